Source: an optimization exercise on an open RTL-to-GDS flow (aim: small area and a short achievable clock period). Production flows keep margins and buffers that such runs may drop. At most, simulation tests tie the RTL to the original design; equivalence was not proved. The runs stand in the order in which they began. Some may have run side by side, so a run need not build on the results above it, and the first need not be the original design. Some runs may be left out. An edit can pass the tests and still lose a function that they never use. For runs 1 and 2, only the layout was checked, not whether the RTL still works.

<file path="design/flow/config.mk">
export PLATFORM = sky130hd
export DESIGN_NAME = ign_engine
export DESIGN_NICKNAME = ign_engine
export VERILOG_FILES = /design/flow/design.v
export SDC_FILE = /design/flow/constraint.sdc
export NUM_CORES = 4
export LEC_CHECK = 0
export CAP_MARGIN = 20
export CORE_MARGIN = 2
export CORE_UTILIZATION = 30
export PLACE_DENSITY = 0.4
export SLEW_MARGIN = 20
</file>
<file path="design/flow/constraint.sdc">
create_clock -name core_clock -period 420.0 [get_ports {clk}]
set_input_delay 84.0000 -clock core_clock [delete_from_list [all_inputs] [get_ports {clk}]]
set_output_delay 84.0000 -clock core_clock [all_outputs]
set_load 0.01 [all_outputs]
</file>
<file path="design/flow/design.v">
module ign_engine (
    input  wire        clk,
    input  wire        rst,           
    input  wire        edge_in,       
    input  wire        cmd_valid,     
    input  wire [2:0]  cmd_op,
    input  wire [31:0] cmd_data,
    output reg  [1:0]  spark,         
    output reg  [1:0]  sync_state,    
    output reg  [1:0]  phase,         
    output reg         busy,
    output reg         ign_en,
    output reg  [1:0]  tidx,
    output reg  [1:0]  ref_idx,
    output reg  [15:0] rps,
    output reg  [15:0] rpm
);
    localparam N_SLOTS        = 11;
    localparam SENSE_CYCLES   = 2;
    localparam STALL_OVF      = 2;
    localparam SENSIBLE_MAX   = 100000;
    localparam MAX_WAIT       = 65535;
    localparam [1:0] S_UNSYNC = 2'd0, S_SYNCING = 2'd1, S_SYNCED = 2'd2;
    localparam [1:0] P_IDLE = 2'd0, P_DELAY = 2'd1, P_DWELL = 2'd2;
    localparam [2:0] OP_METER_START = 3'd0;
    localparam [2:0] OP_METER_STOP  = 3'd1;
    localparam [2:0] OP_SET_RECORD  = 3'd2;
    localparam [2:0] OP_SET_SHIFT   = 3'd3;
    localparam [2:0] OP_IGN_INIT    = 3'd4;
    localparam [2:0] DWELL_PSEL = 3'd1;
    localparam [7:0] DWELL_TOP  = 8'd199;
    function [3:0] psc_shift;
        input [2:0] p;
        case (p)
            3'd0:    psc_shift = 4'd0;
            3'd1:    psc_shift = 4'd3;
            3'd2:    psc_shift = 4'd6;
            3'd3:    psc_shift = 4'd8;
            default: psc_shift = 4'd10;
        endcase
    endfunction
    function [9:0] psc_last;
        input [2:0] p;
        psc_last = (10'd1 << psc_shift(p)) - 10'd1;
    endfunction
    reg        meter;         
    reg        run0;
    reg [2:0]  psel0;
    reg [15:0] cnt0;
    reg [31:0] ext0;
    reg [9:0]  psc0;
    reg        primed;
    reg        run1;
    reg [2:0]  psel1;
    reg [7:0]  cnt1;
    reg [7:0]  top1;
    reg [9:0]  psc1;
    reg        ch;
    reg [15:0] waitk;
    reg [15:0] cyc;
    reg [7:0]  scnt;
    reg [31:0] win0, win1, win2, win3;
    reg [15:0] tbl_speed  [0:N_SLOTS-1];
    reg [7:0]  tbl_timing [0:N_SLOTS-1];
    reg [7:0]  shift_r;
    reg        n_meter, n_run0, n_primed;
    reg [2:0]  n_psel0;
    reg [15:0] n_cnt0;
    reg [31:0] n_ext0;
    reg [9:0]  n_psc0;
    reg        n_run1, n_ch, n_busy, n_ign_en;
    reg [2:0]  n_psel1;
    reg [7:0]  n_cnt1, n_top1;
    reg [9:0]  n_psc1;
    reg [15:0] n_waitk, n_cyc;
    reg [1:0]  n_phase, n_sstate, n_tidx, n_ref;
    reg [7:0]  n_scnt;
    reg [31:0] n_win0, n_win1, n_win2, n_win3;
    reg [15:0] n_rps, n_rpm;
    reg [1:0]  n_spark;
    reg [47:0] dur_full;
    reg [31:0] dur;
    reg [1:0]  pos;
    reg        was_synced;
    reg [1:0]  r;
    reg [31:0] rmin;
    reg [33:0] rev_sum;
    reg [23:0] freq0;
    reg [29:0] freq0_x60;
    reg [33:0] q_rps, q_rpm;
    reg        fire;
    reg        fire_ch;
    reg [3:0]  li;
    reg        found;
    reg [7:0]  timing;
    reg signed [9:0] diff;
    reg [7:0]  value;
    reg [51:0] dprod;
    reg [51:0] dcyc;
    reg        arm_ok;
    reg [2:0]  arm_p;
    reg [7:0]  arm_top;
    reg [15:0] arm_k;
    reg [51:0] t_div;
    reg [41:0] t_chain;
    reg [33:0] k_chain;
    reg [41:0] c_chain;
    integer    p, j;
    task stall_action;
        begin
            n_sstate = S_UNSYNC; n_tidx = 2'd0; n_scnt = 8'd0; n_ref = 2'd0;
            n_win0 = 32'd0; n_win1 = 32'd0; n_win2 = 32'd0; n_win3 = 32'd0;
            n_rps = 16'd0; n_rpm = 16'd0;
            n_spark = 2'b00;
            if (n_ign_en) begin
                n_phase = P_IDLE; n_busy = 1'b0;
                n_run1 = 1'b0; n_cnt1 = 8'd0; n_psc1 = 10'd0;
                n_cyc = 16'd0; n_waitk = 16'd0;
            end
        end
    endtask
    task start_dwell;
        begin
            n_spark[n_ch] = 1'b1;
            n_phase = P_DWELL;
            n_psel1 = DWELL_PSEL; n_top1 = DWELL_TOP;
            n_cnt1 = 8'd0; n_psc1 = 10'd0;
            n_cyc = 16'd0; n_waitk = 16'd1;
            n_run1 = 1'b1;
        end
    endtask
    always @* begin
        n_meter = meter; n_run0 = run0; n_primed = primed; n_psel0 = psel0;
        n_cnt0 = cnt0; n_ext0 = ext0; n_psc0 = psc0;
        n_run1 = run1; n_ch = ch; n_busy = busy; n_ign_en = ign_en;
        n_psel1 = psel1; n_cnt1 = cnt1; n_top1 = top1; n_psc1 = psc1;
        n_waitk = waitk; n_cyc = cyc;
        n_phase = phase; n_sstate = sync_state; n_tidx = tidx; n_ref = ref_idx;
        n_scnt = scnt;
        n_win0 = win0; n_win1 = win1; n_win2 = win2; n_win3 = win3;
        n_rps = rps; n_rpm = rpm; n_spark = spark;
        dur_full = 48'd0; dur = 32'd0; pos = 2'd0; was_synced = 1'b0;
        r = 2'd0; rmin = 32'd0; rev_sum = 34'd0;
        freq0 = 24'd0; freq0_x60 = 30'd0; q_rps = 34'd0; q_rpm = 34'd0;
        fire = 1'b0; fire_ch = 1'b0; li = 4'd0; found = 1'b0; timing = 8'd0;
        diff = 10'sd0; value = 8'd0; dprod = 52'd0; dcyc = 52'd0;
        arm_ok = 1'b0; arm_p = 3'd0; arm_top = 8'd0; arm_k = 16'd0;
        t_div = 52'd0; t_chain = 42'd0; k_chain = 34'd0; c_chain = 42'd0;
        if (n_meter && n_run0) begin
            if (n_psc0 != psc_last(n_psel0)) begin
                n_psc0 = n_psc0 + 10'd1;
            end else begin
                n_psc0 = 10'd0;
                if (n_cnt0 == 16'hFFFF) begin
                    n_cnt0 = 16'd0;
                    n_ext0 = n_ext0 + 32'd1;
                    if (n_ext0 >= STALL_OVF) begin
                        n_primed = 1'b0;
                        stall_action;
                    end
                end else begin
                    n_cnt0 = n_cnt0 + 16'd1;
                end
            end
        end
        if (n_ign_en && n_run1) begin
            if (n_psc1 != psc_last(n_psel1)) begin
                n_psc1 = n_psc1 + 10'd1;
            end else begin
                n_psc1 = 10'd0;
                if (n_cnt1 == n_top1) begin
                    n_cnt1 = 8'd0;
                    n_cyc = n_cyc + 16'd1;
                    if (n_cyc >= n_waitk) begin
                        if (n_phase == P_DELAY) begin
                            start_dwell;
                        end else if (n_phase == P_DWELL) begin
                            n_spark[n_ch] = 1'b0;
                            n_run1 = 1'b0; n_cnt1 = 8'd0; n_psc1 = 10'd0;
                            n_cyc = 16'd0; n_waitk = 16'd0;
                            n_phase = P_IDLE;
                            n_busy = 1'b0;
                        end
                    end
                end else begin
                    n_cnt1 = n_cnt1 + 8'd1;
                end
            end
        end
        if (edge_in && n_meter && n_run0) begin
            dur_full = {32'd0, n_cnt0} + ({16'd0, n_ext0} << 16);
            dur = (dur_full > 48'h0000_FFFF_FFFF) ? 32'hFFFF_FFFF : dur_full[31:0];
            n_cnt0 = 16'd0; n_ext0 = 32'd0; n_psc0 = 10'd0;
            if (!n_primed) begin
                n_primed = 1'b1;
            end else if (dur > SENSIBLE_MAX) begin
                stall_action;
            end else begin
                pos = n_tidx;
                was_synced = (n_sstate == S_SYNCED);
                case (pos)
                    2'd0: n_win0 = dur;
                    2'd1: n_win1 = dur;
                    2'd2: n_win2 = dur;
                    default: n_win3 = dur;
                endcase
                n_tidx = pos + 2'd1;
                if (n_sstate == S_UNSYNC)
                    n_sstate = S_SYNCING;
                rev_sum = {2'b00, n_win0} + {2'b00, n_win1} + {2'b00, n_win2} + {2'b00, n_win3};
                freq0 = 24'd16000000 >> psc_shift(n_psel0);
                freq0_x60 = freq0 * 30'd60;
                if (n_sstate == S_SYNCING && n_tidx == 2'd0) begin
                    n_scnt = n_scnt + 8'd1;
                    if (n_scnt == SENSE_CYCLES) begin
                        r = 2'd0; rmin = n_win0;
                        if (n_win1 < rmin) begin r = 2'd1; rmin = n_win1; end
                        if (n_win2 < rmin) begin r = 2'd2; rmin = n_win2; end
                        if (n_win3 < rmin) begin r = 2'd3; rmin = n_win3; end
                        n_ref = r;
                        n_sstate = S_SYNCED;
                    end
                end
                if (n_sstate == S_SYNCED) begin
                    if (rev_sum == 34'd0) begin
                        n_rps = 16'hFFFF; n_rpm = 16'hFFFF;
                    end else begin
                        q_rps = {10'd0, freq0} / rev_sum;
                        q_rpm = {4'd0, freq0_x60} / rev_sum;
                        n_rps = (q_rps > 34'h0FFFF) ? 16'hFFFF : q_rps[15:0];
                        n_rpm = (q_rpm > 34'h0FFFF) ? 16'hFFFF : q_rpm[15:0];
                    end
                end
                if (was_synced && n_ign_en) begin
                    if (pos == n_ref) begin
                        fire = 1'b1; fire_ch = 1'b0;
                    end else if (pos == n_ref + 2'd2) begin
                        fire = 1'b1; fire_ch = 1'b1;
                    end
                end
                if (fire && !n_busy) begin
                    n_busy = 1'b1;
                    n_ch = fire_ch;
                    li = N_SLOTS; found = 1'b0;
                    for (j = 0; j < N_SLOTS; j = j + 1) begin
                        if (!found && tbl_speed[j] > n_rps) begin
                            li = j; found = 1'b1;
                        end
                    end
                    if (li == 4'd0)            timing = tbl_timing[0];
                    else if (li == N_SLOTS)    timing = tbl_timing[N_SLOTS-1];
                    else                       timing = tbl_timing[li - 4'd1];
                    diff = $signed({2'b00, shift_r}) - $signed({2'b00, timing});
                    if (diff < 0)              value = 8'd0;
                    else if (diff > 180)       value = 8'd180;
                    else                       value = diff[7:0];
                    if (value == 8'd0) begin
                        start_dwell;
                    end else begin
                        dprod = (value * rev_sum) << psc_shift(n_psel0);
                        dcyc  = dprod / 52'd360;
                        arm_ok = 1'b0;
                        if (dcyc >= 52'd2) begin
                            for (p = 4; p >= 0; p = p - 1) begin
                                t_div = dcyc >> psc_shift(p);
                                if (t_div >= 52'd1 && t_div <= 52'd256) begin
                                    arm_ok = 1'b1; arm_p = p; arm_top = t_div - 52'd1; arm_k = 16'd1;
                                end
                            end
                            if (!arm_ok) begin
                                t_chain = dcyc >> 10;
                                k_chain = (t_chain + 42'd255) >> 8;
                                if (t_chain != 42'd0 && k_chain <= MAX_WAIT) begin
                                    c_chain = t_chain / k_chain;
                                    arm_ok = 1'b1; arm_p = 3'd4;
                                    arm_top = c_chain - 42'd1; arm_k = k_chain[15:0];
                                end
                            end
                        end
                        if (arm_ok) begin
                            n_psel1 = arm_p; n_top1 = arm_top;
                            n_cnt1 = 8'd0; n_psc1 = 10'd0;
                            n_cyc = 16'd0; n_waitk = arm_k;
                            n_run1 = 1'b1;
                            n_phase = P_DELAY;
                        end else begin
                            n_busy = 1'b0;
                        end
                    end
                end
            end
        end
        if (cmd_valid) begin
            case (cmd_op)
                OP_METER_START: if (cmd_data[2:0] <= 3'd4) begin
                    n_meter = 1'b1; n_run0 = 1'b1; n_psel0 = cmd_data[2:0];
                    n_cnt0 = 16'd0; n_ext0 = 32'd0; n_psc0 = 10'd0; n_primed = 1'b0;
                    stall_action;
                end
                OP_METER_STOP: if (n_meter) begin
                    n_run0 = 1'b0;
                    stall_action;
                end
                OP_IGN_INIT: begin
                    if (cmd_data[0] && !n_ign_en) begin
                        n_run1 = 1'b0; n_cnt1 = 8'd0; n_psc1 = 10'd0;
                        n_psel1 = 3'd0; n_top1 = 8'd0;
                        n_phase = P_IDLE; n_busy = 1'b0; n_ch = 1'b0;
                        n_cyc = 16'd0; n_waitk = 16'd0;
                        n_ign_en = 1'b1;
                    end else if (!cmd_data[0] && n_ign_en) begin
                        n_spark = 2'b00;
                        n_phase = P_IDLE; n_busy = 1'b0;
                        n_cyc = 16'd0; n_waitk = 16'd0;
                        n_run1 = 1'b0; n_cnt1 = 8'd0; n_psc1 = 10'd0;
                        n_psel1 = 3'd0; n_top1 = 8'd0;
                        n_ign_en = 1'b0;
                    end
                end
                default: ;
            endcase
        end
    end
    always @(posedge clk) begin
        if (rst) begin
            meter <= 1'b0; run0 <= 1'b0; primed <= 1'b0; psel0 <= 3'd0;
            cnt0 <= 16'd0; ext0 <= 32'd0; psc0 <= 10'd0;
            run1 <= 1'b0; ch <= 1'b0; busy <= 1'b0; ign_en <= 1'b0;
            psel1 <= 3'd0; cnt1 <= 8'd0; top1 <= 8'd0; psc1 <= 10'd0;
            waitk <= 16'd0; cyc <= 16'd0;
            phase <= P_IDLE; sync_state <= S_UNSYNC; tidx <= 2'd0; ref_idx <= 2'd0;
            scnt <= 8'd0;
            win0 <= 32'd0; win1 <= 32'd0; win2 <= 32'd0; win3 <= 32'd0;
            rps <= 16'd0; rpm <= 16'd0; spark <= 2'b00;
        end else begin
            meter <= n_meter; run0 <= n_run0; primed <= n_primed; psel0 <= n_psel0;
            cnt0 <= n_cnt0; ext0 <= n_ext0; psc0 <= n_psc0;
            run1 <= n_run1; ch <= n_ch; busy <= n_busy; ign_en <= n_ign_en;
            psel1 <= n_psel1; cnt1 <= n_cnt1; top1 <= n_top1; psc1 <= n_psc1;
            waitk <= n_waitk; cyc <= n_cyc;
            phase <= n_phase; sync_state <= n_sstate; tidx <= n_tidx; ref_idx <= n_ref;
            scnt <= n_scnt;
            win0 <= n_win0; win1 <= n_win1; win2 <= n_win2; win3 <= n_win3;
            rps <= n_rps; rpm <= n_rpm; spark <= n_spark;
        end
    end
    always @(posedge clk) begin
        if (cmd_valid && cmd_op == OP_SET_RECORD &&
            cmd_data[27:24] < N_SLOTS && cmd_data[23:16] <= 8'd180) begin
            tbl_speed[cmd_data[27:24]]  <= cmd_data[15:0];
            tbl_timing[cmd_data[27:24]] <= cmd_data[23:16];
        end
        if (cmd_valid && cmd_op == OP_SET_SHIFT && cmd_data[7:0] <= 8'd180)
            shift_r <= cmd_data[7:0];
    end
endmodule
</file>
<file path="design/flow/run.sh">
#!/bin/bash
# synth_recipe.tcl (not shown) runs the flow's synth.tcl, then flattens the netlist and writes it again
# the make line also repeats each setting of config.mk as NAME=value (left out here)
make -C /OpenROAD-flow-scripts/flow DESIGN_CONFIG=/design/flow/config.mk WORK_HOME=/design/flow/orfs CLKGATE_MAP_FILE= SYNTH_SCRIPT=/design/flow/synth_recipe.tcl finish
</file>
==> results.json, run 1 <==
{
  "maxCapViolCount": 0,
  "global_route_congestion_overflow_total": 0,
  "timing.critical_path.from": "psel0[2]$_SDFFE_PP0P_",
  "critical_path_cell_count": 727,
  "port_buffers": 78,
  "post_synth_fa_ha_maj_area_fraction_pct": 22.0,
  "insertion_delay_ps": 710,
  "avgRoutedWirePerCell_um": 21.1,
  "antenna_left": 0,
  "path_delay_family": "compound AO/OA/AOI/OAI gates",
  "final_util_pct": 33.5,
  "timing.max_slew.rel_slack_pct": 25.4,
  "number_of_levels_the_h_tree_was_split_into": 3,
  "worst_hold_path.endpoint": "waitk[15]$_SDFF_PP0_",
  "cts-root-buf": "sky130_fd_sc_hd__clkbuf_16",
  "synth_comb_area_leader": "compound AO/OA/AOI/OAI gates",
  "die-height_um": 753,
  "cp.buffers_inverters": 41,
  "syn_inst": 23160,
  "drt-pass1-iter-count": 6,
  "yosys.area_share.xor_xnor_pct": 9.52,
  "grt_start_max_net_pins": 169,
  "critPathKind": "reg2reg",
  "postSynthRegisterBits": 579,
  "track_usage_pct": 21.9,
  "final_sum_of_negative_setup_slack_ps": 0,
  "setup_viol": 0,
  "cts_made_buffers": 66,
  "run_status": "no timing/DRC/antenna violations",
  "gp_congestion": 0.890,
  "timing.critical_path.fanout_max": 54,
  "ios": 83,
  "share_of_final_layout_standard_cells_stronger_than_drive_strength_1_pct": 11.3,
  "synthMuxAreaShare_pct": 5.32,
  "cts_tree": "done",
  "worstHoldStart": "waitk[15]$_SDFF_PP0_",
  "cp_slowest_cell": "sky130_fd_sc_hd__fa_1",
  "highest_clock_rate_ghz": 0.00262,
  "first_pass_grt_wire_length_um": 983000,
  "ys.flop_type": "sky130_fd_sc_hd__dfxtp_1",
  "synth-warning-count": 1,
  "hold_path.class": "reg2reg",
  "ys_seq_area_share_pct": 8.50,
  "clock-skew-final_ps": 67.4,
  "numClockSinks": 579,
  "synth_compound_area_share_pct": 26.3,
  "final.period_utilization_pct": 91.0,
  "clk_pin_slew_ps": 60,
  "worstSetupEndpoint": "top1[2]$_SDFF_PP0_",
  "initial_util_pct": 30.1,
  "first_global_vias": 158119,
  "cts_hold_repair.buffers": 0,
  "synthesis.area_um2": 168000,
  "timing.critical_path.required_ps": 420550,
  "finalWirelength_um": 654000,
  "slowest_delay_ps": 630,
  "worstSetupStartpointType": "flop",
  "syn_avg_cell_area_um2": 7.27,
  "die_w_um": 753,
  "finalHoldViolCount": 0,
  "dpl.hpwl_um": 514000,
  "postPlaceCellArea_um2": 181000,
  "yosys.cell_types.count": 202,
  "residual_drc_count": 0,
  "synth_simple_gate_area_share_pct": 22.5,
  "post_route_worst_hold_slack_ps": 489,
  "timing.critical_path.arrival_ps": 382870,
  "initialDrtViolationCount": 10582,
  "critPathMostFrequentCell": "sky130_fd_sc_hd__o21a_1",
  "synth-edff-count": 272,
  "clock_path_buffers": 3,
  "placementRows": 275,
  "floorplan.core_area_um2": 560000,
  "worst_hold_path.num_cells": 2,
  "final_cell_area_um2": 188000,
  "routed_via_density": 5.38,
  "grt_antenna_before_repair": 48,
  "async_flop_share_pct": 0,
  "synthToLayoutAreaGrowth_pct": 11.5,
  "endpoint_kind": "flop",
  "nets": 26248,
  "finalMaxSlewViolations": 0,
  "design.die.area_um2": 567000,
  "tmin_final_ps": 382320,
  "route.vias.total": 166740
}
==> registers in the layout, summed over array words and instances, names as in the netlist, 3 cells and up <==
register / count
ext0: 32
cyc: 16
win1: 32
scnt: 8
cnt1: 8
win2: 32
psc0: 10
shift_r: 8
rps: 16
psel0: 3
psel1: 3
win0: 32
psc1: 10
cnt0: 16
waitk: 16
tbl_timing: 88
rpm: 16
win3: 32
tbl_speed: 176
top1: 8
==> placed cells by master, fill, tap and decap left out, types with 120 or more instances in the layout <==
cell type / n
sky130_fd_sc_hd__inv_1: 1388
sky130_fd_sc_hd__nor3_1: 758
sky130_fd_sc_hd__a31oi_1: 150
sky130_fd_sc_hd__nand2_1: 1695
sky130_fd_sc_hd__a21oi_1: 2271
sky130_fd_sc_hd__o21a_1: 699
sky130_fd_sc_hd__or3_1: 144
sky130_fd_sc_hd__nand2b_1: 446
sky130_fd_sc_hd__a21o_1: 546
sky130_fd_sc_hd__and2_1: 257
sky130_fd_sc_hd__nand4_1: 286
sky130_fd_sc_hd__buf_4: 880
sky130_fd_sc_hd__xnor2_1: 1099
sky130_fd_sc_hd__a21oi_2: 134
sky130_fd_sc_hd__o21bai_1: 157
sky130_fd_sc_hd__edfxtp_1: 272
sky130_fd_sc_hd__dfxtp_1: 304
sky130_fd_sc_hd__or2_2: 215
sky130_fd_sc_hd__mux2_2: 439
sky130_fd_sc_hd__nor2_1: 2747
sky130_fd_sc_hd__nand3_1: 369
sky130_fd_sc_hd__o31ai_1: 305
sky130_fd_sc_hd__mux2i_1: 285
sky130_fd_sc_hd__a22oi_1: 193
sky130_fd_sc_hd__and3_1: 129
sky130_fd_sc_hd__fa_1: 285
sky130_fd_sc_hd__xor2_1: 629
sky130_fd_sc_hd__o211ai_1: 120
sky130_fd_sc_hd__ha_1: 2471
sky130_fd_sc_hd__o21ai_0: 1152
sky130_fd_sc_hd__nor4_1: 125
sky130_fd_sc_hd__nor2b_1: 303
==> kinds of logic (layout without fill, tap and decap cells) <==
kind of cell	after synthesis	after routing
flip-flops	579	579
AND/OR/NAND/NOR	7964	7967
AO/OA/AOI/OAI	6896	6900
XOR/XNOR	1797	1797
multiplexers	801	801
adder cells (fa/ha/maj)	2795	2795
other	2	61
buffers and inverters	2326	2591
==> metal layers <==
layer | vias up | global-route usage [%] | part of all wire [%]
met5 | - | 0 | 0.0066
met4 | 8 | 2.86 | 1.6
met3 | 416 | 1.30 | 3.5
met2 | 2758 | 37.7 | 47
met1 | 79400 | 30.7 | 48
li1 | 84158 | - | -
==> area by class of cell <==
cell class	instances	area, um^2
Inverter	1452	5560
Clock inverter	35	439
Antenna cell	5	12.5
Timing Repair inverter	3	18.8
Tap cell	7479	9360
Multi-Input combinational cell	20316	148000
Sequential cell	579	14300
Timing Repair Buffer	1018	8350
Fill cell	60416	372000
Clock buffer	83	1790
==> Yosys cell counts, types with 109 or more instances <==
cell	number	area [um^2]
sky130_fd_sc_hd__nand4_1	286	1790
sky130_fd_sc_hd__mux2i_1	311	3110
sky130_fd_sc_hd__o21a_1	705	5290
sky130_fd_sc_hd__edfxtp_1	272	8170
sky130_fd_sc_hd__o21ai_0	1207	6040
sky130_fd_sc_hd__o211ai_1	120	901
sky130_fd_sc_hd__a21oi_1	2405	12000
sky130_fd_sc_hd__fa_1	286	5730
sky130_fd_sc_hd__o21bai_1	160	1200
sky130_fd_sc_hd__dfxtp_1	307	6150
sky130_fd_sc_hd__and3_1	136	851
sky130_fd_sc_hd__a31oi_1	156	976
sky130_fd_sc_hd__a211oi_1	110	826
sky130_fd_sc_hd__nand2_1	1719	6450
sky130_fd_sc_hd__o31ai_1	313	2350
sky130_fd_sc_hd__and2_1	262	1640
sky130_fd_sc_hd__a21o_1	548	4110
sky130_fd_sc_hd__mux2_2	439	4940
sky130_fd_sc_hd__or3_1	150	938
sky130_fd_sc_hd__clkbuf_1	558	2090
sky130_fd_sc_hd__nand2b_1	458	2870
sky130_fd_sc_hd__nor3_1	788	3940
sky130_fd_sc_hd__xor2_1	633	5540
sky130_fd_sc_hd__nor2_1	2800	10500
sky130_fd_sc_hd__or2_2	216	1350
sky130_fd_sc_hd__nand3_1	376	1880
sky130_fd_sc_hd__nor4_1	143	895
sky130_fd_sc_hd__xnor2_1	1137	9960
sky130_fd_sc_hd__a22oi_1	195	1460
sky130_fd_sc_hd__ha_1	2487	31100
sky130_fd_sc_hd__inv_1	1408	5290
sky130_fd_sc_hd__nor2b_1	308	1930
sky130_fd_sc_hd__buf_1	109	409
==> what timing repair did <==
action / CTS / global route
gates cloned: 0 / 15
gates resized for setup: 1 / 672
pin swaps: 0 / 91
setup endpoints to repair: 3 / 8
setup buffers: 0 / 179
==> through the flow <==
stage	setup slack [ps]	cells
2_1_floorplan	44480	23214
3_3_place_gp	2480	30652
3_5_place_dp	2070	30652
4_1_cts	147	30770
5_1_grt	-960	30967
6_report	37680	30970
Power of run 1 is not shown: the default activity estimate is doubtful for this run.
==> run 2: changes to the inputs <==
==> design/flow/design.v (replaced) <==
module ign_engine (
    input  wire        clk,
    input  wire        rst,           
    input  wire        edge_in,       
    input  wire        cmd_valid,     
    input  wire [2:0]  cmd_op,
    input  wire [31:0] cmd_data,
    output wire [1:0]  spark,         
    output reg  [1:0]  sync_state,    
    output reg  [1:0]  phase,         
    output wire        busy,
    output reg         ign_en,
    output reg  [1:0]  tidx,
    output reg  [1:0]  ref_idx,
    output reg  [15:0] rps,
    output reg  [15:0] rpm
);
    localparam N_SLOTS = 11;
    localparam [1:0] S_UNSYNC = 2'd0, S_SYNCING = 2'd1, S_SYNCED = 2'd2;
    localparam [1:0] P_IDLE = 2'd0, P_DELAY = 2'd1, P_DWELL = 2'd2;
    localparam [2:0] OP_METER_START = 3'd0;
    localparam [2:0] OP_METER_STOP  = 3'd1;
    localparam [2:0] OP_SET_RECORD  = 3'd2;
    localparam [2:0] OP_SET_SHIFT   = 3'd3;
    localparam [2:0] OP_IGN_INIT    = 3'd4;
    reg        meter;         
    reg        run0;
    reg [2:0]  psel0;
    reg [15:0] cnt0;
    reg        e0;            
    reg        e1;            
    reg [9:0]  psc0;
    reg        primed;
    reg        ch;
    reg [9:0]  psc1;          
    reg [2:0]  dsel;          
    reg        chain;         
    reg        dv;            
    reg [36:0] X;
    reg [9:0]  kreg;          
    reg [9:0]  cyc;           
    reg        scnt1;
    reg [16:0] win0, win1, win2, win3;
    reg [15:0] tbl_speed  [0:N_SLOTS-1];
    reg [7:0]  tbl_timing [0:N_SLOTS-1];
    reg [7:0]  shift_r;
    assign busy  = phase != P_IDLE;
    assign spark = {phase[1] & ch, phase[1] & ~ch};
    reg [9:0] mask0;
    always @* begin
        case (psel0)
            3'd0:    mask0 = 10'd0;
            3'd1:    mask0 = 10'd7;
            3'd2:    mask0 = 10'd63;
            3'd3:    mask0 = 10'd255;
            default: mask0 = 10'd1023;
        endcase
    end
    wire tick0 = run0 && ((psc0 & mask0) == mask0);
    wire [16:0] dur = {e0, cnt0} + {16'd0, tick0};
    wire [16:0] w0s = (tidx == 2'd0) ? dur : win0;
    wire [16:0] w1s = (tidx == 2'd1) ? dur : win1;
    wire [16:0] w2s = (tidx == 2'd2) ? dur : win2;
    wire [16:0] w3s = (tidx == 2'd3) ? dur : win3;
    wire [18:0] S = ({2'b0, w0s} + {2'b0, w1s}) + ({2'b0, w2s} + {2'b0, w3s});
    wire        l1 = win1 < win0;
    wire [16:0] m01 = l1 ? win1 : win0;
    wire        l2 = win2 < m01;
    wire [16:0] m012 = l2 ? win2 : m01;
    wire        l3 = dur < m012;
    wire [1:0]  lock_ref = l3 ? 2'd3 : l2 ? 2'd2 : l1 ? 2'd1 : 2'd0;
    reg [23:0] f;
    always @* begin
        case (psel0)
            3'd0:    f = 24'd16000000;
            3'd1:    f = 24'd2000000;
            3'd2:    f = 24'd250000;
            3'd3:    f = 24'd62500;
            default: f = 24'd15625;
        endcase
    end
    wire sat = {16'd0, f[23:16]} >= S;
    wire [18:0] rr [0:16];
    wire [15:0] q;
    assign rr[16] = {11'd0, f[23:16]};
    genvar gi;
    generate
        for (gi = 0; gi < 16; gi = gi + 1) begin : g_div
            localparam [18:0] M = (gi <= 5) ? 19'h7FFFF : ((19'd1 << (24 - gi)) - 19'd1);
            wire [19:0] rin = {rr[gi+1], f[gi]};
            wire        ge  = rin >= {1'b0, S};
            wire [19:0] dif = rin - {1'b0, S};
            wire [19:0] nx  = ge ? dif : rin;
            assign q[gi] = ge;
            assign rr[gi] = nx[18:0] & M;
        end
    endgenerate
    wire [18:0] fr [0:6];
    wire [5:0]  g;
    assign fr[0] = rr[0];
    generate
        for (gi = 1; gi <= 6; gi = gi + 1) begin : g_frac
            wire [19:0] rin = {fr[gi-1], 1'b0};
            wire        ge  = rin >= {1'b0, S};
            wire [19:0] dif = rin - {1'b0, S};
            wire [19:0] nx  = ge ? dif : rin;
            assign g[6-gi] = ge;
            assign fr[gi] = nx[18:0];
        end
    endgenerate
    wire [5:0]  q2 = g - {4'd0, g[5:4]} - {5'd0, (fr[6] < fr[2])};
    wire [21:0] rpm_full = {q, q2} - {4'd0, q, 2'b00};
    wire [15:0] rps_new = sat ? 16'hFFFF : q;
    wire [15:0] rpm_new = (sat || rpm_full[21:16] != 6'd0) ? 16'hFFFF : rpm_full[15:0];
    reg [7:0] timing;
    integer j;
    always @* begin
        timing = tbl_timing[N_SLOTS-1];
        for (j = N_SLOTS - 1; j >= 1; j = j - 1)
            if (tbl_speed[j] > rps_new) timing = tbl_timing[j-1];
        if (tbl_speed[0] > rps_new) timing = tbl_timing[0];
    end
    wire [8:0] diff = {1'b0, shift_r} - {1'b0, timing};
    wire [7:0] value = diff[8] ? 8'd0 : (diff[7:0] > 8'd180) ? 8'd180 : diff[7:0];
    wire [26:0] u = value * S;
    reg  [36:0] P;
    always @* begin
        case (psel0)
            3'd0:    P = {10'd0, u};
            3'd1:    P = {7'd0, u, 3'd0};
            3'd2:    P = {4'd0, u, 6'd0};
            3'd3:    P = {2'd0, u, 8'd0};
            default: P = {u, 10'd0};
        endcase
    end
    wire arm_ok = P >= 37'd720;
    wire lt1    = P < 37'd92520;
    wire lt8    = P < 37'd740160;
    wire lt64   = P < 37'd5921280;
    wire lt256  = P < 37'd23685120;
    wire lt1024 = P < 37'd94740480;
    wire [2:0] arm_dsel = lt1 ? 3'd0 : lt8 ? 3'd1 : lt64 ? 3'd2 : lt256 ? 3'd3 : 3'd4;
    reg [9:0]  mask1;
    reg [36:0] thr1;
    always @* begin
        case (dsel)
            3'd0:    begin mask1 = 10'd0;    thr1 = 37'd720;    end
            3'd1:    begin mask1 = 10'd7;    thr1 = 37'd3240;   end
            3'd2:    begin mask1 = 10'd63;   thr1 = 37'd23400;  end
            3'd3:    begin mask1 = 10'd255;  thr1 = 37'd92520;  end
            default: begin mask1 = 10'd1023; thr1 = 37'd369000; end
        endcase
    end
    wire blk1 = (psc1 & mask1) == mask1;
    wire [36:0] X_sub = X - (chain ? 37'd1024 : 37'd360);
    wire [9:0]  cyc_inc = cyc + 10'd1;
    wire [9:0]  r_sh  = {cyc[8:0], X[36]};
    wire        r_ge  = r_sh >= 10'd360;
    reg        n_meter, n_run0, n_primed, n_e0, n_e1;
    reg [2:0]  n_psel0;
    reg [15:0] n_cnt0;
    reg [9:0]  n_psc0;
    reg        n_ch, n_ign_en, n_chain, n_dv;
    reg [9:0]  n_psc1, n_kreg, n_cyc;
    reg [2:0]  n_dsel;
    reg [36:0] n_X;
    reg [1:0]  n_phase, n_sstate, n_tidx, n_ref;
    reg        n_scnt1;
    reg [16:0] n_win0, n_win1, n_win2, n_win3;
    reg [15:0] n_rps, n_rpm;
    reg        ev, fire, fire_ch;
    task stall_action;
        begin
            n_sstate = S_UNSYNC; n_tidx = 2'd0; n_scnt1 = 1'b0; n_ref = 2'd0;
            n_win0 = 17'd0; n_win1 = 17'd0; n_win2 = 17'd0; n_win3 = 17'd0;
            n_rps = 16'd0; n_rpm = 16'd0;
            n_phase = P_IDLE;    
        end
    endtask
    task start_dwell;    
        begin
            n_phase = P_DWELL;
            n_dsel = 3'd0; n_chain = 1'b0; n_dv = 1'b0;
            n_X = 37'd576000; n_psc1 = 10'd0;
        end
    endtask
    always @* begin
        n_meter = meter; n_run0 = run0; n_primed = primed; n_psel0 = psel0;
        n_cnt0 = cnt0; n_e0 = e0; n_e1 = e1; n_psc0 = psc0;
        n_ch = ch; n_ign_en = ign_en; n_chain = chain; n_dv = dv;
        n_psc1 = psc1; n_kreg = kreg; n_cyc = cyc; n_dsel = dsel; n_X = X;
        n_phase = phase; n_sstate = sync_state; n_tidx = tidx; n_ref = ref_idx;
        n_scnt1 = scnt1;
        n_win0 = win0; n_win1 = win1; n_win2 = win2; n_win3 = win3;
        n_rps = rps; n_rpm = rpm;
        ev = 1'b0; fire = 1'b0; fire_ch = 1'b0;
        if (run0) begin
            if (!tick0) begin
                n_psc0 = psc0 + 10'd1;
            end else begin
                n_psc0 = 10'd0;
                if (cnt0 == 16'hFFFF) begin
                    n_cnt0 = 16'd0;
                    n_e0 = ~e0; n_e1 = e1 | e0;
                    if (e0 | e1) begin
                        n_primed = 1'b0;
                        stall_action;
                    end
                end else begin
                    n_cnt0 = cnt0 + 16'd1;
                end
            end
        end
        if (n_phase != P_IDLE) begin
            n_psc1 = psc1 + 10'd1;
            if (!chain) begin
                n_X = X_sub;
                if (blk1 && X < thr1) ev = 1'b1;
            end else if (dv) begin
                if (psc1 == 10'd37) begin
                    n_kreg = X[27:18] + {9'd0, |X[17:10]};
                    n_cyc = 10'd0;
                    n_dv = 1'b0;
                end else begin
                    n_cyc = {1'b0, r_ge ? r_sh[8:0] - 9'd360 : r_sh[8:0]};
                    n_X = {X[35:0], r_ge};
                end
            end else if (blk1) begin
                n_X = X_sub;
                if (cyc_inc == kreg) begin
                    n_cyc = 10'd0;
                    if (X_sub[27:10] < {8'd0, kreg}) ev = 1'b1;
                end else begin
                    n_cyc = cyc_inc;
                end
            end
            if (ev) begin
                if (phase == P_DELAY) start_dwell;
                else n_phase = P_IDLE;
            end
        end
        if (edge_in && run0) begin
            n_cnt0 = 16'd0; n_e0 = 1'b0; n_e1 = 1'b0; n_psc0 = 10'd0;
            if (!n_primed) begin
                n_primed = 1'b1;
            end else if (dur > 17'd100000) begin
                stall_action;
            end else begin
                case (tidx)
                    2'd0: n_win0 = dur;
                    2'd1: n_win1 = dur;
                    2'd2: n_win2 = dur;
                    default: n_win3 = dur;
                endcase
                n_tidx = tidx + 2'd1;
                if (sync_state == S_UNSYNC)
                    n_sstate = S_SYNCING;
                if (n_sstate == S_SYNCING && tidx == 2'd3) begin
                    n_scnt1 = 1'b1;
                    if (scnt1) begin
                        n_ref = lock_ref;
                        n_sstate = S_SYNCED;
                    end
                end
                if (n_sstate == S_SYNCED) begin
                    n_rps = rps_new; n_rpm = rpm_new;
                end
                if (sync_state == S_SYNCED && ign_en) begin
                    if (tidx == ref_idx) begin
                        fire = 1'b1; fire_ch = 1'b0;
                    end else if (tidx == ref_idx + 2'd2) begin
                        fire = 1'b1; fire_ch = 1'b1;
                    end
                end
                if (fire && n_phase == P_IDLE) begin
                    n_ch = fire_ch;
                    if (value == 8'd0) begin
                        start_dwell;
                    end else if (arm_ok) begin
                        n_phase = P_DELAY;
                        n_X = P; n_psc1 = 10'd0; n_cyc = 10'd0;
                        n_dsel = arm_dsel;
                        n_chain = !lt1024; n_dv = !lt1024;
                    end
                end
            end
        end
        if (cmd_valid) begin
            case (cmd_op)
                OP_METER_START: if (cmd_data[2:0] <= 3'd4) begin
                    n_meter = 1'b1; n_run0 = 1'b1; n_psel0 = cmd_data[2:0];
                    n_cnt0 = 16'd0; n_e0 = 1'b0; n_e1 = 1'b0; n_psc0 = 10'd0;
                    n_primed = 1'b0;
                    stall_action;
                end
                OP_METER_STOP: if (meter) begin
                    n_run0 = 1'b0;
                    stall_action;
                end
                OP_IGN_INIT: begin
                    if (cmd_data[0] != ign_en) begin
                        n_phase = P_IDLE;
                        n_ign_en = cmd_data[0];
                    end
                end
                default: ;
            endcase
        end
    end
    always @(posedge clk) begin
        if (rst) begin
            meter <= 1'b0; run0 <= 1'b0; primed <= 1'b0; psel0 <= 3'd0;
            cnt0 <= 16'd0; e0 <= 1'b0; e1 <= 1'b0; psc0 <= 10'd0;
            ign_en <= 1'b0; phase <= P_IDLE;
            sync_state <= S_UNSYNC; tidx <= 2'd0; ref_idx <= 2'd0; scnt1 <= 1'b0;
            win0 <= 17'd0; win1 <= 17'd0; win2 <= 17'd0; win3 <= 17'd0;
            rps <= 16'd0; rpm <= 16'd0;
        end else begin
            meter <= n_meter; run0 <= n_run0; primed <= n_primed; psel0 <= n_psel0;
            cnt0 <= n_cnt0; e0 <= n_e0; e1 <= n_e1; psc0 <= n_psc0;
            ign_en <= n_ign_en; phase <= n_phase;
            sync_state <= n_sstate; tidx <= n_tidx; ref_idx <= n_ref; scnt1 <= n_scnt1;
            win0 <= n_win0; win1 <= n_win1; win2 <= n_win2; win3 <= n_win3;
            rps <= n_rps; rpm <= n_rpm;
        end
    end
    always @(posedge clk) begin
        ch <= n_ch; psc1 <= n_psc1; dsel <= n_dsel; chain <= n_chain; dv <= n_dv;
        X <= n_X; kreg <= n_kreg; cyc <= n_cyc;
    end
    always @(posedge clk) begin
        if (cmd_valid && cmd_op == OP_SET_RECORD &&
            cmd_data[27:24] < N_SLOTS && cmd_data[23:16] <= 8'd180) begin
            tbl_speed[cmd_data[27:24]]  <= cmd_data[15:0];
            tbl_timing[cmd_data[27:24]] <= cmd_data[23:16];
        end
        if (cmd_valid && cmd_op == OP_SET_SHIFT && cmd_data[7:0] <= 8'd180)
            shift_r <= cmd_data[7:0];
    end
endmodule
==> run 2 against run 1 <==
Net effect: clock skew decreased by 2.4 ps; cell area is 65% lower; core utilization is 0.18 points higher; synthesized cell count shrank 69%; critical path type unchanged; via count is 68% lower; global-route usage increased by 0.35 points; setup slack better by 290000 ps.
==> results.json, run 2 <==
{
  "timing.critical_path.required_ps": 420540,
  "die_w_um": 444,
  "grt_antenna_before_repair": 1,
  "critPathMostFrequentCell": "sky130_fd_sc_hd__a21o_1",
  "post-synth-top-count-cell": "sky130_fd_sc_hd__nor2_1",
  "synth.largest_area_cell": "sky130_fd_sc_hd__ha_1",
  "final.period_utilization_pct": 22.7,
  "ys.flop_type": "sky130_fd_sc_hd__edfxtp_1",
  "worst_pin_slew_ps": 1080,
  "clock_path_buffers": 3,
  "synthesis.area_um2": 58200,
  "cts-root-buf": "sky130_fd_sc_hd__clkbuf_16",
  "netlist_top_cells_area": "sky130_fd_sc_hd__ha_1 16%, sky130_fd_sc_hd__edfxtp_1 15%, sky130_fd_sc_hd__dfxtp_1 7.1%",
  "port_buffers": 78,
  "finalHoldViolCount": 0,
  "run_status": "no timing/DRC/antenna violations",
  "yosys.cell_types.count": 120,
  "design.die.area_um2": 198000,
  "postSynthRegisterBits": 489,
  "async_flop_share_pct": 0,
  "tmin_final_ps": 95240,
  "worstSetupStartpointType": "flop",
  "yosys.area_share.xor_xnor_pct": 5.67,
  "route.met2.wl_um": 105000,
  "timing.max_slew.rel_slack_pct": 27.3,
  "fillers": 20333,
  "cp_slowest_cell": "sky130_fd_sc_hd__o41ai_1",
  "first_pass_grt_wire_length_um": 337000,
  "routed_via_density": 5.46,
  "cts_made_buffers": 66,
  "cts_tree": "done",
  "top_layer_in_use": "met5",
  "synth_compound_area_share_pct": 23.8,
  "synth_comb_area_leader": "compound AO/OA/AOI/OAI gates",
  "ys_seq_area_share_pct": 21.7,
  "endpoint_kind": "flop",
  "synthMuxAreaShare_pct": 4.23,
  "post_synth_fa_ha_maj_area_fraction_pct": 21.2,
  "finalMaxSlewViolations": 0,
  "highest_clock_rate_ghz": 0.0105,
  "avgRoutedWirePerCell_um": 23.0,
  "dpl.hpwl_um": 170000,
  "worst-r2r-setup-slack_ps": 324760,
  "grt_start_max_net_pins": 82,
  "clk_pin_slew_ps": 60,
  "final_cell_area_um2": 64900,
  "ios": 83,
  "unrepaired_setup_endpoints_after_global_routing": "no",
  "gp_congestion": 0.926,
  "initial_util_pct": 30.2,
  "timing.critical_path.fanout_max": 25,
  "syn_avg_cell_area_um2": 8.14,
  "final_sum_of_negative_setup_slack_ps": 0,
  "numClockSinks": 489,
  "hold_path.class": "reg2reg",
  "synth-warning-count": 1,
  "number_of_levels_the_h_tree_was_split_into": 3,
  "share_of_final_layout_standard_cells_stronger_than_drive_strength_1_pct": 7.52,
  "postPlaceCellArea_um2": 62600,
  "synthToLayoutAreaGrowth_pct": 11.4,
  "residual_drc_count": 0,
  "postCtsSetupRepairBufs": 0,
  "critPathKind": "reg2reg",
  "largest_register_ffs": 176,
  "layout_common_cells": "739 x sky130_fd_sc_hd__nor2_1, 733 x sky130_fd_sc_hd__ha_1, 652 x sky130_fd_sc_hd__nand2_1, 538 x sky130_fd_sc_hd__a21oi_1, 488 x sky130_fd_sc_hd__o21ai_0",
  "initialDrtViolationCount": 3786,
  "synth-edff-count": 283,
  "timing.critical_path.arrival_ps": 95780,
  "synth_simple_gate_area_share_pct": 18.5,
  "post_cts_resized": 0,
  "antenna_left": 0,
  "die-height_um": 444,
  "first_global_vias": 52210,
  "insertion_delay_ps": 710,
  "cts_hold_repair.buffers": 0,
  "setup_viol": 0,
  "met1_length_um": 106000,
  "finalWirelength_um": 225000,
  "post_synth_most_frequent_cells": "750 x sky130_fd_sc_hd__nor2_1, 735 x sky130_fd_sc_hd__ha_1, 652 x sky130_fd_sc_hd__nand2_1, 542 x sky130_fd_sc_hd__a21oi_1, 488 x sky130_fd_sc_hd__o21ai_0",
  "maxCapViolCount": 0,
  "syn_inst": 7146,
  "global_route_congestion_overflow_total": 0,
  "placementRows": 161,
  "mostFrequentLayoutCell": "sky130_fd_sc_hd__nor2_1",
  "clock-skew-final_ps": 65.0,
  "track_usage_pct": 22.2,
  "drt-pass1-iter-count": 6,
  "floorplan.core_area_um2": 193000,
  "met3RoutedLength_um": 7530,
  "nets": 8150,
  "synth_top_area_share_pct": 15.8,
  "route.vias.total": 53533,
  "slowest_delay_ps": 890
}
## run 2: cell count changes in the layout (fill, tap and decap cells not counted), moves of 286 or more
cell | previous run | this run
sky130_fd_sc_hd__nand2b_1 | 446 | 119
sky130_fd_sc_hd__ha_1 | 2471 | 733
sky130_fd_sc_hd__a21o_1 | 546 | 260
sky130_fd_sc_hd__a21oi_1 | 2271 | 538
sky130_fd_sc_hd__xor2_1 | 629 | 160
sky130_fd_sc_hd__nor3_1 | 758 | 132
sky130_fd_sc_hd__o21ai_0 | 1152 | 488
sky130_fd_sc_hd__nor2_1 | 2747 | 739
sky130_fd_sc_hd__mux2_2 | 439 | 128
sky130_fd_sc_hd__inv_1 | 1388 | 472
sky130_fd_sc_hd__buf_4 | 880 | 167
sky130_fd_sc_hd__nand2_1 | 1695 | 652
sky130_fd_sc_hd__xnor2_1 | 1099 | 212
sky130_fd_sc_hd__o21a_1 | 699 | 96
## run 2: worst paths after layout
| check | end | startpoint | cells after the start |
|---|---|---|---|
| max | rpm[12]$_SDFF_PP0_ | psel0[1]$_SDFFE_PP0P_ | 374 |
| min | rpm[6]$_SDFF_PP0_ | rpm[6]$_SDFF_PP0_ | 2 |
| max reg2reg | rpm[12]$_SDFF_PP0_ | psel0[1]$_SDFFE_PP0P_ | 374 |
| min reg2reg | rpm[6]$_SDFF_PP0_ | rpm[6]$_SDFF_PP0_ | 2 |
## run 2: through the flow
step	hold WS (ps)	utilization [%]	setup WS [ps]	std cells
floorplan	460	-	332930	7146
global placement	468	32.5	325390	9677
detailed placement	473	32.5	325630	9677
CTS	483	33.7	325110	9799
global route	512	33.7	318200	9799
finish	480	33.7	324760	9800
## run 2: final cells by class
type | instances | area, um^2 | share of cell area, %
inverter | 499 | 1880 | 2.89
clock buffer | 89 | 1780 | 2.74
multi-input combinational | 5918 | 42900 | 66.1
sequential | 489 | 12600 | 19.5
timing repair buffer | 245 | 2030 | 3.14
antenna | 1 | 2.50 | 0.00386
tap | 2526 | 3160 | 4.87
clock inverter | 33 | 502 | 0.774
## run 2: critical path: cells and delay by family (launching register included)
family                     cells  cell delay [ps]
xor gates and xnor gates       3             1590
muxes                          9             3280
adders and majority gates     31            10610
buffers and inverters         41            10840
and+or+nand+nor               73            15820
AOI/OAI and AO/OA            217            52260
DFF                            1              330
## run 2: per-layer routing
layer	global-route usage (%)	up-vias
li1	-	26123
met1	30.4	26224
met2	37.3	965
met3	2.25	219
met4	5.78	2
met5	0	-
## run 2: logic make-up (layout without fill, tap and decap cells)
| kind of cell | after synthesis | in the layout |
|---|---|---|
| flip-flops | 489 | 489 |
| AO/OA/AOI/OAI | 2125 | 2125 |
| AND/OR/NAND/NOR | 2301 | 2301 |
| other | 0 | 1 |
| buffers and inverters | 739 | 866 |
| adder cells (fa/ha/maj) | 892 | 892 |
| XOR/XNOR | 376 | 376 |
| multiplexers | 224 | 224 |
Power of run 2 is not shown: default switching activity piles up to over one toggle a cycle in this logic, so the estimate is an artifact.
==> run 3: changes to the inputs <==
--- a/design/flow/design.v
+++ b/design/flow/design.v
@@ -72,24 +72,26 @@
     reg [23:0] f;
+    reg [13:0] c_sat;
     always @* begin
         case (psel0)
-            3'd0:    f = 24'd16000000;
-            3'd1:    f = 24'd2000000;
-            3'd2:    f = 24'd250000;
-            3'd3:    f = 24'd62500;
-            default: f = 24'd15625;
+            3'd0:    begin f = 24'd16000000; c_sat = 14'd14648; end
+            3'd1:    begin f = 24'd2000000;  c_sat = 14'd1831;  end
+            3'd2:    begin f = 24'd250000;   c_sat = 14'd228;   end
+            3'd3:    begin f = 24'd62500;    c_sat = 14'd57;    end
+            default: begin f = 24'd15625;    c_sat = 14'd14;    end
         endcase
     end
-    wire sat = {16'd0, f[23:16]} >= S;
-    wire [18:0] rr [0:16];
-    wire [15:0] q;
-    assign rr[16] = {11'd0, f[23:16]};
+    wire        big = S <= {5'd0, c_sat};
+    wire [29:0] N = big ? {6'd0, f} : {f, 6'd0};
+    wire [18:0] rr [0:17];
+    wire [16:0] Q;
+    assign rr[17] = {6'd0, N[29:17]};
     genvar gi;
     generate
-        for (gi = 0; gi < 16; gi = gi + 1) begin : g_div
-            localparam [18:0] M = (gi <= 5) ? 19'h7FFFF : ((19'd1 << (24 - gi)) - 19'd1);
-            wire [19:0] rin = {rr[gi+1], f[gi]};
-            wire        ge  = rin >= {1'b0, S};
-            wire [19:0] dif = rin - {1'b0, S};
-            wire [19:0] nx  = ge ? dif : rin;
-            assign q[gi] = ge;
+        for (gi = 0; gi < 17; gi = gi + 1) begin : g_div
+            localparam [18:0] M = (gi <= 11) ? 19'h7FFFF : ((19'd1 << (30 - gi)) - 19'd1);
+            wire [19:0] rin = {rr[gi+1], N[gi]};
+            wire [20:0] dd  = {1'b0, rin} - {2'b0, S};
+            wire        ge  = ~dd[20];
+            wire [19:0] nx  = ge ? dd[19:0] : rin;
+            assign Q[gi] = ge;
             assign rr[gi] = nx[18:0] & M;
@@ -97,19 +99,7 @@
     endgenerate
-    wire [18:0] fr [0:6];
-    wire [5:0]  g;
-    assign fr[0] = rr[0];
-    generate
-        for (gi = 1; gi <= 6; gi = gi + 1) begin : g_frac
-            wire [19:0] rin = {fr[gi-1], 1'b0};
-            wire        ge  = rin >= {1'b0, S};
-            wire [19:0] dif = rin - {1'b0, S};
-            wire [19:0] nx  = ge ? dif : rin;
-            assign g[6-gi] = ge;
-            assign fr[gi] = nx[18:0];
-        end
-    endgenerate
-    wire [5:0]  q2 = g - {4'd0, g[5:4]} - {5'd0, (fr[6] < fr[2])};
-    wire [21:0] rpm_full = {q, q2} - {4'd0, q, 2'b00};
-    wire [15:0] rps_new = sat ? 16'hFFFF : q;
-    wire [15:0] rpm_new = (sat || rpm_full[21:16] != 6'd0) ? 16'hFFFF : rpm_full[15:0];
+    wire [10:0] qs = Q[16:6];
+    wire [5:0]  q2 = Q[5:0] - {4'd0, Q[5:4]} - {5'd0, (rr[0] < rr[4])};
+    wire [16:0] rpm_full = {qs, q2} - {4'd0, qs, 2'b00};
+    wire [15:0] rps_new = !big ? {5'd0, qs} : Q[16] ? 16'hFFFF : Q[15:0];
+    wire [15:0] rpm_new = big ? 16'hFFFF : rpm_full[15:0];
     reg [7:0] timing;
==> run 3 against run 2 <==
Net effect: highest routed layer is now met4; core utilization increased by 0.084 points; first-iteration DRC count decreased by 13%; register-to-register slack improved by 6300 ps; cell count decreased by 7.0%; routed wire length decreased by 8.9%; fmax increased by 7.1%; largest cell class unchanged; still clean on timing, DRC and antenna; worst hold slack got worse by 19 ps; synthesized area decreased by 6.0%; clock skew decreased by 15 ps; critical path type unchanged.
==> results.json, run 3 <==
{
  "run_status": "no timing/DRC/antenna violations",
  "synth-edff-count": 283,
  "mostFrequentLayoutCell": "sky130_fd_sc_hd__nor2_1",
  "layout_common_cells": "797 x sky130_fd_sc_hd__nor2_1, 688 x sky130_fd_sc_hd__ha_1, 517 x sky130_fd_sc_hd__nand2_1, 508 x sky130_fd_sc_hd__a21oi_1, 451 x sky130_fd_sc_hd__o21ai_0",
  "grt_antenna_before_repair": 3,
  "syn_avg_cell_area_um2": 8.28,
  "global_route_congestion_overflow_total": 0,
  "placementRows": 156,
  "postCtsSetupRepairBufs": 0,
  "yosys.cell_types.count": 111,
  "timing.critical_path.fanout_max": 32,
  "slowest_delay_ps": 800,
  "worstHoldStart": "win3[7]$_SDFF_PP0_",
  "die-height_um": 431,
  "worst-r2r-setup-slack_ps": 331100,
  "post_cts_resized": 0,
  "initial_util_pct": 30.2,
  "timing.max_slew.rel_slack_pct": 19.1,
  "route.vias.total": 49316,
  "grt_start_max_net_pins": 71,
  "clock-skew-final_ps": 50.3,
  "final_sum_of_negative_setup_slack_ps": 0,
  "yosys.area_share.xor_xnor_pct": 5.30,
  "critPathMostFrequentCell": "sky130_fd_sc_hd__o21ai_0",
  "unrepaired_setup_endpoints_after_global_routing": "no",
  "cts-root-buf": "sky130_fd_sc_hd__clkbuf_16",
  "synth-warning-count": 1,
  "final.period_utilization_pct": 21.2,
  "synth_comb_area_leader": "compound AO/OA/AOI/OAI gates",
  "synth.largest_area_cell": "sky130_fd_sc_hd__ha_1",
  "share_of_final_layout_standard_cells_stronger_than_drive_strength_1_pct": 8.26,
  "finalHoldViolCount": 0,
  "track_usage_pct": 21.5,
  "routed_via_density": 5.41,
  "hold_path.class": "reg2reg",
  "cts_hold_repair.buffers": 0,
  "critPathKind": "reg2reg",
  "initialDrtViolationCount": 3277,
  "worst_pin_slew_ps": 1210,
  "number_of_levels_the_h_tree_was_split_into": 2,
  "residual_drc_count": 0,
  "synth_simple_gate_area_share_pct": 17.7,
  "finalMaxSlewViolations": 0,
  "first_global_vias": 48618,
  "clk_pin_slew_ps": 60,
  "maxCapViolCount": 0,
  "synthMuxAreaShare_pct": 5.33,
  "design.die.area_um2": 186000,
  "gp_congestion": 0.897,
  "nets": 7576,
  "worstSetupStartpointType": "flop",
  "highest_clock_rate_ghz": 0.0112,
  "cts_made_buffers": 60,
  "clock_path_buffers": 3,
  "synth_top_area_share_pct": 15.7,
  "timing.critical_path.from": "psel0[0]$_SDFFE_PP0P_",
  "postSynthRegisterBits": 489,
  "finalWirelength_um": 205000,
  "ys_seq_area_share_pct": 23.1,
  "synthesis.area_um2": 54700,
  "dpl.hpwl_um": 156000,
  "async_flop_share_pct": 0,
  "port_buffers": 78,
  "synth_compound_area_share_pct": 22.4,
  "largest_register_ffs": 176,
  "ys.flop_type": "sky130_fd_sc_hd__edfxtp_1",
  "netlist_top_cells_area": "sky130_fd_sc_hd__ha_1 16%, sky130_fd_sc_hd__edfxtp_1 16%, sky130_fd_sc_hd__dfxtp_1 7.5%",
  "timing.critical_path.arrival_ps": 89480,
  "r2r_start": "psel0[0]$_SDFFE_PP0P_",
  "post_synth_most_frequent_cells": "811 x sky130_fd_sc_hd__nor2_1, 688 x sky130_fd_sc_hd__ha_1, 517 x sky130_fd_sc_hd__nand2_1, 510 x sky130_fd_sc_hd__a21oi_1, 455 x sky130_fd_sc_hd__o21ai_0",
  "floorplan.core_area_um2": 181000,
  "avgRoutedWirePerCell_um": 22.5,
  "numClockSinks": 489,
  "syn_inst": 6609,
  "cts_tree": "done",
  "drt-pass1-iter-count": 6,
  "cp_slowest_cell": "sky130_fd_sc_hd__o41ai_1",
  "die_w_um": 431,
  "post_synth_fa_ha_maj_area_fraction_pct": 21.5,
  "antenna_left": 0,
  "timing.critical_path.required_ps": 420580,
  "insertion_delay_ps": 700,
  "first_pass_grt_wire_length_um": 305000,
  "endpoint_kind": "flop",
  "tmin_final_ps": 88900,
  "ios": 83,
  "post-synth-top-count-cell": "sky130_fd_sc_hd__nor2_1",
  "synthToLayoutAreaGrowth_pct": 11.6,
  "setup_viol": 0
}
[run 3: cell families (layout without fill, tap and decap cells)]
kind of cell             count (synthesis)  after routing
other                                    0              4
AND/OR/NAND/NOR                       2106           2106
XOR/XNOR                               331            331
buffers and inverters                  666            800
adder cells (fa/ha/maj)                846            846
AO/OA/AOI/OAI                         1909           1909
flip-flops                             489            489
multiplexers                           262            262
[run 3: per-layer routing]
layer / part of all wire (%) / up-vias / track usage (%)
met5: 0 / - / 0
met4: 2.7 / 0 / 5.52
met3: 4.9 / 233 / 3.12
met2: 47 / 1102 / 37.0
met1: 45 / 23837 / 28.0
li1: - / 24144 / -
[run 3: worst paths after layout]
kind                        endpoint  cells past startpoint
setup / recovery     dsel[2]$_DFF_P_                    346
hold reg to reg   win3[7]$_SDFF_PP0_                      2
setup reg to reg     dsel[2]$_DFF_P_                    346
hold / removal    win3[7]$_SDFF_PP0_                      2
[run 3: through the flow]
| stage | cell area, um^2 | instances | hold WS [ps] | worst slack [ps] | utilization, % |
|---|---|---|---|---|---|
| 2_1_floorplan | 54700 | 6609 | 432 | 333060 | - |
| 3_3_place_gp | 59100 | 8999 | 440 | 331900 | 32.7 |
| 3_5_place_dp | 59100 | 9000 | 449 | 331760 | 32.7 |
| 4_1_cts | 61100 | 9113 | 457 | 331320 | 33.8 |
| 5_1_grt | 61100 | 9113 | 486 | 324870 | 33.8 |
| 6_report | 61100 | 9117 | 461 | 331100 | 33.8 |
[run 3: worst max-delay path, delay by kind of cell, from the launching register on]
family / cells / cell delay (ps)
AO/OA/AOI/OAI: 198 / 46890
AND/OR/NAND/NOR: 61 / 15190
adder cells (fa/ha/maj): 31 / 10990
buffers and inverters: 38 / 9300
multiplexers: 16 / 4850
XOR/XNOR: 2 / 680
flip-flops: 1 / 340
[run 3: layout make-up]
type / instances / area (um^2)
Timing Repair Buffer: 238 / 1990
Multi-Input combinational cell: 5454 / 39900
Sequential cell: 489 / 12600
Clock inverter: 36 / 312
Tap cell: 2370 / 2970
Fill cell: 18896 / 120000
Clock buffer: 77 / 1640
Antenna cell: 4 / 10.0
Inverter: 449 / 1690
Power of run 3 is left out for the same reason.
==> run 4: changes to the inputs <==
--- a/design/flow/config.mk
+++ b/design/flow/config.mk
@@ -7,2 +7,3 @@
 export LEC_CHECK = 0
+export ABC_AREA = 1
 export CAP_MARGIN = 20
==> run 4 against run 3 <==
Net effect: worst hold slack worse by 10 ps; fmax up 1.0%; sequential cell count unchanged; cell area down 1.7%; clock skew down 6.3 ps; cell count up 8.1%; non-clock buffer count down 50; register-to-register slack better by 7500 ps; critical endpoint is now X[21]$_DFF_P_; highest routed layer unchanged.
==> results.json, run 4 <==
{
  "largest_register_ffs": 176,
  "post-synth-top-count-cell": "sky130_fd_sc_hd__nand2_1",
  "slowest_delay_ps": 530,
  "grt_antenna_before_repair": 3,
  "post_cts_resized": 0,
  "finalMaxSlewViolations": 0,
  "finalWirelength_um": 193000,
  "tmin_final_ps": 88010,
  "post_synth_most_frequent_cells": "1,476 x sky130_fd_sc_hd__nand2_1, 909 x sky130_fd_sc_hd__inv_1, 688 x sky130_fd_sc_hd__ha_1, 670 x sky130_fd_sc_hd__a21oi_1, 634 x sky130_fd_sc_hd__nor2_1",
  "worst-r2r-setup-slack_ps": 338610,
  "initial_util_pct": 30.1,
  "final_util_pct": 33.3,
  "cts-root-buf": "sky130_fd_sc_hd__clkbuf_16",
  "clk_pin_slew_ps": 60,
  "run_status": "no timing/DRC/antenna violations",
  "design.die.area_um2": 184000,
  "route.vias.total": 49790,
  "avgRoutedWirePerCell_um": 19.6,
  "r2r_start": "psel0[2]$_SDFFE_PP0P_",
  "highest_clock_rate_ghz": 0.0114,
  "synthesis.area_um2": 54300,
  "layout_common_cells": "1,476 x sky130_fd_sc_hd__nand2_1, 908 x sky130_fd_sc_hd__inv_1, 688 x sky130_fd_sc_hd__ha_1, 670 x sky130_fd_sc_hd__a21oi_1, 621 x sky130_fd_sc_hd__nor2_1",
  "fillers": 19320,
  "finalHoldViolCount": 0,
  "die_w_um": 429,
  "cts_hold_repair.buffers": 0,
  "antenna_left": 0,
  "route.met2.wl_um": 92200,
  "drt-pass1-iter-count": 6,
  "cp_slowest_cell": "sky130_fd_sc_hd__nor2_1",
  "synth_top_area_share_pct": 15.9,
  "timing.critical_path.fanout_max": 32,
  "placed_cells": 9736,
  "floorplan.core_area_um2": 180000,
  "global_route_congestion_overflow_total": 0,
  "async_flop_share_pct": 0,
  "maxCapViolCount": 0,
  "ios": 83,
  "nets": 8313,
  "number_of_levels_the_h_tree_was_split_into": 2,
  "placementRows": 156,
  "met1_length_um": 89400,
  "clock-skew-final_ps": 44.0,
  "mostFrequentLayoutCell": "sky130_fd_sc_hd__nand2_1",
  "residual_drc_count": 0,
  "syn_inst": 7380,
  "die-height_um": 429,
  "worst_pin_slew_ps": 1130,
  "initialDrtViolationCount": 2813,
  "ys_seq_area_share_pct": 23.3,
  "cts_tree": "done",
  "synth.largest_area_cell": "sky130_fd_sc_hd__ha_1",
  "share_of_final_layout_standard_cells_stronger_than_drive_strength_1_pct": 6.14,
  "port_buffers": 78,
  "netlist_top_cells_area": "sky130_fd_sc_hd__ha_1 16%, sky130_fd_sc_hd__edfxtp_1 16%, sky130_fd_sc_hd__nand2_1 10%",
  "final.period_utilization_pct": 21.0,
  "met3RoutedLength_um": 6580,
  "timing.critical_path.arrival_ps": 88640,
  "stdcell_count": 9851,
  "worst_r2r_endpoint": "X[33]$_DFF_P_",
  "yosys.cell_types.count": 79,
  "track_usage_pct": 20.7,
  "hold_path.class": "reg2reg",
  "top_layer_in_use": "met4",
  "endpoint_kind": "flop",
  "first_pass_grt_wire_length_um": 297000,
  "combined_area_of_the_multi_input_logic_cells_um2": 37100,
  "area.sequential_um2": 12600,
  "worst_hold_path.num_cells": 2,
  "cts_made_buffers": 61,
  "ys.flop_type": "sky130_fd_sc_hd__edfxtp_1",
  "syn_avg_cell_area_um2": 7.35,
  "setup_viol": 0,
  "routed_via_density": 5.05,
  "timing.critical_path.required_ps": 420630,
  "synth-warning-count": 1,
  "synth-edff-count": 283,
  "worstHoldStart": "psc0[9]$_SDFF_PP0_",
  "final_sum_of_negative_setup_slack_ps": 0,
  "numClockSinks": 489,
  "dpl.hpwl_um": 147000,
  "worstSetupStartpointType": "input pin",
  "timing.max_slew.rel_slack_pct": 24.3,
  "postCtsSetupRepairBufs": 0,
  "unrepaired_setup_endpoints_after_global_routing": "no",
  "grt_start_max_net_pins": 67,
  "first_global_vias": 49354,
  "timing.critical_path.from": "edge_in",
  "clock_path_buffers": 3,
  "worst_hold_path.endpoint": "psc0[9]$_SDFF_PP0_",
  "timing.critical_path.cells": "clkdlybuf4s50_1, nand2_1, nor2_1, buf_4, inv_1, buf_4, nor2_2, buf_4, inv_2, nor2_1, buf_4, inv_1, nor2_1, inv_1, a21oi_1, o21ai_0, nand2_1",
  "postSynthRegisterBits": 489,
  "rr_worst_depth": 412,
  "synthToLayoutAreaGrowth_pct": 10.7,
  "insertion_delay_ps": 710,
  "gp_congestion": 0.887,
  "critPathMostFrequentCell": "sky130_fd_sc_hd__buf_4",
  "critPathKind": "in2reg"
}
## run 4: cell count changes after synthesis, sizes merged, moves of 88 or more
cell / before / now
o21ai: 475 / 598
xnor2: 207 / 115
inv: 442 / 931
xor2: 124 / 248
nand2b: 109 / 0
mux2i: 96 / 8
a21o: 169 / 31
nand3: 111 / 325
a21oi: 513 / 674
nor2: 812 / 640
nand2: 518 / 1533
nor2b: 103 / 0
mux2: 163 / 3
## run 4: worst max path at each step
| stage | cells after the start | slack (ps) | to |
|---|---|---|---|
| floorplan | 6 | 333380 | tbl_speed[3][0]$_DFFE_PP_ |
| global placement | 17 | 331320 | X[21]$_DFF_P_ |
| detailed placement | 17 | 331250 | X[21]$_DFF_P_ |
| CTS | 17 | 331990 | X[21]$_DFF_P_ |
| global route | 414 | 329730 | X[33]$_DFF_P_ |
| finish | 17 | 331990 | X[21]$_DFF_P_ |
## run 4: cells by family after synthesis
kind of cell | synth area share [%]
flops | 23.3
compound gates | 18.7
xor+xnor | 5.86
simple gates | 21.7
fa+ha+maj | 21.7
mux | 0.210
buf+inv | 8.60
## run 4: area by class of cell
type	instances	area share, %
Clock inverter	41	0.758
Multi-Input combinational cell	5733	61.8
Inverter	956	6.00
Sequential cell	489	21.0
Clock buffer	73	2.74
Antenna cell	1	0.00417
Tap cell	2370	4.94
Timing Repair Buffer	188	2.71
## run 4: through the flow
step                      area [um^2]  worst slack [ps]  hold WS (ps)
final                           60100            331990           451
after detailed placement        58000            331250           451
after global routing            60000            329730           492
after floorplan                 54300            333380           426
after CTS                       60000            331990           459
after global placement          57900            331320           439
## run 4: critical path, delay by kind of cell
family          cells  cell delay (ps)
compound gates      2              570
simple gates        6             1310
buf+inv             9             2730
## run 4: per-layer routing
metal  up-vias  global-route usage, %
met1     23570                   27.3
met3       199                   1.77
met4         0                   5.54
met2       832                   35.9
li1      25189                      -
met5         -                      0
Power of run 4 is left out for the same reason.
==> run 5: changes to the inputs <==
--- a/design/flow/design.v
+++ b/design/flow/design.v
@@ -42,3 +42,3 @@
     reg        scnt1;
-    reg [16:0] win0, win1, win2, win3;
+    reg [16:0] h1, h2, h3;      
     reg [15:0] tbl_speed  [0:N_SLOTS-1];
@@ -48,2 +48,73 @@
     assign spark = {phase[1] & ch, phase[1] & ~ch};
+    function [20:0] bksub20;
+        input [19:0] a;
+        input [19:0] b;
+        integer i, l;
+        reg [19:0] gg, pp;
+        begin
+            gg = ~a & b;          
+            pp = ~(a ^ b);        
+            for (l = 1; l < 32; l = l * 2)
+                for (i = 2 * l - 1; i < 20; i = i + 2 * l) begin
+                    gg[i] = gg[i] | (pp[i] & gg[i - l]);
+                    pp[i] = pp[i] & pp[i - l];
+                end
+            for (l = 16; l >= 1; l = l / 2)
+                for (i = 3 * l - 1; i < 20; i = i + 2 * l) begin
+                    gg[i] = gg[i] | (pp[i] & gg[i - l]);
+                    pp[i] = pp[i] & pp[i - l];
+                end
+            bksub20 = {gg[19], a ^ b ^ {gg[18:0], 1'b0}};
+        end
+    endfunction
+    function [18:0] bkadd19;
+        input [18:0] a;
+        input [18:0] b;
+        input        ci;
+        integer i, l;
+        reg [18:0] gg, pp;
+        begin
+            gg = a & b;
+            pp = a ^ b;
+            gg[0] = gg[0] | (pp[0] & ci);
+            for (l = 1; l < 32; l = l * 2)
+                for (i = 2 * l - 1; i < 19; i = i + 2 * l) begin
+                    gg[i] = gg[i] | (pp[i] & gg[i - l]);
+                    pp[i] = pp[i] & pp[i - l];
+                end
+            for (l = 16; l >= 1; l = l / 2)
+                for (i = 3 * l - 1; i < 19; i = i + 2 * l) begin
+                    gg[i] = gg[i] | (pp[i] & gg[i - l]);
+                    pp[i] = pp[i] & pp[i - l];
+                end
+            bkadd19 = a ^ b ^ {gg[17:0], ci};
+        end
+    endfunction
+    function lt17;
+        input [16:0] a;
+        input [16:0] b;
+        integer i;
+        reg l;
+        begin
+            l = 1'b0;
+            for (i = 0; i < 17; i = i + 1)
+                l = (~a[i] & b[i]) | (~(a[i] ^ b[i]) & l);
+            lt17 = l;
+        end
+    endfunction
+    function [36:0] rsub37;
+        input [36:0] a;
+        input [36:0] b;
+        integer i;
+        reg br;
+        reg [36:0] d;
+        begin
+            br = 1'b0;
+            for (i = 0; i < 37; i = i + 1) begin
+                d[i] = a[i] ^ b[i] ^ br;
+                br = (~a[i] & b[i]) | (~(a[i] ^ b[i]) & br);
+            end
+            rsub37 = d;
+        end
+    endfunction
     reg [9:0] mask0;
@@ -60,12 +131,15 @@
     wire [16:0] dur = {e0, cnt0} + {16'd0, tick0};
-    wire [16:0] w0s = (tidx == 2'd0) ? dur : win0;
-    wire [16:0] w1s = (tidx == 2'd1) ? dur : win1;
-    wire [16:0] w2s = (tidx == 2'd2) ? dur : win2;
-    wire [16:0] w3s = (tidx == 2'd3) ? dur : win3;
-    wire [18:0] S = ({2'b0, w0s} + {2'b0, w1s}) + ({2'b0, w2s} + {2'b0, w3s});
-    wire        l1 = win1 < win0;
-    wire [16:0] m01 = l1 ? win1 : win0;
-    wire        l2 = win2 < m01;
-    wire [16:0] m012 = l2 ? win2 : m01;
-    wire        l3 = dur < m012;
+    wire [16:0] cs_s1 = h3 ^ h2 ^ h1;
+    wire [16:0] cs_c1 = (h3 & h2) | (h3 & h1) | (h2 & h1);
+    wire [17:0] cs_a  = {1'b0, cs_s1};
+    wire [17:0] cs_b  = {cs_c1, 1'b0};
+    wire [17:0] cs_d  = {1'b0, e0, cnt0};
+    wire [17:0] cs_s2 = cs_a ^ cs_b ^ cs_d;
+    wire [17:0] cs_c2 = (cs_a & cs_b) | (cs_a & cs_d) | (cs_b & cs_d);
+    wire [18:0] S = bkadd19({1'b0, cs_s2}, {cs_c2, 1'b0}, tick0);
+    wire        l1 = lt17(h2, h3);
+    wire [16:0] m01 = l1 ? h2 : h3;
+    wire        l2 = lt17(h1, m01);
+    wire [16:0] m012 = l2 ? h1 : m01;
+    wire        l3 = lt17(dur, m012);
     wire [1:0]  lock_ref = l3 ? 2'd3 : l2 ? 2'd2 : l1 ? 2'd1 : 2'd0;
@@ -92,3 +166,3 @@
             wire [19:0] rin = {rr[gi+1], N[gi]};
-            wire [20:0] dd  = {1'b0, rin} - {2'b0, S};
+            wire [20:0] dd  = bksub20(rin, {1'b0, S});
             wire        ge  = ~dd[20];
@@ -104,2 +178,16 @@
     wire [15:0] rpm_new = big ? 16'hFFFF : rpm_full[15:0];
+    function gt16;
+        input [15:0] a;
+        input [15:0] b;
+        integer i;
+        reg g, e;
+        begin
+            g = 1'b0; e = 1'b1;
+            for (i = 15; i >= 0; i = i - 1) begin
+                g = g | (e & a[i] & ~b[i]);
+                e = e & ~(a[i] & ~b[i]) & ~(~a[i] & b[i]);
+            end
+            gt16 = g;
+        end
+    endfunction
     reg [7:0] timing;
@@ -109,4 +197,4 @@
         for (j = N_SLOTS - 1; j >= 1; j = j - 1)
-            if (tbl_speed[j] > rps_new) timing = tbl_timing[j-1];
-        if (tbl_speed[0] > rps_new) timing = tbl_timing[0];
+            if (gt16(tbl_speed[j], rps_new)) timing = tbl_timing[j-1];
+        if (gt16(tbl_speed[0], rps_new)) timing = tbl_timing[0];
     end
@@ -144,3 +232,3 @@
     wire blk1 = (psc1 & mask1) == mask1;
-    wire [36:0] X_sub = X - (chain ? 37'd1024 : 37'd360);
+    wire [36:0] X_sub = rsub37(X, chain ? 37'd1024 : 37'd360);
     wire [9:0]  cyc_inc = cyc + 10'd1;
@@ -158,5 +246,4 @@
     reg        n_scnt1;
-    reg [16:0] n_win0, n_win1, n_win2, n_win3;
     reg [15:0] n_rps, n_rpm;
-    reg        ev, fire, fire_ch;
+    reg        ev, fire, fire_ch, dlv;
     task stall_action;
@@ -164,3 +251,2 @@
             n_sstate = S_UNSYNC; n_tidx = 2'd0; n_scnt1 = 1'b0; n_ref = 2'd0;
-            n_win0 = 17'd0; n_win1 = 17'd0; n_win2 = 17'd0; n_win3 = 17'd0;
             n_rps = 16'd0; n_rpm = 16'd0;
@@ -183,5 +269,4 @@
         n_scnt1 = scnt1;
-        n_win0 = win0; n_win1 = win1; n_win2 = win2; n_win3 = win3;
         n_rps = rps; n_rpm = rpm;
-        ev = 1'b0; fire = 1'b0; fire_ch = 1'b0;
+        ev = 1'b0; fire = 1'b0; fire_ch = 1'b0; dlv = 1'b0;
         if (run0) begin
@@ -238,8 +323,3 @@
             end else begin
-                case (tidx)
-                    2'd0: n_win0 = dur;
-                    2'd1: n_win1 = dur;
-                    2'd2: n_win2 = dur;
-                    default: n_win3 = dur;
-                endcase
+                dlv = 1'b1;
                 n_tidx = tidx + 2'd1;
@@ -301,14 +381,10 @@
         if (rst) begin
-            meter <= 1'b0; run0 <= 1'b0; primed <= 1'b0; psel0 <= 3'd0;
-            cnt0 <= 16'd0; e0 <= 1'b0; e1 <= 1'b0; psc0 <= 10'd0;
+            meter <= 1'b0; run0 <= 1'b0;
             ign_en <= 1'b0; phase <= P_IDLE;
             sync_state <= S_UNSYNC; tidx <= 2'd0; ref_idx <= 2'd0; scnt1 <= 1'b0;
-            win0 <= 17'd0; win1 <= 17'd0; win2 <= 17'd0; win3 <= 17'd0;
             rps <= 16'd0; rpm <= 16'd0;
         end else begin
-            meter <= n_meter; run0 <= n_run0; primed <= n_primed; psel0 <= n_psel0;
-            cnt0 <= n_cnt0; e0 <= n_e0; e1 <= n_e1; psc0 <= n_psc0;
+            meter <= n_meter; run0 <= n_run0;
             ign_en <= n_ign_en; phase <= n_phase;
             sync_state <= n_sstate; tidx <= n_tidx; ref_idx <= n_ref; scnt1 <= n_scnt1;
-            win0 <= n_win0; win1 <= n_win1; win2 <= n_win2; win3 <= n_win3;
             rps <= n_rps; rpm <= n_rpm;
@@ -317,2 +393,7 @@
     always @(posedge clk) begin
+        primed <= n_primed; psel0 <= n_psel0;
+        cnt0 <= n_cnt0; e0 <= n_e0; e1 <= n_e1; psc0 <= n_psc0;
+        if (dlv) begin
+            h3 <= h2; h2 <= h1; h1 <= dur;
+        end
         ch <= n_ch; psc1 <= n_psc1; dsel <= n_dsel; chain <= n_chain; dv <= n_dv;
==> run 5 against run 4 <==
Net effect: cell area is 7.7% lower; critical path type unchanged; highest routed layer is now met5; critical endpoint is now cnt0[13]$_DFF_P_; global-route usage is 1.2 points lower; via count is 14% lower.
==> results.json, run 5 <==
{
  "ios": 83,
  "synth-warning-count": 1,
  "yosys.cell_types.count": 87,
  "syn_inst": 6371,
  "worst-r2r-setup-slack_ps": 340950,
  "maxCapViolCount": 0,
  "initialDrtViolationCount": 2700,
  "layout_common_cells": "1,163 x sky130_fd_sc_hd__nand2_1, 902 x sky130_fd_sc_hd__inv_1, 670 x sky130_fd_sc_hd__nor2_1, 557 x sky130_fd_sc_hd__o21ai_0, 529 x sky130_fd_sc_hd__ha_1",
  "die-height_um": 412,
  "worst_pin_slew_ps": 1100,
  "global_route_congestion_overflow_total": 0,
  "share_of_final_layout_standard_cells_stronger_than_drive_strength_1_pct": 5.91,
  "post-synth-top-count-cell": "sky130_fd_sc_hd__nand2_1",
  "synthToLayoutAreaGrowth_pct": 10.7,
  "fillers": 17464,
  "worstSetupStartpointType": "input pin",
  "gp_congestion": 0.831,
  "cts_hold_repair.buffers": 0,
  "largest_register_ffs": 176,
  "insertion_delay_ps": 690,
  "path_delay_family": "compound AO/OA/AOI/OAI gates",
  "clock-skew-final_ps": 77.4,
  "finalMaxSlewViolations": 0,
  "final_cell_area_um2": 55400,
  "critical_path_cell_count": 12,
  "cts_made_buffers": 61,
  "first_global_vias": 42355,
  "timing.critical_path.cells": "clkdlybuf4s50_1, o21ai_0, inv_1, a21oi_1, inv_1, nor2_1, inv_1, nor2_1, nor2_1, nand2_1, o21bai_1, a21oi_1",
  "nets": 7295,
  "timing.critical_path.arrival_ps": 87720,
  "timing.max_slew.rel_slack_pct": 26.3,
  "numClockSinks": 472,
  "number_of_diodes_added_for_antenna_fixing": 0,
  "syn_avg_cell_area_um2": 7.86,
  "timing.critical_path.required_ps": 420560,
  "post_cts_resized": 0,
  "post-route-worst-setup-slack_ps": 332840,
  "postSynthRegisterBits": 472,
  "floorplan.core_area_um2": 165000,
  "run_status": "no timing/DRC/antenna violations",
  "worstHoldStart": "psc0[9]$_DFF_P_",
  "tmin_final_ps": 87160,
  "r2r_start": "psel0[2]$_DFFE_PP_",
  "track_usage_pct": 19.4,
  "cts_tree": "done",
  "endpoint_kind": "flop",
  "ys_seq_area_share_pct": 25.6,
  "mostFrequentLayoutCell": "sky130_fd_sc_hd__nand2_1",
  "netlist_top_cells_area": "sky130_fd_sc_hd__edfxtp_1 20%, sky130_fd_sc_hd__ha_1 13%, sky130_fd_sc_hd__fa_1 12%",
  "hold_path.class": "reg2reg",
  "avgRoutedWirePerCell_um": 19.1,
  "worst_hold_path.endpoint": "psc0[9]$_DFF_P_",
  "grt_antenna_before_repair": 2,
  "unrepaired_setup_endpoints_after_global_routing": "no",
  "antenna_left": 0,
  "grt_start_max_net_pins": 50,
  "design.die.area_um2": 170000,
  "timing.critical_path.fanout_max": 14,
  "synth.largest_area_cell": "sky130_fd_sc_hd__edfxtp_1",
  "final.period_utilization_pct": 20.8,
  "ys.flop_type": "sky130_fd_sc_hd__edfxtp_1",
  "async_flop_share_pct": 0,
  "post_synth_most_frequent_cells": "1,164 x sky130_fd_sc_hd__nand2_1, 907 x sky130_fd_sc_hd__inv_1, 687 x sky130_fd_sc_hd__nor2_1, 558 x sky130_fd_sc_hd__o21ai_0, 529 x sky130_fd_sc_hd__ha_1",
  "residual_drc_count": 0,
  "clock_path_buffers": 3,
  "critPathKind": "in2reg",
  "setup_viol": 0,
  "port_buffers": 78,
  "initial_util_pct": 30.3,
  "dpl.hpwl_um": 127000,
  "placementRows": 149,
  "synth_top_area_share_pct": 20.2,
  "drt-pass1-iter-count": 5,
  "synthesis.area_um2": 50100,
  "cp.buffers_inverters": 4,
  "worst_hold_path.num_cells": 2,
  "worst_r2r_endpoint": "X[28]$_DFF_P_",
  "rr_worst_depth": 400,
  "slowest_delay_ps": 920,
  "stdcell_count": 8668,
  "routed_via_density": 4.95,
  "synth-edff-count": 337,
  "postCtsSetupRepairBufs": 0,
  "die_w_um": 412,
  "cp_slowest_cell": "sky130_fd_sc_hd__o21ai_0",
  "pre_cts_ws_ps": 332050,
  "clk_pin_slew_ps": 60,
  "number_of_levels_the_h_tree_was_split_into": 2,
  "placed_cells": 8554,
  "final_sum_of_negative_setup_slack_ps": 0,
  "route.vias.total": 42918,
  "cts-root-buf": "sky130_fd_sc_hd__clkbuf_16",
  "highest_clock_rate_ghz": 0.0115,
  "postPlaceCellArea_um2": 53400,
  "finalWirelength_um": 166000,
  "finalHoldViolCount": 0,
  "first_pass_grt_wire_length_um": 256000
}
==> run 5: cell count changes after synthesis, moves of 51 or more <==
cell,delta
sky130_fd_sc_hd__nor2_1,+53
sky130_fd_sc_hd__nand2_1,-312
sky130_fd_sc_hd__o21ai_1,-86
sky130_fd_sc_hd__fa_1,+141
sky130_fd_sc_hd__o21bai_1,-56
sky130_fd_sc_hd__nand3_1,-133
sky130_fd_sc_hd__o21ai_0,+98
sky130_fd_sc_hd__a21oi_1,-291
sky130_fd_sc_hd__xor2_1,-100
sky130_fd_sc_hd__dfxtp_1,-71
sky130_fd_sc_hd__ha_1,-159
sky130_fd_sc_hd__o22ai_1,-51
sky130_fd_sc_hd__edfxtp_1,+54
==> run 5: layout make-up <==
cell class,instances,area (um^2),share of cell area [%]
clock buffer,90,1740,3.14
timing repair buffer,184,1600,2.88
clock inverter,23,210,0.379
inverter,940,3550,6.41
sequential,472,12800,23.1
multi-input combinational,4770,32700,59.1
tap,2189,2740,4.94
==> run 5: worst max path at each step <==
stage	end	startpoint	slack, ps
floorplan	h1[0]$_DFFE_PP_	edge_in	333540
global placement	cnt0[9]$_DFF_P_	cmd_data[1]	332000
detailed placement	cnt0[9]$_DFF_P_	cmd_data[1]	332050
CTS	cnt0[9]$_DFF_P_	cmd_data[1]	332780
global route	cnt0[13]$_DFF_P_	cmd_data[1]	332420
finish	cnt0[13]$_DFF_P_	cmd_data[1]	332840
==> run 5: per-stage QoR <==
stage	hold WS, ps	util, %
2_1_floorplan	426	-
4_1_cts	457	33.5
3_5_place_dp	448	32.3
6_report	454	33.5
5_1_grt	492	33.5
3_3_place_gp	443	32.3
==> run 5: worst reg2reg max path, delay by kind of cell, from the launching register on <==
kind            cells  cell delay [ps]
compound gates    145            33510
xor+xnor            2              870
fa+ha+maj          27             8790
buf+inv            69            14190
flops               1              320
mux                 1              230
simple gates      156            21040
==> run 5: layer usage <==
| metal | routed length [um] | GRT usage [%] | share of wire [%] |
|---|---|---|---|
| met4 | 3510 | 4.06 | 2.1 |
| met2 | 78000 | 33.3 | 47 |
| met5 | 13 | 0 | 0.0078 |
| met1 | 79100 | 26.6 | 48 |
| met3 | 5270 | 1.72 | 3.2 |
==> run 5: kinds of logic after synthesis <==
logic type	after synthesis	share of synthesized area (%)
AND/OR/NAND/NOR	2329	19.6
flip-flops	472	25.6
XOR/XNOR	231	4.04
AO/OA/AOI/OAI	1373	16.2
adder cells (fa/ha/maj)	827	25.1
multiplexers	10	0.200
buffers and inverters	1129	9.13
Power of run 5 is left out for the same reason.
==> run 6: changes to the inputs <==
--- a/design/flow/config.mk
+++ b/design/flow/config.mk
@@ -11,2 +11,4 @@
 export CORE_UTILIZATION = 30
+export CTS_BUF_LIST = sky130_fd_sc_hd__clkbuf_4
+export CTS_CLUSTER_SIZE = 20
 export PLACE_DENSITY = 0.4
==> run 6 against run 5 <==
Net effect: sequential share of layout area is essentially flat; worst hold slack better by 1.3 ps; routed wire length up 0.39%; critical path depth did not move; setup slack better by 400 ps; die area is the same; non-clock buffer count did not move; cell area hardly changed; via count increased by 1.2%.
==> results.json, run 6 <==
{
  "run_status": "no timing/DRC/antenna violations",
  "ios": 83,
  "grt_start_max_net_pins": 50,
  "synth_top_area_share_pct": 20.2,
  "antenna_left": 0,
  "route.vias.total": 43454,
  "numClockSinks": 472,
  "ys.flop_type": "sky130_fd_sc_hd__edfxtp_1",
  "post_synth_most_frequent_cells": "1,164 x sky130_fd_sc_hd__nand2_1, 907 x sky130_fd_sc_hd__inv_1, 687 x sky130_fd_sc_hd__nor2_1, 558 x sky130_fd_sc_hd__o21ai_0, 529 x sky130_fd_sc_hd__ha_1",
  "syn_avg_cell_area_um2": 7.86,
  "maxCapViolCount": 0,
  "worstSetupStartpointType": "input pin",
  "highest_clock_rate_ghz": 0.0115,
  "postPlaceCellArea_um2": 53400,
  "timing.max_slew.rel_slack_pct": 26.9,
  "first_global_vias": 43159,
  "die_w_um": 412,
  "synth_comb_area_leader": "adder cells",
  "timing.critical_path.cells": "clkdlybuf4s50_1, o21ai_0, inv_1, a21oi_1, inv_1, nor2_1, inv_1, nor2_1, nor2_1, nand2_1, o21bai_1, a21oi_1",
  "mostFrequentLayoutCell": "sky130_fd_sc_hd__nand2_1",
  "setup_viol": 0,
  "initial_util_pct": 30.3,
  "synthesis.area_um2": 50100,
  "hold_path.class": "reg2reg",
  "nets": 7381,
  "track_usage_pct": 19.7,
  "worst_pin_slew_ps": 1090,
  "cp_slowest_cell": "sky130_fd_sc_hd__o21ai_0",
  "async_flop_share_pct": 0,
  "design.die.area_um2": 170000,
  "routed_via_density": 4.92,
  "finalHoldViolCount": 0,
  "number_of_levels_the_h_tree_was_split_into": 4,
  "synthMuxAreaShare_pct": 0.200,
  "insertion_delay_ps": 1120,
  "layout_common_cells": "1,163 x sky130_fd_sc_hd__nand2_1, 902 x sky130_fd_sc_hd__inv_1, 670 x sky130_fd_sc_hd__nor2_1, 557 x sky130_fd_sc_hd__o21ai_0, 529 x sky130_fd_sc_hd__ha_1",
  "cts_made_buffers": 147,
  "post_cts_resized": 0,
  "postCtsSetupRepairBufs": 0,
  "synth-warning-count": 1,
  "synthToLayoutAreaGrowth_pct": 10.7,
  "placementRows": 149,
  "endpoint_kind": "flop",
  "timing.critical_path.arrival_ps": 87700,
  "post-synth-top-count-cell": "sky130_fd_sc_hd__nand2_1",
  "stdcell_count": 8826,
  "cts-root-buf": "sky130_fd_sc_hd__clkbuf_4",
  "synth_compound_area_share_pct": 16.2,
  "post-route-worst-setup-slack_ps": 333240,
  "final_cell_area_um2": 55400,
  "yosys.cell_types.count": 87,
  "slowest_delay_ps": 920,
  "finalWirelength_um": 166000,
  "dpl.hpwl_um": 127000,
  "avgRoutedWirePerCell_um": 18.9,
  "placed_cells": 8554,
  "clk_pin_slew_ps": 60,
  "postSynthRegisterBits": 472,
  "pre_cts_ws_ps": 332050,
  "ys_seq_area_share_pct": 25.6,
  "die-height_um": 412,
  "finalMaxSlewViolations": 0,
  "drt-pass1-iter-count": 5,
  "synth_simple_gate_area_share_pct": 19.6,
  "floorplan.core_area_um2": 165000,
  "share_of_final_layout_standard_cells_stronger_than_drive_strength_1_pct": 8.16,
  "post_synth_fa_ha_maj_area_fraction_pct": 25.1,
  "initialDrtViolationCount": 2684,
  "critPathKind": "in2reg",
  "first_pass_grt_wire_length_um": 257000,
  "cts_tree": "done",
  "grt_antenna_before_repair": 4,
  "tmin_final_ps": 86760,
  "netlist_top_cells_area": "sky130_fd_sc_hd__edfxtp_1 20%, sky130_fd_sc_hd__ha_1 13%, sky130_fd_sc_hd__fa_1 12%",
  "final.period_utilization_pct": 20.7,
  "timing.critical_path.required_ps": 420940,
  "port_buffers": 78,
  "synth.largest_area_cell": "sky130_fd_sc_hd__edfxtp_1",
  "clock_path_buffers": 3,
  "cts_hold_repair.buffers": 0,
  "fillers": 17567,
  "gp_congestion": 0.831,
  "global_route_congestion_overflow_total": 0,
  "final_sum_of_negative_setup_slack_ps": 0,
  "clock-skew-final_ps": 94.6,
  "residual_drc_count": 0,
  "yosys.area_share.xor_xnor_pct": 4.04,
  "syn_inst": 6371,
  "timing.critical_path.fanout_max": 14,
  "synth-edff-count": 337,
  "unrepaired_setup_endpoints_after_global_routing": "no",
  "largest_register_ffs": 176
}
-- run 6: worst paths after layout --
| kind | startpoint | to | slack (ps) | cells after the start |
|---|---|---|---|---|
| worst max-delay path | cmd_data[1] | cnt0[13]$_DFF_P_ | 333240 | 12 |
| worst min-delay path | psc0[9]$_DFF_P_ | psc0[9]$_DFF_P_ | 460 | 2 |
| worst max register to register | psel0[2]$_DFFE_PP_ | X[29]$_DFF_P_ | 340930 | 399 |
| worst min register to register | psc0[9]$_DFF_P_ | psc0[9]$_DFF_P_ | 460 | 2 |
-- run 6: kinds of logic after synthesis --
family	Yosys count
XOR/XNOR	231
adder cells (fa/ha/maj)	827
AND/OR/NAND/NOR	2329
flip-flops	472
multiplexers	10
buffers and inverters	1129
AO/OA/AOI/OAI	1373
-- run 6: metrics by stage --
stage                     util (%)  hold slack, ps
final                         33.5             455
after global routing          33.5             494
after CTS                     33.5             458
after detailed placement      32.3             448
after global placement        32.3             443
after floorplan                  -             426
-- run 6: cell type report --
type	count	area, um^2	area share [%]
Antenna cell	5	12.5	0.0226
Clock buffer	229	1720	3.10
Clock inverter	37	206	0.373
Inverter	940	3550	6.41
Multi-Input combinational cell	4770	32700	59.1
Sequential cell	472	12800	23.1
Tap cell	2189	2740	4.94
Timing Repair Buffer	184	1600	2.88
-- run 6: per-layer routing --
metal	up-vias	part of all wire (%)	GRT usage [%]
met4	2	2.3	5.22
met3	184	3.7	2.28
li1	21714	-	-
met1	20763	47	26.5
met5	-	0.0066	0
met2	791	47	33.2
-- run 6: worst max-delay path, delay by kind of cell --
| family | cells | cell delay [ps] |
|---|---|---|
| buffers and inverters | 4 | 1150 |
| AND/OR/NAND/NOR | 4 | 1210 |
| AO/OA/AOI/OAI | 4 | 1330 |
Power of run 6 is left out for the same reason.
==> run 7: changes to the inputs <==
--- a/design/flow/config.mk
+++ b/design/flow/config.mk
@@ -10,6 +10,4 @@
 export CORE_MARGIN = 2
-export CORE_UTILIZATION = 30
-export CTS_BUF_LIST = sky130_fd_sc_hd__clkbuf_4
-export CTS_CLUSTER_SIZE = 20
-export PLACE_DENSITY = 0.4
+export CORE_UTILIZATION = 50
+export PLACE_DENSITY = 0.6
 export SLEW_MARGIN = 20
==> run 7 against run 6 <==
Net effect: still clean on timing, DRC and antenna; worst hold slack got worse by 5.1 ps; clock-buffer cell count down 151; clock skew down 26 ps; critical path type unchanged; critical endpoint is now X[19]$_DFF_P_; largest cell class unchanged.
==> results.json, run 7 <==
{
  "run_status": "no timing/DRC/antenna violations",
  "synthToLayoutAreaGrowth_pct": 7.92,
  "final.period_utilization_pct": 20.8,
  "floorplan.core_area_um2": 99700,
  "global_route_congestion_overflow_total": 0,
  "tmin_final_ps": 87280,
  "yosys.cell_types.count": 87,
  "worst_r2r_endpoint": "cyc[7]$_DFF_P_",
  "postCtsSetupRepairBufs": 0,
  "maxCapViolCount": 0,
  "cts_hold_repair.buffers": 0,
  "combined_area_of_the_multi_input_logic_cells_um2": 32700,
  "synth_top_area_share_pct": 20.2,
  "design.die.area_um2": 103000,
  "postSynthRegisterBits": 472,
  "route.vias.total": 43730,
  "gp_congestion": 0.898,
  "finalHoldViolCount": 0,
  "first_global_vias": 41914,
  "number_of_diodes_added_for_antenna_fixing": 0,
  "die-height_um": 320,
  "die_w_um": 320,
  "endpoint_kind": "flop",
  "track_usage_pct": 28.9,
  "synth-warning-count": 1,
  "initial_util_pct": 50.2,
  "grt_start_max_net_pins": 66,
  "ys.flop_type": "sky130_fd_sc_hd__edfxtp_1",
  "share_of_final_layout_standard_cells_stronger_than_drive_strength_1_pct": 5.71,
  "async_flop_share_pct": 0,
  "number_of_levels_the_h_tree_was_split_into": 2,
  "insertion_delay_ps": 670,
  "worstSetupStartpointType": "input pin",
  "hold_path.class": "reg2reg",
  "area.sequential_um2": 12800,
  "routed_via_density": 5.63,
  "worst_hold_path.endpoint": "psc0[9]$_DFF_P_",
  "mostFrequentLayoutCell": "sky130_fd_sc_hd__nand2_1",
  "nets": 7285,
  "timing.max_slew.rel_slack_pct": 25.7,
  "unrepaired_setup_endpoints_after_global_routing": "no",
  "critPathKind": "in2reg",
  "timing.critical_path.arrival_ps": 87810,
  "cts_made_buffers": 55,
  "numClockSinks": 472,
  "syn_avg_cell_area_um2": 7.86,
  "clk_pin_slew_ps": 60,
  "residual_drc_count": 0,
  "worstHoldStart": "psc0[9]$_DFF_P_",
  "ios": 83,
  "dpl.hpwl_um": 113000,
  "post_synth_most_frequent_cells": "1,164 x sky130_fd_sc_hd__nand2_1, 907 x sky130_fd_sc_hd__inv_1, 687 x sky130_fd_sc_hd__nor2_1, 558 x sky130_fd_sc_hd__o21ai_0, 529 x sky130_fd_sc_hd__ha_1",
  "final_sum_of_negative_setup_slack_ps": 0,
  "placementRows": 116,
  "drt-pass1-iter-count": 6,
  "first_pass_grt_wire_length_um": 235000,
  "finalWirelength_um": 148000,
  "synth.largest_area_cell": "sky130_fd_sc_hd__edfxtp_1",
  "finalMaxSlewViolations": 0,
  "cts-root-buf": "sky130_fd_sc_hd__clkbuf_16",
  "largest_register_ffs": 176,
  "layout_common_cells": "1,163 x sky130_fd_sc_hd__nand2_1, 905 x sky130_fd_sc_hd__inv_1, 670 x sky130_fd_sc_hd__nor2_1, 557 x sky130_fd_sc_hd__o21ai_0, 529 x sky130_fd_sc_hd__ha_1",
  "antenna_left": 0,
  "clock_path_buffers": 3,
  "post-synth-top-count-cell": "sky130_fd_sc_hd__nand2_1",
  "netlist_top_cells_area": "sky130_fd_sc_hd__edfxtp_1 20%, sky130_fd_sc_hd__ha_1 13%, sky130_fd_sc_hd__fa_1 12%",
  "synth-edff-count": 337,
  "grt_antenna_before_repair": 0,
  "worst_pin_slew_ps": 1100,
  "cts_tree": "done",
  "avgRoutedWirePerCell_um": 19.1,
  "fillers": 9395,
  "worst_hold_path.num_cells": 2,
  "port_buffers": 78,
  "timing.critical_path.fanout_max": 26,
  "worst-r2r-setup-slack_ps": 340640,
  "synthesis.area_um2": 50100,
  "rr_worst_depth": 400,
  "post_cts_resized": 0,
  "clock-skew-final_ps": 68.4,
  "r2r_start": "psel0[0]$_DFFE_PP_",
  "ys_seq_area_share_pct": 25.6,
  "setup_viol": 0,
  "highest_clock_rate_ghz": 0.0115,
  "timing.critical_path.required_ps": 420530,
  "syn_inst": 6371,
  "initialDrtViolationCount": 3459
}
## run 7: cell count changes in the layout (fill, tap and decap cells not counted), sizes merged
cell / change
diode: -5
clkinv: -10
buf: -4
clkinvlp: -2
clkbuf: -151
## run 7: through the flow
step                util, %  worst slack (ps)  cell area (um^2)  hold WS, ps  instances
floorplan                 -            333540             50100          426       6371
global placement       52.4            332270             52300          439       7659
detailed placement     52.4            332260             52300          446       7659
CTS                    54.2            332910             54000          455       7762
global route           54.2            332600             54000          486       7763
finish                 54.2            332720             54000          450       7763
## run 7: logic make-up after synthesis
| kind of cell | synth area share (%) |
|---|---|
| AO/OA/AOI/OAI | 16.2 |
| adder cells (fa/ha/maj) | 25.1 |
| flip-flops | 25.6 |
| AND/OR/NAND/NOR | 19.6 |
| XOR/XNOR | 4.04 |
| multiplexers | 0.200 |
| buffers and inverters | 9.13 |
## run 7: layout make-up
class	count	area share (%)
timing repair buffer	180	2.86
clock inverter	25	0.382
clock buffer	78	2.82
sequential	472	23.7
tap	1298	3.01
multi-input combinational	4770	60.6
inverter	940	6.58
## run 7: how the worst max path moves through the flow
stage	from	to	slack, ps	cells past startpoint
4_1_cts	edge_in	X[19]$_DFF_P_	332910	9
3_5_place_dp	edge_in	X[8]$_DFF_P_	332260	8
6_report	edge_in	X[19]$_DFF_P_	332720	9
2_1_floorplan	edge_in	h1[0]$_DFFE_PP_	333540	3
5_1_grt	edge_in	X[11]$_DFF_P_	332600	9
3_3_place_gp	edge_in	X[26]$_DFF_P_	332270	8
## run 7: critical path: stages
cell	delay [ps]
sky130_fd_sc_hd__clkdlybuf4s50_1	480
sky130_fd_sc_hd__nand2_1	260
sky130_fd_sc_hd__nor2_4	620
sky130_fd_sc_hd__clkinv_1	810
sky130_fd_sc_hd__nor2_1	690
sky130_fd_sc_hd__inv_1	550
sky130_fd_sc_hd__o21ai_0	220
sky130_fd_sc_hd__nand2_1	60
sky130_fd_sc_hd__o21ai_0	80
## run 7: layer usage
layer  up-vias  global-route usage (%)  wire length (um)
met2      1323                    47.0             67000
met3       199                    4.86             11000
met4         0                    5.93              2890
met1     20779                    40.5             67100
li1      21429                       -                 -
met5         -                       0                 0
Power of run 7 is left out for the same reason.
==> run 8: changes to the inputs <==
--- a/design/flow/config.mk
+++ b/design/flow/config.mk
@@ -10,4 +10,4 @@
 export CORE_MARGIN = 2
-export CORE_UTILIZATION = 50
-export PLACE_DENSITY = 0.6
+export CORE_UTILIZATION = 70
+export PLACE_DENSITY = 0.8
 export SLEW_MARGIN = 20
==> run 8 against run 7 <==
Net effect: die area decreased by 28%; largest cell class unchanged; critical endpoint is now X[33]$_DFF_P_; cell area decreased by 0.82%; synthesized cell count unchanged; critical path depth unchanged; routed wire length decreased by 3.9%; core utilization increased by 21 points; synthesized area unchanged; clock skew decreased by 11 ps; fmax increased by 0.23%; cell count decreased by 4.6%; global-route usage increased by 9.6 points; worst hold slack improved by 7.9 ps.
==> results.json, run 8 <==
{
  "run_status": "no timing/DRC/antenna violations",
  "post-synth-top-count-cell": "sky130_fd_sc_hd__nand2_1",
  "synth-edff-count": 337,
  "endpoint_kind": "flop",
  "die-height_um": 271,
  "postCtsSetupRepairBufs": 0,
  "cts_hold_repair.buffers": 0,
  "ios": 83,
  "grt_start_max_net_pins": 65,
  "residual_drc_count": 0,
  "avgRoutedWirePerCell_um": 19.2,
  "global_route.peak_usage_layer": "met2",
  "route.vias.total": 45362,
  "timing.critical_path.required_ps": 420520,
  "cts-root-buf": "sky130_fd_sc_hd__clkbuf_16",
  "grt_util_met3_pct": 7.82,
  "hold_path.class": "reg2reg",
  "floorplan.core_area_um2": 71100,
  "async_flop_share_pct": 0,
  "worst_pin_slew_ps": 1200,
  "insertion_delay_ps": 640,
  "met2_usage_pct": 62.2,
  "drt-pass1-iter-count": 6,
  "post_cts_resized": 0,
  "timing.critical_path.arrival_ps": 87590,
  "clock-skew-final_ps": 57.5,
  "routed_via_density": 6.12,
  "post_synth_most_frequent_cells": "1,164 x sky130_fd_sc_hd__nand2_1, 907 x sky130_fd_sc_hd__inv_1, 687 x sky130_fd_sc_hd__nor2_1, 558 x sky130_fd_sc_hd__o21ai_0, 529 x sky130_fd_sc_hd__ha_1",
  "first_global_vias": 44109,
  "cts_tree": "done",
  "cts_made_buffers": 52,
  "r2r_start": "psel0[2]$_DFFE_PP_",
  "unrepaired_setup_endpoints_after_global_routing": "no",
  "timing.max_slew.rel_slack_pct": 20.2,
  "synth_top_area_share_pct": 20.2,
  "track_usage_pct": 38.6,
  "synth-warning-count": 1,
  "timing.critical_path.cells": "clkdlybuf4s50_1, nand2_1, buf_4, nor2_4, clkinv_1, nor2_1, inv_1, o21ai_0, a21oi_1",
  "synthesis.area_um2": 50100,
  "synth.largest_area_cell": "sky130_fd_sc_hd__edfxtp_1",
  "netlist_top_cells_area": "sky130_fd_sc_hd__edfxtp_1 20%, sky130_fd_sc_hd__ha_1 13%, sky130_fd_sc_hd__fa_1 12%",
  "dpl.hpwl_um": 106000,
  "numClockSinks": 472,
  "slowest_delay_ps": 750,
  "nets": 7279,
  "timing.critical_path.from": "edge_in",
  "yosys.cell_types.count": 87,
  "first_pass_grt_wire_length_um": 228000,
  "number_of_levels_the_h_tree_was_split_into": 2,
  "critPathKind": "in2reg",
  "placementRows": 98,
  "worstHoldStart": "psc0[9]$_DFF_P_",
  "layout_common_cells": "1,163 x sky130_fd_sc_hd__nand2_1, 907 x sky130_fd_sc_hd__inv_1, 671 x sky130_fd_sc_hd__nor2_1, 556 x sky130_fd_sc_hd__o21ai_0, 529 x sky130_fd_sc_hd__ha_1",
  "tmin_final_ps": 87070,
  "synthToLayoutAreaGrowth_pct": 7.03,
  "ys.flop_type": "sky130_fd_sc_hd__edfxtp_1",
  "finalMaxSlewViolations": 0,
  "largest_register_ffs": 176,
  "global_route_congestion_overflow_total": 0,
  "met1_track_demand_over_resource_in_global_routing_pct": 50.1,
  "worstSetupStartpointType": "input pin",
  "final_sum_of_negative_setup_slack_ps": 0,
  "setup_viol": 0,
  "design.die.area_um2": 73700,
  "initial_util_pct": 70.4,
  "maxCapViolCount": 0,
  "finalWirelength_um": 142000,
  "clock_path_buffers": 3,
  "highest_clock_rate_ghz": 0.0115,
  "timing.critical_path.fanout_max": 26,
  "gp_congestion": 0.945,
  "port_buffers": 78,
  "initialDrtViolationCount": 4630,
  "ys_seq_area_share_pct": 25.6,
  "syn_inst": 6371,
  "die_w_um": 271,
  "share_of_final_layout_standard_cells_stronger_than_drive_strength_1_pct": 5.53,
  "mostFrequentLayoutCell": "sky130_fd_sc_hd__nand2_1",
  "antenna_left": 0,
  "syn_avg_cell_area_um2": 7.86,
  "final.period_utilization_pct": 20.7,
  "grt_antenna_before_repair": 2,
  "clk_pin_slew_ps": 60,
  "cp_slowest_cell": "sky130_fd_sc_hd__clkinv_1",
  "finalHoldViolCount": 0,
  "postSynthRegisterBits": 472
}
==> run 8: cell counts after synthesis <==
No cell type changed its count.
==> run 8: cells by family after synthesis <==
| group | after synthesis | synth area share [%] |
|---|---|---|
| flip-flops | 472 | 25.6 |
| buffers and inverters | 1129 | 9.13 |
| AND/OR/NAND/NOR | 2329 | 19.6 |
| XOR/XNOR | 231 | 4.04 |
| multiplexers | 10 | 0.200 |
| AO/OA/AOI/OAI | 1373 | 16.2 |
| adder cells (fa/ha/maj) | 827 | 25.1 |
==> run 8: final cells by class <==
cell class	instances	area, um^2
Clock buffer	65	1370
Clock inverter	32	382
Sequential cell	472	12800
Timing Repair Buffer	177	1520
Tap cell	950	1190
Multi-Input combinational cell	4770	32700
Antenna cell	2	5.00
Inverter	940	3550
Fill cell	5431	17500
==> run 8: metal layers <==
metal / wire, um / vias to the layer above
met1: 56500 / 21334
li1: - / 21411
met2: 63900 / 2169
met5: 131 / -
met3: 14600 / 444
met4: 7120 / 4
==> run 8: through the flow <==
stage | util [%] | setup slack, ps | hold slack (ps) | instances | cell area [um^2]
floorplan | - | 333540 | 426 | 6371 | 50100
global placement | 72.8 | 332490 | 438 | 7307 | 51800
detailed placement | 72.8 | 332450 | 448 | 7307 | 51800
CTS | 75.3 | 333060 | 456 | 7404 | 53600
global route | 75.3 | 332710 | 483 | 7406 | 53600
finish | 75.3 | 332930 | 458 | 7408 | 53600
==> run 8: path summary, 6_finish.rpt <==
| check | to | slack (ps) | depth (start not counted) |
|---|---|---|---|
| worst max-delay path | X[33]$_DFF_P_ | 332930 | 9 |
| worst min-delay path | psc0[9]$_DFF_P_ | 460 | 2 |
| worst max register to register | X[28]$_DFF_P_ | 341590 | 404 |
| worst min register to register | psc0[9]$_DFF_P_ | 460 | 2 |
==> run 8: worst max-delay path, delay by kind of cell <==
kind	cells	cell delay [ps]
compound gates	2	380
buf+inv	4	2060
simple gates	3	1120
Power of run 8 is left out for the same reason.
==> run 9: changes to the inputs <==
--- a/design/flow/design.v
+++ b/design/flow/design.v
@@ -38,5 +38,6 @@
     reg        dv;            
-    reg [36:0] X;
+    reg [26:0] X;
     reg [9:0]  kreg;          
     reg [9:0]  cyc;           
+    reg [1:0]  mage;          
     reg        scnt1;
@@ -104,11 +105,11 @@
     endfunction
-    function [36:0] rsub37;
-        input [36:0] a;
-        input [36:0] b;
+    function [26:0] rsub27;
+        input [26:0] a;
+        input [26:0] b;
         integer i;
         reg br;
-        reg [36:0] d;
+        reg [26:0] d;
         begin
             br = 1'b0;
-            for (i = 0; i < 37; i = i + 1) begin
+            for (i = 0; i < 27; i = i + 1) begin
                 d[i] = a[i] ^ b[i] ^ br;
@@ -116,3 +117,3 @@
             end
-            rsub37 = d;
+            rsub27 = d;
         end
@@ -139,8 +140,5 @@
     wire [18:0] S = bkadd19({1'b0, cs_s2}, {cs_c2, 1'b0}, tick0);
-    wire        l1 = lt17(h2, h3);
-    wire [16:0] m01 = l1 ? h2 : h3;
-    wire        l2 = lt17(h1, m01);
-    wire [16:0] m012 = l2 ? h1 : m01;
-    wire        l3 = lt17(dur, m012);
-    wire [1:0]  lock_ref = l3 ? 2'd3 : l2 ? 2'd2 : l1 ? 2'd1 : 2'd0;
+    wire [16:0] mmin = (mage == 2'd0) ? h1 : (mage == 2'd1) ? h2 : h3;
+    wire        lnew = lt17(dur, mmin);
+    wire [1:0]  lock_ref = lnew ? 2'd3 : 2'd2 - mage;
     reg [23:0] f;
@@ -221,10 +219,10 @@
     reg [9:0]  mask1;
-    reg [36:0] thr1;
+    reg [26:0] thr1;
     always @* begin
         case (dsel)
-            3'd0:    begin mask1 = 10'd0;    thr1 = 37'd720;    end
-            3'd1:    begin mask1 = 10'd7;    thr1 = 37'd3240;   end
-            3'd2:    begin mask1 = 10'd63;   thr1 = 37'd23400;  end
-            3'd3:    begin mask1 = 10'd255;  thr1 = 37'd92520;  end
-            default: begin mask1 = 10'd1023; thr1 = 37'd369000; end
+            3'd0:    begin mask1 = 10'd0;    thr1 = 27'd720;    end
+            3'd1:    begin mask1 = 10'd7;    thr1 = 27'd3240;   end
+            3'd2:    begin mask1 = 10'd63;   thr1 = 27'd23400;  end
+            3'd3:    begin mask1 = 10'd255;  thr1 = 27'd92520;  end
+            default: begin mask1 = 10'd1023; thr1 = 27'd369000; end
         endcase
@@ -232,5 +230,14 @@
     wire blk1 = (psc1 & mask1) == mask1;
-    wire [36:0] X_sub = rsub37(X, chain ? 37'd1024 : 37'd360);
+    wire [26:0] X_sub = rsub27(X, chain ? 27'd1 : 27'd360);
     wire [9:0]  cyc_inc = cyc + 10'd1;
-    wire [9:0]  r_sh  = {cyc[8:0], X[36]};
+    wire [9:0]  r_sh  = {cyc[8:0], X[26]};
+    reg [9:0]  div_end;
+    always @*
+        case (psel0)
+            3'd0:    div_end = 10'd17;
+            3'd1:    div_end = 10'd20;
+            3'd2:    div_end = 10'd23;
+            3'd3:    div_end = 10'd25;
+            default: div_end = 10'd27;
+        endcase
     wire        r_ge  = r_sh >= 10'd360;
@@ -243,3 +250,4 @@
     reg [2:0]  n_dsel;
-    reg [36:0] n_X;
+    reg [26:0] n_X;
+    reg [1:0]  n_mage;
     reg [1:0]  n_phase, n_sstate, n_tidx, n_ref;
@@ -259,3 +267,3 @@
             n_dsel = 3'd0; n_chain = 1'b0; n_dv = 1'b0;
-            n_X = 37'd576000; n_psc1 = 10'd0;
+            n_X = 27'd576000; n_psc1 = 10'd0;
         end
@@ -267,2 +275,3 @@
         n_psc1 = psc1; n_kreg = kreg; n_cyc = cyc; n_dsel = dsel; n_X = X;
+        n_mage = mage;
         n_phase = phase; n_sstate = sync_state; n_tidx = tidx; n_ref = ref_idx;
@@ -294,4 +303,4 @@
             end else if (dv) begin
-                if (psc1 == 10'd37) begin
-                    n_kreg = X[27:18] + {9'd0, |X[17:10]};
+                if (psc1 == div_end) begin
+                    n_kreg = X[17:8] + {9'd0, |X[7:0]};
                     n_cyc = 10'd0;
@@ -300,3 +309,3 @@
                     n_cyc = {1'b0, r_ge ? r_sh[8:0] - 9'd360 : r_sh[8:0]};
-                    n_X = {X[35:0], r_ge};
+                    n_X = {X[25:0], r_ge};
                 end
@@ -306,3 +315,3 @@
                     n_cyc = 10'd0;
-                    if (X_sub[27:10] < {8'd0, kreg}) ev = 1'b1;
+                    if (X_sub[17:0] < {8'd0, kreg}) ev = 1'b1;
                 end else begin
@@ -325,2 +334,3 @@
                 n_tidx = tidx + 2'd1;
+                n_mage = (tidx == 2'd0 || lnew) ? 2'd0 : mage + 2'd1;
                 if (sync_state == S_UNSYNC)
@@ -350,3 +360,3 @@
                         n_phase = P_DELAY;
-                        n_X = P; n_psc1 = 10'd0; n_cyc = 10'd0;
+                        n_X = lt1024 ? P[26:0] : u; n_psc1 = 10'd0; n_cyc = 10'd0;
                         n_dsel = arm_dsel;
@@ -399,3 +409,3 @@
         ch <= n_ch; psc1 <= n_psc1; dsel <= n_dsel; chain <= n_chain; dv <= n_dv;
-        X <= n_X; kreg <= n_kreg; cyc <= n_cyc;
+        X <= n_X; kreg <= n_kreg; cyc <= n_cyc; mage <= n_mage;
     end
==> run 9 against run 8 <==
Net effect: clock-buffer cell count up 3; cell area fell by 2.1%; register-to-register slack improved by 6800 ps; first-iteration DRC count down 8.2%; critical path depth rose by 5; synthesized area decreased by 1.9%; clock skew decreased by 22 ps; sequential share of layout area up 0.25 points; cell count fell by 1.3%; global-route usage grew 0.21 points; critical path type unchanged.
==> results.json, run 9 <==
{
  "worst_hold_path.endpoint": "psc0[9]$_DFF_P_",
  "synth_top_area_share_pct": 20.7,
  "worst-r2r-setup-slack_ps": 348370,
  "first_pass_grt_wire_length_um": 220000,
  "avgRoutedWirePerCell_um": 19.2,
  "die_w_um": 269,
  "post_route_worst_hold_slack_ps": 458,
  "rr_worst_depth": 350,
  "layout_common_cells": "1,162 x sky130_fd_sc_hd__nand2_1, 892 x sky130_fd_sc_hd__inv_1, 686 x sky130_fd_sc_hd__nor2_1, 489 x sky130_fd_sc_hd__ha_1, 454 x sky130_fd_sc_hd__o21ai_0",
  "post_synth_most_frequent_cells": "1,163 x sky130_fd_sc_hd__nand2_1, 892 x sky130_fd_sc_hd__inv_1, 702 x sky130_fd_sc_hd__nor2_1, 489 x sky130_fd_sc_hd__ha_1, 455 x sky130_fd_sc_hd__o21ai_0",
  "dpl.hpwl_um": 106000,
  "cts_hold_repair.buffers": 0,
  "highest_clock_rate_ghz": 0.0115,
  "drt-pass1-iter-count": 6,
  "critPathKind": "in2reg",
  "worstSetupStartpointType": "input pin",
  "r2r_start": "psel0[2]$_DFFE_PP_",
  "tmin_final_ps": 87100,
  "timing.max_slew.rel_slack_pct": 13.7,
  "residual_drc_count": 0,
  "track_usage_pct": 38.8,
  "unrepaired_setup_endpoints_after_global_routing": "no",
  "global_route_congestion_overflow_total": 0,
  "hold_path.class": "reg2reg",
  "postCtsSetupRepairBufs": 0,
  "ys.flop_type": "sky130_fd_sc_hd__edfxtp_1",
  "number_of_levels_the_h_tree_was_split_into": 2,
  "synth.largest_area_cell": "sky130_fd_sc_hd__edfxtp_1",
  "port_buffers": 78,
  "cts-root-buf": "sky130_fd_sc_hd__clkbuf_16",
  "synthToLayoutAreaGrowth_pct": 6.84,
  "design.die.area_um2": 72300,
  "clk_pin_slew_ps": 60,
  "ys_seq_area_share_pct": 25.8,
  "grt_antenna_before_repair": 1,
  "run_status": "no timing/DRC/antenna violations",
  "finalHoldViolCount": 0,
  "largest_register_ffs": 176,
  "finalMaxSlewViolations": 0,
  "synthesis.area_um2": 49100,
  "placementRows": 97,
  "nets": 7156,
  "postPlaceCellArea_um2": 50900,
  "worst_r2r_endpoint": "X[9]$_DFF_P_",
  "worst_hold_path.num_cells": 2,
  "yosys.cell_types.count": 84,
  "clock_path_buffers": 3,
  "initial_util_pct": 70.3,
  "netlist_top_cells_area": "sky130_fd_sc_hd__edfxtp_1 21%, sky130_fd_sc_hd__ha_1 12%, sky130_fd_sc_hd__fa_1 12%",
  "syn_avg_cell_area_um2": 7.79,
  "setup_viol": 0,
  "combined_area_of_the_multi_input_logic_cells_um2": 32200,
  "route.vias.total": 44667,
  "cts_made_buffers": 48,
  "async_flop_share_pct": 0,
  "floorplan.core_area_um2": 69800,
  "die-height_um": 269,
  "gp_congestion": 0.979,
  "finalWirelength_um": 140000,
  "endpoint_kind": "flop",
  "clock-skew-final_ps": 35.7,
  "share_of_final_layout_standard_cells_stronger_than_drive_strength_1_pct": 5.20,
  "numClockSinks": 464,
  "grt_start_max_net_pins": 52,
  "timing.critical_path.fanout_max": 35,
  "post_cts_resized": 0,
  "timing.critical_path.required_ps": 420450,
  "final.period_utilization_pct": 20.7,
  "synth-edff-count": 339,
  "syn_inst": 6300,
  "final_sum_of_negative_setup_slack_ps": 0,
  "ios": 83,
  "synth-warning-count": 1,
  "fillers": 5401,
  "timing.critical_path.arrival_ps": 87550,
  "routed_via_density": 6.11,
  "worstHoldStart": "psc0[9]$_DFF_P_",
  "area.sequential_um2": 12700,
  "first_global_vias": 42316,
  "maxCapViolCount": 0,
  "postSynthRegisterBits": 464,
  "cts_tree": "done",
  "final_cell_area_um2": 52400,
  "insertion_delay_ps": 620,
  "antenna_left": 0,
  "worst_pin_slew_ps": 1280,
  "post-synth-top-count-cell": "sky130_fd_sc_hd__nand2_1",
  "initialDrtViolationCount": 4252,
  "mostFrequentLayoutCell": "sky130_fd_sc_hd__nand2_1"
}
-- run 9: cell types whose count changed in the layout (fill, tap and decap cells not counted), moves of 22 or more --
| cell | previous run | this run |
|---|---|---|
| sky130_fd_sc_hd__nand3_1 | 169 | 210 |
| sky130_fd_sc_hd__ha_1 | 529 | 489 |
| sky130_fd_sc_hd__o21ai_0 | 556 | 454 |
| sky130_fd_sc_hd__o21ai_1 | 19 | 62 |
| sky130_fd_sc_hd__nor4_1 | 23 | 45 |
| sky130_fd_sc_hd__nor3_1 | 98 | 124 |
-- run 9: cell type report --
cell class | instances | area share (%)
Timing Repair Buffer | 164 | 2.72
Clock inverter | 20 | 0.348
Clock buffer | 68 | 2.55
Multi-Input combinational cell | 4733 | 61.4
Tap cell | 940 | 2.24
Antenna cell | 3 | 0.0143
Sequential cell | 464 | 24.2
Inverter | 919 | 6.59
-- run 9: logic make-up after synthesis --
family,share of synthesized area [%]
AND/OR/NAND/NOR,21.1
adder cells (fa/ha/maj),24.6
multiplexers,0.163
AO/OA/AOI/OAI,15.4
flip-flops,25.8
buffers and inverters,8.78
XOR/XNOR,4.18
-- run 9: stage by stage --
step | instances | setup WS, ps | util, %
2_1_floorplan | 6300 | 333110 | -
4_1_cts | 7308 | 333030 | 75.1
6_report | 7311 | 332900 | 75.2
3_3_place_gp | 7220 | 332450 | 72.9
3_5_place_dp | 7220 | 332390 | 73.0
5_1_grt | 7308 | 332750 | 75.1
-- run 9: worst max-delay path: stages --
cell and delay, ps:
sky130_fd_sc_hd__clkdlybuf4s50_1 500, sky130_fd_sc_hd__nand2_1 70, sky130_fd_sc_hd__buf_4 240, sky130_fd_sc_hd__nor2_4 120, sky130_fd_sc_hd__buf_4 430, sky130_fd_sc_hd__inv_1 290
sky130_fd_sc_hd__nor2_1 170, sky130_fd_sc_hd__buf_4 190, sky130_fd_sc_hd__clkinv_1 620, sky130_fd_sc_hd__nor2_1 330, sky130_fd_sc_hd__buf_4 300, sky130_fd_sc_hd__nand2_1 80
sky130_fd_sc_hd__inv_1 120, sky130_fd_sc_hd__a221oi_1 60
-- run 9: worst max-delay path by stage --
stage / from / to / slack (ps)
2_1_floorplan: edge_in / h1[0]$_DFFE_PP_ / 333110
3_3_place_gp: edge_in / cyc[8]$_DFF_P_ / 332450
3_5_place_dp: edge_in / cyc[8]$_DFF_P_ / 332390
4_1_cts: edge_in / cyc[8]$_DFF_P_ / 333030
5_1_grt: edge_in / X[12]$_DFF_P_ / 332750
6_report: edge_in / cyc[8]$_DFF_P_ / 332900
-- run 9: routing by layer --
layer	global-route usage, %	vias up	wire, um
li1	-	21120	-
met1	49.8	20854	55000
met2	62.7	2181	63400
met3	6.77	512	13900
met4	20.8	0	8210
met5	0	-	0
Power of run 9 is left out for the same reason.
==> run 10: changes to the inputs <==
--- a/design/flow/design.v
+++ b/design/flow/design.v
@@ -7,6 +7,6 @@
     input  wire [31:0] cmd_data,
-    output wire [1:0]  spark,         
+    output reg  [1:0]  spark,         
     output reg  [1:0]  sync_state,    
     output reg  [1:0]  phase,         
-    output wire        busy,
+    output reg         busy,
     output reg         ign_en,
@@ -47,4 +47,2 @@
     reg [7:0]  shift_r;
-    assign busy  = phase != P_IDLE;
-    assign spark = {phase[1] & ch, phase[1] & ~ch};
     function [20:0] bksub20;
@@ -325,2 +323,13 @@
         end
+        if (n_phase == P_IDLE) begin
+            n_ch = tidx != ref_idx;
+            if (value == 8'd0) begin
+                n_dsel = 3'd0; n_chain = 1'b0; n_dv = 1'b0;
+                n_X = 27'd576000; n_psc1 = 10'd0;
+            end else begin
+                n_X = lt1024 ? P[26:0] : u; n_psc1 = 10'd0; n_cyc = 10'd0;
+                n_dsel = arm_dsel;
+                n_chain = !lt1024; n_dv = !lt1024;
+            end
+        end
         if (edge_in && run0) begin
@@ -355,11 +364,6 @@
                 if (fire && n_phase == P_IDLE) begin
-                    n_ch = fire_ch;
-                    if (value == 8'd0) begin
-                        start_dwell;
-                    end else if (arm_ok) begin
+                    if (value == 8'd0)
+                        n_phase = P_DWELL;
+                    else if (arm_ok)
                         n_phase = P_DELAY;
-                        n_X = lt1024 ? P[26:0] : u; n_psc1 = 10'd0; n_cyc = 10'd0;
-                        n_dsel = arm_dsel;
-                        n_chain = !lt1024; n_dv = !lt1024;
-                    end
                 end
@@ -395,3 +399,6 @@
             rps <= 16'd0; rpm <= 16'd0;
+            busy <= 1'b0; spark <= 2'b00;
         end else begin
+            busy <= n_phase != P_IDLE;
+            spark <= {n_phase == P_DWELL && n_ch, n_phase == P_DWELL && !n_ch};
             meter <= n_meter; run0 <= n_run0;
--- a/design/flow/config.mk
+++ b/design/flow/config.mk
@@ -11,2 +11,5 @@
 export CORE_UTILIZATION = 70
+export CTS_BUF_LIST = sky130_fd_sc_hd__clkbuf_8
+export CTS_CLUSTER_DIAMETER = 60
+export CTS_CLUSTER_SIZE = 12
 export PLACE_DENSITY = 0.8
==> run 10 against run 9 <==
Net effect: synthesized cell count is 1.4% lower; core utilization is 0.73 points lower; critical path depth is 2 lower; clock skew is 29 ps higher; synthesized area is 0.15% lower; sequential share of layout area is 0.99 points higher; fmax is 0.74% higher; die area is 0.15% lower; global-route usage is 1.3 points lower; first-iteration DRC count is 9.9% higher.
==> results.json, run 10 <==
{
  "r2r_start": "psel0[2]$_DFFE_PP_",
  "async_flop_share_pct": 0,
  "port_buffers": 78,
  "antenna_left": 0,
  "avgRoutedWirePerCell_um": 18.6,
  "tmin_final_ps": 86460,
  "cp_slowest_cell": "sky130_fd_sc_hd__clkdlybuf4s50_1",
  "number_of_levels_the_h_tree_was_split_into": 2,
  "synth-edff-count": 370,
  "yosys.cell_types.count": 81,
  "syn_avg_cell_area_um2": 7.89,
  "nets": 7107,
  "gp_congestion": 0.948,
  "synth_top_area_share_pct": 22.7,
  "post_cts_resized": 0,
  "postCtsSetupRepairBufs": 0,
  "placementRows": 97,
  "first_pass_grt_wire_length_um": 214000,
  "synthesis.area_um2": 49000,
  "worst_hold_path.endpoint": "psc0[9]$_DFF_P_",
  "grt_antenna_before_repair": 2,
  "hold_path.class": "reg2reg",
  "slowest_delay_ps": 720,
  "netlist_top_cells_area": "sky130_fd_sc_hd__edfxtp_1 23%, sky130_fd_sc_hd__ha_1 12%, sky130_fd_sc_hd__fa_1 12%",
  "layout_common_cells": "1,154 x sky130_fd_sc_hd__nand2_1, 993 x sky130_fd_sc_hd__inv_1, 617 x sky130_fd_sc_hd__nor2_1, 488 x sky130_fd_sc_hd__ha_1, 468 x sky130_fd_sc_hd__o21ai_0",
  "global_route_congestion_overflow_total": 0,
  "endpoint_kind": "flop",
  "path_delay_family": "simple AND/OR/NAND/NOR gates",
  "maxCapViolCount": 0,
  "synth-warning-count": 1,
  "setup_viol": 0,
  "worst_hold_path.num_cells": 2,
  "residual_drc_count": 0,
  "cts-root-buf": "sky130_fd_sc_hd__clkbuf_8",
  "highest_clock_rate_ghz": 0.0116,
  "unrepaired_setup_endpoints_after_global_routing": "no",
  "worst_pin_slew_ps": 1120,
  "synth.largest_area_cell": "sky130_fd_sc_hd__edfxtp_1",
  "cp.buffers_inverters": 4,
  "grt_start_max_net_pins": 52,
  "first_global_vias": 41466,
  "finalMaxSlewViolations": 0,
  "worst_r2r_endpoint": "X[10]$_DFFE_PP_",
  "synthToLayoutAreaGrowth_pct": 5.78,
  "post_synth_most_frequent_cells": "1,154 x sky130_fd_sc_hd__nand2_1, 961 x sky130_fd_sc_hd__inv_1, 630 x sky130_fd_sc_hd__nor2_1, 488 x sky130_fd_sc_hd__ha_1, 471 x sky130_fd_sc_hd__o21ai_0",
  "clock_path_buffers": 3,
  "design.die.area_um2": 72200,
  "clock-skew-final_ps": 64.5,
  "final.period_utilization_pct": 20.6,
  "ios": 83,
  "insertion_delay_ps": 680,
  "cts_tree": "done",
  "worstSetupStartpointType": "input pin",
  "cts_made_buffers": 47,
  "initialDrtViolationCount": 4675,
  "finalHoldViolCount": 0,
  "routed_via_density": 6.01,
  "final_util_pct": 74.4,
  "postSynthRegisterBits": 467,
  "cts_hold_repair.buffers": 0,
  "worst-r2r-setup-slack_ps": 346820,
  "ys_seq_area_share_pct": 26.6,
  "syn_inst": 6213,
  "ys.flop_type": "sky130_fd_sc_hd__edfxtp_1",
  "critPathKind": "in2reg",
  "largest_register_ffs": 176,
  "final_sum_of_negative_setup_slack_ps": 0,
  "finalWirelength_um": 135000,
  "mostFrequentLayoutCell": "sky130_fd_sc_hd__nand2_1",
  "track_usage_pct": 37.4,
  "route.vias.total": 43676,
  "initial_util_pct": 70.4,
  "floorplan.core_area_um2": 69700,
  "numClockSinks": 467,
  "die-height_um": 269,
  "drt-pass1-iter-count": 8,
  "post-synth-top-count-cell": "sky130_fd_sc_hd__nand2_1",
  "timing.critical_path.cells": "clkdlybuf4s50_1, inv_1, nor2_1, inv_1, o21ai_0, nor3_1, inv_1, nor2_1, nor2_1, nand2_1, o21bai_1, a21oi_1",
  "timing.critical_path.fanout_max": 9,
  "share_of_final_layout_standard_cells_stronger_than_drive_strength_1_pct": 4.84,
  "dpl.hpwl_um": 103000,
  "timing.critical_path.required_ps": 420610,
  "worstHoldStart": "psc0[9]$_DFF_P_",
  "rr_worst_depth": 360,
  "die_w_um": 269,
  "run_status": "no timing/DRC/antenna violations",
  "clk_pin_slew_ps": 80,
  "timing.critical_path.arrival_ps": 87070,
  "timing.max_slew.rel_slack_pct": 24.9
}
## run 10: cell types whose count changed in the layout (fill, tap and decap cells not counted), moves of 17 or more
cell / before / now
sky130_fd_sc_hd__a21oi_1: 381 / 332
sky130_fd_sc_hd__nand3_1: 210 / 190
sky130_fd_sc_hd__nand2_2: 39 / 22
sky130_fd_sc_hd__dfxtp_1: 125 / 97
sky130_fd_sc_hd__clkbuf_8: 4 / 47
sky130_fd_sc_hd__o22ai_1: 24 / 48
sky130_fd_sc_hd__edfxtp_1: 339 / 370
sky130_fd_sc_hd__clkbuf_16: 49 / 0
sky130_fd_sc_hd__nor4_1: 45 / 27
sky130_fd_sc_hd__inv_1: 892 / 993
sky130_fd_sc_hd__conb_1: 0 / 28
sky130_fd_sc_hd__nor2_1: 686 / 617
sky130_fd_sc_hd__nor3_1: 124 / 100
## run 10: metrics by stage
| stage | setup WS (ps) | instance area [um^2] | hold slack [ps] | instances |
|---|---|---|---|---|
| floorplan | 333090 | 49100 | 426 | 6240 |
| global placement | 333020 | 51000 | 441 | 7173 |
| detailed placement | 332990 | 51000 | 456 | 7173 |
| CTS | 333700 | 51800 | 468 | 7260 |
| global route | 333390 | 51800 | 490 | 7261 |
| finish | 333540 | 51800 | 471 | 7265 |
## run 10: worst max-delay path by stage
stage          startpoint              end  slack, ps  cells past startpoint
6_report        cmd_op[0]  cnt0[9]$_DFF_P_     333540                     12
5_1_grt         cmd_op[0]  cnt0[9]$_DFF_P_     333390                     12
4_1_cts         cmd_op[0]  cnt0[9]$_DFF_P_     333700                     12
3_5_place_dp    cmd_op[0]  cnt0[9]$_DFF_P_     332990                     12
3_3_place_gp    cmd_op[0]  cnt0[9]$_DFF_P_     333020                     12
2_1_floorplan     edge_in  h1[0]$_DFFE_PP_     333090                      3
## run 10: cell families after synthesis
| group | share of synthesized area, % |
|---|---|
| AOI/OAI and AO/OA | 15.3 |
| xor gates and xnor gates | 4.23 |
| adders and majority gates | 24.6 |
| buffers and inverters | 9.29 |
| DFF | 26.6 |
| muxes | 0.163 |
| other | 0.00765 |
| and+or+nand+nor | 19.8 |
## run 10: tightest hold or removal path, cell delays in order (launching register included)
cell and delay (ps):
sky130_fd_sc_hd__dfxtp_1 300, sky130_fd_sc_hd__inv_1 60, sky130_fd_sc_hd__a21oi_1 60
## run 10: cell type report
type,count,area [um^2]
Clock inverter,40,218
Tap cell,940,1180
Fill cell,5462,17800
Sequential cell,467,13100
Multi-Input combinational cell,4603,31600
Antenna cell,5,12.5
Clock buffer,47,647
Inverter,998,3750
Timing Repair Buffer,165,1430
## run 10: routing by layer
metal / track usage (%) / routed length [um]
met2: 60.3 / 61100
met5: 0 / 0
met4: 14.3 / 5470
met1: 50.1 / 55200
met3: 7.42 / 13700
Power of run 10 is left out for the same reason.
==> run 11: changes to the inputs <==
--- a/design/flow/config.mk
+++ b/design/flow/config.mk
@@ -11,5 +11,5 @@
 export CORE_UTILIZATION = 70
-export CTS_BUF_LIST = sky130_fd_sc_hd__clkbuf_8
-export CTS_CLUSTER_DIAMETER = 60
-export CTS_CLUSTER_SIZE = 12
+export CTS_BUF_LIST = sky130_fd_sc_hd__clkbuf_16
+export CTS_CLUSTER_DIAMETER = 80
+export CTS_CLUSTER_SIZE = 20
 export PLACE_DENSITY = 0.8
==> run 11 against run 10 <==
Net effect: synthesized area did not move; fmax barely moved; cell area barely moved; largest cell class unchanged; core utilization barely moved.
==> results.json, run 11 <==
{
  "run_status": "no timing/DRC/antenna violations",
  "worst-r2r-setup-slack_ps": 346470,
  "final_sum_of_negative_setup_slack_ps": 0,
  "timing.max_slew.rel_slack_pct": 19.9,
  "avgRoutedWirePerCell_um": 18.7,
  "first_pass_grt_wire_length_um": 214000,
  "clock-skew-final_ps": 35.5,
  "cts_made_buffers": 29,
  "setup_viol": 0,
  "async_flop_share_pct": 0,
  "die_w_um": 269,
  "highest_clock_rate_ghz": 0.0116,
  "ios": 83,
  "ys_seq_area_share_pct": 26.6,
  "largest_register_ffs": 176,
  "cts_hold_repair.buffers": 0,
  "post_synth_most_frequent_cells": "1,154 x sky130_fd_sc_hd__nand2_1, 961 x sky130_fd_sc_hd__inv_1, 630 x sky130_fd_sc_hd__nor2_1, 488 x sky130_fd_sc_hd__ha_1, 471 x sky130_fd_sc_hd__o21ai_0",
  "routed_via_density": 6.03,
  "ys.flop_type": "sky130_fd_sc_hd__edfxtp_1",
  "synth-warning-count": 1,
  "final.period_utilization_pct": 20.6,
  "number_of_levels_the_h_tree_was_split_into": 1,
  "cts-root-buf": "sky130_fd_sc_hd__clkbuf_16",
  "route.met2.wl_um": 61500,
  "synth-edff-count": 370,
  "insertion_delay_ps": 620,
  "maxCapViolCount": 0,
  "post-synth-top-count-cell": "sky130_fd_sc_hd__nand2_1",
  "drt-pass1-iter-count": 6,
  "number_of_diodes_added_for_antenna_fixing": 0,
  "residual_drc_count": 0,
  "initial_util_pct": 70.4,
  "synthesis.area_um2": 49000,
  "first_global_vias": 41297,
  "placementRows": 97,
  "timing.critical_path.fanout_max": 9,
  "met1_length_um": 55200,
  "dpl.hpwl_um": 103000,
  "gp_congestion": 0.948,
  "track_usage_pct": 37.3,
  "grt_antenna_before_repair": 2,
  "yosys.cell_types.count": 81,
  "cts_tree": "done",
  "finalWirelength_um": 135000,
  "tmin_final_ps": 86530,
  "clk_pin_slew_ps": 80,
  "timing.critical_path.arrival_ps": 87080,
  "fillers": 5453,
  "clock_path_buffers": 3,
  "die-height_um": 269,
  "timing.critical_path.required_ps": 420550,
  "antenna_left": 0,
  "worst_hold_path.num_cells": 2,
  "synth.largest_area_cell": "sky130_fd_sc_hd__edfxtp_1",
  "share_of_final_layout_standard_cells_stronger_than_drive_strength_1_pct": 4.58,
  "finalMaxSlewViolations": 0,
  "grt_start_max_net_pins": 52,
  "syn_avg_cell_area_um2": 7.89,
  "hold_path.class": "reg2reg",
  "mostFrequentLayoutCell": "sky130_fd_sc_hd__nand2_1",
  "nets": 7089,
  "postCtsSetupRepairBufs": 0,
  "floorplan.core_area_um2": 69700,
  "numClockSinks": 467,
  "port_buffers": 78,
  "rr_worst_depth": 360,
  "route.vias.total": 43604,
  "met3RoutedLength_um": 13300,
  "worst_pin_slew_ps": 1200,
  "syn_inst": 6213,
  "initialDrtViolationCount": 4445,
  "post_cts_resized": 0,
  "worstSetupStartpointType": "input pin",
  "postSynthRegisterBits": 467,
  "top_layer_in_use": "met5",
  "critPathKind": "in2reg",
  "endpoint_kind": "flop",
  "layout_common_cells": "1,154 x sky130_fd_sc_hd__nand2_1, 977 x sky130_fd_sc_hd__inv_1, 617 x sky130_fd_sc_hd__nor2_1, 488 x sky130_fd_sc_hd__ha_1, 468 x sky130_fd_sc_hd__o21ai_0",
  "design.die.area_um2": 72200,
  "synth_top_area_share_pct": 22.7,
  "global_route_congestion_overflow_total": 0,
  "unrepaired_setup_endpoints_after_global_routing": "no",
  "netlist_top_cells_area": "sky130_fd_sc_hd__edfxtp_1 23%, sky130_fd_sc_hd__ha_1 12%, sky130_fd_sc_hd__fa_1 12%",
  "synthToLayoutAreaGrowth_pct": 5.80,
  "finalHoldViolCount": 0
}
## run 11: cell count changes in the layout (fill, tap and decap cells not counted), sizes merged
cell and delta:
inv -16, bufinv -1, clkinv +2, clkbuf -17, clkinvlp -1, diode -5
## run 11: cells by family (layout without fill, tap and decap cells)
family          count (synthesis)  in the layout  synth area share, %
simple gates                 2276           2276                 19.8
compound gates               1269           1269                 15.3
buf+inv                      1170           1217                 9.29
fa+ha+maj                     786            786                 24.6
flops                         467            467                 26.6
xor+xnor                      236            236                 4.23
mux                             8              8                0.163
other cells                     1             28              0.00765
## run 11: worst paths after layout
kind,from,endpoint
min reg2reg,psc0[9]$_DFF_P_,psc0[9]$_DFF_P_
min,psc0[9]$_DFF_P_,psc0[9]$_DFF_P_
max reg2reg,psel0[2]$_DFFE_PP_,X[10]$_DFFE_PP_
max,cmd_op[0],cnt0[9]$_DFF_P_
## run 11: area by class of cell
type,count,area (um^2),share of cell area [%]
Multi-Input combinational cell,4603,31600,60.9
Sequential cell,467,13100,25.2
Inverter,998,3750,7.23
Timing Repair Buffer,165,1430,2.76
Tap cell,940,1180,2.27
Clock buffer,30,751,1.45
Clock inverter,24,139,0.268
## run 11: worst max-delay path: stages
cell and delay [ps]:
sky130_fd_sc_hd__clkdlybuf4s50_1 720, sky130_fd_sc_hd__inv_1 130, sky130_fd_sc_hd__nor2_1 210, sky130_fd_sc_hd__inv_1 70, sky130_fd_sc_hd__o21ai_0 270, sky130_fd_sc_hd__nor3_1 110
sky130_fd_sc_hd__inv_1 90, sky130_fd_sc_hd__nor2_1 160, sky130_fd_sc_hd__nor2_1 540, sky130_fd_sc_hd__nand2_1 400, sky130_fd_sc_hd__o21bai_1 270, sky130_fd_sc_hd__a21oi_1 110
## run 11: per-stage QoR
stage / worst slack (ps) / std cells / util (%) / hold WS, ps / area [um^2]
2_1_floorplan: 333090 / 6240 / - / 426 / 49100
3_3_place_gp: 333020 / 7173 / 73.2 / 441 / 51000
3_5_place_dp: 332990 / 7173 / 73.2 / 456 / 51000
4_1_cts: 333630 / 7227 / 74.4 / 467 / 51900
5_1_grt: 333330 / 7227 / 74.4 / 490 / 51900
6_report: 333470 / 7227 / 74.4 / 466 / 51900
## run 11: per-layer routing
layer	global-route usage, %	vias up
met5	0	-
met4	13.0	4
met3	7.21	364
met2	60.7	1911
met1	49.9	20556
li1	-	20769
Power of run 11 is left out for the same reason.
==> run 12: changes to the inputs <==
--- a/design/flow/design.v
+++ b/design/flow/design.v
@@ -91,2 +91,40 @@
     endfunction
+    function [15:0] rinc16;
+        input [15:0] a;
+        input        ci;
+        integer i;
+        reg c;
+        begin
+            c = ci;
+            for (i = 0; i < 16; i = i + 1) begin
+                rinc16[i] = a[i] ^ c;
+                c = a[i] & c;
+            end
+        end
+    endfunction
+    function [16:0] rsub17;
+        input [16:0] a;
+        input [16:0] b;
+        integer i;
+        reg br;
+        begin
+            br = 1'b0;
+            for (i = 0; i < 17; i = i + 1) begin
+                rsub17[i] = a[i] ^ b[i] ^ br;
+                br = (~a[i] & b[i]) | (~(a[i] ^ b[i]) & br);
+            end
+        end
+    endfunction
+    function lt19;
+        input [18:0] a;
+        input [18:0] b;
+        integer i;
+        reg l;
+        begin
+            l = 1'b0;
+            for (i = 0; i < 19; i = i + 1)
+                l = (~a[i] & b[i]) | (~(a[i] ^ b[i]) & l);
+            lt19 = l;
+        end
+    endfunction
     function lt17;
@@ -129,3 +167,4 @@
     wire tick0 = run0 && ((psc0 & mask0) == mask0);
-    wire [16:0] dur = {e0, cnt0} + {16'd0, tick0};
+    wire [15:0] dur_lo = rinc16(cnt0, tick0);
+    wire [16:0] dur = {e0 ^ (tick0 & (&cnt0)), dur_lo};
     wire [16:0] cs_s1 = h3 ^ h2 ^ h1;
@@ -170,4 +209,6 @@
     wire [10:0] qs = Q[16:6];
-    wire [5:0]  q2 = Q[5:0] - {4'd0, Q[5:4]} - {5'd0, (rr[0] < rr[4])};
-    wire [16:0] rpm_full = {qs, q2} - {4'd0, qs, 2'b00};
+    wire [16:0] q2_a = rsub17({11'd0, Q[5:0]}, {15'd0, Q[5:4]});
+    wire [16:0] q2_b = rsub17(q2_a, {16'd0, lt19(rr[0], rr[4])});
+    wire [5:0]  q2 = q2_b[5:0];
+    wire [16:0] rpm_full = rsub17({qs, q2}, {4'd0, qs, 2'b00});
     wire [15:0] rps_new = !big ? {5'd0, qs} : Q[16] ? 16'hFFFF : Q[15:0];
@@ -229,3 +270,8 @@
     wire [26:0] X_sub = rsub27(X, chain ? 27'd1 : 27'd360);
-    wire [9:0]  cyc_inc = cyc + 10'd1;
+    wire [15:0] cyc_i16 = rinc16({6'd0, cyc}, 1'b1);
+    wire [9:0]  cyc_inc = cyc_i16[9:0];
+    wire [15:0] psc0_i16 = rinc16({6'd0, psc0}, 1'b1);
+    wire [15:0] psc1_i16 = rinc16({6'd0, psc1}, 1'b1);
+    wire [15:0] cnt0_inc = rinc16(cnt0, 1'b1);
+    wire [15:0] k_i16 = rinc16({6'd0, X[17:8]}, |X[7:0]);
     wire [9:0]  r_sh  = {cyc[8:0], X[26]};
@@ -280,3 +326,3 @@
             if (!tick0) begin
-                n_psc0 = psc0 + 10'd1;
+                n_psc0 = psc0_i16[9:0];
             end else begin
@@ -291,3 +337,3 @@
                 end else begin
-                    n_cnt0 = cnt0 + 16'd1;
+                    n_cnt0 = cnt0_inc;
                 end
@@ -296,3 +342,3 @@
         if (n_phase != P_IDLE) begin
-            n_psc1 = psc1 + 10'd1;
+            n_psc1 = psc1_i16[9:0];
             if (!chain) begin
@@ -302,3 +348,3 @@
                 if (psc1 == div_end) begin
-                    n_kreg = X[17:8] + {9'd0, |X[7:0]};
+                    n_kreg = k_i16[9:0];
                     n_cyc = 10'd0;
--- a/design/flow/config.mk
+++ b/design/flow/config.mk
@@ -14,2 +14,3 @@
 export CTS_CLUSTER_SIZE = 20
+export GPL_TIMING_DRIVEN = 0
 export PLACE_DENSITY = 0.8
==> run 12 against run 11 <==
Net effect: global-route usage increased by 2.3 points; non-clock buffer count rose by 105; cell count down 2.6%; critical path type unchanged; highest routed layer unchanged; register-to-register slack worse by 3300 ps; largest cell class unchanged; clock skew is 9.9 ps lower.
==> results.json, run 12 <==
{
  "hold_path.class": "reg2reg",
  "antenna_left": 0,
  "initialDrtViolationCount": 5169,
  "clock-skew-final_ps": 25.7,
  "syn_inst": 5969,
  "synthToLayoutAreaGrowth_pct": 7.42,
  "final_sum_of_negative_setup_slack_ps": 0,
  "postPlaceCellArea_um2": 50900,
  "mostFrequentLayoutCell": "sky130_fd_sc_hd__nand2_1",
  "grt_start_max_net_pins": 29,
  "highest_clock_rate_ghz": 0.0115,
  "port_buffers": 78,
  "yosys.cell_types.count": 83,
  "synth-warning-count": 1,
  "cts_tree": "done",
  "syn_avg_cell_area_um2": 8.09,
  "placementRows": 96,
  "async_flop_share_pct": 0,
  "placed_cells": 6980,
  "synth_top_area_share_pct": 23.0,
  "endpoint_kind": "flop",
  "postCtsSetupRepairBufs": 0,
  "initial_util_pct": 70.5,
  "timing.max_slew.rel_slack_pct": 23.1,
  "critPathKind": "in2reg",
  "share_of_final_layout_standard_cells_stronger_than_drive_strength_1_pct": 4.16,
  "avgRoutedWirePerCell_um": 20.1,
  "cts_hold_repair.buffers": 0,
  "global_route_congestion_overflow_total": 0,
  "post_cts_resized": 0,
  "residual_drc_count": 0,
  "floorplan.core_area_um2": 68500,
  "yosys.area_share.xor_xnor_pct": 3.61,
  "final.period_utilization_pct": 20.8,
  "worstSetupStartpointType": "input pin",
  "post_synth_fa_ha_maj_area_fraction_pct": 26.8,
  "postSynthRegisterBits": 467,
  "track_usage_pct": 39.6,
  "die-height_um": 267,
  "synth_compound_area_share_pct": 15.1,
  "largest_register_ffs": 176,
  "first_global_vias": 41094,
  "ios": 83,
  "cts-root-buf": "sky130_fd_sc_hd__clkbuf_16",
  "synth_comb_area_leader": "adder cells",
  "timing.critical_path.required_ps": 420490,
  "worst_pin_slew_ps": 1150,
  "timing.critical_path.arrival_ps": 87790,
  "synthMuxAreaShare_pct": 0.187,
  "ys.flop_type": "sky130_fd_sc_hd__edfxtp_1",
  "synth-edff-count": 370,
  "tmin_final_ps": 87300,
  "number_of_levels_the_h_tree_was_split_into": 1,
  "drt-pass1-iter-count": 14,
  "design.die.area_um2": 71100,
  "nets": 7019,
  "first_pass_grt_wire_length_um": 221000,
  "setup_viol": 0,
  "netlist_top_cells_area": "sky130_fd_sc_hd__edfxtp_1 23%, sky130_fd_sc_hd__ha_1 14%, sky130_fd_sc_hd__fa_1 13%",
  "final_cell_area_um2": 51900,
  "run_status": "no timing/DRC/antenna violations",
  "dpl.hpwl_um": 112000,
  "route.vias.total": 43237,
  "gp_congestion": 0.974,
  "post-synth-top-count-cell": "sky130_fd_sc_hd__nand2_1",
  "routed_via_density": 6.14,
  "insertion_delay_ps": 630,
  "finalWirelength_um": 142000,
  "cts_made_buffers": 29,
  "finalMaxSlewViolations": 0,
  "area.sequential_um2": 13100,
  "grt_antenna_before_repair": 3,
  "maxCapViolCount": 0,
  "synth_simple_gate_area_share_pct": 18.5,
  "synth.largest_area_cell": "sky130_fd_sc_hd__edfxtp_1",
  "numClockSinks": 467,
  "clock_path_buffers": 3,
  "timing.critical_path.fanout_max": 16,
  "ys_seq_area_share_pct": 27.0,
  "synthesis.area_um2": 48300,
  "unrepaired_setup_endpoints_after_global_routing": "no",
  "stdcell_count": 7037,
  "post_synth_most_frequent_cells": "1,130 x sky130_fd_sc_hd__nand2_1, 885 x sky130_fd_sc_hd__inv_1, 605 x sky130_fd_sc_hd__nor2_1, 544 x sky130_fd_sc_hd__ha_1, 402 x sky130_fd_sc_hd__o21ai_0",
  "die_w_um": 267,
  "clk_pin_slew_ps": 90,
  "combined_area_of_the_multi_input_logic_cells_um2": 31200,
  "fillers": 5172,
  "layout_common_cells": "1,130 x sky130_fd_sc_hd__nand2_1, 895 x sky130_fd_sc_hd__inv_1, 593 x sky130_fd_sc_hd__nor2_1, 544 x sky130_fd_sc_hd__ha_1, 401 x sky130_fd_sc_hd__o21ai_0",
  "finalHoldViolCount": 0
}
-- run 12: area by class of cell --
class	count	share of cell area, %
sequential	467	25.2
multi-input combinational	4439	60.2
clock buffer	29	1.40
buffer	167	1.46
antenna	2	0.00965
tap	882	2.13
timing repair buffer	103	2.57
clock inverter	25	0.328
inverter	923	6.69
-- run 12: critical path, stage by stage --
cell	delay, ps
sky130_fd_sc_hd__clkdlybuf4s50_1	810
sky130_fd_sc_hd__o21ai_0	460
sky130_fd_sc_hd__inv_1	130
sky130_fd_sc_hd__a21oi_1	140
sky130_fd_sc_hd__inv_1	50
sky130_fd_sc_hd__nor2_1	340
sky130_fd_sc_hd__inv_1	210
sky130_fd_sc_hd__nor2_1	630
sky130_fd_sc_hd__nor2_1	190
sky130_fd_sc_hd__inv_1	240
sky130_fd_sc_hd__clkbuf_1	440
sky130_fd_sc_hd__nor2_1	120
-- run 12: path summary, 6_finish.rpt --
path | from | to | slack (ps) | cells after the start
worst max register to register | psel0[2]$_DFFE_PP_ | spark[1]$_SDFF_PP0_ | 343160 | 390
worst max-delay path | cmd_data[0] | e0$_DFF_P_ | 332700 | 12
worst min-delay path | cyc[8]$_DFF_P_ | cyc[8]$_DFF_P_ | 510 | 2
worst min register to register | cyc[8]$_DFF_P_ | cyc[8]$_DFF_P_ | 510 | 2
-- run 12: logic make-up (layout without fill, tap and decap cells) --
group	after synthesis	after routing
fa+ha+maj	850	850
mux	9	9
simple gates	2142	2142
buf+inv	1090	1247
compound gates	1212	1212
flops	467	467
other cells	1	30
xor+xnor	198	198
-- run 12: stage by stage --
step / hold WS [ps] / setup slack (ps) / utilization [%]
floorplan: 452 / 333110 / -
global placement: 478 / 331250 / 73.4
finish: 508 / 332700 / 75.7
CTS: 506 / 332800 / 75.7
detailed placement: 489 / 332150 / 74.4
global route: 519 / 332570 / 75.7
-- run 12: per-layer routing --
layer  part of all wire, %  wire [um]  GRT usage, %  vias to the layer above
li1                      -          -             -                    20277
met5                 0.040         57             0                        -
met2                    44      62300          61.3                     2205
met1                    41      57500          54.4                    20415
met4                   4.4       6270          15.8                        6
met3                    11      15400          8.40                      334
Power of run 12 is left out for the same reason.
==> run 13: changes to the inputs <==
--- a/design/flow/config.mk
+++ b/design/flow/config.mk
@@ -14,3 +14,2 @@
 export CTS_CLUSTER_SIZE = 20
-export GPL_TIMING_DRIVEN = 0
 export PLACE_DENSITY = 0.8
==> run 13 against run 12 <==
Net effect: synthesized area unchanged; clock skew increased by 6.3 ps; cell area decreased by 1.4%; routed wire length decreased by 7.6%; via count decreased by 2.1%; setup slack improved by 640 ps; cell count decreased by 1.6%; critical path type unchanged; critical endpoint is now cnt0[7]$_DFF_P_; largest cell class unchanged; highest routed layer unchanged.
==> results.json, run 13 <==
{
  "yosys.area_share.xor_xnor_pct": 3.61,
  "unrepaired_setup_endpoints_after_global_routing": "no",
  "async_flop_share_pct": 0,
  "cts_hold_repair.buffers": 0,
  "finalHoldViolCount": 0,
  "design.die.area_um2": 71100,
  "first_pass_grt_wire_length_um": 209000,
  "initialDrtViolationCount": 4359,
  "synth_top_area_share_pct": 23.0,
  "critPathKind": "in2reg",
  "mostFrequentLayoutCell": "sky130_fd_sc_hd__nand2_1",
  "timing.critical_path.fanout_max": 16,
  "critPathMostFrequentCell": "sky130_fd_sc_hd__inv_1",
  "die-height_um": 267,
  "post-synth-top-count-cell": "sky130_fd_sc_hd__nand2_1",
  "clock-skew-final_ps": 32.0,
  "yosys.cell_types.count": 83,
  "path_delay_family": "buffers and inverters",
  "synth-warning-count": 1,
  "gp_congestion": 0.942,
  "postSynthRegisterBits": 467,
  "slowest_delay_ps": 1000,
  "avgRoutedWirePerCell_um": 18.9,
  "cp_slowest_cell": "sky130_fd_sc_hd__clkdlybuf4s50_1",
  "antenna_left": 0,
  "insertion_delay_ps": 650,
  "cp.buffers_inverters": 6,
  "synth_simple_gate_area_share_pct": 18.5,
  "floorplan.core_area_um2": 68500,
  "maxCapViolCount": 0,
  "numClockSinks": 467,
  "syn_inst": 5969,
  "synthesis.area_um2": 48300,
  "placementRows": 96,
  "finalMaxSlewViolations": 0,
  "ys.flop_type": "sky130_fd_sc_hd__edfxtp_1",
  "run_status": "no timing/DRC/antenna violations",
  "synth-edff-count": 370,
  "timing.critical_path.cells": "clkdlybuf4s50_1, o21ai_0, inv_1, a21oi_1, inv_1, nor2_1, inv_1, nor2_1, buf_4, nor2_1, inv_1, nor3_1",
  "synthToLayoutAreaGrowth_pct": 5.88,
  "synth_comb_area_leader": "adder cells",
  "ys_seq_area_share_pct": 27.0,
  "largest_register_ffs": 176,
  "synth.largest_area_cell": "sky130_fd_sc_hd__edfxtp_1",
  "clock_path_buffers": 3,
  "cts-root-buf": "sky130_fd_sc_hd__clkbuf_16",
  "netlist_top_cells_area": "sky130_fd_sc_hd__edfxtp_1 23%, sky130_fd_sc_hd__ha_1 14%, sky130_fd_sc_hd__fa_1 13%",
  "port_buffers": 78,
  "post_synth_fa_ha_maj_area_fraction_pct": 26.8,
  "layout_common_cells": "1,130 x sky130_fd_sc_hd__nand2_1, 899 x sky130_fd_sc_hd__inv_1, 591 x sky130_fd_sc_hd__nor2_1, 544 x sky130_fd_sc_hd__ha_1, 400 x sky130_fd_sc_hd__o21ai_0",
  "dpl.hpwl_um": 99900,
  "highest_clock_rate_ghz": 0.0115,
  "synthMuxAreaShare_pct": 0.187,
  "worst_pin_slew_ps": 1130,
  "route.vias.total": 42345,
  "cts_made_buffers": 31,
  "setup_viol": 0,
  "routed_via_density": 6.12,
  "worstSetupStartpointType": "input pin",
  "timing.critical_path.required_ps": 420550,
  "nets": 6904,
  "finalWirelength_um": 131000,
  "endpoint_kind": "flop",
  "die_w_um": 267,
  "initial_util_pct": 70.5,
  "timing.max_slew.rel_slack_pct": 24.4,
  "grt_antenna_before_repair": 1,
  "final.period_utilization_pct": 20.6,
  "synth_compound_area_share_pct": 15.1,
  "track_usage_pct": 36.8,
  "syn_avg_cell_area_um2": 8.09,
  "first_global_vias": 40658,
  "post_cts_resized": 0,
  "tmin_final_ps": 86660,
  "drt-pass1-iter-count": 6,
  "timing.critical_path.arrival_ps": 87210,
  "number_of_levels_the_h_tree_was_split_into": 1,
  "ios": 83,
  "grt_start_max_net_pins": 52,
  "post_synth_most_frequent_cells": "1,130 x sky130_fd_sc_hd__nand2_1, 885 x sky130_fd_sc_hd__inv_1, 605 x sky130_fd_sc_hd__nor2_1, 544 x sky130_fd_sc_hd__ha_1, 402 x sky130_fd_sc_hd__o21ai_0",
  "share_of_final_layout_standard_cells_stronger_than_drive_strength_1_pct": 4.34,
  "final_sum_of_negative_setup_slack_ps": 0,
  "hold_path.class": "reg2reg",
  "cts_tree": "done",
  "residual_drc_count": 0,
  "clk_pin_slew_ps": 80,
  "global_route_congestion_overflow_total": 0,
  "postCtsSetupRepairBufs": 0
}
run 13: cell families (layout without fill, tap and decap cells):
logic type | count (synthesis) | after routing
buffers and inverters | 1090 | 1134
adder cells (fa/ha/maj) | 850 | 850
AO/OA/AOI/OAI | 1212 | 1212
flip-flops | 467 | 467
other | 1 | 29
XOR/XNOR | 198 | 198
multiplexers | 9 | 9
AND/OR/NAND/NOR | 2142 | 2142
run 13: stage by stage:
| step | cells | worst slack, ps | hold WS (ps) | area, um^2 | utilization [%] |
|---|---|---|---|---|---|
| 6_report | 6923 | 333340 | 500 | 51100 | 74.6 |
| 3_5_place_dp | 6864 | 332790 | 489 | 50100 | 73.2 |
| 3_3_place_gp | 6864 | 332790 | 483 | 50100 | 73.2 |
| 5_1_grt | 6922 | 333200 | 522 | 51100 | 74.6 |
| 2_1_floorplan | 5996 | 333110 | 452 | 48400 | - |
| 4_1_cts | 6922 | 333460 | 502 | 51100 | 74.6 |
run 13: final cells by class:
type / count / area [um^2]
clock buffer: 31 / 776
clock inverter: 27 / 186
tap: 882 / 1100
fill: 5341 / 17400
antenna: 1 / 2.50
sequential: 467 / 13100
inverter: 923 / 3470
timing repair buffer: 153 / 1340
multi-input combinational: 4439 / 31200
run 13: worst min-delay path: stages, from the launching register on:
cell and delay, ps:
sky130_fd_sc_hd__dfxtp_1 310, sky130_fd_sc_hd__nand2_1 80, sky130_fd_sc_hd__a211oi_1 70
run 13: metal layers:
layer / up-vias / GRT usage (%) / wire (um)
li1: 20064 / - / -
met1: 20196 / 49.3 / 53100
met2: 1760 / 60.2 / 59500
met3: 321 / 7.78 / 13600
met4: 4 / 11.1 / 4510
met5: - / 0.624 / 76
run 13: worst paths after layout:
path	startpoint	endpoint	slack, ps	cells after the start
worst max register to register	psel0[0]$_DFFE_PP_	busy$_SDFF_PP0_	343830	354
worst max-delay path	cmd_data[0]	cnt0[7]$_DFF_P_	333340	12
worst min register to register	rpm[6]$_SDFF_PP0_	rpm[6]$_SDFF_PP0_	500	2
worst min-delay path	rpm[6]$_SDFF_PP0_	rpm[6]$_SDFF_PP0_	500	2
Power of run 13 is left out for the same reason.
==> run 14: changes to the inputs <==
--- a/design/flow/config.mk
+++ b/design/flow/config.mk
@@ -8,3 +8,3 @@
 export ABC_AREA = 1
-export CAP_MARGIN = 20
+export CAP_MARGIN = 0
 export CORE_MARGIN = 2
@@ -15,2 +15,2 @@
 export PLACE_DENSITY = 0.8
-export SLEW_MARGIN = 20
+export SLEW_MARGIN = 0
==> run 14 against run 13 <==
Net effect: still clean; fmax barely moved; first-iteration DRC count decreased by 6.7%; sequential cell count unchanged; cell count about the same.
==> results.json, run 14 <==
{
  "cts_hold_repair.buffers": 0,
  "post_route_worst_hold_slack_ps": 499,
  "routed_via_density": 6.12,
  "highest_clock_rate_ghz": 0.0115,
  "timing.critical_path.fanout_max": 16,
  "track_usage_pct": 36.8,
  "postSynthRegisterBits": 467,
  "route.vias.total": 42340,
  "design.die.area_um2": 71100,
  "first_pass_grt_wire_length_um": 208000,
  "numClockSinks": 467,
  "post_synth_most_frequent_cells": "1,130 x sky130_fd_sc_hd__nand2_1, 885 x sky130_fd_sc_hd__inv_1, 605 x sky130_fd_sc_hd__nor2_1, 544 x sky130_fd_sc_hd__ha_1, 402 x sky130_fd_sc_hd__o21ai_0",
  "unrepaired_setup_endpoints_after_global_routing": "no",
  "share_of_final_layout_standard_cells_stronger_than_drive_strength_1_pct": 4.30,
  "top_layer_in_use": "met5",
  "final_sum_of_negative_setup_slack_ps": 0,
  "timing.critical_path.required_ps": 420560,
  "synthToLayoutAreaGrowth_pct": 5.88,
  "post_cts_resized": 0,
  "syn_inst": 5969,
  "cts_tree": "done",
  "tmin_final_ps": 86580,
  "port_buffers": 78,
  "grt_antenna_before_repair": 2,
  "postCtsSetupRepairBufs": 0,
  "mostFrequentLayoutCell": "sky130_fd_sc_hd__nand2_1",
  "finalWirelength_um": 131000,
  "residual_drc_count": 0,
  "setup_viol": 0,
  "global_route_congestion_overflow_total": 0,
  "die_w_um": 267,
  "synthesis.area_um2": 48300,
  "run_status": "no timing/DRC/antenna violations",
  "gp_congestion": 0.942,
  "ys_seq_area_share_pct": 27.0,
  "final_cell_area_um2": 51100,
  "stdcell_count": 6922,
  "critPathKind": "in2reg",
  "initial_util_pct": 70.5,
  "route.met2.wl_um": 59100,
  "postPlaceCellArea_um2": 50100,
  "nets": 6904,
  "finalHoldViolCount": 0,
  "largest_register_ffs": 176,
  "clk_pin_slew_ps": 80,
  "cts-root-buf": "sky130_fd_sc_hd__clkbuf_16",
  "netlist_top_cells_area": "sky130_fd_sc_hd__edfxtp_1 23%, sky130_fd_sc_hd__ha_1 14%, sky130_fd_sc_hd__fa_1 13%",
  "finalMaxSlewViolations": 0,
  "worst_pin_slew_ps": 1360,
  "drt-pass1-iter-count": 8,
  "ios": 83,
  "clock_path_buffers": 3,
  "met3RoutedLength_um": 13800,
  "timing.critical_path.arrival_ps": 87140,
  "met1_length_um": 53000,
  "yosys.cell_types.count": 83,
  "cts_made_buffers": 31,
  "synth_top_area_share_pct": 23.0,
  "die-height_um": 267,
  "dpl.hpwl_um": 99800,
  "timing.max_slew.rel_slack_pct": 8.97,
  "number_of_levels_the_h_tree_was_split_into": 1,
  "number_of_diodes_added_for_antenna_fixing": 0,
  "placementRows": 96,
  "floorplan.core_area_um2": 68500,
  "antenna_left": 0,
  "synth.largest_area_cell": "sky130_fd_sc_hd__edfxtp_1",
  "hold_path.class": "reg2reg",
  "first_global_vias": 40567,
  "clock-skew-final_ps": 32.9,
  "worstSetupStartpointType": "input pin",
  "initialDrtViolationCount": 4065,
  "rr_worst_depth": 353,
  "insertion_delay_ps": 650,
  "endpoint_kind": "flop",
  "synth-edff-count": 370,
  "syn_avg_cell_area_um2": 8.09,
  "final.period_utilization_pct": 20.6,
  "worst_hold_path.num_cells": 2,
  "synth-warning-count": 1,
  "placed_cells": 6864,
  "ys.flop_type": "sky130_fd_sc_hd__edfxtp_1",
  "layout_common_cells": "1,130 x sky130_fd_sc_hd__nand2_1, 900 x sky130_fd_sc_hd__inv_1, 592 x sky130_fd_sc_hd__nor2_1, 544 x sky130_fd_sc_hd__ha_1, 400 x sky130_fd_sc_hd__o21ai_0",
  "grt_start_max_net_pins": 52,
  "avgRoutedWirePerCell_um": 18.9,
  "post-synth-top-count-cell": "sky130_fd_sc_hd__nand2_1",
  "maxCapViolCount": 0,
  "async_flop_share_pct": 0
}
==> run 14: cell counts after synthesis <==
Identical to the previous run, type by type.
==> run 14: critical path: stages <==
cell and delay, ps:
sky130_fd_sc_hd__clkdlybuf4s50_1 980, sky130_fd_sc_hd__o21ai_0 250, sky130_fd_sc_hd__inv_1 150, sky130_fd_sc_hd__a21oi_1 70
sky130_fd_sc_hd__inv_1 60, sky130_fd_sc_hd__nor2_1 90, sky130_fd_sc_hd__inv_1 90, sky130_fd_sc_hd__nor2_1 50
sky130_fd_sc_hd__buf_4 170, sky130_fd_sc_hd__nor2_1 510, sky130_fd_sc_hd__inv_1 440, sky130_fd_sc_hd__nor3_1 250
==> run 14: kinds of logic (layout without fill, tap and decap cells) <==
kind of cell    Yosys count  in the layout  share of synthesized area, %
simple gates           2142           2142                          18.5
compound gates         1212           1212                          15.1
buf+inv                1090           1134                          8.75
fa+ha+maj               850            850                          26.8
flops                   467            467                          27.0
xor+xnor                198            198                          3.61
mux                       9              9                         0.187
other cells               1             28                       0.00777
==> run 14: path summary, 6_finish.rpt <==
kind,startpoint,end,slack (ps)
worst max-delay path,cmd_data[0],cnt0[8]$_DFF_P_,333420
worst min-delay path,rpm[6]$_SDFF_PP0_,rpm[6]$_SDFF_PP0_,500
worst max register to register,psel0[0]$_DFFE_PP_,X[24]$_DFFE_PP_,344120
worst min register to register,rpm[6]$_SDFF_PP0_,rpm[6]$_SDFF_PP0_,500
==> run 14: layout make-up <==
cell class	instances	area (um^2)
Sequential cell	467	13100
Multi-Input combinational cell	4439	31200
Tap cell	882	1100
Clock buffer	31	776
Clock inverter	27	191
Fill cell	5326	17400
Inverter	923	3470
Timing Repair Buffer	153	1340
==> run 14: per-layer routing <==
| metal | vias to the layer above | global-route usage [%] |
|---|---|---|
| met4 | 4 | 11.9 |
| met3 | 308 | 7.52 |
| met1 | 20063 | 49.5 |
| li1 | 20046 | - |
| met2 | 1919 | 59.9 |
| met5 | - | 0 |
==> run 14: metrics by stage <==
step / utilization, % / setup slack [ps]
CTS: 74.6 / 333440
global placement: 73.2 / 332790
finish: 74.6 / 333420
detailed placement: 73.2 / 332770
global route: 74.6 / 333250
floorplan: - / 333110
Power of run 14 is left out for the same reason.
==> run 15: changes to the inputs <==
--- a/design/flow/config.mk
+++ b/design/flow/config.mk
@@ -8,5 +8,5 @@
 export ABC_AREA = 1
-export CAP_MARGIN = 0
+export CAP_MARGIN = 20
 export CORE_MARGIN = 2
-export CORE_UTILIZATION = 70
+export CORE_UTILIZATION = 80
 export CTS_BUF_LIST = sky130_fd_sc_hd__clkbuf_16
@@ -14,3 +14,3 @@
 export CTS_CLUSTER_SIZE = 20
-export PLACE_DENSITY = 0.8
-export SLEW_MARGIN = 0
+export PLACE_DENSITY = 0.9
+export SLEW_MARGIN = 20
==> run 15 against run 14 <==
Net effect: still clean on timing, DRC and antenna; core utilization grew 10 points; via count grew 3.5%; non-clock buffer count shrank 2; die area shrank 12%; cell count shrank 1.5%; cell area shrank 0.43%; fmax shrank 0.47%; global-route usage grew 6.6 points; first-iteration DRC count grew 26%; synthesized cell count is the same; synthesized area is the same; largest cell class unchanged.
==> results.json, run 15 <==
{
  "run_status": "no timing/DRC/antenna violations",
  "clock_path_buffers": 3,
  "critPathKind": "in2reg",
  "floorplan.core_area_um2": 60000,
  "slowest_delay_ps": 980,
  "synth_top_area_share_pct": 23.0,
  "finalWirelength_um": 136000,
  "fillers": 3554,
  "async_flop_share_pct": 0,
  "ios": 83,
  "design.die.area_um2": 62300,
  "global_route_congestion_overflow_total": 0,
  "post_cts_resized": 0,
  "nets": 6900,
  "timing.critical_path.required_ps": 420530,
  "first_pass_grt_wire_length_um": 217000,
  "cts_tree": "done",
  "critPathMostFrequentCell": "sky130_fd_sc_hd__inv_1",
  "final_util_pct": 84.8,
  "tmin_final_ps": 86990,
  "maxCapViolCount": 0,
  "unrepaired_setup_endpoints_after_global_routing": "no",
  "synth-warning-count": 1,
  "mostFrequentLayoutCell": "sky130_fd_sc_hd__nand2_1",
  "netlist_top_cells_area": "sky130_fd_sc_hd__edfxtp_1 23%, sky130_fd_sc_hd__ha_1 14%, sky130_fd_sc_hd__fa_1 13%",
  "cts_hold_repair.buffers": 0,
  "syn_avg_cell_area_um2": 8.09,
  "first_global_vias": 42784,
  "timing.critical_path.arrival_ps": 87520,
  "cts-root-buf": "sky130_fd_sc_hd__clkbuf_16",
  "endpoint_kind": "flop",
  "post-synth-top-count-cell": "sky130_fd_sc_hd__nand2_1",
  "gp_congestion": 0.940,
  "initial_util_pct": 80.4,
  "timing.critical_path.fanout_max": 16,
  "insertion_delay_ps": 650,
  "highest_clock_rate_ghz": 0.0115,
  "synthesis.area_um2": 48300,
  "timing.max_slew.rel_slack_pct": 20.9,
  "area.sequential_um2": 13100,
  "final.period_utilization_pct": 20.7,
  "layout_common_cells": "1,130 x sky130_fd_sc_hd__nand2_1, 903 x sky130_fd_sc_hd__inv_1, 592 x sky130_fd_sc_hd__nor2_1, 544 x sky130_fd_sc_hd__ha_1, 400 x sky130_fd_sc_hd__o21ai_0",
  "timing.critical_path.cells": "clkdlybuf4s50_1, o21ai_0, inv_1, a21oi_1, inv_1, nor2_1, inv_1, nor2_1, buf_4, nor2_1, inv_1, nor3_1",
  "die_w_um": 250,
  "postSynthRegisterBits": 467,
  "postPlaceCellArea_um2": 50000,
  "finalHoldViolCount": 0,
  "final_sum_of_negative_setup_slack_ps": 0,
  "placementRows": 90,
  "number_of_levels_the_h_tree_was_split_into": 1,
  "track_usage_pct": 43.4,
  "grt_start_max_net_pins": 52,
  "hold_path.class": "reg2reg",
  "drt-pass1-iter-count": 8,
  "ys.flop_type": "sky130_fd_sc_hd__edfxtp_1",
  "worstSetupStartpointType": "input pin",
  "synthToLayoutAreaGrowth_pct": 5.42,
  "residual_drc_count": 0,
  "combined_area_of_the_multi_input_logic_cells_um2": 31200,
  "antenna_left": 0,
  "pre_cts_ws_ps": 332290,
  "yosys.cell_types.count": 83,
  "setup_viol": 0,
  "grt_antenna_before_repair": 0,
  "post_synth_most_frequent_cells": "1,130 x sky130_fd_sc_hd__nand2_1, 885 x sky130_fd_sc_hd__inv_1, 605 x sky130_fd_sc_hd__nor2_1, 544 x sky130_fd_sc_hd__ha_1, 402 x sky130_fd_sc_hd__o21ai_0",
  "share_of_final_layout_standard_cells_stronger_than_drive_strength_1_pct": 4.18,
  "largest_register_ffs": 176,
  "die-height_um": 250,
  "routed_via_density": 6.43,
  "post-route-worst-setup-slack_ps": 333010,
  "port_buffers": 78,
  "synth-edff-count": 370,
  "dpl.hpwl_um": 102000,
  "finalMaxSlewViolations": 0,
  "worst_pin_slew_ps": 1170,
  "syn_inst": 5969,
  "clk_pin_slew_ps": 80,
  "postCtsSetupRepairBufs": 0,
  "final_cell_area_um2": 50900,
  "initialDrtViolationCount": 5118,
  "avgRoutedWirePerCell_um": 20.0,
  "cts_made_buffers": 29,
  "route.vias.total": 43837,
  "numClockSinks": 467,
  "ys_seq_area_share_pct": 27.0,
  "synth.largest_area_cell": "sky130_fd_sc_hd__edfxtp_1",
  "cp_slowest_cell": "sky130_fd_sc_hd__clkdlybuf4s50_1",
  "clock-skew-final_ps": 44.1
}
==> run 15: worst max-delay path: cells and delay by family <==
| family | cells | cell delay, ps |
|---|---|---|
| compound gates | 2 | 400 |
| buf+inv | 6 | 2010 |
| simple gates | 4 | 1100 |
==> run 15: per-layer routing <==
layer	share of wire [%]	wire [um]	track usage, %	vias to the layer above
li1	-	-	-	20048
met1	37	50300	55.7	20469
met2	45	61300	69.3	2766
met3	13	17400	10.6	554
met4	5.3	7220	21.2	0
met5	0	0	0.386	-
==> run 15: cell families (layout without fill, tap and decap cells) <==
logic type	count (synthesis)	count (layout)	share of synthesized area [%]
flops	467	467	27.0
buf+inv	1090	1128	8.75
mux	9	9	0.187
fa+ha+maj	850	850	26.8
xor+xnor	198	198	3.61
simple gates	2142	2142	18.5
other cells	1	30	0.00777
compound gates	1212	1212	15.1
==> run 15: final cells by class <==
cell class / instances / share of cell area, %
Inverter: 923 / 6.82
Timing Repair Buffer: 151 / 2.61
Clock inverter: 25 / 0.302
Antenna cell: 2 / 0.00984
Clock buffer: 29 / 1.43
Multi-Input combinational cell: 4439 / 61.3
Tap cell: 782 / 1.92
Sequential cell: 467 / 25.7
==> run 15: through the flow <==
stage                     hold WS (ps)  instances
final                              507       6818
after global routing               535       6816
after detailed placement           492       6762
after global placement             486       6762
after CTS                          506       6816
after floorplan                    452       5996
==> run 15: path summary, 6_finish.rpt <==
| check | slack [ps] | start | endpoint | cells past startpoint |
|---|---|---|---|---|
| worst max-delay path | 333010 | cmd_data[2] | cnt0[13]$_DFF_P_ | 12 |
| worst min-delay path | 510 | rpm[13]$_SDFF_PP0_ | rpm[13]$_SDFF_PP0_ | 2 |
| worst max register to register | 343360 | psel0[2]$_DFFE_PP_ | busy$_SDFF_PP0_ | 350 |
| worst min register to register | 510 | rpm[13]$_SDFF_PP0_ | rpm[13]$_SDFF_PP0_ | 2 |
Power of run 15 is left out for the same reason.
==> run 16: changes to the inputs <==
--- a/design/flow/config.mk
+++ b/design/flow/config.mk
@@ -10,7 +10,7 @@
 export CORE_MARGIN = 2
-export CORE_UTILIZATION = 80
+export CORE_UTILIZATION = 70
 export CTS_BUF_LIST = sky130_fd_sc_hd__clkbuf_16
-export CTS_CLUSTER_DIAMETER = 80
-export CTS_CLUSTER_SIZE = 20
-export PLACE_DENSITY = 0.9
+export CTS_CLUSTER_DIAMETER = 100
+export CTS_CLUSTER_SIZE = 30
+export PLACE_DENSITY = 0.8
 export SLEW_MARGIN = 20
==> run 16 against run 15 <==
Net effect: via count decreased by 3.5%; cell area is essentially flat; clock skew shrank 9.9 ps; worst hold slack got worse by 5.1 ps; cell count is 1.3% higher; routed wire length down 3.8%.
==> results.json, run 16 <==
{
  "post_cts_resized": 0,
  "ys.flop_type": "sky130_fd_sc_hd__edfxtp_1",
  "die-height_um": 267,
  "layout_common_cells": "1,130 x sky130_fd_sc_hd__nand2_1, 895 x sky130_fd_sc_hd__inv_1, 591 x sky130_fd_sc_hd__nor2_1, 544 x sky130_fd_sc_hd__ha_1, 400 x sky130_fd_sc_hd__o21ai_0",
  "r2r_start": "psel0[0]$_DFFE_PP_",
  "post_route_worst_hold_slack_ps": 502,
  "post-synth-top-count-cell": "sky130_fd_sc_hd__nand2_1",
  "cts-root-buf": "sky130_fd_sc_hd__clkbuf_16",
  "slowest_delay_ps": 990,
  "cts_made_buffers": 23,
  "insertion_delay_ps": 610,
  "yosys.cell_types.count": 83,
  "gp_congestion": 0.942,
  "synth_top_area_share_pct": 23.0,
  "port_buffers": 78,
  "run_status": "no timing/DRC/antenna violations",
  "cp_slowest_cell": "sky130_fd_sc_hd__clkdlybuf4s50_1",
  "drt-pass1-iter-count": 8,
  "timing.critical_path.cells": "clkdlybuf4s50_1, o21ai_0, inv_1, a21oi_1, inv_1, nor2_1, inv_1, nor2_1, buf_4, nor2_1, inv_1, nor3_1",
  "synthToLayoutAreaGrowth_pct": 5.50,
  "ios": 83,
  "initial_util_pct": 70.5,
  "critPathMostFrequentCell": "sky130_fd_sc_hd__inv_1",
  "final_util_pct": 74.4,
  "die_w_um": 267,
  "syn_inst": 5969,
  "netlist_top_cells_area": "sky130_fd_sc_hd__edfxtp_1 23%, sky130_fd_sc_hd__ha_1 14%, sky130_fd_sc_hd__fa_1 13%",
  "share_of_final_layout_standard_cells_stronger_than_drive_strength_1_pct": 4.15,
  "rr_worst_depth": 355,
  "cts_hold_repair.buffers": 0,
  "worst_hold_path.num_cells": 2,
  "nets": 6896,
  "maxCapViolCount": 0,
  "dpl.hpwl_um": 99900,
  "endpoint_kind": "flop",
  "post_synth_most_frequent_cells": "1,130 x sky130_fd_sc_hd__nand2_1, 885 x sky130_fd_sc_hd__inv_1, 605 x sky130_fd_sc_hd__nor2_1, 544 x sky130_fd_sc_hd__ha_1, 402 x sky130_fd_sc_hd__o21ai_0",
  "finalMaxSlewViolations": 0,
  "final_sum_of_negative_setup_slack_ps": 0,
  "number_of_levels_the_h_tree_was_split_into": 1,
  "worst_pin_slew_ps": 1120,
  "timing.critical_path.arrival_ps": 87170,
  "finalWirelength_um": 131000,
  "clock-skew-final_ps": 34.3,
  "syn_avg_cell_area_um2": 8.09,
  "antenna_left": 0,
  "cp.buffers_inverters": 6,
  "placementRows": 96,
  "fillers": 5361,
  "pre_cts_ws_ps": 332790,
  "avgRoutedWirePerCell_um": 19.0,
  "async_flop_share_pct": 0,
  "mostFrequentLayoutCell": "sky130_fd_sc_hd__nand2_1",
  "post-route-worst-setup-slack_ps": 333350,
  "residual_drc_count": 0,
  "finalHoldViolCount": 0,
  "largest_register_ffs": 176,
  "grt_start_max_net_pins": 52,
  "first_pass_grt_wire_length_um": 209000,
  "worst_hold_path.endpoint": "rpm[6]$_SDFF_PP0_",
  "worst_r2r_endpoint": "X[24]$_DFFE_PP_",
  "setup_viol": 0,
  "clock_path_buffers": 3,
  "design.die.area_um2": 71100,
  "routed_via_density": 6.12,
  "numClockSinks": 467,
  "timing.critical_path.fanout_max": 16,
  "worstSetupStartpointType": "input pin",
  "postCtsSetupRepairBufs": 0,
  "ys_seq_area_share_pct": 27.0,
  "timing.max_slew.rel_slack_pct": 24.6,
  "floorplan.core_area_um2": 68500,
  "clk_pin_slew_ps": 100,
  "initialDrtViolationCount": 4492,
  "cts_tree": "done",
  "synth-edff-count": 370,
  "tmin_final_ps": 86650,
  "worst-r2r-setup-slack_ps": 343750,
  "path_delay_family": "buffers and inverters",
  "critPathKind": "in2reg",
  "timing.critical_path.required_ps": 420520,
  "grt_antenna_before_repair": 1,
  "highest_clock_rate_ghz": 0.0115,
  "hold_path.class": "reg2reg",
  "unrepaired_setup_endpoints_after_global_routing": "no",
  "global_route_congestion_overflow_total": 0,
  "worstHoldStart": "rpm[6]$_SDFF_PP0_",
  "first_global_vias": 40724,
  "track_usage_pct": 36.9,
  "synth.largest_area_cell": "sky130_fd_sc_hd__edfxtp_1",
  "synth-warning-count": 1,
  "postSynthRegisterBits": 467,
  "route.vias.total": 42317,
  "final.period_utilization_pct": 20.6,
  "synthesis.area_um2": 48300
}
## run 16: cell counts after synthesis
No cell type changed its count.
## run 16: metrics by stage
step / cell area [um^2] / instances
after floorplan: 48400 / 5996
final: 50900 / 6909
after detailed placement: 50100 / 6864
after global routing: 50900 / 6906
after CTS: 50900 / 6906
after global placement: 50100 / 6864
## run 16: cell type report
class / instances / area [um^2] / area share (%)
clock buffer: 23 / 576 / 1.13
sequential: 467 / 13100 / 25.6
inverter: 923 / 3470 / 6.81
tap: 882 / 1100 / 2.17
timing repair buffer: 153 / 1340 / 2.64
clock inverter: 19 / 198 / 0.388
multi-input combinational: 4439 / 31200 / 61.2
antenna: 3 / 7.51 / 0.0147
## run 16: worst max-delay path by stage
stage	end	from	slack, ps	depth (start not counted)
finish	cnt0[8]$_DFF_P_	cmd_data[2]	333350	12
global route	cnt0[8]$_DFF_P_	cmd_data[0]	333230	12
CTS	cnt0[12]$_DFF_P_	cmd_data[0]	333430	12
detailed placement	cnt0[8]$_DFF_P_	cmd_data[0]	332790	12
global placement	cnt0[5]$_DFF_P_	cmd_data[0]	332790	12
floorplan	h1[0]$_DFFE_PP_	edge_in	333110	3
## run 16: kinds of logic after synthesis
group | count (synthesis) | synth area share, %
AND/OR/NAND/NOR | 2142 | 18.5
AO/OA/AOI/OAI | 1212 | 15.1
buffers and inverters | 1090 | 8.75
adder cells (fa/ha/maj) | 850 | 26.8
flip-flops | 467 | 27.0
XOR/XNOR | 198 | 3.61
multiplexers | 9 | 0.187
other | 1 | 0.00777
## run 16: metal layers
| layer | global-route usage [%] | wire, um |
|---|---|---|
| met5 | 0 | 11 |
| met4 | 11.4 | 4680 |
| met3 | 8.22 | 14000 |
| met2 | 60.3 | 59200 |
| met1 | 49.0 | 53100 |
## run 16: worst register-to-register path, delay by kind of cell (launching register included)
family,cells,cell delay [ps]
compound gates,130,31640
flops,1,490
xor+xnor,3,1220
buf+inv,57,11320
fa+ha+maj,28,9910
simple gates,137,21220
Power of run 16 is left out for the same reason.
==> run 17: changes to the inputs <==
--- a/design/flow/design.v
+++ b/design/flow/design.v
@@ -239,3 +239,21 @@
     wire [7:0] value = diff[8] ? 8'd0 : (diff[7:0] > 8'd180) ? 8'd180 : diff[7:0];
-    wire [26:0] u = value * S;
+    reg  [26:0] pr [0:6];
+    reg  [26:0] m_s1, m_c1, m_s2, m_c2, m_s3, m_c3, m_s4, m_c4, m_s5, m_c5;
+    integer mi;
+    always @* begin
+        for (mi = 0; mi < 6; mi = mi + 1)
+            pr[mi] = value[mi] ? ({8'd0, S} << mi) : 27'd0;
+        pr[6] = value[6] ? {2'd0, S, 6'd0} : value[7] ? {1'd0, S, 7'd0} : 27'd0;
+        m_s1 = pr[0] ^ pr[1] ^ pr[2];
+        m_c1 = ((pr[0] & pr[1]) | (pr[0] & pr[2]) | (pr[1] & pr[2])) << 1;
+        m_s2 = pr[3] ^ pr[4] ^ pr[5];
+        m_c2 = ((pr[3] & pr[4]) | (pr[3] & pr[5]) | (pr[4] & pr[5])) << 1;
+        m_s3 = m_s1 ^ m_c1 ^ m_s2;
+        m_c3 = ((m_s1 & m_c1) | (m_s1 & m_s2) | (m_c1 & m_s2)) << 1;
+        m_s4 = m_s3 ^ m_c3 ^ m_c2;
+        m_c4 = ((m_s3 & m_c3) | (m_s3 & m_c2) | (m_c3 & m_c2)) << 1;
+        m_s5 = m_s4 ^ m_c4 ^ pr[6];
+        m_c5 = ((m_s4 & m_c4) | (m_s4 & pr[6]) | (m_c4 & pr[6])) << 1;
+    end
+    wire [26:0] u = m_s5 + m_c5;
     reg  [36:0] P;
--- a/design/flow/config.mk
+++ b/design/flow/config.mk
@@ -12,4 +12,4 @@
 export CTS_BUF_LIST = sky130_fd_sc_hd__clkbuf_16
-export CTS_CLUSTER_DIAMETER = 100
-export CTS_CLUSTER_SIZE = 30
+export CTS_CLUSTER_DIAMETER = 80
+export CTS_CLUSTER_SIZE = 20
 export PLACE_DENSITY = 0.8
==> run 17 against run 16 <==
Net effect: critical endpoint is now cnt0[9]$_DFF_P_; cell area decreased by 0.70%; sequential cell count unchanged; via count decreased by 1.7%; first-iteration DRC count decreased by 17%; largest cell class unchanged; worst hold slack got worse by 22 ps; clock skew increased by 12 ps; cell count decreased by 1.1%; core utilization increased by 0.65 points; fmax decreased by 0.20%; setup slack got worse by 180 ps; synthesized cell count decreased by 1.3%.
==> results.json, run 17 <==
{
  "synth.largest_area_cell": "sky130_fd_sc_hd__edfxtp_1",
  "netlist_top_cells_area": "sky130_fd_sc_hd__edfxtp_1 23%, sky130_fd_sc_hd__ha_1 14%, sky130_fd_sc_hd__fa_1 12%",
  "worst_pin_slew_ps": 1110,
  "timing.critical_path.required_ps": 420490,
  "drt-pass1-iter-count": 5,
  "nets": 6797,
  "grt_antenna_before_repair": 2,
  "async_flop_share_pct": 0,
  "design.die.area_um2": 70500,
  "synthToLayoutAreaGrowth_pct": 5.60,
  "synth_top_area_share_pct": 23.2,
  "clk_pin_slew_ps": 80,
  "worst_hold_path.endpoint": "cyc[9]$_DFF_P_",
  "first_pass_grt_wire_length_um": 202000,
  "syn_inst": 5892,
  "maxCapViolCount": 0,
  "postSynthRegisterBits": 467,
  "setup_viol": 0,
  "finalHoldViolCount": 0,
  "run_status": "no timing/DRC/antenna violations",
  "grt_start_max_net_pins": 60,
  "placementRows": 95,
  "synthesis.area_um2": 47900,
  "avgRoutedWirePerCell_um": 18.3,
  "first_global_vias": 40643,
  "yosys.cell_types.count": 87,
  "gp_congestion": 0.928,
  "worst_r2r_endpoint": "busy$_SDFF_PP0_",
  "timing.max_slew.rel_slack_pct": 25.8,
  "die_w_um": 266,
  "dpl.hpwl_um": 94400,
  "highest_clock_rate_ghz": 0.0115,
  "final_sum_of_negative_setup_slack_ps": 0,
  "cts_hold_repair.buffers": 0,
  "route.vias.total": 41588,
  "r2r_start": "psel0[2]$_DFFE_PP_",
  "final.period_utilization_pct": 20.7,
  "floorplan.core_area_um2": 67400,
  "clock-skew-final_ps": 46.0,
  "worst_hold_path.num_cells": 2,
  "hold_path.class": "reg2reg",
  "critPathKind": "in2reg",
  "finalMaxSlewViolations": 0,
  "mostFrequentLayoutCell": "sky130_fd_sc_hd__nand2_1",
  "synth-edff-count": 370,
  "clock_path_buffers": 3,
  "ios": 83,
  "initialDrtViolationCount": 3735,
  "initial_util_pct": 71.1,
  "worstSetupStartpointType": "input pin",
  "cts_made_buffers": 29,
  "share_of_final_layout_standard_cells_stronger_than_drive_strength_1_pct": 4.87,
  "worst-r2r-setup-slack_ps": 342210,
  "tmin_final_ps": 86830,
  "post-synth-top-count-cell": "sky130_fd_sc_hd__nand2_1",
  "port_buffers": 78,
  "insertion_delay_ps": 640,
  "cts_tree": "done",
  "rr_worst_depth": 380,
  "postCtsSetupRepairBufs": 0,
  "number_of_levels_the_h_tree_was_split_into": 1,
  "global_route_congestion_overflow_total": 0,
  "antenna_left": 0,
  "syn_avg_cell_area_um2": 8.13,
  "largest_register_ffs": 176,
  "routed_via_density": 6.09,
  "synth-warning-count": 2,
  "die-height_um": 266,
  "timing.critical_path.arrival_ps": 87320,
  "ys.flop_type": "sky130_fd_sc_hd__edfxtp_1",
  "layout_common_cells": "1,201 x sky130_fd_sc_hd__nand2_1, 826 x sky130_fd_sc_hd__inv_1, 529 x sky130_fd_sc_hd__ha_1, 493 x sky130_fd_sc_hd__nor2_1, 397 x sky130_fd_sc_hd__o21ai_0",
  "post_synth_most_frequent_cells": "1,201 x sky130_fd_sc_hd__nand2_1, 811 x sky130_fd_sc_hd__inv_1, 529 x sky130_fd_sc_hd__ha_1, 503 x sky130_fd_sc_hd__nor2_1, 399 x sky130_fd_sc_hd__o21ai_0",
  "numClockSinks": 467,
  "worstHoldStart": "cyc[9]$_DFF_P_",
  "ys_seq_area_share_pct": 27.3,
  "endpoint_kind": "flop",
  "cts-root-buf": "sky130_fd_sc_hd__clkbuf_16",
  "unrepaired_setup_endpoints_after_global_routing": "no",
  "timing.critical_path.fanout_max": 16,
  "residual_drc_count": 0,
  "post_cts_resized": 0,
  "track_usage_pct": 35.7,
  "finalWirelength_um": 125000
}
==> run 17: metal layers <==
metal / vias to the layer above / global-route usage, % / share of wire (%)
li1: 19901 / - / -
met1: 19663 / 44.8 / 39
met3: 372 / 4.74 / 8.1
met2: 1650 / 60.9 / 47
met5: - / 0 / 0.0080
met4: 2 / 17.5 / 5.2
==> run 17: cell families (layout without fill, tap and decap cells) <==
logic type / Yosys count / count (layout) / synth area share [%]
AO/OA/AOI/OAI: 1206 / 1206 / 15.2
AND/OR/NAND/NOR: 2176 / 2176 / 19.4
adder cells (fa/ha/maj): 822 / 822 / 26.1
flip-flops: 467 / 467 / 27.3
buffers and inverters: 1022 / 1062 / 8.41
XOR/XNOR: 198 / 198 / 3.65
other: 1 / 29 / 0.00783
==> run 17: metrics by stage <==
| stage | setup WS [ps] | hold slack, ps | cells | instance area (um^2) | utilization, % |
|---|---|---|---|---|---|
| global route | 332970 | 502 | 6832 | 50600 | 75.0 |
| finish | 333170 | 480 | 6833 | 50600 | 75.0 |
| global placement | 332190 | 446 | 6776 | 49700 | 73.7 |
| detailed placement | 332600 | 460 | 6776 | 49700 | 73.7 |
| CTS | 333240 | 483 | 6830 | 50500 | 75.0 |
| floorplan | 333380 | 438 | 5919 | 48000 | - |
==> run 17: worst max path at each step <==
| stage | cells after the start | end | from |
|---|---|---|---|
| final | 10 | cnt0[9]$_DFF_P_ | cmd_data[0] |
| after floorplan | 6 | tbl_speed[3][0]$_DFFE_PP_ | cmd_data[17] |
| after global placement | 10 | cnt0[4]$_DFF_P_ | cmd_data[0] |
| after detailed placement | 10 | cnt0[9]$_DFF_P_ | cmd_data[0] |
| after global routing | 13 | busy$_SDFF_PP0_ | edge_in |
| after CTS | 13 | busy$_SDFF_PP0_ | edge_in |
==> run 17: worst max-delay path: stages <==
cell                              delay [ps]
sky130_fd_sc_hd__clkdlybuf4s50_1         480
sky130_fd_sc_hd__buf_4                   250
sky130_fd_sc_hd__o21ai_1                 780
sky130_fd_sc_hd__nor2_1                  150
sky130_fd_sc_hd__nor2_1                  120
sky130_fd_sc_hd__nand2_1                 100
sky130_fd_sc_hd__nor2_1                  630
sky130_fd_sc_hd__nor2_1                  190
sky130_fd_sc_hd__inv_1                   480
sky130_fd_sc_hd__nor3_1                  120
==> run 17: area by class of cell <==
class                      instances  area, um^2
clock inverter                    25         153
inverter                         855        3220
multi-input combinational       4430       31000
sequential                       467       13100
tap                              873        1090
timing repair buffer             153        1360
clock buffer                      29         726
antenna                            1        2.50
fill                            5114       16800
Power of run 17 is left out for the same reason.

-- port drivers added, routing unchanged --
No port has a modelled driver above. Below, the same layouts with a new extraction and two added sets of constraints. Step 1 (the two cells are an assumption about what drives the block):
set clk [get_ports {clk}]
set_driving_cell -lib_cell sky130_fd_sc_hd__clkbuf_16 $clk
set_driving_cell -lib_cell sky130_fd_sc_hd__buf_2 [delete_from_list [all_inputs] $clk]
Step 2 times the ports against the registers' clock, not the clock port: input delays grow and output delays shrink by t, the midpoint of the rising clock arrivals with the driver on. a / b / c = ideal ports / drivers / drivers and shift; a / b = the first two.
run | shift t [ns] | setup slack, ns | worst register clock-pin slew, ns | cell pins on the clock port's net
run 1 | 0.785 | 37.679 / 37.679 / 37.679 | 0.07 / 0.07 | 1
run 2 | 0.748 | 324.764 / 324.764 / 324.764 | 0.06 / 0.06 | 1
run 3 | 0.760 | 331.100 / 331.100 / 331.100 | 0.06 / 0.06 | 1
run 4 | 0.756 | 331.989 / 332.041 / 331.284 | 0.07 / 0.07 | 1
run 5 | 0.728 | 332.837 / 332.890 / 332.162 | 0.07 / 0.07 | 1
run 6 | 1.149 | 333.238 / 333.288 / 332.139 | 0.07 / 0.07 | 1
run 7 | 0.717 | 332.720 / 332.769 / 332.052 | 0.06 / 0.06 | 1
run 8 | 0.685 | 332.925 / 332.974 / 332.289 | 0.07 / 0.07 | 1
run 9 | 0.669 | 332.900 / 332.942 / 332.273 | 0.08 / 0.08 | 1
run 10 | 0.718 | 333.538 / 333.580 / 332.862 | 0.09 / 0.09 | 1
run 11 | 0.674 | 333.470 / 333.510 / 332.836 | 0.09 / 0.09 | 1
run 12 | 0.681 | 332.703 / 332.744 / 332.063 | 0.10 / 0.10 | 1
run 13 | 0.704 | 333.341 / 333.390 / 332.686 | 0.09 / 0.09 | 1
run 14 | 0.699 | 333.417 / 333.465 / 332.766 | 0.09 / 0.09 | 1
run 15 | 0.698 | 333.011 / 333.049 / 332.351 | 0.09 / 0.09 | 1
run 16 | 0.668 | 333.350 / 333.386 / 332.718 | 0.12 / 0.12 | 1
run 17 | 0.683 | 333.173 / 333.218 / 332.535 | 0.09 / 0.09 | 1
After both steps every run listed still meets setup and hold. For run 6, which loses most, drivers alone change the setup slack by +0.050 ns; drivers and shift together by -1.099 ns.
